From an optimization exercise on the open Yosys and OpenROAD flow, aimed at small area, a short achievable clock period and few clock cycles per item; shortcuts taken in it are not production practice. Where RTL was checked, it was by simulation tests only, not by an equivalence proof against the original. Order is by start time. A run may have started before the one above it ended, and the first run may already hold edits. Not every run is shown, and edits may drop behaviour that the tests do not exercise. No functional check of the RTL was part of runs 2 to 4 and 6 to 11.

## design/flow/run.sh

```bash
#!/bin/bash
# synth_recipe.tcl (not shown) runs the flow's synth.tcl, then flattens the netlist and writes it again
# the make line also repeats each setting of config.mk as NAME=value (left out here)
make -C /OpenROAD-flow-scripts/flow DESIGN_CONFIG=/design/flow/config.mk WORK_HOME=/design/flow/orfs CLKGATE_MAP_FILE= SYNTH_SCRIPT=/design/flow/synth_recipe.tcl finish
```

## design/flow/constraint.sdc

```tcl
create_clock -name core_clock -period 5.5 [get_ports {clk}]
set_input_delay 1.1000 -clock core_clock [delete_from_list [all_inputs] [get_ports {clk}]]
set_output_delay 1.1000 -clock core_clock [all_outputs]
set_load 0.01 [all_outputs]
```

## design/flow/config.mk

```make
export PLATFORM = sky130hd
export DESIGN_NAME = emrka_top
export DESIGN_NICKNAME = emrka_top
export VERILOG_FILES = /design/flow/design.v
export SDC_FILE = /design/flow/constraint.sdc
export NUM_CORES = 4
export LEC_CHECK = 0
export CAP_MARGIN = 20
export CORE_MARGIN = 2
export CORE_UTILIZATION = 40
export PLACE_DENSITY = 0.6
export SLEW_MARGIN = 20
```

## design/flow/design.v

```verilog
module emrka_top (
    input  wire        clk,
    input  wire        rst_n,
    input  wire        sel,
    input  wire        wr,
    input  wire [4:0]  addr,
    input  wire [1:0]  size,
    input  wire [31:0] wdata,
    output reg  [31:0] rdata,
    output reg         err
);
    localparam [2:0] R_KEY_LO  = 3'd0,
                     R_KEY_HI  = 3'd1,
                     R_DIN_LO  = 3'd2,
                     R_DIN_HI  = 3'd3,
                     R_DOUT_LO = 3'd4,
                     R_DOUT_HI = 3'd5,
                     R_CTRL    = 3'd6,
                     R_STATUS  = 3'd7;
    reg [63:0] key_q;
    reg [63:0] din_q;
    reg [63:0] dout_q;
    reg        busy_q;
    reg        done_q;
    reg        err_cmd_q;
    reg        err_busy_q;
    reg [31:0] h_q;
    reg [31:0] l_q;
    reg [4:0]  i_q;
    reg        mode_q;
    wire       admit  = (size == 2'b10) && (addr[1:0] == 2'b00);
    wire [2:0] reg_ix = addr[4:2];
    wire       do_rd  = sel && admit && !wr;
    wire       do_wr  = sel && admit &&  wr;
    wire wr_droppable = (reg_ix == R_KEY_LO) || (reg_ix == R_KEY_HI) ||
                        (reg_ix == R_DIN_LO) || (reg_ix == R_DIN_HI) ||
                        (reg_ix == R_CTRL);
    wire busy_drop = do_wr && busy_q && wr_droppable;
    wire wr_ok     = do_wr && !busy_q;    
    wire cmd_nop   = (wdata == 32'h0000_0000);
    wire cmd_perm  = (wdata == 32'h0000_0001);
    wire cmd_enc   = (wdata == 32'h0000_0002);
    wire cmd_write = wr_ok && (reg_ix == R_CTRL);
    wire start     = cmd_write && (cmd_perm || cmd_enc);
    wire cmd_bad   = cmd_write && !(cmd_nop || cmd_perm || cmd_enc);
    wire st_write  = do_wr && (reg_ix == R_STATUS);
    always @(*) begin
        rdata = 32'h0000_0000;
        err   = 1'b0;
        if (sel) begin
            if (!admit) begin
                err = 1'b1;
            end else if (!wr) begin
                case (reg_ix)
                    R_DIN_LO:  rdata = din_q[31:0];
                    R_DIN_HI:  rdata = din_q[63:32];
                    R_DOUT_LO: rdata = dout_q[31:0];
                    R_DOUT_HI: rdata = dout_q[63:32];
                    R_STATUS:  rdata = {28'd0, err_busy_q, err_cmd_q, done_q, busy_q};
                    default:   rdata = 32'h0000_0000;
                endcase
            end
        end
    end
    function [4:0] round_const;
        input [2:0] j;
        begin
            case (j)
                3'd0: round_const = 5'd1;
                3'd1: round_const = 5'd29;
                3'd2: round_const = 5'd4;
                3'd3: round_const = 5'd8;
                3'd4: round_const = 5'd17;
                3'd5: round_const = 5'd12;
                3'd6: round_const = 5'd3;
                default: round_const = 5'd14;
            endcase
        end
    endfunction
    wire [4:0]  rot     = round_const(i_q[2:0]);
    wire [63:0] l_dbl   = {l_q, l_q};
    wire [63:0] l_shift = l_dbl << rot;
    wire [31:0] l_rot   = l_shift[63:32];           
    wire [31:0] h_next  = h_q + l_q;
    wire [31:0] l_next  = (l_rot ^ h_next) + {27'd0, i_q};
    wire [63:0] k_eff_start = cmd_enc ? key_q : 64'd0;
    wire [63:0] t_start     = din_q ^ k_eff_start;
    wire [63:0] k_eff_done  = mode_q ? key_q : 64'd0;
    always @(posedge clk) begin
        if (!rst_n) begin
            key_q      <= 64'd0;
            din_q      <= 64'd0;
            dout_q     <= 64'd0;
            busy_q     <= 1'b0;
            done_q     <= 1'b0;
            err_cmd_q  <= 1'b0;
            err_busy_q <= 1'b0;
            h_q        <= 32'd0;
            l_q        <= 32'd0;
            i_q        <= 5'd0;
            mode_q     <= 1'b0;
        end else begin
            if (wr_ok) begin
                case (reg_ix)
                    R_KEY_LO: key_q[31:0]  <= wdata;
                    R_KEY_HI: key_q[63:32] <= wdata;
                    R_DIN_LO: din_q[31:0]  <= wdata;
                    R_DIN_HI: din_q[63:32] <= wdata;
                    default: ;
                endcase
            end
            if (busy_drop)
                err_busy_q <= 1'b1;
            if (cmd_bad)
                err_cmd_q <= 1'b1;
            if (st_write) begin
                if (wdata[1]) done_q     <= 1'b0;
                if (wdata[2]) err_cmd_q  <= 1'b0;
                if (wdata[3]) err_busy_q <= 1'b0;
            end
            if (start) begin
                h_q    <= t_start[63:32];
                l_q    <= t_start[31:0];
                i_q    <= 5'd0;
                mode_q <= cmd_enc;
                busy_q <= 1'b1;
                done_q <= 1'b0;
            end
            if (busy_q) begin
                h_q <= h_next;
                l_q <= l_next;
                i_q <= i_q + 5'd1;
                if (i_q == 5'd31) begin
                    dout_q <= {h_next, l_next} ^ k_eff_done;
                    busy_q <= 1'b0;
                    done_q <= 1'b1;
                end
            end
        end
    end
endmodule
```

==> results by group, run 1 <==
Layout
  – Nets: 2675
  – Area delta synth->final: 16.75%
  – Layout Cell Area excl Fill: between 20000 and 25000 um2
  – Inserted Diodes: 0
  – Layout cell share with drive strength beyond 1: roughly 11%

Hold path
  – Class of the tightest hold or removal check: flip-flop to flip-flop

Global route
  – Via count of the first global-routing pass: 18648
  – Total gr overflow: 0
  – Largest net degree at the start of global routing: ~140
  – First-pass GRT wire length: 121300 um
  – Antenna violations before repair: 0
  – GRT Total Usage: between 30% and 40%

Synth
  – Number of library cell types mapped by synthesis: 100
  – Share of synthesized flip-flops with an asynchronous set or reset: 0%
  – Post-synth design cell area: 19380 um2
  – Number of synthesized flops with an enable pin: 0
  – Yosys reg bits: roughly 270
  – Nets in the synthesized netlist: roughly 2600
  – Gate count after technology mapping: about 2500
  – Total number of yosys warnings: 1
  – Synthesized area per cell: 7.748 um2
  – Seq/Total Area, Yosys: a little over a quarter
  – Primary flip-flop cell chosen by synthesis mapping: dfxtp_1

Place
  – Worst setup slack before clock tree synthesis: 0.1410 ns
  – Port Buffer Count: 75
  – Gp weighted congestion: 0.9604
  – HPWL after detailed placement: 59570 um
  – Post-placement cell area: ~21000 um2

Timing
  – Maximum achievable frequency: approximately 190 MHz
  – Crit path time final: around 5.2 ns
  – Setup Skew: between 0.01 and 0.015 ns
  – Unrepaired setup endpoints after global routing: true
  – Worst Max-Slew Pin Slew: ~1.1 ns
  – Final-layout setup total negative slack: 0 ns
  – Count of final hold-check violations: 0
  – Normalized max-slew margin: between 20% and 30%
  – Post-route worst hold slack: about 0.47 ns
  – Post-route fraction of the period consumed by the critical path: a little over nine tenths
  – Final worst slack: around 0.25 ns
  – Max Slew Vio Count: 0
  – Number of failing setup endpoints in the final timing report: 0

Drt
  – Highest routing layer actually used: met4
  – Remaining antenna violation count after routing: 0
  – Remaining design rule violation count: 0
  – Via count: between 15000 and 20000
  – First DRT Iteration DRCs: 2160
  – Detailed-router iteration count before antenna repair: 5
  – Post-DR vias/cell: just over 6
  – Met2 Routed Length: ~35000 um
  – Total wire length: a little over 80000 um
  – M1 wire length: ~37000 um
  – Routed length per instance: about 25 um
  – Met3 routed wirelength: 7120 um

Floorplanning
  – Placement row count: 80
  – Vertical extent of the die: 224.1 um
  – I/O pin count: 76
  – Initial core utilization: 40.59%
  – Full die area: 50220 um2
  – Die width: approximately 220 um
  – Area of the core region: around 48000 um2

Clock network
  – CTS sink cnt: roughly 270
  – CTS clk-pin slew, worst paths: roughly 0.060 ns
  – Clock tree from TritonCTS: done
  – Clock latency on the worst-skew pair: roughly 0.58 ns
  – Max clock buf depth: 3
  – Inserted Clock Buffers: 30
  – Cell chosen for the clock root: clkbuf_16
  – Number of H-tree levels: 1

Run status
  – Run status: no timing/DRC/antenna violations

Critical path
  – Required time worst endpoint: 5.99 ns
  – Crit start category: flip-flop
  – Reg-to-reg startpoint: i_q[0]
  – Setup slack of the worst register-to-register path: 0.25 ns
  – Worst setup path start: i_q[0]
  – Number of cells on the worst reg-to-reg path: 26
  – Worst setup path endpoint: dout_q[24]
  – Critical path capture point type: flip-flop
  – Type of the worst setup path: flip-flop to flip-flop
  – Capture instance of the worst register-to-register path: dout_q[24]
  – Critical path arrival: approximately 5.7 ns
  – Critical Path Fanout Max: 13

Run
  – Max cap viols: 0
==> synth_stat cells (34+ instances only) <==
master | n | share of area (%)
a211oi_1 | 34 | 1.3
a21boi_0 | 157 | 6.1
a21oi_1 | 129 | 3.3
a22oi_1 | 87 | 3.4
clkbuf_1 | 129 | 2.5
dfxtp_1 | 266 | 27
ha_1 | 42 | 2.7
mux2i_1 | 72 | 3.7
nand2_1 | 588 | 11
nand3_1 | 88 | 2.3
nor2_1 | 84 | 1.6
nor2b_1 | 36 | 1.2
o211a_1 | 35 | 1.8
o21ai_0 | 109 | 2.8
xnor2_1 | 89 | 4.0
xor2_1 | 108 | 4.9
==> critical path: stages (launching register included) <==
cell and delay, ns:
dfxtp_1 0.40, buf_4 0.18, mux2_4 0.25, buf_12 0.18, buf_12 0.16, mux2i_1 0.32, o21ai_0 0.20, nand2_1 0.18
o211ai_1 0.16, a31oi_1 0.22, buf_4 0.17, xnor2_1 0.13, ha_1 0.20, inv_1 0.06, fa_1 0.37, inv_1 0.07
a21oi_1 0.06, o21bai_1 0.16, a21oi_1 0.14, nor3_1 0.23, o21a_1 0.26, nand4_1 0.11, buf_4 0.21, buf_4 0.15
nor3_2 0.18, xor3_1 0.25, o21ai_0 0.15
==> repair_timing <==
item,CTS,global route
setup endpoints to repair,0,42
setup buffers,0,9
resized for setup,0,15
hold buffers,0,0
==> per-layer routing <==
metal / vias up / global-route usage, %
li1: 9058 / -
met1: 9550 / 46.00
met2: 937 / 48.50
met3: 121 / 4.984
met4: 0 / 7.957
met5: - / 0
==> cell families after synthesis <==
logic type / count (synthesis) / synth area share (%)
simple gates: 969 / 22.71
mux: 87 / 5.133
compound gates: 711 / 25.68
fa+ha+maj: 44 / 2.918
flops: 266 / 27.48
xor+xnor: 217 / 11.29
buf+inv: 207 / 4.784
==> worst min-delay path by stage <==
stage / from / endpoint / cells past startpoint
after floorplan: dout_q[23] / dout_q[23] / 2
after global placement: dout_q[17] / dout_q[17] / 2
after detailed placement: dout_q[15] / dout_q[15] / 2
after CTS: dout_q[26] / dout_q[26] / 2
after global routing: key_q[15] / key_q[15] / 2
final: dout_q[26] / dout_q[26] / 2
==> cell type report <==
class | instances | area, um2
multi-input cells | 2029 | 13220
fillers | 4692 | 25120
flip-flops and latches | 266 | 5331
well taps | 615 | 769.5
clock buffers | 42 | 887.1
inverters | 24 | 90.09
clock inverters | 14 | 249.0
repair buffers | 237 | 2076
==> cells in the final DEF, fill, tap and decap left out, drive strengths merged, types with 25 or more instances in the layout <==
cell type,count
o211a,35
nor3,34
nor2,88
xnor2,89
a21boi,158
and2,32
a211oi,34
ha,42
nand3,88
mux2i,72
a21oi,129
nand2,589
o21ai,121
xor2,108
nor2b,36
a22oi,88
dfxtp,266
inv,25
buf,163
clkdlybuf4s50,74
clkbuf,42
==> metrics by stage <==
step,utilization (%),std cells
6_report,47.38,3227
3_3_place_gp,44.69,3161
3_5_place_dp,44.69,3161
5_1_grt,47.38,3227
2_1_floorplan,-,2501
4_1_cts,47.07,3217
==> registers in the layout, summed over array words and instances, names as in the netlist <==
signal	count
i_q	5
dout_q	64
err_busy_q	1
busy_q	1
h_q	32
key_q	64
err_cmd_q	1
done_q	1
l_q	32
mode_q	1
din_q	64
Testbench counts, summed over its fixed seeds: cycles 14,834, items 384.
Power of run 1 is not shown: the default activity estimate is doubtful for this run.
==> inputs of run 2 (changes only) <==
==> design/flow/design.v (replaced) <==
module emrka_top (
    input  wire        clk,
    input  wire        rst_n,
    input  wire        sel,
    input  wire        wr,
    input  wire [4:0]  addr,
    input  wire [1:0]  size,
    input  wire [31:0] wdata,
    output reg  [31:0] rdata,
    output reg         err
);
    localparam [2:0] R_KEY_LO  = 3'd0,
                     R_KEY_HI  = 3'd1,
                     R_DIN_LO  = 3'd2,
                     R_DIN_HI  = 3'd3,
                     R_DOUT_LO = 3'd4,
                     R_DOUT_HI = 3'd5,
                     R_CTRL    = 3'd6,
                     R_STATUS  = 3'd7;
    reg [63:0] key_q;
    reg [63:0] din_q;
    reg [63:0] dout_q;
    reg        busy_q;
    reg        done_q;
    reg        err_cmd_q;
    reg        err_busy_q;
    reg [31:0] h_q;
    reg [31:0] l_q;       
    reg [3:0]  c_q;       
    reg        mode_q;
    wire       admit  = (size == 2'b10) && (addr[1:0] == 2'b00);
    wire [2:0] reg_ix = addr[4:2];
    wire       do_wr  = sel && admit &&  wr;
    wire wr_droppable = (reg_ix != R_DOUT_LO) && (reg_ix != R_DOUT_HI) &&
                        (reg_ix != R_STATUS);
    wire busy_drop = do_wr && busy_q && wr_droppable;
    wire wr_ok     = do_wr && !busy_q;
    wire cmd_hi0   = (wdata[31:2] == 30'd0);
    wire cmd_perm  = cmd_hi0 && (wdata[1:0] == 2'b01);
    wire cmd_enc   = cmd_hi0 && (wdata[1:0] == 2'b10);
    wire cmd_write = wr_ok && (reg_ix == R_CTRL);
    wire start     = cmd_write && (cmd_perm || cmd_enc);
    wire cmd_bad   = cmd_write && !(cmd_hi0 && (wdata[1:0] != 2'b11));
    wire st_write  = do_wr && (reg_ix == R_STATUS);
    always @(*) begin
        rdata = 32'h0000_0000;
        err   = 1'b0;
        if (sel) begin
            if (!admit) begin
                err = 1'b1;
            end else if (!wr) begin
                case (reg_ix)
                    R_DIN_LO:  rdata = din_q[31:0];
                    R_DIN_HI:  rdata = din_q[63:32];
                    R_DOUT_LO: rdata = dout_q[31:0];
                    R_DOUT_HI: rdata = dout_q[63:32];
                    R_STATUS:  rdata = {28'd0, err_busy_q, err_cmd_q, done_q, busy_q};
                    default:   rdata = 32'h0000_0000;
                endcase
            end
        end
    end
    reg [31:0] rot_a, rot_b;
    wire [4:0] p    = (c_q == 4'd0) ? 5'd0 : {c_q - 4'd1, 1'b1};
    wire [4:0] ia   = {c_q, 1'b0};
    wire [31:0] la  = l_q + {27'd0, p};
    wire [31:0] ha  = h_q + l_q + {27'd0, p};
    always @(*) begin
        case (c_q[1:0])
            2'd0: rot_a = {la[30:0], la[31]};         
            2'd1: rot_a = {la[27:0], la[31:28]};      
            2'd2: rot_a = {la[14:0], la[31:15]};      
            default: rot_a = {la[28:0], la[31:29]};   
        endcase
    end
    wire [31:0] xa  = rot_a ^ ha;
    wire [31:0] lb  = xa + {27'd0, ia};
    wire [31:0] hb  = ha + xa + {27'd0, ia};
    always @(*) begin
        case (c_q[1:0])
            2'd0: rot_b = {lb[2:0], lb[31:3]};        
            2'd1: rot_b = {lb[23:0], lb[31:24]};      
            2'd2: rot_b = {lb[19:0], lb[31:20]};      
            default: rot_b = {lb[17:0], lb[31:18]};   
        endcase
    end
    wire [31:0] xb  = rot_b ^ hb;                     
    wire [31:0] l_fin = xb + 32'd31;
    wire [63:0] k_eff_start = cmd_enc ? key_q : 64'd0;
    wire [63:0] t_start     = din_q ^ k_eff_start;
    wire [63:0] k_eff_done  = mode_q ? key_q : 64'd0;
    wire        last        = (c_q == 4'd15);
    always @(posedge clk) begin
        if (!rst_n) begin
            key_q      <= 64'd0;
            din_q      <= 64'd0;
            dout_q     <= 64'd0;
            busy_q     <= 1'b0;
            done_q     <= 1'b0;
            err_cmd_q  <= 1'b0;
            err_busy_q <= 1'b0;
        end else begin
            if (wr_ok) begin
                case (reg_ix)
                    R_KEY_LO: key_q[31:0]  <= wdata;
                    R_KEY_HI: key_q[63:32] <= wdata;
                    R_DIN_LO: din_q[31:0]  <= wdata;
                    R_DIN_HI: din_q[63:32] <= wdata;
                    default: ;
                endcase
            end
            if (busy_drop)
                err_busy_q <= 1'b1;
            if (cmd_bad)
                err_cmd_q <= 1'b1;
            if (st_write) begin
                if (wdata[1]) done_q     <= 1'b0;
                if (wdata[2]) err_cmd_q  <= 1'b0;
                if (wdata[3]) err_busy_q <= 1'b0;
            end
            if (start) begin
                busy_q <= 1'b1;
                done_q <= 1'b0;
            end
            if (busy_q && last) begin
                dout_q <= {hb, l_fin} ^ k_eff_done;
                busy_q <= 1'b0;
                done_q <= 1'b1;
            end
        end
    end
    always @(posedge clk) begin
        if (start) begin
            h_q    <= t_start[63:32];
            l_q    <= t_start[31:0];
            c_q    <= 4'd0;
            mode_q <= cmd_enc;
        end else begin
            h_q    <= hb;
            l_q    <= xb;
            c_q    <= c_q + 4'd1;
        end
    end
endmodule
==> run 2 against run 1 <==
  * The layout now fails its checks (setup timing)
  * Via count up 16%
  * Routed wire length up 8.0%
  * Critical path depth up 9
  * Final cell count up 24%
==> results by group, run 2 <==
Synth
  – Top cell type's share of synthesized area: 26.29% (was 27.48%)
  – Share of synthesized flip-flops with an asynchronous set or reset: 0% (unchanged)
  – Primary flip-flop cell chosen by synthesis mapping: dfxtp_1 (unchanged)
  – Cell taking the most area after synthesis: dfxtp_1 (unchanged)
  – Seq/Total Area, Yosys: 26.44% (was 27.48%)
  – Number of library cell types mapped by synthesis: 88 (was 100)
  – Top cells by area in the synthesized netlist: dfxtp_1 (26%), nand2_1 (10%), xnor2_1 (9.0%) (was dfxtp_1 (27%), nand2_1 (11%), a21boi_0 (6.1%))
  – Post-synth design cell area: 20100 um2 (was 19380 um2)
  – Yosys reg bits: 265 (was 266)
  – Number of synthesized flops with an enable pin: 1 (was 0)
  – Nets in the synthesized netlist: 2857 (was 2588)
  – Most frequently used cell type in the post-synthesis netlist: nand2_1 (unchanged)
  – Total number of yosys warnings: 1 (unchanged)
  – Synthesized area per cell: 7.508 um2 (was 7.748 um2)
  – Gate count after technology mapping: 2677 (was 2501)
  – Most frequent cells after synthesis: nand2_1 (560), a21oi_1 (283), dfxtp_1 (264), xnor2_1 (207), nor2_1 (179) (was nand2_1 (588), dfxtp_1 (266), a21boi_0 (157), a21oi_1 (129), clkbuf_1 (129))

Global route
  – First-pass GRT wire length: 131300 um (was 121300 um)
  – Largest net degree at the start of global routing: 101 (was 138)
  – Antenna violations before repair: 3 (was 0)
  – Via count of the first global-routing pass: 22353 (was 18648)
  – Total gr overflow: 0 (unchanged)
  – GRT Total Usage: 32.16% (was 31.61%)

Place
  – Gp weighted congestion: 1.010 (was 0.9604)
  – HPWL after detailed placement: 64370 um (was 59570 um)
  – Port Buffer Count: 75 (unchanged)
  – DP Cell Count: 3843 (was 3161)
  – Worst setup slack before clock tree synthesis: -2.227 ns (was 0.1410 ns)

Critical path
  – CP max-delay cell: or4_4 (was dfxtp_1)
  – Count of buffering cells on the critical path with inverters included: 6 (was 8)
  – CP max stage delay: 0.55 ns (was 0.40 ns)
  – Critical Path Fanout Max: 8 (was 13)
  – Gate family responsible for the most delay along the worst path: compound AO/OA/AOI/OAI gates (unchanged)
  – Critical path capture point type: flip-flop (unchanged)
  – Crit start category: flip-flop (unchanged)
  – Type of the worst setup path: flip-flop to flip-flop (unchanged)
  – Required time worst endpoint: 5.91 ns (was 5.99 ns)
  – Critical path arrival: 7.96 ns (was 5.73 ns)

Floorplanning
  – Full die area: 52060 um2 (was 50220 um2)
  – Placement row count: 82 (was 80)
  – Die width: 228.2 um (was 224.1 um)
  – Initial core utilization: 40.31% (was 40.59%)
  – I/O pin count: 76 (unchanged)
  – Area of the core region: 49860 um2 (was 47750 um2)
  – Vertical extent of the die: 228.2 um (was 224.1 um)

Drt
  – Total wire length: 87590 um (was 81110 um)
  – Routed length per instance: 21.94 um (was 25.13 um)
  – Remaining design rule violation count: 0 (unchanged)
  – Detailed-router iteration count before antenna repair: 6 (was 5)
  – Post-DR vias/cell: 5.735 (was 6.094)
  – First DRT Iteration DRCs: 2309 (was 2160)
  – Remaining antenna violation count after routing: 0 (unchanged)
  – Via count: 22896 (was 19666)

Layout
  – Most frequent standard cell in the layout excluding fill and tap cells: buf_4 (was nand2_1)
  – Commonest non-fill, non-tap cells in the layout: buf_4 (559), nand2_1 (536), dfxtp_1 (262) (was nand2_1 (587), dfxtp_1 (263), a21boi_0 (157))
  – Non-Filler Instances: 3992 (was 3227)
  – Area delta synth->final: 52.66% (was 16.75%)
  – Nets: 3476 (was 2675)
  – Largest registers: din_q (64), dout_q (64), key_q (64) (unchanged)
  – Layout cell share with drive strength beyond 1: 34.75% (was 11.03%)

Clock network
  – CTS clk-pin slew, worst paths: 0.08 ns (was 0.06 ns)
  – Max clock buf depth: 3 (unchanged)
  – Inserted Clock Buffers: 28 (was 30)
  – CTS sink cnt: 265 (was 266)
  – Clock tree from TritonCTS: done (unchanged)
  – Clock latency on the worst-skew pair: 0.57 ns (was 0.58 ns)
  – Number of H-tree levels: 1 (unchanged)
  – Cell chosen for the clock root: clkbuf_16 (unchanged)

Timing
  – Worst Max-Slew Pin Slew: 0.9324 ns (was 1.116 ns)
  – Crit path time final: 7.551 ns (was 5.246 ns)
  – Final worst slack: -2.051 ns (was 0.2540 ns)
  – Number of failing setup endpoints in the final timing report: 118 (was 0)
  – Unrepaired setup endpoints after global routing: true (unchanged)
  – Max Slew Vio Count: 0 (unchanged)
  – Count of final hold-check violations: 0 (unchanged)
  – Post-route fraction of the period consumed by the critical path: 137.3% (was 95.38%)
  – Maximum achievable frequency: 132.4 MHz (was 190.6 MHz)
  – Normalized max-slew margin: 37.84% (was 24.64%)
  – Post-route worst hold slack: 0.4591 ns (was 0.4742 ns)
  – Setup Skew: 0.01717 ns (was 0.01393 ns)

Run status
  – Failed layout checks: setup timing
  – Run status: finished with violations (was no timing/DRC/antenna violations)

Run
  – Max cap viols: 0 (unchanged)

Hold path
  – Class of the tightest hold or removal check: flip-flop to flip-flop (unchanged)
run 2: repair_timing:
item	in CTS	in global routing
pin swaps	135	164
endpoints found under the hold margin	0	0
hold buffers	0	0
setup buffers	72	57
gates cloned	1	0
endpoints found under the setup margin	119	121
gates resized for setup	294	193
run 2: final timing paths:
path	startpoint	to	slack, ns	depth (start not counted)
worst max-delay path	c_q[0]	dout_q[26]	-2.05	35
worst min-delay path	dout_q[32]	dout_q[32]	0.46	2
worst max register to register	c_q[0]	dout_q[26]	-2.05	35
worst min register to register	dout_q[32]	dout_q[32]	0.46	2
run 2: routing by layer:
metal / global-route usage [%] / part of all wire, % / vias up
li1: - / - / 10687
met4: 10.97 / 3.5 / 0
met5: 0 / 0 / -
met2: 52.22 / 45 / 1081
met1: 43.48 / 43 / 10942
met3: 4.925 / 8.4 / 186
run 2: worst register-to-register path, delay by kind of cell (launching register included):
family,cells,cell delay (ns)
XOR/XNOR,3,0.65
AO/OA/AOI/OAI,12,2.32
AND/OR/NAND/NOR,9,1.85
flip-flops,1,0.36
buffers and inverters,6,0.71
adder cells (fa/ha/maj),5,1.50
run 2: final cells by class:
cell class	instances	area, um2
Antenna cell	2	5.005
Clock buffer	38	799.5
Clock inverter	14	209.0
Fill cell	4418	19180
Inverter	35	138.9
Multi-Input combinational cell	2208	16900
Sequential cell	265	5323
Tap cell	672	840.8
Timing Repair Buffer	758	6465
run 2: per-stage QoR:
stage / TNS [ns] / util [%] / instance area, um2
CTS: -127.28 / 59.06 / 29450
global route: -168.75 / 61.54 / 30680
floorplan: -132.10 / - / 21180
global placement: -135.24 / 53.11 / 26480
finish: -137.19 / 61.54 / 30680
detailed placement: -146.61 / 53.11 / 26480
run 2: logic make-up (layout without fill, tap and decap cells):
kind of cell,Yosys count,in the layout,share of synthesized area (%)
compound gates,711,711,22.60
xor+xnor,319,319,14.01
fa+ha+maj,137,137,8.865
buf+inv,204,845,3.847
flops,265,265,26.44
mux,21,21,1.114
other cells,0,2,0
simple gates,1020,1020,23.13
Power of run 2 is not shown: the default activity estimate is doubtful for this run.
==> inputs of run 3 (changes only) <==
--- a/design/flow/design.v
+++ b/design/flow/design.v
@@ -26,8 +26,9 @@
     reg        err_busy_q;
     reg [31:0] h_q;
     reg [31:0] l_q;       
-    reg [3:0]  c_q;       
-    reg        mode_q;
+    reg [4:0]  j_q;       
+    reg        first_q;   
+    reg        mode_q;    
     wire       admit  = (size == 2'b10) && (addr[1:0] == 2'b00);
     wire [2:0] reg_ix = addr[4:2];
     wire       do_wr  = sel && admit &&  wr;
@@ -36,11 +37,9 @@
     wire busy_drop = do_wr && busy_q && wr_droppable;
     wire wr_ok     = do_wr && !busy_q;
     wire cmd_hi0   = (wdata[31:2] == 30'd0);
-    wire cmd_perm  = cmd_hi0 && (wdata[1:0] == 2'b01);
-    wire cmd_enc   = cmd_hi0 && (wdata[1:0] == 2'b10);
     wire cmd_write = wr_ok && (reg_ix == R_CTRL);
-    wire start     = cmd_write && (cmd_perm || cmd_enc);
-    wire cmd_bad   = cmd_write && !(cmd_hi0 && (wdata[1:0] != 2'b11));
+    wire start     = cmd_write && cmd_hi0 && (wdata[1] ^ wdata[0]);
+    wire cmd_bad   = cmd_write && !(cmd_hi0 && !(wdata[1] && wdata[0]));
     wire st_write  = do_wr && (reg_ix == R_STATUS);
     always @(*) begin
         rdata = 32'h0000_0000;
@@ -60,36 +59,26 @@
             end
         end
     end
-    reg [31:0] rot_a, rot_b;
-    wire [4:0] p    = (c_q == 4'd0) ? 5'd0 : {c_q - 4'd1, 1'b1};
-    wire [4:0] ia   = {c_q, 1'b0};
-    wire [31:0] la  = l_q + {27'd0, p};
-    wire [31:0] ha  = h_q + l_q + {27'd0, p};
+    wire [4:0]  p   = first_q ? 5'd0 : j_q;
+    wire [2:0]  ri  = j_q[2:0] + 3'd1;            
+    wire [31:0] la  = l_q + {27'd0, p};           
+    wire [31:0] hn  = h_q + l_q + {27'd0, p};     
+    reg  [31:0] lr;                               
     always @(*) begin
-        case (c_q[1:0])
-            2'd0: rot_a = {la[30:0], la[31]};         
-            2'd1: rot_a = {la[27:0], la[31:28]};      
-            2'd2: rot_a = {la[14:0], la[31:15]};      
-            default: rot_a = {la[28:0], la[31:29]};   
+        case (ri)
+            3'd0: lr = {la[30:0], la[31]};        
+            3'd1: lr = {la[2:0],  la[31:3]};      
+            3'd2: lr = {la[27:0], la[31:28]};     
+            3'd3: lr = {la[23:0], la[31:24]};     
+            3'd4: lr = {la[14:0], la[31:15]};     
+            3'd5: lr = {la[19:0], la[31:20]};     
+            3'd6: lr = {la[28:0], la[31:29]};     
+            default: lr = {la[17:0], la[31:18]};  
         endcase
     end
-    wire [31:0] xa  = rot_a ^ ha;
-    wire [31:0] lb  = xa + {27'd0, ia};
-    wire [31:0] hb  = ha + xa + {27'd0, ia};
-    always @(*) begin
-        case (c_q[1:0])
-            2'd0: rot_b = {lb[2:0], lb[31:3]};        
-            2'd1: rot_b = {lb[23:0], lb[31:24]};      
-            2'd2: rot_b = {lb[19:0], lb[31:20]};      
-            default: rot_b = {lb[17:0], lb[31:18]};   
-        endcase
-    end
-    wire [31:0] xb  = rot_b ^ hb;                     
-    wire [31:0] l_fin = xb + 32'd31;
-    wire [63:0] k_eff_start = cmd_enc ? key_q : 64'd0;
-    wire [63:0] t_start     = din_q ^ k_eff_start;
-    wire [63:0] k_eff_done  = mode_q ? key_q : 64'd0;
-    wire        last        = (c_q == 4'd15);
+    wire [31:0] xn  = lr ^ hn;                    
+    wire [63:0] t_start = din_q ^ (wdata[1] ? key_q : 64'd0);
+    wire        fin     = !first_q && (j_q == 5'd31);
     always @(posedge clk) begin
         if (!rst_n) begin
             key_q      <= 64'd0;
@@ -122,23 +111,25 @@
                 busy_q <= 1'b1;
                 done_q <= 1'b0;
             end
-            if (busy_q && last) begin
-                dout_q <= {hb, l_fin} ^ k_eff_done;
+            if (busy_q && fin) begin
+                dout_q <= {h_q, la} ^ (mode_q ? key_q : 64'd0);
                 busy_q <= 1'b0;
                 done_q <= 1'b1;
             end
         end
     end
     always @(posedge clk) begin
-        if (start) begin
-            h_q    <= t_start[63:32];
-            l_q    <= t_start[31:0];
-            c_q    <= 4'd0;
-            mode_q <= cmd_enc;
+        if (!busy_q) begin
+            h_q     <= t_start[63:32];
+            l_q     <= t_start[31:0];
+            j_q     <= 5'd31;
+            first_q <= 1'b1;
+            mode_q  <= wdata[1];
         end else begin
-            h_q    <= hb;
-            l_q    <= xb;
-            c_q    <= c_q + 4'd1;
+            h_q     <= hn;
+            l_q     <= xn;
+            j_q     <= j_q + 5'd1;
+            first_q <= 1'b0;
         end
     end
 endmodule
==> run 3 against run 2 <==
  * Now clean on timing, DRC and antenna
  * Core utilization decreased by 15 points
  * Count of clock-buffer cells in the layout is 9 higher
  * Flip-flop and latch count grew 2
  * Hold slack better by 0.018 ns
  * Sequential share of layout area is 10 points higher
  * First-iteration DRC count is 30% lower
  * Critical path depth down 28
  * Synthesized cell count fell by 18%
  * Setup slack improved by 2.6 ns
  * Critical endpoint is now rdata[29]
  * Largest cell class unchanged
  * Highest routed layer unchanged
==> results by group, run 3 <==
Synth
  – Seq/Total Area, Yosys: 31.47% (was 26.44%)
  – Total number of yosys warnings: 1 (unchanged)
  – Top cells by area in the synthesized netlist: dfxtp_1 (31%), nand2_1 (13%), xnor2_1 (6.2%) (was dfxtp_1 (26%), nand2_1 (10%), xnor2_1 (9.0%))
  – Yosys reg bits: 267 (was 265)
  – Most frequent cells after synthesis: nand2_1 (584), dfxtp_1 (266), a21boi_0 (135), clkbuf_1 (134), xnor2_1 (121) (was nand2_1 (560), a21oi_1 (283), dfxtp_1 (264), xnor2_1 (207), nor2_1 (179))
  – Post-synth design cell area: 17020 um2 (was 20100 um2)
  – Gate count after technology mapping: 2197 (was 2677)
  – Number of library cell types mapped by synthesis: 79 (was 88)
  – Cell taking the most area after synthesis: dfxtp_1 (unchanged)
  – Primary flip-flop cell chosen by synthesis mapping: dfxtp_1 (unchanged)
  – Share of synthesized flip-flops with an asynchronous set or reset: 0% (unchanged)
  – Nets in the synthesized netlist: 2317 (was 2857)
  – Number of synthesized flops with an enable pin: 1 (unchanged)
  – Synthesized area per cell: 7.746 um2 (was 7.508 um2)
  – Top cell type's share of synthesized area: 31.29% (was 26.29%)
  – Most frequently used cell type in the post-synthesis netlist: nand2_1 (unchanged)

Floorplanning
  – Area of the core region: 41950 um2 (was 49860 um2)
  – Placement row count: 75 (was 82)
  – Vertical extent of the die: 210.3 um (was 228.2 um)
  – Die width: 210.3 um (was 228.2 um)
  – Initial core utilization: 40.57% (was 40.31%)
  – Full die area: 44210 um2 (was 52060 um2)
  – I/O pin count: 76 (unchanged)

Global route
  – Total gr overflow: 0 (unchanged)
  – Largest net degree at the start of global routing: 105 (was 101)
  – Antenna violations before repair: 0 (was 3)
  – Via count of the first global-routing pass: 15573 (was 22353)
  – GRT Total Usage: 27.51% (was 32.16%)
  – First-pass GRT wire length: 94810 um (was 131300 um)

Critical path
  – Critical Path Fanout Max: 26 (was 8)
  – Number of cells on the worst reg-to-reg path: 17 (was 35)
  – Reg-to-reg startpoint: j_q[0] (was c_q[0])
  – Type of the worst setup path: input pin to output pin (was flip-flop to flip-flop)
  – Crit start category: input pin (was flip-flop)
  – Required time worst endpoint: 4.40 ns (was 5.91 ns)
  – Critical path arrival: 3.84 ns (was 7.96 ns)
  – Capture instance of the worst register-to-register path: l_q[29] (was dout_q[26])
  – Critical path capture point type: output pin (was flip-flop)
  – Setup slack of the worst register-to-register path: 0.69 ns (was -2.05 ns)
  – Worst setup path start: addr[3] (was c_q[0])

Timing
  – Setup Skew: 0.02216 ns (was 0.01717 ns)
  – Max Slew Vio Count: 0 (unchanged)
  – Normalized max-slew margin: 30.43% (was 37.84%)
  – Unrepaired setup endpoints after global routing: false (was true)
  – Count of final hold-check violations: 0 (unchanged)
  – Number of failing setup endpoints in the final timing report: 0 (was 118)
  – Crit path time final: 4.938 ns (was 7.551 ns)
  – Maximum achievable frequency: 202.5 MHz (was 132.4 MHz)
  – Final-layout setup total negative slack: 0 ns (was -137.19 ns)
  – Worst Max-Slew Pin Slew: 1.044 ns (was 0.9324 ns)
  – Post-route fraction of the period consumed by the critical path: 89.78% (was 137.3%)

Clock network
  – Clock latency on the worst-skew pair: 0.58 ns (was 0.57 ns)
  – Number of H-tree levels: 1 (unchanged)
  – Inserted Clock Buffers: 30 (was 28)
  – Setup Fix Bufs, Post-CTS: 0 (was 72)
  – CTS sink cnt: 267 (was 265)
  – Max clock buf depth: 3 (unchanged)
  – Number of resized instances in the post-cts repair step: 0 (was 294)
  – Clock tree from TritonCTS: done (unchanged)
  – Cell chosen for the clock root: clkbuf_16 (unchanged)
  – Quantity of hold-fixing buffers added after cts: 0 (unchanged)
  – CTS clk-pin slew, worst paths: 0.06 ns (was 0.08 ns)

Layout
  – Largest registers: din_q (64), dout_q (64), key_q (64) (unchanged)
  – Nets: 2323 (was 3476)
  – Inserted Diodes: 0 (was 2)
  – Commonest non-fill, non-tap cells in the layout: nand2_1 (583), dfxtp_1 (265), a21boi_0 (135) (was buf_4 (559), nand2_1 (536), dfxtp_1 (262))
  – Layout cell share with drive strength beyond 1: 6.469% (was 34.75%)
  – Area delta synth->final: 13.68% (was 52.66%)
  – Most frequent standard cell in the layout excluding fill and tap cells: nand2_1 (was buf_4)

Drt
  – Post-DR vias/cell: 5.914 (was 5.735)
  – Remaining design rule violation count: 0 (unchanged)
  – Routed length per instance: 22.36 um (was 21.94 um)
  – Via count: 16353 (was 22896)
  – Detailed-router iteration count before antenna repair: 6 (unchanged)
  – First DRT Iteration DRCs: 1618 (was 2309)
  – Total wire length: 61830 um (was 87590 um)
  – Remaining antenna violation count after routing: 0 (unchanged)

Run
  – Max cap viols: 0 (unchanged)

Hold path
  – Class of the tightest hold or removal check: flip-flop to flip-flop (unchanged)
  – Hold-critical path endpoint: key_q[15] (was dout_q[32])
  – Beginning of the worst hold path: key_q[15] (was dout_q[32])
  – Min-Delay Path Depth: 2 (unchanged)

Run status
  – Run status: no timing/DRC/antenna violations (was finished with violations)

Place
  – Port Buffer Count: 75 (unchanged)
  – Gp weighted congestion: 0.9852 (was 1.010)
  – HPWL after detailed placement: 43400 um (was 64370 um)
run 3: cell count changes in the layout (fill, tap and decap cells not counted), moves of 36 or more:
| cell | delta |
|---|---|
| nand2_1 | +47 |
| xnor2_2 | -41 |
| ha_1 | -40 |
| a21boi_0 | +134 |
| nor2_1 | -69 |
| a21oi_1 | -132 |
| a21oi_2 | -49 |
| o211a_1 | +37 |
| buf_4 | -510 |
| buf_6 | -111 |
| o21ai_0 | +36 |
run 3: cells by family (layout without fill, tap and decap cells):
group	count (synthesis)	in the layout	share of synthesized area [%]
simple gates	833	833	20.74
compound gates	603	603	25.25
flops	267	267	31.47
xor+xnor	218	218	11.34
buf+inv	181	210	4.095
fa+ha+maj	77	77	5.970
mux	18	18	1.132
run 3: metal layers:
layer	GRT usage (%)	share of wire, %	vias to the layer above
met5	0	0	-
met4	10.64	3.9	0
met3	4.187	7.7	134
met2	41.88	43	691
met1	39.08	46	7865
li1	-	-	7663
run 3: worst max-delay path by stage:
stage | cells after the start | end
final | 7 | rdata[29]
after global routing | 8 | rdata[8]
after CTS | 8 | rdata[21]
after detailed placement | 8 | rdata[29]
after global placement | 8 | rdata[30]
after floorplan | 17 | l_q[29]
run 3: worst max-delay path: stages:
cell and delay (ns):
clkdlybuf4s50_1 0.61, nor2b_1 0.39, nor2b_2 0.36, buf_4 0.41
a22oi_1 0.18, a21oi_1 0.18, clkdlybuf4s50_1 0.55
run 3: area by class of cell:
cell class                      instances  area, um2
Fill cell                            4070      22600
Tap cell                              539      674.4
Clock inverter                          8      146.4
Sequential cell                       267       5356
Timing Repair Buffer                  123       1104
Multi-Input combinational cell       1749      11030
Inverter                               32      120.1
Clock buffer                           47      915.9
run 3: metrics by stage:
step	util (%)	hold WS, ns	area [um2]	std cells	setup WS (ns)
after floorplan	-	0.4366	17020	2197	1.614
after global placement	43.59	0.4597	18280	2710	0.7404
after detailed placement	43.59	0.4713	18280	2710	0.6174
after CTS	46.12	0.4799	19340	2765	0.6153
after global routing	46.12	0.4976	19340	2765	0.3872
final	46.12	0.4774	19340	2765	0.5620
Power of run 3 is not shown: the default activity estimate is doubtful for this run.
==> inputs of run 4 (changes only) <==
--- a/design/flow/config.mk
+++ b/design/flow/config.mk
@@ -5,8 +5,10 @@
 export SDC_FILE = /design/flow/constraint.sdc
 export NUM_CORES = 4
 export LEC_CHECK = 0
+export ABC_CLOCK_PERIOD_IN_PS = 3000
 export CAP_MARGIN = 20
 export CORE_MARGIN = 2
 export CORE_UTILIZATION = 40
 export PLACE_DENSITY = 0.6
+export SETUP_SLACK_MARGIN = 2.4
 export SLEW_MARGIN = 20
==> run 4 against run 3 <==
  * Die area unchanged
  * Final cell count up 6.4%
  * Setup slack better by 1.3 ns
  * Global-route usage up 3.9 points
  * Fmax up 34%
  * Non-clock buffer count up 178
==> results by group, run 4 <==
Global route
  – Largest net degree at the start of global routing: 77 (was 105)
  – Total gr overflow: 0 (unchanged)
  – Via count of the first global-routing pass: 16519 (was 15573)
  – GRT Total Usage: 31.38% (was 27.51%)
  – Antenna violations before repair: 0 (unchanged)
  – First-pass GRT wire length: 105400 um (was 94810 um)

Run
  – Max cap viols: 0 (unchanged)

Critical path
  – Critical path arrival: 4.16 ns (was 3.84 ns)
  – Type of the worst setup path: flip-flop to flip-flop (was input pin to output pin)
  – Critical Path Fanout Max: 5 (was 26)
  – Crit start category: flip-flop (was input pin)
  – Critical path capture point type: flip-flop (was output pin)
  – Required time worst endpoint: 5.97 ns (was 4.40 ns)

Timing
  – Final-layout setup total negative slack: 0 ns (unchanged)
  – Post-route worst hold slack: 0.4773 ns (was 0.4774 ns)
  – Count of final hold-check violations: 0 (unchanged)
  – Unrepaired setup endpoints after global routing: true (was false)
  – Setup Skew: 0.03173 ns (was 0.02216 ns)
  – Number of failing setup endpoints in the final timing report: 0 (unchanged)
  – Crit path time final: 3.683 ns (was 4.938 ns)
  – Post-route fraction of the period consumed by the critical path: 66.96% (was 89.78%)
  – Normalized max-slew margin: 31.74% (was 30.43%)
  – Worst Max-Slew Pin Slew: 1.018 ns (was 1.044 ns)
  – Max Slew Vio Count: 0 (unchanged)
  – Maximum achievable frequency: 271.5 MHz (was 202.5 MHz)

Layout
  – Multi-input combinational cell area: 13110 um2 (was 11030 um2)
  – Area used by sequential logic in the layout: 5378 um2 (was 5356 um2)
  – FILL cells: 3647 (was 4070)
  – Inserted Diodes: 0 (unchanged)
  – Commonest non-fill, non-tap cells in the layout: nand2_1 (566), dfxtp_1 (256), a21boi_0 (133) (was nand2_1 (583), dfxtp_1 (265), a21boi_0 (135))
  – Most frequent standard cell in the layout excluding fill and tap cells: nand2_1 (unchanged)
  – Area delta synth->final: 37.60% (was 13.68%)
  – Largest registers: din_q (64), dout_q (64), key_q (64) (unchanged)
  – Final Core Density: 55.82% (was 46.12%)
  – Layout cell share with drive strength beyond 1: 27.35% (was 6.469%)
  – Nets: 2502 (was 2323)
  – Non-Filler Instances: 2941 (was 2765)

Clock network
  – Max clock buf depth: 3 (unchanged)
  – Clock tree from TritonCTS: done (unchanged)
  – Inserted Clock Buffers: 30 (unchanged)
  – Number of H-tree levels: 1 (unchanged)
  – CTS sink cnt: 267 (unchanged)
  – CTS clk-pin slew, worst paths: 0.07 ns (was 0.06 ns)
  – Cell chosen for the clock root: clkbuf_16 (unchanged)
  – Clock latency on the worst-skew pair: 0.58 ns (about the same)

Drt
  – Total wire length: 72150 um (was 61830 um)
  – Remaining antenna violation count after routing: 0 (unchanged)
  – Remaining design rule violation count: 0 (unchanged)
  – Via count: 17555 (was 16353)
  – Post-DR vias/cell: 5.969 (was 5.914)
  – First DRT Iteration DRCs: 1887 (was 1618)
  – Detailed-router iteration count before antenna repair: 6 (unchanged)
  – Routed length per instance: 24.53 um (was 22.36 um)

Synth
  – Number of synthesized flops with an enable pin: 1 (unchanged)
  – Most frequently used cell type in the post-synthesis netlist: nand2_1 (unchanged)
  – Gate count after technology mapping: 2197 (unchanged)
  – Cell taking the most area after synthesis: dfxtp_1 (unchanged)
  – Top cell type's share of synthesized area: 31.29% (unchanged)
  – Seq/Total Area, Yosys: 31.47% (unchanged)
  – Nets in the synthesized netlist: 2317 (unchanged)
  – Top cells by area in the synthesized netlist: dfxtp_1 (31%), nand2_1 (13%), xnor2_1 (6.2%) (unchanged)
  – Post-synth design cell area: 17020 um2 (unchanged)
  – Number of library cell types mapped by synthesis: 79 (unchanged)
  – Most frequent cells after synthesis: nand2_1 (584), dfxtp_1 (266), a21boi_0 (135), clkbuf_1 (134), xnor2_1 (121) (unchanged)
  – Synthesized area per cell: 7.746 um2 (unchanged)
  – Yosys reg bits: 267 (unchanged)
  – Total number of yosys warnings: 1 (unchanged)
  – Share of synthesized flip-flops with an asynchronous set or reset: 0% (unchanged)
  – Primary flip-flop cell chosen by synthesis mapping: dfxtp_1 (unchanged)

Floorplanning
  – Vertical extent of the die: 210.3 um (unchanged)
  – Full die area: 44210 um2 (unchanged)
  – Die width: 210.3 um (unchanged)
  – I/O pin count: 76 (unchanged)
  – Initial core utilization: 40.57% (unchanged)
  – Placement row count: 75 (unchanged)
  – Area of the core region: 41950 um2 (unchanged)

Place
  – Port Buffer Count: 75 (unchanged)
  – Gp weighted congestion: 0.9675 (was 0.9852)
  – DP Cell Count: 2717 (was 2710)
  – HPWL after detailed placement: 46280 um (was 43400 um)

Hold path
  – Class of the tightest hold or removal check: flip-flop to flip-flop (unchanged)

Run status
  – Run status: no timing/DRC/antenna violations (unchanged)
-- run 4: area by class of cell --
cell class                      instances  area share, %
Multi-Input combinational cell       1750          56.00
Sequential cell                       267          22.97
Timing Repair Buffer                  301          13.07
Clock buffer                           41          3.772
Tap cell                              539          2.880
Clock inverter                         11         0.7855
Inverter                               32         0.5236
-- run 4: path summary, 6_finish.rpt --
check / startpoint / end / slack, ns / cells after the start
worst min register to register: key_q[55] / key_q[55] / 0.48 / 2
worst max-delay path: first_q / l_q[25] / 1.82 / 16
worst min-delay path: key_q[55] / key_q[55] / 0.48 / 2
worst max register to register: first_q / l_q[25] / 1.82 / 16
-- run 4: repair_timing --
action | 4_1_cts | 5_1_grt
cloned | 11 | 4
hold buffers | 0 | 0
pin swaps | 123 | 116
resized for setup | 463 | 143
endpoints found under the setup margin | 140 | 100
setup buffers | 114 | 43
-- run 4: metal layers --
metal / routed length (um) / share of wire [%] / global-route usage, % / vias to the layer above
li1: - / - / - / 8033
met5: 0 / 0 / 0 / -
met2: 31900 / 44 / 48.18 / 853
met4: 3168 / 4.4 / 12.37 / 0
met1: 30620 / 42 / 43.30 / 8481
met3: 6465 / 9.0 / 6.153 / 188
-- run 4: metrics by stage --
step	worst slack (ns)	instance area, um2
floorplan	2.100	17530
global placement	0.7545	18700
detailed placement	0.6736	18700
CTS	1.834	22330
global route	1.706	23420
finish	1.817	23420
-- run 4: worst max-delay path: stages (launching register included) --
cell and delay, ns:
dfxtp_4 0.38, nand2b_4 0.15, inv_2 0.05, fa_1 0.45
ha_2 0.20, inv_2 0.05, fa_2 0.22, nor2b_4 0.05
o2111a_2 0.30, buf_6 0.12, o31a_1 0.32, and3_4 0.20
o21ba_4 0.20, o21a_1 0.19, o311ai_4 0.35, xnor2_1 0.10
mux2_2 0.26
-- run 4: logic make-up after synthesis --
kind of cell | after synthesis | share of synthesized area (%)
multiplexers | 18 | 1.132
buffers and inverters | 181 | 4.095
adder cells (fa/ha/maj) | 77 | 5.970
AO/OA/AOI/OAI | 603 | 25.25
flip-flops | 267 | 31.47
AND/OR/NAND/NOR | 833 | 20.74
XOR/XNOR | 218 | 11.34
Power of run 4 is not shown: the default activity estimate is doubtful for this run.
==> inputs of run 5 (changes only) <==
--- a/design/flow/design.v
+++ b/design/flow/design.v
@@ -26,8 +26,8 @@
     reg        err_busy_q;
     reg [31:0] h_q;
     reg [31:0] l_q;       
-    reg [4:0]  j_q;       
-    reg        first_q;   
+    reg [5:0]  i_q;       
+    reg [4:0]  p_q;       
     reg        mode_q;    
     wire       admit  = (size == 2'b10) && (addr[1:0] == 2'b00);
     wire [2:0] reg_ix = addr[4:2];
@@ -59,8 +59,8 @@
             end
         end
     end
-    wire [4:0]  p   = first_q ? 5'd0 : j_q;
-    wire [2:0]  ri  = j_q[2:0] + 3'd1;            
+    wire [4:0]  p   = p_q;
+    wire [2:0]  ri  = i_q[2:0];                   
     wire [31:0] la  = l_q + {27'd0, p};           
     wire [31:0] hn  = h_q + l_q + {27'd0, p};     
     reg  [31:0] lr;                               
@@ -78,26 +78,28 @@
     end
     wire [31:0] xn  = lr ^ hn;                    
     wire [63:0] t_start = din_q ^ (wdata[1] ? key_q : 64'd0);
-    wire        fin     = !first_q && (j_q == 5'd31);
+    wire        fin     = i_q[5];
+    wire [31:0] wd_r  = wdata & {32{rst_n}};
+    wire        we_kl = !rst_n || (wr_ok && reg_ix == R_KEY_LO);
+    wire        we_kh = !rst_n || (wr_ok && reg_ix == R_KEY_HI);
+    wire        we_dl = !rst_n || (wr_ok && reg_ix == R_DIN_LO);
+    wire        we_dh = !rst_n || (wr_ok && reg_ix == R_DIN_HI);
+    wire        we_do = !rst_n || (busy_q && fin);
+    wire [63:0] res   = ({h_q, la} ^ (mode_q ? key_q : 64'd0)) & {64{rst_n}};
+    always @(posedge clk) begin
+        if (we_kl) key_q[31:0]  <= wd_r;
+        if (we_kh) key_q[63:32] <= wd_r;
+        if (we_dl) din_q[31:0]  <= wd_r;
+        if (we_dh) din_q[63:32] <= wd_r;
+        if (we_do) dout_q       <= res;
+    end
     always @(posedge clk) begin
         if (!rst_n) begin
-            key_q      <= 64'd0;
-            din_q      <= 64'd0;
-            dout_q     <= 64'd0;
             busy_q     <= 1'b0;
             done_q     <= 1'b0;
             err_cmd_q  <= 1'b0;
             err_busy_q <= 1'b0;
         end else begin
-            if (wr_ok) begin
-                case (reg_ix)
-                    R_KEY_LO: key_q[31:0]  <= wdata;
-                    R_KEY_HI: key_q[63:32] <= wdata;
-                    R_DIN_LO: din_q[31:0]  <= wdata;
-                    R_DIN_HI: din_q[63:32] <= wdata;
-                    default: ;
-                endcase
-            end
             if (busy_drop)
                 err_busy_q <= 1'b1;
             if (cmd_bad)
@@ -112,7 +114,6 @@
                 done_q <= 1'b0;
             end
             if (busy_q && fin) begin
-                dout_q <= {h_q, la} ^ (mode_q ? key_q : 64'd0);
                 busy_q <= 1'b0;
                 done_q <= 1'b1;
             end
@@ -122,14 +123,14 @@
         if (!busy_q) begin
             h_q     <= t_start[63:32];
             l_q     <= t_start[31:0];
-            j_q     <= 5'd31;
-            first_q <= 1'b1;
+            i_q     <= 6'd0;
+            p_q     <= 5'd0;
             mode_q  <= wdata[1];
         end else begin
             h_q     <= hn;
             l_q     <= xn;
-            j_q     <= j_q + 5'd1;
-            first_q <= 1'b0;
+            i_q     <= i_q + 6'd1;
+            p_q     <= i_q[4:0];
         end
     end
 endmodule
==> run 5 against run 4 <==
  * Still clean
  * Non-clock buffer count decreased by 99
  * Core utilization decreased by 5.2 points
  * Synthesized area decreased by 4.1%
  * Count of clock-buffer cells in the layout increased by 3
  * Via count decreased by 18%
  * Fmax increased by 6.1%
  * Final area decreased by 12%
  * Hold slack improved by 0.017 ns
  * Routed wire length decreased by 18%
  * Sequential share of layout area increased by 13 points
  * Clock skew decreased by 0.0089 ns
  * Setup slack improved by 0.21 ns
  * Largest cell class unchanged
  * Highest routed layer unchanged
==> results by group, run 5 <==
Place
  – Post-placement cell area: 17960 um2 (was 18700 um2)
  – HPWL after detailed placement: 38940 um (was 46280 um)
  – Gp weighted congestion: 0.9494 (was 0.9675)
  – Port Buffer Count: 75 (unchanged)
  – Worst setup slack before clock tree synthesis: 0.6302 ns (was 0.6736 ns)

Floorplanning
  – Vertical extent of the die: 206.0 um (was 210.3 um)
  – I/O pin count: 76 (unchanged)
  – Initial core utilization: 40.25% (was 40.57%)
  – Placement row count: 74 (was 75)
  – Die width: 206.0 um (was 210.3 um)
  – Full die area: 42440 um2 (was 44210 um2)
  – Area of the core region: 40550 um2 (was 41950 um2)

Synth
  – Post-synth design cell area: 16320 um2 (was 17020 um2)
  – Primary flip-flop cell chosen by synthesis mapping: edfxtp_1 (was dfxtp_1)
  – Cell taking the most area after synthesis: edfxtp_1 (was dfxtp_1)
  – Seq/Total Area, Yosys: 45.19% (was 31.47%)
  – Top cells by area in the synthesized netlist: edfxtp_1 (36%), dfxtp_1 (9.7%), xnor2_1 (7.2%) (was dfxtp_1 (31%), nand2_1 (13%), xnor2_1 (6.2%))
  – Most frequently used cell type in the post-synthesis netlist: nand2_1 (unchanged)
  – Number of synthesized flops with an enable pin: 193 (was 1)
  – Top cell type's share of synthesized area: 35.51% (was 31.29%)
  – Post-synthesis share of cell area spent on and, or, nand and nor gates: 15.52% (was 20.74%)
  – Nets in the synthesized netlist: 1776 (was 2317)
  – Gate count after technology mapping: 1659 (was 2197)
  – Fraction of synthesized cell area in xor and xnor cells: 10.73% (was 11.34%)
  – Area share of fa/ha/maj cells after synthesis: 5.994% (was 5.970%)
  – Share of synthesized flip-flops with an asynchronous set or reset: 0% (unchanged)
  – Number of library cell types mapped by synthesis: 75 (was 79)
  – Area fraction in compound gates after synthesis: 18.95% (was 25.25%)
  – Proportion of synthesized area in mux cells: 0.7359% (was 1.132%)
  – Dominant combinational cell family by area after synthesis: compound AO/OA/AOI/OAI gates (unchanged)
  – Yosys reg bits: 272 (was 267)
  – Most frequent cells after synthesis: nand2_1 (223), edfxtp_1 (193), xnor2_1 (134), a21oi_1 (116), clkbuf_1 (90) (was nand2_1 (584), dfxtp_1 (266), a21boi_0 (135), clkbuf_1 (134), xnor2_1 (121))
  – Synthesized area per cell: 9.839 um2 (was 7.746 um2)
  – Total number of yosys warnings: 1 (unchanged)

Clock network
  – CTS sink cnt: 272 (was 267)
  – Inserted Clock Buffers: 30 (unchanged)
  – Clock tree from TritonCTS: done (unchanged)
  – CTS clk-pin slew, worst paths: 0.07 ns (about the same)
  – Cell chosen for the clock root: clkbuf_16 (unchanged)
  – Number of H-tree levels: 1 (unchanged)
  – Clock latency on the worst-skew pair: 0.58 ns (about the same)
  – Max clock buf depth: 3 (unchanged)

Timing
  – Final-layout setup total negative slack: 0 ns (unchanged)
  – Maximum achievable frequency: 288.2 MHz (was 271.5 MHz)
  – Count of final hold-check violations: 0 (unchanged)
  – Number of failing setup endpoints in the final timing report: 0 (unchanged)
  – Post-route fraction of the period consumed by the critical path: 63.09% (was 66.96%)
  – Unrepaired setup endpoints after global routing: true (unchanged)
  – Max Slew Vio Count: 0 (unchanged)
  – Setup Skew: 0.02288 ns (was 0.03173 ns)
  – Crit path time final: 3.470 ns (was 3.683 ns)
  – Final worst slack: 2.030 ns (was 1.817 ns)
  – Normalized max-slew margin: 32.22% (was 31.74%)
  – Worst Max-Slew Pin Slew: 1.017 ns (was 1.018 ns)

Critical path
  – Number of cells on the worst reg-to-reg path: 13 (was 16)
  – Type of the worst setup path: flip-flop to flip-flop (unchanged)
  – CP max-delay cell: fa_2 (was fa_1)
  – Crit start category: flip-flop (unchanged)
  – CP max stage delay: 0.50 ns (was 0.45 ns)
  – Gate family responsible for the most delay along the worst path: compound AO/OA/AOI/OAI gates (unchanged)
  – Critical path capture point type: flip-flop (unchanged)
  – Worst setup path start: h_q[2] (was first_q)
  – Critical Path Fanout Max: 3 (was 5)
  – Required time worst endpoint: 5.92 ns (was 5.97 ns)
  – Count of buffering cells on the critical path with inverters included: 1 (was 3)
  – Cell-by-cell trace of the critical path: fa_2 > buf_4 > fa_2 > a211oi_4 > o21ai_2 > a21oi_2 > o211ai_1 > a21boi_2 > o21ai_1 > a21oi_2 > xor2_2 > xnor2_1 > a21oi_1 (was nand2b_4 > inv_2 > fa_1 > ha_2 > inv_2 > fa_2 > nor2b_4 > o2111a_2 > buf_6 > o31a_1 > and3_4 > o21ba_4 > o21a_1 > o311ai_4 > xnor2_1 > mux2_2)
  – Reg-to-reg startpoint: h_q[2] (was first_q)
  – Setup slack of the worst register-to-register path: 2.03 ns (was 1.82 ns)
  – CP Depth: 13 (was 16)
  – Capture instance of the worst register-to-register path: l_q[29] (was l_q[25])
  – Worst setup path endpoint: l_q[29] (was l_q[25])
  – Critical path arrival: 3.89 ns (was 4.16 ns)

Run
  – Max cap viols: 0 (unchanged)

Global route
  – GRT Total Usage: 27.18% (was 31.38%)
  – Total gr overflow: 0 (unchanged)
  – First-pass GRT wire length: 86290 um (was 105400 um)
  – Largest net degree at the start of global routing: 82 (was 77)
  – Antenna violations before repair: 0 (unchanged)
  – Via count of the first global-routing pass: 13579 (was 16519)

Drt
  – Via count: 14341 (was 17555)
  – First DRT Iteration DRCs: 1902 (was 1887)
  – Total wire length: 58930 um (was 72150 um)
  – Remaining design rule violation count: 0 (unchanged)
  – Post-DR vias/cell: 6.110 (was 5.969)
  – Detailed-router iteration count before antenna repair: 6 (unchanged)
  – Remaining antenna violation count after routing: 0 (unchanged)
  – Routed length per instance: 25.11 um (was 24.53 um)

Layout
  – Commonest non-fill, non-tap cells in the layout: nand2_1 (220), edfxtp_1 (193), xnor2_1 (116) (was nand2_1 (566), dfxtp_1 (256), a21boi_0 (133))
  – Inserted Diodes: 0 (unchanged)
  – Largest registers: din_q (64), dout_q (64), key_q (64) (unchanged)
  – Layout cell share with drive strength beyond 1: 22.87% (was 27.35%)
  – Nets: 1908 (was 2502)
  – FILL cells: 3699 (was 3647)
  – Most frequent standard cell in the layout excluding fill and tap cells: nand2_1 (unchanged)
  – Layout Cell Area excl Fill: 20510 um2 (was 23420 um2)
  – Final Core Density: 50.58% (was 55.82%)
  – Area delta synth->final: 25.66% (was 37.60%)

Run status
  – Run status: no timing/DRC/antenna violations (unchanged)

Hold path
  – Class of the tightest hold or removal check: flip-flop to flip-flop (unchanged)
## run 5: cell types whose count changed after synthesis, moves of 15 or more
| cell | change |
|---|---|
| a21oi_1 | +27 |
| o211a_1 | -40 |
| and2_1 | +47 |
| dfxtp_1 | -187 |
| clkbuf_1 | -44 |
| a221oi_1 | +15 |
| o21ai_0 | -16 |
| a21boi_0 | -130 |
| edfxtp_1 | +192 |
| xor2_1 | -34 |
| nand2_1 | -361 |
| and3b_1 | +20 |
## run 5: worst reg2reg max path, cell delays in order (launching register included)
cell and delay [ns]:
dfxtp_4 0.36, fa_2 0.50, buf_4 0.16, fa_2 0.42, a211oi_4 0.24, o21ai_2 0.12
a21oi_2 0.25, o211ai_1 0.28, a21boi_2 0.26, o21ai_1 0.11, a21oi_2 0.19, xor2_2 0.21
xnor2_1 0.14, a21oi_1 0.08
## run 5: worst min path at each step
stage	cells past startpoint	slack (ns)	endpoint	from
2_1_floorplan	1	0.43	i_q[0]	i_q[0]
3_3_place_gp	1	0.45	i_q[0]	i_q[0]
3_5_place_dp	2	0.49	done_q	done_q
4_1_cts	2	0.50	done_q	done_q
5_1_grt	1	0.52	i_q[0]	i_q[0]
6_report	1	0.49	i_q[0]	i_q[0]
## run 5: logic make-up after synthesis
group | Yosys count
AND/OR/NAND/NOR | 519
AO/OA/AOI/OAI | 463
flip-flops | 272
XOR/XNOR | 197
buffers and inverters | 123
adder cells (fa/ha/maj) | 74
multiplexers | 11
## run 5: metrics by stage
| stage | hold slack (ns) | instances |
|---|---|---|
| 6_report | 0.4945 | 2347 |
| 5_1_grt | 0.5215 | 2347 |
| 4_1_cts | 0.4957 | 2319 |
| 3_5_place_dp | 0.4857 | 2208 |
| 3_3_place_gp | 0.4497 | 2208 |
| 2_1_floorplan | 0.4296 | 1659 |
## run 5: final cells by class
cell class	count	area [um2]	share of cell area (%)
clock buffer	44	864.6	4.215
clock inverter	12	77.57	0.3782
inverter	21	78.83	0.3843
multi-input combinational	1264	9609	46.85
sequential	272	7423	36.19
tap	532	665.6	3.245
timing repair buffer	202	1793	8.741
## run 5: layer usage
| metal | GRT usage (%) | up-vias | wire (um) |
|---|---|---|---|
| li1 | - | 6367 | - |
| met2 | 40.56 | 825 | 25510 |
| met3 | 5.377 | 145 | 5935 |
| met5 | 0 | - | 0 |
| met1 | 39.45 | 7004 | 25540 |
| met4 | 8.750 | 0 | 1946 |
## run 5: timing repair
item	in CTS	in global routing
gates cloned	4	0
pin swaps	67	74
setup buffers	51	28
endpoints found under the setup margin	197	142
hold buffers	0	0
gates resized for setup	318	85
Testbench counts for the RTL of run 5, summed over its fixed seeds: cycles 15,218, items 384.
Power of run 5 is not shown: the default activity estimate is doubtful for this run.
==> inputs of run 6 (changes only) <==
--- a/design/flow/design.v
+++ b/design/flow/design.v
@@ -28,6 +28,7 @@
     reg [31:0] l_q;       
     reg [5:0]  i_q;       
     reg [4:0]  p_q;       
+    reg [7:0]  rs_q;      
     reg        mode_q;    
     wire       admit  = (size == 2'b10) && (addr[1:0] == 2'b00);
     wire [2:0] reg_ix = addr[4:2];
@@ -60,22 +61,17 @@
         end
     end
     wire [4:0]  p   = p_q;
-    wire [2:0]  ri  = i_q[2:0];                   
     wire [31:0] la  = l_q + {27'd0, p};           
-    wire [31:0] hn  = h_q + l_q + {27'd0, p};     
-    reg  [31:0] lr;                               
-    always @(*) begin
-        case (ri)
-            3'd0: lr = {la[30:0], la[31]};        
-            3'd1: lr = {la[2:0],  la[31:3]};      
-            3'd2: lr = {la[27:0], la[31:28]};     
-            3'd3: lr = {la[23:0], la[31:24]};     
-            3'd4: lr = {la[14:0], la[31:15]};     
-            3'd5: lr = {la[19:0], la[31:20]};     
-            3'd6: lr = {la[28:0], la[31:29]};     
-            default: lr = {la[17:0], la[31:18]};  
-        endcase
-    end
+    wire [31:0] hn;                               
+    add3 u_add (.a(h_q), .b(l_q), .c(p), .s(hn));
+    wire [31:0] lr  = ({32{rs_q[0]}} & {la[30:0], la[31]})
+                    | ({32{rs_q[1]}} & {la[2:0],  la[31:3]})
+                    | ({32{rs_q[2]}} & {la[27:0], la[31:28]})
+                    | ({32{rs_q[3]}} & {la[23:0], la[31:24]})
+                    | ({32{rs_q[4]}} & {la[14:0], la[31:15]})
+                    | ({32{rs_q[5]}} & {la[19:0], la[31:20]})
+                    | ({32{rs_q[6]}} & {la[28:0], la[31:29]})
+                    | ({32{rs_q[7]}} & {la[17:0], la[31:18]});
     wire [31:0] xn  = lr ^ hn;                    
     wire [63:0] t_start = din_q ^ (wdata[1] ? key_q : 64'd0);
     wire        fin     = i_q[5];
@@ -125,12 +121,45 @@
             l_q     <= t_start[31:0];
             i_q     <= 6'd0;
             p_q     <= 5'd0;
+            rs_q    <= 8'd1;
             mode_q  <= wdata[1];
         end else begin
             h_q     <= hn;
             l_q     <= xn;
             i_q     <= i_q + 6'd1;
             p_q     <= i_q[4:0];
+            rs_q    <= {rs_q[6:0], rs_q[7]};
         end
     end
 endmodule
+module add3 (
+    input  wire [31:0] a,
+    input  wire [31:0] b,
+    input  wire [4:0]  c,
+    output wire [31:0] s
+);
+    wire [31:0] cz = {27'd0, c};
+    wire [31:0] s0 = a ^ b ^ cz;
+    wire [31:0] c0 = {(a[30:0] & b[30:0]) | (a[30:0] & cz[30:0]) | (b[30:0] & cz[30:0]), 1'b0};
+    wire [31:0] g0 = s0 & c0;
+    wire [31:0] p0 = s0 ^ c0;
+    reg  [31:0] g [0:5];
+    reg  [31:0] t [0:5];
+    integer k, i;
+    always @(*) begin
+        g[0] = g0;
+        t[0] = p0;
+        for (k = 0; k < 5; k = k + 1) begin
+            for (i = 0; i < 32; i = i + 1) begin
+                if (((i >> k) & 1) == 1) begin
+                    g[k+1][i] = g[k][i] | (t[k][i] & g[k][((i >> k) << k) - 1]);
+                    t[k+1][i] = t[k][i] & t[k][((i >> k) << k) - 1];
+                end else begin
+                    g[k+1][i] = g[k][i];
+                    t[k+1][i] = t[k][i];
+                end
+            end
+        end
+    end
+    assign s = p0 ^ {g[5][30:0], 1'b0};
+endmodule
==> run 6 against run 5 <==
  * Final cell count decreased by 0.26%
  * Still clean
  * Setup slack worse by 0.12 ns
  * Critical path depth is 2 lower
  * Non-clock buffer count up 37
  * Via count grew 0.94%
==> results by group, run 6 <==
Critical path
  – Critical path arrival: 4.06 ns (was 3.89 ns)
  – Type of the worst setup path: flip-flop to flip-flop (unchanged)
  – Reg-to-reg startpoint: h_q[2] (unchanged)
  – CP max-delay cell: fa_1 (was fa_2)
  – Count of buffering cells on the critical path with inverters included: 1 (unchanged)
  – CP max stage delay: 0.60 ns (was 0.50 ns)
  – Number of cells on the worst reg-to-reg path: 11 (was 13)
  – Crit start category: flip-flop (unchanged)
  – Critical Path Fanout Max: 2 (was 3)
  – Critical path capture point type: flip-flop (unchanged)
  – Required time worst endpoint: 5.97 ns (was 5.92 ns)
  – Capture instance of the worst register-to-register path: l_q[26] (was l_q[29])
  – Setup slack of the worst register-to-register path: 1.91 ns (was 2.03 ns)
  – Gate family responsible for the most delay along the worst path: compound AO/OA/AOI/OAI gates (unchanged)
  – Cell-by-cell trace of the critical path: fa_1 > ha_4 > a211oi_4 > o211ai_1 > buf_4 > a211oi_4 > o31ai_4 > o41ai_2 > xnor2_1 > or4_1 > a31o_2 (was fa_2 > buf_4 > fa_2 > a211oi_4 > o21ai_2 > a21oi_2 > o211ai_1 > a21boi_2 > o21ai_1 > a21oi_2 > xor2_2 > xnor2_1 > a21oi_1)
  – Crit path top cell by count: a211oi_4

Floorplanning
  – Area of the core region: 40550 um2 (unchanged)
  – Vertical extent of the die: 206.2 um (was 206.0 um)
  – Full die area: 42510 um2 (was 42440 um2)
  – I/O pin count: 76 (unchanged)
  – Placement row count: 74 (unchanged)
  – Die width: 206.2 um (was 206.0 um)
  – Initial core utilization: 40.32% (was 40.25%)

Global route
  – GRT Total Usage: 26.17% (was 27.18%)
  – M1 GR Usage: 35.75% (was 39.45%)
  – Layer carrying the most global-route usage: met2 (unchanged)
  – Global-route track usage on met3: 4.305% (was 5.377%)
  – Total gr overflow: 0 (unchanged)
  – Met2 Use GR: 41.80% (was 40.56%)
  – Antenna violations before repair: 0 (unchanged)
  – Largest net degree at the start of global routing: 89 (was 82)
  – First-pass GRT wire length: 84550 um (was 86290 um)
  – Via count of the first global-routing pass: 13861 (was 13579)

Clock network
  – Max clock buf depth: 3 (unchanged)
  – Number of H-tree levels: 1 (unchanged)
  – Inserted Clock Buffers: 30 (unchanged)
  – Clock tree from TritonCTS: done (unchanged)
  – CTS clk-pin slew, worst paths: 0.06 ns (was 0.07 ns)
  – Clock latency on the worst-skew pair: 0.58 ns (about the same)
  – Cell chosen for the clock root: clkbuf_16 (unchanged)
  – CTS sink cnt: 280 (was 272)

Layout
  – Most frequent standard cell in the layout excluding fill and tap cells: nand2_1 (unchanged)
  – Inserted Diodes: 0 (unchanged)
  – Area delta synth->final: 32.05% (was 25.66%)
  – Layout cell share with drive strength beyond 1: 27.42% (was 22.87%)
  – Nets: 1901 (was 1908)
  – Layout Cell Area excl Fill: 21590 um2 (was 20510 um2)
  – Largest registers: din_q (64), dout_q (64), key_q (64) (unchanged)
  – Commonest non-fill, non-tap cells in the layout: nand2_1 (198), edfxtp_1 (193), buf_4 (110) (was nand2_1 (220), edfxtp_1 (193), xnor2_1 (116))

Hold path
  – Class of the tightest hold or removal check: flip-flop to flip-flop (unchanged)
  – Min-Delay Path Depth: 1 (unchanged)
  – Hold-critical path endpoint: i_q[0] (unchanged)
  – Beginning of the worst hold path: i_q[0] (unchanged)

Timing
  – Final-layout setup total negative slack: 0 ns (unchanged)
  – Post-route fraction of the period consumed by the critical path: 65.32% (was 63.09%)
  – Maximum achievable frequency: 278.4 MHz (was 288.2 MHz)
  – Final worst slack: 1.908 ns (was 2.030 ns)
  – Worst Max-Slew Pin Slew: 1.096 ns (was 1.017 ns)
  – Unrepaired setup endpoints after global routing: true (unchanged)
  – Number of failing setup endpoints in the final timing report: 0 (unchanged)
  – Setup Skew: 0.01003 ns (was 0.02288 ns)
  – Count of final hold-check violations: 0 (unchanged)
  – Max Slew Vio Count: 0 (unchanged)
  – Crit path time final: 3.592 ns (was 3.470 ns)
  – Normalized max-slew margin: 26.91% (was 32.22%)

Synth
  – Total number of yosys warnings: 4 (was 1)
  – Top cells by area in the synthesized netlist: edfxtp_1 (35%), dfxtp_1 (11%), ha_1 (4.8%) (was edfxtp_1 (36%), dfxtp_1 (9.7%), xnor2_1 (7.2%))
  – Gate count after technology mapping: 1620 (was 1659)
  – Seq/Total Area, Yosys: 46.10% (was 45.19%)
  – Most frequently used cell type in the post-synthesis netlist: nand2_1 (unchanged)
  – Post-synth design cell area: 16350 um2 (was 16320 um2)
  – Synthesized area per cell: 10.09 um2 (was 9.839 um2)
  – Number of synthesized flops with an enable pin: 193 (unchanged)
  – Share of synthesized flip-flops with an asynchronous set or reset: 0% (unchanged)
  – Most frequent cells after synthesis: nand2_1 (206), edfxtp_1 (193), clkbuf_1 (93), and2_1 (90), xnor2_1 (89) (was nand2_1 (223), edfxtp_1 (193), xnor2_1 (134), a21oi_1 (116), clkbuf_1 (90))
  – Yosys reg bits: 280 (was 272)
  – Primary flip-flop cell chosen by synthesis mapping: edfxtp_1 (unchanged)
  – Nets in the synthesized netlist: 1736 (was 1776)
  – Cell taking the most area after synthesis: edfxtp_1 (unchanged)
  – Top cell type's share of synthesized area: 35.45% (was 35.51%)
  – Number of library cell types mapped by synthesis: 78 (was 75)

Drt
  – Routed length per instance: 25.16 um (was 25.11 um)
  – First DRT Iteration DRCs: 1773 (was 1902)
  – Post-DR vias/cell: 6.184 (was 6.110)
  – Remaining design rule violation count: 0 (unchanged)
  – Detailed-router iteration count before antenna repair: 12 (was 6)
  – Remaining antenna violation count after routing: 0 (unchanged)
  – Via count: 14476 (was 14341)
  – Total wire length: 58890 um (was 58930 um)

Place
  – Port Buffer Count: 75 (unchanged)
  – HPWL after detailed placement: 36490 um (was 38940 um)
  – Gp weighted congestion: 0.9247 (was 0.9494)
  – Worst setup slack before clock tree synthesis: 0.6498 ns (was 0.6302 ns)
  – Post-placement cell area: 18290 um2 (was 17960 um2)

Run
  – Max cap viols: 0 (unchanged)

Run status
  – Run status: no timing/DRC/antenna violations (unchanged)
[run 6: worst max-delay path by stage]
stage,start,endpoint,slack [ns],cells past startpoint
after detailed placement,addr[4],rdata[30],0.65,7
after floorplan,size[0],key_q[0],1.93,3
after global placement,addr[4],rdata[30],0.72,7
after global routing,h_q[2],l_q[23],1.83,13
after CTS,addr[4],rdata[28],1.93,7
final,h_q[2],l_q[26],1.91,11
[run 6: cells by family (layout without fill, tap and decap cells)]
group,Yosys count,in the layout,share of synthesized area [%]
XOR/XNOR,152,152,8.143
buffers and inverters,131,320,3.130
AND/OR/NAND/NOR,560,560,17.87
multiplexers,6,6,0.3979
AO/OA/AOI/OAI,418,418,18.31
adder cells (fa/ha/maj),73,73,6.046
flip-flops,280,280,46.10
[run 6: area by class of cell]
| class | count | area [um2] |
|---|---|---|
| fill | 3550 | 18960 |
| multi-input combinational | 1209 | 9839 |
| sequential | 280 | 7561 |
| timing repair buffer | 239 | 2376 |
| clock buffer | 37 | 808.3 |
| tap | 532 | 665.6 |
| clock inverter | 19 | 245.2 |
| inverter | 25 | 93.84 |
[run 6: stage by stage]
step	cells	hold slack (ns)	util, %
2_1_floorplan	1620	0.4100	-
3_3_place_gp	2167	0.4297	45.08
3_5_place_dp	2167	0.4326	45.10
4_1_cts	2305	0.4551	50.76
5_1_grt	2341	0.4928	53.24
6_report	2341	0.4659	53.24
[run 6: timing repair]
item,in CTS,in global routing
cloned,4,8
resized for setup,332,136
hold buffers,0,0
endpoints found under the setup margin,144,87
endpoints found under the hold margin,0,0
setup buffers,78,28
pin swaps,103,80
[run 6: layer usage]
layer	up-vias	share of wire, %
li1	6442	-
met1	7048	41
met2	806	45
met3	180	9.1
met4	0	5.0
met5	-	0
Power of run 6 is not shown: the default activity estimate is doubtful for this run.
==> inputs of run 7 (changes only) <==
==> design/flow/design.v (replaced) <==
module emrka_top (
    input  wire        clk,
    input  wire        rst_n,
    input  wire        sel,
    input  wire        wr,
    input  wire [4:0]  addr,
    input  wire [1:0]  size,
    input  wire [31:0] wdata,
    output reg  [31:0] rdata,
    output reg         err
);
    localparam [2:0] R_KEY_LO  = 3'd0,
                     R_KEY_HI  = 3'd1,
                     R_DIN_LO  = 3'd2,
                     R_DIN_HI  = 3'd3,
                     R_DOUT_LO = 3'd4,
                     R_DOUT_HI = 3'd5,
                     R_CTRL    = 3'd6,
                     R_STATUS  = 3'd7;
    reg [63:0] key_q;
    reg [63:0] din_q;
    reg [63:0] dout_q;    
    reg        dv_q;      
    reg        busy_q;
    reg        done_q;
    reg        err_cmd_q;
    reg        err_busy_q;
    reg [31:0] h_q;
    reg [31:0] l_q;       
    reg [5:0]  i_q;       
    reg [4:0]  p_q;       
    reg        mode_q;    
    wire       admit  = (size == 2'b10) && (addr[1:0] == 2'b00);
    wire [2:0] reg_ix = addr[4:2];
    wire       do_wr  = sel && admit &&  wr;
    wire wr_droppable = (reg_ix != R_DOUT_LO) && (reg_ix != R_DOUT_HI) &&
                        (reg_ix != R_STATUS);
    wire busy_drop = do_wr && busy_q && wr_droppable;
    wire wr_ok     = do_wr && !busy_q;
    wire cmd_hi0   = (wdata[31:2] == 30'd0);
    wire cmd_write = wr_ok && (reg_ix == R_CTRL);
    wire start     = cmd_write && cmd_hi0 && (wdata[1] ^ wdata[0]);
    wire cmd_bad   = cmd_write && !(cmd_hi0 && !(wdata[1] && wdata[0]));
    wire st_write  = do_wr && (reg_ix == R_STATUS);
    always @(*) begin
        rdata = 32'h0000_0000;
        err   = 1'b0;
        if (sel) begin
            if (!admit) begin
                err = 1'b1;
            end else if (!wr) begin
                case (reg_ix)
                    R_DIN_LO:  rdata = din_q[31:0];
                    R_DIN_HI:  rdata = din_q[63:32];
                    R_DOUT_LO: rdata = dv_q ? dout_q[31:0]  : 32'd0;
                    R_DOUT_HI: rdata = dv_q ? dout_q[63:32] : 32'd0;
                    R_STATUS:  rdata = {28'd0, err_busy_q, err_cmd_q, done_q, busy_q};
                    default:   rdata = 32'h0000_0000;
                endcase
            end
        end
    end
    wire [4:0]  p   = p_q;
    wire [2:0]  ri  = i_q[2:0];                   
    wire [31:0] la  = l_q + {27'd0, p};           
    wire [31:0] hn  = h_q + l_q + {27'd0, p};     
    reg  [31:0] lr;                               
    always @(*) begin
        case (ri)
            3'd0: lr = {la[30:0], la[31]};        
            3'd1: lr = {la[2:0],  la[31:3]};      
            3'd2: lr = {la[27:0], la[31:28]};     
            3'd3: lr = {la[23:0], la[31:24]};     
            3'd4: lr = {la[14:0], la[31:15]};     
            3'd5: lr = {la[19:0], la[31:20]};     
            3'd6: lr = {la[28:0], la[31:29]};     
            default: lr = {la[17:0], la[31:18]};  
        endcase
    end
    wire [31:0] xn  = lr ^ hn;                    
    wire [63:0] t_start = din_q ^ (wdata[1] ? key_q : 64'd0);
    wire        fin     = i_q[5];
    wire [31:0] wd_r  = wdata & {32{rst_n}};
    wire        we_kl = !rst_n || (wr_ok && reg_ix == R_KEY_LO);
    wire        we_kh = !rst_n || (wr_ok && reg_ix == R_KEY_HI);
    wire        we_dl = !rst_n || (wr_ok && reg_ix == R_DIN_LO);
    wire        we_dh = !rst_n || (wr_ok && reg_ix == R_DIN_HI);
    wire [63:0] res   = {h_q, la} ^ (mode_q ? key_q : 64'd0);
    always @(posedge clk) begin
        if (we_kl) key_q[31:0]  <= wd_r;
        if (we_kh) key_q[63:32] <= wd_r;
        if (we_dl) din_q[31:0]  <= wd_r;
        if (we_dh) din_q[63:32] <= wd_r;
        if (busy_q && fin) dout_q <= res;
    end
    always @(posedge clk) begin
        if (!rst_n) begin
            busy_q     <= 1'b0;
            done_q     <= 1'b0;
            dv_q       <= 1'b0;
            err_cmd_q  <= 1'b0;
            err_busy_q <= 1'b0;
        end else begin
            if (busy_drop)
                err_busy_q <= 1'b1;
            if (cmd_bad)
                err_cmd_q <= 1'b1;
            if (st_write) begin
                if (wdata[1]) done_q     <= 1'b0;
                if (wdata[2]) err_cmd_q  <= 1'b0;
                if (wdata[3]) err_busy_q <= 1'b0;
            end
            if (start) begin
                busy_q <= 1'b1;
                done_q <= 1'b0;
            end
            if (busy_q && fin) begin
                dv_q   <= 1'b1;
                busy_q <= 1'b0;
                done_q <= 1'b1;
            end
        end
    end
    always @(posedge clk) begin
        if (!busy_q) begin
            h_q     <= t_start[63:32];
            l_q     <= t_start[31:0];
            i_q     <= 6'd0;
            p_q     <= 5'd0;
            mode_q  <= wdata[1];
        end else begin
            h_q     <= hn;
            l_q     <= xn;
            i_q     <= i_q + 6'd1;
            p_q     <= i_q[4:0];
        end
    end
endmodule
--- a/design/flow/config.mk
+++ b/design/flow/config.mk
@@ -10,5 +10,5 @@
 export CORE_MARGIN = 2
 export CORE_UTILIZATION = 40
 export PLACE_DENSITY = 0.6
-export SETUP_SLACK_MARGIN = 2.4
+export SETUP_SLACK_MARGIN = 2.8
 export SLEW_MARGIN = 20
==> run 7 against run 6 <==
  * Flip-flop and latch count is 7 lower
  * First-iteration DRC count is 2.5% lower
  * Final cell count rose by 1.4%
  * Setup slack got worse by 0.10 ns
  * Highest routed layer unchanged
  * Synthesized area fell by 1.3%
  * Count of clock-buffer cells in the layout grew 6
  * Register-to-register slack better by 0.15 ns
  * Critical path depth down 1
  * Hold slack better by 0.0045 ns
  * Sequential share of layout area shrank 1.5 points
  * Synthesized cell count down 1.7%
==> results by group, run 7 <==
Floorplanning
  – Full die area: 41970 um2 (was 42510 um2)
  – Placement row count: 73 (was 74)
  – Area of the core region: 39820 um2 (was 40550 um2)
  – Vertical extent of the die: 204.9 um (was 206.2 um)
  – Die width: 204.9 um (was 206.2 um)
  – Initial core utilization: 40.53% (was 40.32%)
  – I/O pin count: 76 (unchanged)

Clock network
  – Number of H-tree levels: 1 (unchanged)
  – Clock tree from TritonCTS: done (unchanged)
  – Inserted Clock Buffers: 30 (unchanged)
  – Quantity of hold-fixing buffers added after cts: 0 (unchanged)
  – Max clock buf depth: 3 (unchanged)
  – Cell chosen for the clock root: clkbuf_16 (unchanged)
  – CTS sink cnt: 273 (was 280)
  – CTS clk-pin slew, worst paths: 0.06 ns (about the same)
  – Clock latency on the worst-skew pair: 0.58 ns (about the same)

Synth
  – Synthesized area per cell: 10.13 um2 (was 10.09 um2)
  – Number of library cell types mapped by synthesis: 82 (was 78)
  – Yosys reg bits: 273 (was 280)
  – Share of synthesized flip-flops with an asynchronous set or reset: 0% (unchanged)
  – Cell taking the most area after synthesis: edfxtp_1 (unchanged)
  – Total number of yosys warnings: 1 (was 4)
  – Number of synthesized flops with an enable pin: 193 (unchanged)
  – Post-synth design cell area: 16140 um2 (was 16350 um2)
  – Nets in the synthesized netlist: 1710 (was 1736)
  – Most frequently used cell type in the post-synthesis netlist: nand2_1 (unchanged)
  – Primary flip-flop cell chosen by synthesis mapping: edfxtp_1 (unchanged)
  – Top cells by area in the synthesized netlist: edfxtp_1 (36%), dfxtp_1 (9.9%), xnor2_1 (8.8%) (was edfxtp_1 (35%), dfxtp_1 (11%), ha_1 (4.8%))
  – Seq/Total Area, Yosys: 45.83% (was 46.10%)
  – Gate count after technology mapping: 1593 (was 1620)
  – Top cell type's share of synthesized area: 35.91% (was 35.45%)
  – Most frequent cells after synthesis: nand2_1 (231), edfxtp_1 (193), xnor2_1 (163), nor2_1 (116), o21ai_0 (87) (was nand2_1 (206), edfxtp_1 (193), clkbuf_1 (93), and2_1 (90), xnor2_1 (89))

Layout
  – Commonest non-fill, non-tap cells in the layout: nand2_1 (224), edfxtp_1 (193), xnor2_1 (134) (was nand2_1 (198), edfxtp_1 (193), buf_4 (110))
  – Most frequent standard cell in the layout excluding fill and tap cells: nand2_1 (unchanged)
  – Layout cell share with drive strength beyond 1: 31.49% (was 27.42%)
  – Nets: 1941 (was 1901)
  – Area used by sequential logic in the layout: 7442 um2 (was 7561 um2)
  – FILL cells: 3458 (was 3550)
  – Inserted Diodes: 0 (unchanged)
  – Final Core Density: 55.68% (was 53.24%)
  – Area delta synth->final: 37.39% (was 32.05%)
  – Layout Cell Area excl Fill: 22180 um2 (was 21590 um2)
  – Multi-input combinational cell area: 10180 um2 (was 9839 um2)
  – Largest registers: din_q (64), dout_q (64), key_q (64) (unchanged)

Hold path
  – Class of the tightest hold or removal check: flip-flop to flip-flop (unchanged)

Timing
  – Number of failing setup endpoints in the final timing report: 0 (unchanged)
  – Worst Max-Slew Pin Slew: 1.181 ns (was 1.096 ns)
  – Max Slew Vio Count: 0 (unchanged)
  – Maximum achievable frequency: 270.5 MHz (was 278.4 MHz)
  – Normalized max-slew margin: 20.68% (was 26.91%)
  – Final-layout setup total negative slack: 0 ns (unchanged)
  – Count of final hold-check violations: 0 (unchanged)
  – Post-route fraction of the period consumed by the critical path: 67.20% (was 65.32%)
  – Crit path time final: 3.696 ns (was 3.592 ns)
  – Setup Skew: 0.02212 ns (was 0.01003 ns)
  – Unrepaired setup endpoints after global routing: true (unchanged)

Critical path
  – Critical path capture point type: output pin (was flip-flop)
  – CP max-delay cell: a222oi_1 (was fa_1)
  – Critical Path Fanout Max: 6 (was 2)
  – Gate family responsible for the most delay along the worst path: compound AO/OA/AOI/OAI gates (unchanged)
  – CP max stage delay: 0.49 ns (was 0.60 ns)
  – Required time worst endpoint: 4.40 ns (was 5.97 ns)
  – Type of the worst setup path: input pin to output pin (was flip-flop to flip-flop)
  – Count of buffering cells on the critical path with inverters included: 5 (was 1)
  – Critical path arrival: 2.60 ns (was 4.06 ns)
  – Cell-by-cell trace of the critical path: buf_12 > nand2_4 > nor2_4 > buf_6 > buf_16 > buf_8 > a22o_1 > a222oi_1 > nor2_4 > buf_6 (was fa_1 > ha_4 > a211oi_4 > o211ai_1 > buf_4 > a211oi_4 > o31ai_4 > o41ai_2 > xnor2_1 > or4_1 > a31o_2)
  – Crit start category: input pin (was flip-flop)

Drt
  – Met3 routed wirelength: 4905 um (was 5352 um)
  – Remaining antenna violation count after routing: 0 (unchanged)
  – Remaining design rule violation count: 0 (unchanged)
  – Highest routing layer actually used: met4 (unchanged)
  – Met2 Routed Length: 28210 um (was 26620 um)
  – Post-DR vias/cell: 6.046 (was 6.184)
  – First DRT Iteration DRCs: 1729 (was 1773)
  – Routed length per instance: 25.37 um (was 25.16 um)
  – Detailed-router iteration count before antenna repair: 6 (was 12)
  – Total wire length: 60210 um (was 58890 um)
  – M1 wire length: 24600 um (was 23960 um)
  – Via count: 14346 (was 14476)

Run
  – Max cap viols: 0 (unchanged)

Global route
  – Antenna violations before repair: 0 (unchanged)
  – First-pass GRT wire length: 87750 um (was 84550 um)
  – Total gr overflow: 0 (unchanged)
  – Via count of the first global-routing pass: 14107 (was 13861)
  – Largest net degree at the start of global routing: 73 (was 89)
  – GRT Total Usage: 27.84% (was 26.17%)

Place
  – HPWL after detailed placement: 36310 um (was 36490 um)
  – Port Buffer Count: 75 (unchanged)
  – Gp weighted congestion: 0.9800 (was 0.9247)
  – Post-placement cell area: 17820 um2 (was 18290 um2)

Run status
  – Run status: no timing/DRC/antenna violations (unchanged)
==> run 7: cell count changes after synthesis, sizes merged, moves of 26 or more <==
cell   before  now
xnor2      89  164
nor2       53  117
a22oi      80   17
and2       90   43
o21ai      62   92
and3b      29    0
nand2     208  234
nand3      49   23
==> run 7: path summary, 6_finish.rpt <==
kind / start / to / slack, ns / cells after the start
min reg2reg: i_q[0] / i_q[0] / 0.47 / 1
max: addr[2] / rdata[30] / 1.80 / 10
max reg2reg: h_q[1] / l_q[31] / 2.06 / 12
min: i_q[0] / i_q[0] / 0.47 / 1
==> run 7: timing repair <==
action                                  4_1_cts  5_1_grt
gates cloned                                  5        1
setup buffers                               121       51
endpoints found under the setup margin      268      157
pin swaps                                   129      126
gates resized for setup                     464      123
==> run 7: kinds of logic (layout without fill, tap and decap cells) <==
| logic type | after synthesis | in the layout | share of synthesized area, % |
|---|---|---|---|
| flops | 273 | 273 | 45.83 |
| xor+xnor | 221 | 221 | 12.18 |
| mux | 15 | 15 | 1.031 |
| compound gates | 415 | 415 | 18.29 |
| buf+inv | 108 | 363 | 2.674 |
| simple gates | 487 | 487 | 13.93 |
| fa+ha+maj | 74 | 74 | 6.062 |
==> run 7: worst reg2reg max path, stage by stage (launching register included) <==
cell and delay [ns]:
dfxtp_2 0.33, fa_1 0.53, ha_4 0.21, fa_2 0.36
a211o_1 0.34, a211oi_4 0.34, o21ai_4 0.14, a211oi_4 0.36
nor3_4 0.09, a21oi_2 0.22, xnor2_2 0.17, xnor2_1 0.16
o21ai_1 0.07
==> run 7: through the flow <==
stage          std cells  setup slack [ns]  hold WS [ns]
2_1_floorplan       1593             1.954        0.4178
3_3_place_gp        2139            0.8147        0.4291
3_5_place_dp        2139            0.7196        0.4635
4_1_cts             2321             1.765        0.4751
5_1_grt             2373             1.771        0.5342
6_report            2373             1.804        0.4703
==> run 7: area by class of cell <==
class / count / share of cell area, %
flip-flops and latches: 273 / 33.56
inverters: 15 / 0.2765
well taps: 525 / 2.962
multi-input cells: 1212 / 45.93
clock inverters: 13 / 0.3273
clock buffers: 43 / 4.017
repair buffers: 292 / 12.93
==> run 7: layer usage <==
metal  global-route usage, %  vias up
met2                   45.52      751
met5                       0        -
met4                   10.25        0
met1                   37.26     7041
li1                        -     6393
met3                   4.391      161
Power of run 7 is not shown: the default activity estimate is doubtful for this run.
==> inputs of run 8 (changes only) <==
--- a/design/flow/design.v
+++ b/design/flow/design.v
@@ -78,14 +78,16 @@
         endcase
     end
     wire [31:0] xn  = lr ^ hn;                    
-    wire [63:0] t_start = din_q ^ (wdata[1] ? key_q : 64'd0);
+    wire        k_use   = busy_q ? mode_q : wdata[1];
+    wire [63:0] k_eff   = k_use ? key_q : 64'd0;
+    wire [63:0] t_start = din_q ^ k_eff;
     wire        fin     = i_q[5];
     wire [31:0] wd_r  = wdata & {32{rst_n}};
     wire        we_kl = !rst_n || (wr_ok && reg_ix == R_KEY_LO);
     wire        we_kh = !rst_n || (wr_ok && reg_ix == R_KEY_HI);
     wire        we_dl = !rst_n || (wr_ok && reg_ix == R_DIN_LO);
     wire        we_dh = !rst_n || (wr_ok && reg_ix == R_DIN_HI);
-    wire [63:0] res   = {h_q, la} ^ (mode_q ? key_q : 64'd0);
+    wire [63:0] res   = {h_q, la} ^ k_eff;
     always @(posedge clk) begin
         if (we_kl) key_q[31:0]  <= wd_r;
         if (we_kh) key_q[63:32] <= wd_r;
--- a/design/flow/config.mk
+++ b/design/flow/config.mk
@@ -10,5 +10,5 @@
 export CORE_MARGIN = 2
 export CORE_UTILIZATION = 40
 export PLACE_DENSITY = 0.6
-export SETUP_SLACK_MARGIN = 2.8
+export SETUP_SLACK_MARGIN = 2.4
 export SLEW_MARGIN = 20
==> run 8 against run 7 <==
  * Still clean on timing, DRC and antenna
  * Hold slack better by 0.030 ns
  * Count of clock-buffer cells in the layout down 3
  * Global-route usage up 0.14 points
  * Core utilization down 1.4 points
  * Critical endpoint is now rdata[6]
==> results by group, run 8 <==
Drt
  – Total wire length: 60410 um (was 60210 um)
  – Post-DR vias/cell: 6.177 (was 6.046)
  – Remaining antenna violation count after routing: 0 (unchanged)
  – Remaining design rule violation count: 0 (unchanged)
  – Via count: 14213 (was 14346)
  – Detailed-router iteration count before antenna repair: 9 (was 6)
  – First DRT Iteration DRCs: 1917 (was 1729)
  – Routed length per instance: 26.25 um (was 25.37 um)

Critical path
  – Count of buffering cells on the critical path with inverters included: 7 (was 5)
  – Critical path arrival: 2.64 ns (was 2.60 ns)
  – Gate family responsible for the most delay along the worst path: buffers and inverters (was compound AO/OA/AOI/OAI gates)
  – Critical Path Fanout Max: 7 (was 6)
  – Reg-to-reg startpoint: l_q[1] (was h_q[1])
  – Crit start category: input pin (unchanged)
  – CP max stage delay: 0.20 ns (was 0.49 ns)
  – Critical path capture point type: output pin (unchanged)
  – Worst setup path start: addr[2] (unchanged)
  – CP max-delay cell: buf_12 (was a222oi_1)
  – Crit path top cell by count: buf_6
  – Required time worst endpoint: 4.40 ns (about the same)
  – Type of the worst setup path: input pin to output pin (unchanged)
  – Cell-by-cell trace of the critical path: buf_6 > buf_6 > buf_6 > buf_6 > nand3b_1 > o21ai_1 > nor2_2 > nand3_4 > buf_12 > buf_16 > nor2_2 > buf_2 (was buf_12 > nand2_4 > nor2_4 > buf_6 > buf_16 > buf_8 > a22o_1 > a222oi_1 > nor2_4 > buf_6)

Clock network
  – Number of H-tree levels: 1 (unchanged)
  – CTS sink cnt: 273 (unchanged)
  – Max clock buf depth: 3 (unchanged)
  – Cell chosen for the clock root: clkbuf_16 (unchanged)
  – Clock tree from TritonCTS: done (unchanged)
  – Inserted Clock Buffers: 30 (unchanged)
  – CTS clk-pin slew, worst paths: 0.06 ns (about the same)
  – Clock latency on the worst-skew pair: 0.57 ns (was 0.58 ns)

Floorplanning
  – Vertical extent of the die: 204 um (was 204.9 um)
  – Initial core utilization: 40.36% (was 40.53%)
  – I/O pin count: 76 (unchanged)
  – Full die area: 41620 um2 (was 41970 um2)
  – Die width: 204 um (was 204.9 um)
  – Area of the core region: 39640 um2 (was 39820 um2)
  – Placement row count: 73 (unchanged)

Hold path
  – Beginning of the worst hold path: i_q[0] (unchanged)
  – Class of the tightest hold or removal check: flip-flop to flip-flop (unchanged)

Timing
  – Maximum achievable frequency: 267.1 MHz (was 270.5 MHz)
  – Crit path time final: 3.744 ns (was 3.696 ns)
  – Count of final hold-check violations: 0 (unchanged)
  – Post-route fraction of the period consumed by the critical path: 68.07% (was 67.20%)
  – Setup Skew: 0.01122 ns (was 0.02212 ns)
  – Max Slew Vio Count: 0 (unchanged)
  – Worst Max-Slew Pin Slew: 1.072 ns (was 1.181 ns)
  – Post-route worst hold slack: 0.4999 ns (was 0.4703 ns)
  – Unrepaired setup endpoints after global routing: true (unchanged)
  – Normalized max-slew margin: 27.95% (was 20.68%)
  – Number of failing setup endpoints in the final timing report: 0 (unchanged)
  – Final-layout setup total negative slack: 0 ns (unchanged)

Layout
  – Final Core Density: 54.24% (was 55.68%)
  – Inserted Diodes: 0 (unchanged)
  – Area used by sequential logic in the layout: 7426 um2 (was 7442 um2)
  – Most frequent standard cell in the layout excluding fill and tap cells: edfxtp_1 (was nand2_1)
  – Multi-input combinational cell area: 9763 um2 (was 10180 um2)
  – Commonest non-fill, non-tap cells in the layout: edfxtp_1 (192), nand2_1 (153), xnor2_1 (132) (was nand2_1 (224), edfxtp_1 (193), xnor2_1 (134))
  – FILL cells: 3412 (was 3458)
  – Nets: 1869 (was 1941)
  – Layout Cell Area excl Fill: 21500 um2 (was 22180 um2)
  – Area delta synth->final: 34.38% (was 37.39%)
  – Layout cell share with drive strength beyond 1: 29.45% (was 31.49%)
  – Largest registers: din_q (64), dout_q (64), key_q (64) (unchanged)

Global route
  – First-pass GRT wire length: 87340 um (was 87750 um)
  – Antenna violations before repair: 0 (unchanged)
  – Via count of the first global-routing pass: 13367 (was 14107)
  – GRT Total Usage: 27.97% (was 27.84%)
  – Total gr overflow: 0 (unchanged)
  – Largest net degree at the start of global routing: 89 (was 73)

Synth
  – Gate count after technology mapping: 1548 (was 1593)
  – Most frequently used cell type in the post-synthesis netlist: edfxtp_1 (was nand2_1)
  – Top cells by area in the synthesized netlist: edfxtp_1 (36%), dfxtp_1 (10%), xnor2_1 (8.5%) (was edfxtp_1 (36%), dfxtp_1 (9.9%), xnor2_1 (8.8%))
  – Number of synthesized flops with an enable pin: 192 (was 193)
  – Seq/Total Area, Yosys: 46.17% (was 45.83%)
  – Post-synth design cell area: 16000 um2 (was 16140 um2)
  – Yosys reg bits: 273 (unchanged)
  – Nets in the synthesized netlist: 1665 (was 1710)
  – Number of library cell types mapped by synthesis: 83 (was 82)
  – Total number of yosys warnings: 1 (unchanged)
  – Top cell type's share of synthesized area: 36.03% (was 35.91%)
  – Most frequent cells after synthesis: edfxtp_1 (192), nand2_1 (162), xnor2_1 (155), nor2_1 (121), a21oi_1 (87) (was nand2_1 (231), edfxtp_1 (193), xnor2_1 (163), nor2_1 (116), o21ai_0 (87))
  – Synthesized area per cell: 10.34 um2 (was 10.13 um2)
  – Cell taking the most area after synthesis: edfxtp_1 (unchanged)
  – Primary flip-flop cell chosen by synthesis mapping: edfxtp_1 (unchanged)
  – Share of synthesized flip-flops with an asynchronous set or reset: 0% (unchanged)

Run status
  – Run status: no timing/DRC/antenna violations (unchanged)

Run
  – Max cap viols: 0 (unchanged)

Place
  – HPWL after detailed placement: 37590 um (was 36310 um)
  – Post-placement cell area: 17510 um2 (was 17820 um2)
  – Gp weighted congestion: 0.9776 (was 0.9800)
  – Port Buffer Count: 75 (unchanged)
-- run 8: cell count changes after synthesis, sizes merged, moves of 9 or more --
cell    delta
xnor2      -9
a21o       -9
o221ai     +9
o21ai     -31
a21oi     +19
a22oi      -9
nand2     -71
-- run 8: worst paths after layout --
check	to	slack (ns)	cells past startpoint
setup / recovery	rdata[6]	1.76	12
hold / removal	i_q[0]	0.50	1
setup reg to reg	l_q[31]	2.22	13
hold reg to reg	i_q[0]	0.50	1
-- run 8: through the flow --
step	setup slack [ns]	std cells
floorplan	2.061	1548
global placement	0.8270	2098
detailed placement	0.7912	2099
CTS	1.788	2244
global route	1.699	2301
finish	1.756	2301
-- run 8: repair_timing --
| action | CTS | global route |
|---|---|---|
| pin swaps | 112 | 117 |
| setup endpoints to repair | 152 | 191 |
| cloned | 11 | 0 |
| setup buffers | 78 | 57 |
| hold buffers | 0 | 0 |
| gates resized for setup | 380 | 151 |
-- run 8: worst register-to-register path, stage by stage (launching register included) --
cell	delay, ns
dfxtp_4	0.35
fa_1	0.61
ha_4	0.17
fa_2	0.20
a211oi_2	0.07
o21a_2	0.24
a211oi_4	0.41
o21ai_4	0.15
a21oi_4	0.22
buf_6	0.15
o221ai_4	0.12
xnor2_2	0.17
xnor2_1	0.17
a21oi_1	0.08
-- run 8: metal layers --
metal  part of all wire, %  up-vias  track usage (%)  routed length, um
met5                     0        -                0                  0
met4                   4.0        0            10.97               2428
met3                    10      162            5.740               6192
met2                    44      860            41.82              26390
met1                    42     6982            39.68              25400
li1                      -     6209                -                  -
-- run 8: cells by family (layout without fill, tap and decap cells) --
logic type      count (synthesis)  count (layout)  share of synthesized area, %
compound gates                415             415                         18.74
xor+xnor                      219             219                         11.99
fa+ha+maj                      74              74                         6.115
buf+inv                       110             337                         2.706
flops                         273             273                         46.17
mux                            21              21                         1.400
simple gates                  436             437                         12.88
-- run 8: final cells by class --
cell class	count	share of cell area, %
Clock inverter	16	0.6110
Clock buffer	40	3.951
Sequential cell	273	34.54
Multi-Input combinational cell	1166	45.41
Tap cell	525	3.055
Timing Repair Buffer	259	12.04
Inverter	22	0.4015
Power of run 8 is not shown: the default activity estimate is doubtful for this run.
==> inputs of run 9 (changes only) <==
--- a/design/flow/design.v
+++ b/design/flow/design.v
@@ -63,7 +63,10 @@
     wire [4:0]  p   = p_q;
     wire [2:0]  ri  = i_q[2:0];                   
     wire [31:0] la  = l_q + {27'd0, p};           
-    wire [31:0] hn  = h_q + l_q + {27'd0, p};     
+    wire [31:0] pz  = {27'd0, p};
+    wire [31:0] cs  = h_q ^ l_q ^ pz;
+    wire [31:0] cc  = (h_q & l_q) | (h_q & pz) | (l_q & pz);
+    wire [31:0] hn  = cs + {cc[30:0], 1'b0};
     reg  [31:0] lr;                               
     always @(*) begin
         case (ri)
==> run 9 against run 8 <==
  * Setup slack better by 0.17 ns
  * Final area is 5.2% lower
  * Global-route usage decreased by 1.5 points
  * Register-to-register slack got worse by 0.15 ns
  * Critical endpoint is now rdata[5]
  * Largest cell class unchanged
==> results by group, run 9 <==
Critical path
  – Critical path arrival: 2.47 ns (was 2.64 ns)
  – Capture instance of the worst register-to-register path: l_q[29] (was l_q[31])
  – CP max-delay cell: a222oi_1 (was buf_12)
  – Crit path top cell by count: buf_12 (was buf_6)
  – Type of the worst setup path: input pin to output pin (unchanged)
  – Cell-by-cell trace of the critical path: buf_8 > buf_12 > nand2_4 > nor2_4 > buf_12 > buf_16 > a22o_1 > a222oi_1 > nor2_1 > buf_2 (was buf_6 > buf_6 > buf_6 > buf_6 > nand3b_1 > o21ai_1 > nor2_2 > nand3_4 > buf_12 > buf_16 > nor2_2 > buf_2)
  – Critical Path Fanout Max: 8 (was 7)
  – CP max stage delay: 0.29 ns (was 0.20 ns)
  – Critical path capture point type: output pin (unchanged)
  – Number of cells on the worst reg-to-reg path: 12 (was 13)
  – Crit start category: input pin (unchanged)
  – Reg-to-reg startpoint: h_q[1] (was l_q[1])
  – Setup slack of the worst register-to-register path: 2.07 ns (was 2.22 ns)
  – Required time worst endpoint: 4.40 ns (about the same)

Global route
  – Via count of the first global-routing pass: 12799 (was 13367)
  – Largest net degree at the start of global routing: 71 (was 89)
  – GRT Total Usage: 26.49% (was 27.97%)
  – Total gr overflow: 0 (unchanged)
  – First-pass GRT wire length: 83040 um (was 87340 um)
  – Antenna violations before repair: 0 (unchanged)

Floorplanning
  – Vertical extent of the die: 202.7 um (was 204 um)
  – Placement row count: 72 (was 73)
  – Area of the core region: 38830 um2 (was 39640 um2)
  – Full die area: 41090 um2 (was 41620 um2)
  – Initial core utilization: 40.67% (was 40.36%)
  – I/O pin count: 76 (unchanged)
  – Die width: 202.7 um (was 204 um)

Hold path
  – Min-Delay Path Depth: 1 (unchanged)
  – Beginning of the worst hold path: i_q[0] (unchanged)
  – Class of the tightest hold or removal check: flip-flop to flip-flop (unchanged)
  – Hold-critical path endpoint: i_q[0] (unchanged)

Clock network
  – Quantity of hold-fixing buffers added after cts: 0 (unchanged)
  – Max clock buf depth: 3 (unchanged)
  – CTS sink cnt: 273 (unchanged)
  – Inserted Clock Buffers: 30 (unchanged)
  – Clock latency on the worst-skew pair: 0.57 ns (about the same)
  – Number of H-tree levels: 1 (unchanged)
  – Cell chosen for the clock root: clkbuf_16 (unchanged)
  – CTS clk-pin slew, worst paths: 0.06 ns (about the same)
  – Clock tree from TritonCTS: done (unchanged)

Synth
  – Most frequently used cell type in the post-synthesis netlist: edfxtp_1 (unchanged)
  – Total number of yosys warnings: 1 (unchanged)
  – Proportion of synthesized area in mux cells: 1.426% (was 1.400%)
  – Dominant combinational cell family by area after synthesis: compound AO/OA/AOI/OAI gates (unchanged)
  – Primary flip-flop cell chosen by synthesis mapping: edfxtp_1 (unchanged)
  – Area share of fa/ha/maj cells after synthesis: 6.196% (was 6.115%)
  – Area fraction in compound gates after synthesis: 17.68% (was 18.74%)
  – Number of library cell types mapped by synthesis: 77 (was 83)
  – Cell taking the most area after synthesis: edfxtp_1 (unchanged)
  – Share of synthesized flip-flops with an asynchronous set or reset: 0% (unchanged)
  – Gate count after technology mapping: 1517 (was 1548)
  – Seq/Total Area, Yosys: 46.78% (was 46.17%)
  – Post-synth design cell area: 15790 um2 (was 16000 um2)
  – Fraction of synthesized cell area in xor and xnor cells: 12.22% (was 11.99%)
  – Top cells by area in the synthesized netlist: edfxtp_1 (37%), dfxtp_1 (10%), xnor2_1 (8.8%) (was edfxtp_1 (36%), dfxtp_1 (10%), xnor2_1 (8.5%))
  – Yosys reg bits: 273 (unchanged)
  – Most frequent cells after synthesis: edfxtp_1 (192), nand2_1 (165), xnor2_1 (158), nor2_1 (117), dfxtp_1 (81) (was edfxtp_1 (192), nand2_1 (162), xnor2_1 (155), nor2_1 (121), a21oi_1 (87))
  – Nets in the synthesized netlist: 1634 (was 1665)
  – Top cell type's share of synthesized area: 36.51% (was 36.03%)
  – Post-synthesis share of cell area spent on and, or, nand and nor gates: 13.02% (was 12.88%)
  – Number of synthesized flops with an enable pin: 192 (unchanged)
  – Synthesized area per cell: 10.41 um2 (was 10.34 um2)

Drt
  – Remaining antenna violation count after routing: 0 (unchanged)
  – Detailed-router iteration count before antenna repair: 9 (unchanged)
  – First DRT Iteration DRCs: 1625 (was 1917)
  – Remaining design rule violation count: 0 (unchanged)
  – Total wire length: 55940 um (was 60410 um)
  – Post-DR vias/cell: 6.102 (was 6.177)
  – Routed length per instance: 25.26 um (was 26.25 um)
  – Via count: 13515 (was 14213)

Place
  – Port Buffer Count: 75 (unchanged)
  – HPWL after detailed placement: 36520 um (was 37590 um)
  – Gp weighted congestion: 0.9661 (was 0.9776)
  – Worst setup slack before clock tree synthesis: 0.5600 ns (was 0.7912 ns)

Layout
  – Area used by sequential logic in the layout: 7426 um2 (unchanged)
  – Area delta synth->final: 29.03% (was 34.38%)
  – Most frequent standard cell in the layout excluding fill and tap cells: edfxtp_1 (unchanged)
  – Inserted Diodes: 0 (unchanged)
  – Commonest non-fill, non-tap cells in the layout: edfxtp_1 (192), nand2_1 (159), xnor2_1 (137) (was edfxtp_1 (192), nand2_1 (153), xnor2_1 (132))
  – Layout cell share with drive strength beyond 1: 25.22% (was 29.45%)
  – Largest registers: din_q (64), dout_q (64), key_q (64) (unchanged)
  – FILL cells: 3381 (was 3412)
  – Nets: 1790 (was 1869)
  – Multi-input combinational cell area: 9310 um2 (was 9763 um2)

Timing
  – Post-route fraction of the period consumed by the critical path: 64.97% (was 68.07%)
  – Unrepaired setup endpoints after global routing: true (unchanged)
  – Final-layout setup total negative slack: 0 ns (unchanged)
  – Number of failing setup endpoints in the final timing report: 0 (unchanged)
  – Count of final hold-check violations: 0 (unchanged)
  – Max Slew Vio Count: 0 (unchanged)
  – Worst Max-Slew Pin Slew: 0.9112 ns (was 1.072 ns)
  – Setup Skew: 0.01120 ns (was 0.01122 ns)
  – Final worst slack: 1.927 ns (was 1.756 ns)
  – Crit path time final: 3.573 ns (was 3.744 ns)
  – Normalized max-slew margin: 39.25% (was 27.95%)
  – Maximum achievable frequency: 279.8 MHz (was 267.1 MHz)

Run
  – Max cap viols: 0 (unchanged)

Run status
  – Run status: no timing/DRC/antenna violations (unchanged)
-- run 9: area by class of cell --
cell class / instances / area share, %
Multi-Input combinational cell: 1139 / 45.69
Tap cell: 518 / 3.181
Timing Repair Buffer: 207 / 9.499
Clock buffer: 47 / 4.298
Clock inverter: 9 / 0.4851
Inverter: 22 / 0.4053
Sequential cell: 273 / 36.44
-- run 9: logic make-up (layout without fill, tap and decap cells) --
kind of cell	Yosys count	after routing
AOI/OAI and AO/OA	384	385
xor gates and xnor gates	218	218
adders and majority gates	74	74
buffers and inverters	107	285
DFF	273	273
muxes	21	21
and+or+nand+nor	440	441
-- run 9: routing by layer --
metal | up-vias | GRT usage [%] | routed length [um]
met1 | 6605 | 37.51 | 23670
met5 | - | 0 | 0
met4 | 0 | 7.690 | 1758
met3 | 138 | 4.799 | 5457
li1 | 6001 | - | -
met2 | 771 | 41.49 | 25060
-- run 9: worst max-delay path, delay by kind of cell --
family | cells | cell delay, ns
buffers and inverters | 5 | 0.66
AOI/OAI and AO/OA | 2 | 0.50
and+or+nand+nor | 3 | 0.21
-- run 9: how the worst max path moves through the flow --
| stage | startpoint | to | slack (ns) |
|---|---|---|---|
| CTS | addr[4] | rdata[27] | 1.92 |
| finish | addr[4] | rdata[5] | 1.93 |
| global route | addr[4] | rdata[27] | 1.87 |
| detailed placement | addr[2] | rdata[8] | 0.56 |
| floorplan | size[0] | key_q[0] | 2.06 |
| global placement | addr[2] | rdata[4] | 0.69 |
-- run 9: through the flow --
stage	hold slack [ns]	instance area (um2)	utilization (%)	cells
6_report	0.4907	20380	52.48	2215
5_1_grt	0.5495	20380	52.48	2215
4_1_cts	0.4947	19690	50.71	2192
3_5_place_dp	0.4831	17410	44.83	2069
3_3_place_gp	0.4786	17390	44.80	2068
2_1_floorplan	0.4460	16040	-	1517
-- run 9: timing repair --
item	4_1_cts	5_1_grt
resized for setup	334	112
endpoints found under the setup margin	108	82
setup buffers	60	23
pin swaps	85	108
cloned	7	0
Power of run 9 is not shown: the default activity estimate is doubtful for this run.
==> inputs of run 10 (changes only) <==
--- a/design/flow/design.v
+++ b/design/flow/design.v
@@ -42,23 +42,20 @@
     wire start     = cmd_write && cmd_hi0 && (wdata[1] ^ wdata[0]);
     wire cmd_bad   = cmd_write && !(cmd_hi0 && !(wdata[1] && wdata[0]));
     wire st_write  = do_wr && (reg_ix == R_STATUS);
+    wire       rd_ok  = sel && !wr && admit;
+    wire       s_dl   = (reg_ix == R_DIN_LO);
+    wire       s_dh   = (reg_ix == R_DIN_HI);
+    wire       s_ol   = (reg_ix == R_DOUT_LO) && dv_q;
+    wire       s_oh   = (reg_ix == R_DOUT_HI) && dv_q;
+    wire       s_st   = (reg_ix == R_STATUS);
+    wire [31:0] rsel  = ({32{s_dl}} & din_q[31:0])
+                      | ({32{s_dh}} & din_q[63:32])
+                      | ({32{s_ol}} & dout_q[31:0])
+                      | ({32{s_oh}} & dout_q[63:32])
+                      | ({32{s_st}} & {28'd0, err_busy_q, err_cmd_q, done_q, busy_q});
     always @(*) begin
-        rdata = 32'h0000_0000;
-        err   = 1'b0;
-        if (sel) begin
-            if (!admit) begin
-                err = 1'b1;
-            end else if (!wr) begin
-                case (reg_ix)
-                    R_DIN_LO:  rdata = din_q[31:0];
-                    R_DIN_HI:  rdata = din_q[63:32];
-                    R_DOUT_LO: rdata = dv_q ? dout_q[31:0]  : 32'd0;
-                    R_DOUT_HI: rdata = dv_q ? dout_q[63:32] : 32'd0;
-                    R_STATUS:  rdata = {28'd0, err_busy_q, err_cmd_q, done_q, busy_q};
-                    default:   rdata = 32'h0000_0000;
-                endcase
-            end
-        end
+        rdata = {32{rd_ok}} & rsel;
+        err   = sel && !admit;
     end
     wire [4:0]  p   = p_q;
     wire [2:0]  ri  = i_q[2:0];                   
==> run 10 against run 9 <==
  * Still clean on timing, DRC and antenna
  * Count of clock-buffer cells in the layout decreased by 3
  * Non-clock buffer count increased by 46
  * Final cell count increased by 3.1%
  * Global-route usage increased by 0.74 points
  * Synthesized area increased by 1.2%
  * Die area increased by 1.2%
  * Highest routed layer unchanged
==> results by group, run 10 <==
Run status
  – Run status: no timing/DRC/antenna violations (unchanged)

Drt
  – Remaining antenna violation count after routing: 0 (unchanged)
  – Routed length per instance: 25.86 um (was 25.26 um)
  – Via count: 13673 (was 13515)
  – First DRT Iteration DRCs: 1466 (was 1625)
  – Remaining design rule violation count: 0 (unchanged)
  – Total wire length: 59060 um (was 55940 um)
  – Post-DR vias/cell: 5.986 (was 6.102)
  – Detailed-router iteration count before antenna repair: 6 (was 9)

Timing
  – Crit path time final: 3.544 ns (was 3.573 ns)
  – Unrepaired setup endpoints after global routing: true (unchanged)
  – Number of failing setup endpoints in the final timing report: 0 (unchanged)
  – Maximum achievable frequency: 282.1 MHz (was 279.8 MHz)
  – Max Slew Vio Count: 0 (unchanged)
  – Final-layout setup total negative slack: 0 ns (unchanged)
  – Setup Skew: 0.01248 ns (was 0.01120 ns)
  – Normalized max-slew margin: 17.95% (was 39.25%)
  – Count of final hold-check violations: 0 (unchanged)
  – Worst Max-Slew Pin Slew: 1.222 ns (was 0.9112 ns)
  – Post-route fraction of the period consumed by the critical path: 64.44% (was 64.97%)

Place
  – DP Cell Count: 2085 (was 2069)
  – Port Buffer Count: 75 (unchanged)
  – HPWL after detailed placement: 33760 um (was 36520 um)
  – Gp weighted congestion: 0.9501 (was 0.9661)

Run
  – Max cap viols: 0 (unchanged)

Floorplanning
  – I/O pin count: 76 (unchanged)
  – Die width: 203.9 um (was 202.7 um)
  – Area of the core region: 39550 um2 (was 38830 um2)
  – Initial core utilization: 40.43% (was 40.67%)
  – Vertical extent of the die: 203.9 um (was 202.7 um)
  – Placement row count: 73 (was 72)
  – Full die area: 41590 um2 (was 41090 um2)

Layout
  – Nets: 1852 (was 1790)
  – Non-Filler Instances: 2284 (was 2215)
  – Largest registers: din_q (64), dout_q (64), key_q (64) (unchanged)
  – Most frequent standard cell in the layout excluding fill and tap cells: edfxtp_1 (unchanged)
  – Final Core Density: 54.60% (was 52.48%)
  – Layout cell share with drive strength beyond 1: 31.61% (was 25.22%)
  – Area delta synth->final: 35.04% (was 29.03%)
  – Inserted Diodes: 0 (unchanged)
  – Commonest non-fill, non-tap cells in the layout: edfxtp_1 (192), nand2_1 (163), xnor2_1 (142) (was edfxtp_1 (192), nand2_1 (159), xnor2_1 (137))

Clock network
  – Max clock buf depth: 3 (unchanged)
  – Clock tree from TritonCTS: done (unchanged)
  – CTS clk-pin slew, worst paths: 0.06 ns (about the same)
  – CTS sink cnt: 273 (unchanged)
  – Number of H-tree levels: 1 (unchanged)
  – Inserted Clock Buffers: 30 (unchanged)
  – Cell chosen for the clock root: clkbuf_16 (unchanged)
  – Clock latency on the worst-skew pair: 0.57 ns (about the same)

Synth
  – Top cells by area in the synthesized netlist: edfxtp_1 (36%), dfxtp_1 (10%), xnor2_1 (8.6%) (was edfxtp_1 (37%), dfxtp_1 (10%), xnor2_1 (8.8%))
  – Top cell type's share of synthesized area: 36.06% (was 36.51%)
  – Number of library cell types mapped by synthesis: 86 (was 77)
  – Post-synth design cell area: 15990 um2 (was 15790 um2)
  – Number of synthesized flops with an enable pin: 192 (unchanged)
  – Gate count after technology mapping: 1533 (was 1517)
  – Share of synthesized flip-flops with an asynchronous set or reset: 0% (unchanged)
  – Total number of yosys warnings: 1 (unchanged)
  – Most frequent cells after synthesis: edfxtp_1 (192), nand2_1 (167), xnor2_1 (157), a21oi_1 (109), nor2_1 (93) (was edfxtp_1 (192), nand2_1 (165), xnor2_1 (158), nor2_1 (117), dfxtp_1 (81))
  – Nets in the synthesized netlist: 1650 (was 1634)
  – Cell taking the most area after synthesis: edfxtp_1 (unchanged)
  – Yosys reg bits: 273 (unchanged)
  – Seq/Total Area, Yosys: 46.20% (was 46.78%)
  – Primary flip-flop cell chosen by synthesis mapping: edfxtp_1 (unchanged)
  – Most frequently used cell type in the post-synthesis netlist: edfxtp_1 (unchanged)
  – Synthesized area per cell: 10.43 um2 (was 10.41 um2)

Critical path
  – Worst setup path start: addr[4] (unchanged)
  – Critical path arrival: 2.44 ns (was 2.47 ns)
  – Critical Path Fanout Max: 8 (unchanged)
  – Crit start category: input pin (unchanged)
  – Required time worst endpoint: 4.40 ns (about the same)
  – Reg-to-reg startpoint: l_q[1] (was h_q[1])
  – Type of the worst setup path: input pin to output pin (unchanged)
  – Critical path capture point type: output pin (unchanged)

Global route
  – Total gr overflow: 0 (unchanged)
  – First-pass GRT wire length: 84810 um (was 83040 um)
  – Largest net degree at the start of global routing: 80 (was 71)
  – Antenna violations before repair: 0 (unchanged)
  – GRT Total Usage: 27.23% (was 26.49%)
  – Via count of the first global-routing pass: 13469 (was 12799)

Hold path
  – Beginning of the worst hold path: err_busy_q (was i_q[0])
  – Class of the tightest hold or removal check: flip-flop to flip-flop (unchanged)
run 10: cell types whose count changed after synthesis, moves of 8 or more:
cell and change:
a21oi_1 +30, a22oi_1 +65, clkbuf_8 +11, a222oi_1 -27, o21bai_1 -8, o21ai_0 +13, nor2_1 -24, a22o_1 -35
run 10: metrics by stage:
| stage | setup WS [ns] | hold WS [ns] | area [um2] |
|---|---|---|---|
| after floorplan | 2.153 | 0.4523 | 16510 |
| after global placement | 0.7550 | 0.4677 | 17690 |
| after detailed placement | 0.6640 | 0.4768 | 17690 |
| after CTS | 1.945 | 0.4942 | 20760 |
| after global routing | 1.858 | 0.5271 | 21590 |
| final | 1.956 | 0.4990 | 21590 |
run 10: final timing paths:
path | slack, ns | depth (start not counted) | end
worst max register to register | 1.99 | 14 | l_q[17]
worst min-delay path | 0.50 | 2 | err_busy_q
worst max-delay path | 1.96 | 10 | rdata[24]
worst min register to register | 0.50 | 2 | err_busy_q
run 10: layout make-up:
| type | instances | area [um2] |
|---|---|---|
| tap | 525 | 656.9 |
| sequential | 273 | 7416 |
| clock inverter | 12 | 76.32 |
| clock buffer | 44 | 864.6 |
| inverter | 22 | 82.58 |
| multi-input combinational | 1155 | 9814 |
| timing repair buffer | 253 | 2681 |
| fill | 3350 | 17960 |
run 10: cells by family after synthesis:
family / Yosys count / synth area share [%]
compound gates: 418 / 17.87
simple gates: 417 / 12.66
flops: 273 / 46.20
xor+xnor: 225 / 12.56
buf+inv: 108 / 3.388
fa+ha+maj: 74 / 6.119
mux: 18 / 1.197
run 10: what timing repair did:
action	in CTS	in global routing
resized for setup	379	103
setup buffers	98	27
endpoints found under the setup margin	94	136
hold buffers	0	0
cloned	14	4
pin swaps	120	98
endpoints found under the hold margin	0	0
run 10: per-layer routing:
layer  up-vias  global-route usage [%]  part of all wire (%)
li1       6105                       -                     -
met1      6716                   35.44                    41
met2       663                   44.28                    46
met3       189                   4.974                   7.8
met4         0                   12.14                   5.5
met5         -                       0                     0
run 10: worst max-delay path: stages:
cell	delay [ns]
buf_6	0.10
buf_12	0.11
buf_8	0.11
and4b_4	0.19
buf_12	0.14
buf_12	0.13
buf_16	0.16
a22oi_2	0.19
a21oi_2	0.07
buf_2	0.14
Power of run 10 is not shown: the default activity estimate is doubtful for this run.
==> inputs of run 11 (changes only) <==
--- a/design/flow/config.mk
+++ b/design/flow/config.mk
@@ -8,7 +8,8 @@
 export ABC_CLOCK_PERIOD_IN_PS = 3000
 export CAP_MARGIN = 20
 export CORE_MARGIN = 2
-export CORE_UTILIZATION = 40
-export PLACE_DENSITY = 0.6
-export SETUP_SLACK_MARGIN = 2.4
+export CORE_UTILIZATION = 50
+export CTS_BUF_LIST = sky130_fd_sc_hd__clkbuf_8
+export PLACE_DENSITY = 0.65
+export SETUP_SLACK_MARGIN = 2.2
 export SLEW_MARGIN = 20
==> run 11 against run 10 <==
  * Global-route usage increased by 5.7 points
  * Via count increased by 0.86%
  * Setup slack worse by 0.064 ns
  * Critical path type unchanged
  * Largest cell class unchanged
==> results by group, run 11 <==
Clock network
  – CTS sink cnt: 273 (unchanged)
  – Inserted Clock Buffers: 45 (was 30)
  – Clock latency on the worst-skew pair: 0.57 ns (about the same)
  – Max clock buf depth: 3 (unchanged)
  – Cell chosen for the clock root: clkbuf_8 (was clkbuf_16)
  – CTS clk-pin slew, worst paths: 0.06 ns (about the same)
  – Number of H-tree levels: 2 (was 1)
  – Clock tree from TritonCTS: done (unchanged)
  – Quantity of hold-fixing buffers added after cts: 0 (unchanged)

Critical path
  – Capture instance of the worst register-to-register path: l_q[31] (was l_q[17])
  – Type of the worst setup path: input pin to output pin (unchanged)
  – Critical path capture point type: output pin (unchanged)
  – Critical path arrival: 2.51 ns (was 2.44 ns)
  – Number of cells on the worst reg-to-reg path: 13 (was 14)
  – Crit path top cell by count: buf_6 (was buf_12)
  – Cell-by-cell trace of the critical path: buf_6 > buf_6 > buf_6 > nor4bb_4 > buf_6 > buf_12 > buf_16 > a222oi_1 > nor2_1 > buf_2 (was buf_6 > buf_12 > buf_8 > and4b_4 > buf_12 > buf_12 > buf_16 > a22oi_2 > a21oi_2 > buf_2)
  – CP max stage delay: 0.31 ns (was 0.19 ns)
  – Worst setup path endpoint: rdata[3] (was rdata[24])
  – Required time worst endpoint: 4.40 ns (about the same)
  – Setup slack of the worst register-to-register path: 2.00 ns (was 1.99 ns)
  – CP max-delay cell: a222oi_1 (was and4b_4)
  – Critical Path Fanout Max: 7 (was 8)
  – Reg-to-reg startpoint: l_q[1] (unchanged)
  – Worst setup path start: addr[4] (unchanged)
  – Crit start category: input pin (unchanged)

Drt
  – Post-DR vias/cell: 6.337 (was 5.986)
  – Highest routing layer actually used: met4 (unchanged)
  – Met3 routed wirelength: 5411 um (was 4607 um)
  – Remaining design rule violation count: 0 (unchanged)
  – M1 wire length: 22740 um (was 23970 um)
  – Via count: 13790 (was 13673)
  – Remaining antenna violation count after routing: 0 (unchanged)
  – Detailed-router iteration count before antenna repair: 7 (was 6)
  – Routed length per instance: 25.97 um (was 25.86 um)
  – First DRT Iteration DRCs: 1907 (was 1466)
  – Total wire length: 56510 um (was 59060 um)
  – Met2 Routed Length: 25210 um (was 27250 um)

Timing
  – Unrepaired setup endpoints after global routing: true (unchanged)
  – Number of failing setup endpoints in the final timing report: 0 (unchanged)
  – Setup Skew: 0.02557 ns (was 0.01248 ns)
  – Normalized max-slew margin: 25.87% (was 17.95%)
  – Final-layout setup total negative slack: 0 ns (unchanged)
  – Count of final hold-check violations: 0 (unchanged)
  – Worst Max-Slew Pin Slew: 1.112 ns (was 1.222 ns)
  – Crit path time final: 3.609 ns (was 3.544 ns)
  – Post-route fraction of the period consumed by the critical path: 65.61% (was 64.44%)
  – Maximum achievable frequency: 277.1 MHz (was 282.1 MHz)
  – Max Slew Vio Count: 0 (unchanged)

Synth
  – Synthesized area per cell: 10.43 um2 (unchanged)
  – Seq/Total Area, Yosys: 46.20% (unchanged)
  – Top cell type's share of synthesized area: 36.06% (unchanged)
  – Number of library cell types mapped by synthesis: 86 (unchanged)
  – Total number of yosys warnings: 1 (unchanged)
  – Top cells by area in the synthesized netlist: edfxtp_1 (36%), dfxtp_1 (10%), xnor2_1 (8.6%) (unchanged)
  – Nets in the synthesized netlist: 1650 (unchanged)
  – Yosys reg bits: 273 (unchanged)
  – Most frequently used cell type in the post-synthesis netlist: edfxtp_1 (unchanged)
  – Most frequent cells after synthesis: edfxtp_1 (192), nand2_1 (167), xnor2_1 (157), a21oi_1 (109), nor2_1 (93) (unchanged)
  – Post-synth design cell area: 15990 um2 (unchanged)
  – Gate count after technology mapping: 1533 (unchanged)
  – Number of synthesized flops with an enable pin: 192 (unchanged)
  – Primary flip-flop cell chosen by synthesis mapping: edfxtp_1 (unchanged)
  – Share of synthesized flip-flops with an asynchronous set or reset: 0% (unchanged)
  – Cell taking the most area after synthesis: edfxtp_1 (unchanged)

Place
  – Post-placement cell area: 17270 um2 (was 17690 um2)
  – Port Buffer Count: 75 (unchanged)
  – Gp weighted congestion: 0.9674 (was 0.9501)
  – HPWL after detailed placement: 32310 um (was 33760 um)

Hold path
  – Class of the tightest hold or removal check: flip-flop to flip-flop (unchanged)

Global route
  – GRT Total Usage: 32.96% (was 27.23%)
  – Antenna violations before repair: 0 (unchanged)
  – Largest net degree at the start of global routing: 72 (was 80)
  – Via count of the first global-routing pass: 13319 (was 13469)
  – Total gr overflow: 0 (unchanged)
  – First-pass GRT wire length: 82610 um (was 84810 um)

Floorplanning
  – Area of the core region: 31560 um2 (was 39550 um2)
  – Full die area: 33430 um2 (was 41590 um2)
  – I/O pin count: 76 (unchanged)
  – Initial core utilization: 50.67% (was 40.43%)
  – Die width: 182.8 um (was 203.9 um)
  – Vertical extent of the die: 182.8 um (was 203.9 um)
  – Placement row count: 65 (was 73)

Layout
  – Inserted Diodes: 0 (unchanged)
  – Layout cell share with drive strength beyond 1: 27.56% (was 31.61%)
  – Final Core Density: 65.93% (was 54.60%)
  – Most frequent standard cell in the layout excluding fill and tap cells: edfxtp_1 (unchanged)
  – Layout Cell Area excl Fill: 20810 um2 (was 21590 um2)
  – Largest registers: din_q (64), dout_q (64), key_q (64) (unchanged)
  – Nets: 1854 (was 1852)
  – Area delta synth->final: 30.12% (was 35.04%)
  – Commonest non-fill, non-tap cells in the layout: edfxtp_1 (192), nand2_1 (165), xnor2_1 (145) (was edfxtp_1 (192), nand2_1 (163), xnor2_1 (142))

Run
  – Max cap viols: 0 (unchanged)

Run status
  – Run status: no timing/DRC/antenna violations (unchanged)
## run 11: what timing repair did
action | 4_1_cts | 5_1_grt
cloned | 12 | 2
pin swaps | 70 | 66
resized for setup | 348 | 93
setup endpoints to repair | 81 | 75
setup buffers | 90 | 28
## run 11: metrics by stage
| step | std cells | setup WS (ns) | hold slack, ns |
|---|---|---|---|
| 2_1_floorplan | 1533 | 1.882 | 0.4523 |
| 3_3_place_gp | 1960 | 0.8724 | 0.4617 |
| 3_5_place_dp | 1960 | 0.7555 | 0.4892 |
| 4_1_cts | 2146 | 1.884 | 0.5107 |
| 5_1_grt | 2176 | 1.833 | 0.5229 |
| 6_report | 2176 | 1.891 | 0.5071 |
## run 11: layout make-up
cell class | instances | area, um2
well taps | 402 | 503.0
inverters | 22 | 86.33
repair buffers | 242 | 2525
multi-input cells | 1153 | 9361
fillers | 2442 | 10750
clock buffers | 51 | 701.9
clock inverters | 33 | 211.5
flip-flops and latches | 273 | 7416
## run 11: worst min path at each step
stage	startpoint	endpoint	slack (ns)	cells past startpoint
4_1_cts	err_busy_q	err_busy_q	0.51	2
6_report	err_busy_q	err_busy_q	0.51	2
5_1_grt	err_busy_q	err_busy_q	0.52	2
3_5_place_dp	dv_q	dv_q	0.49	1
3_3_place_gp	err_busy_q	err_busy_q	0.46	2
2_1_floorplan	err_busy_q	err_busy_q	0.45	2
## run 11: metal layers
metal  global-route usage [%]  vias up
met2                    51.47      768
met1                    43.97     6697
met5                        0        -
li1                         -     6093
met4                    13.98        0
met3                    8.082      232
## run 11: logic make-up after synthesis
logic type	after synthesis	synth area share, %
AOI/OAI and AO/OA	418	17.87
and+or+nand+nor	417	12.66
DFF	273	46.20
xor gates and xnor gates	225	12.56
buffers and inverters	108	3.388
adders and majority gates	74	6.119
muxes	18	1.197
## run 11: worst max-delay path: cells and delay by family
family / cells / cell delay (ns)
buffers and inverters: 7 / 0.86
AND/OR/NAND/NOR: 2 / 0.23
AO/OA/AOI/OAI: 1 / 0.31
Power of run 11 is not shown: the default activity estimate is doubtful for this run.
==> inputs of run 12 (changes only) <==
--- a/design/flow/design.v
+++ b/design/flow/design.v
@@ -63,7 +63,8 @@
     wire [31:0] pz  = {27'd0, p};
     wire [31:0] cs  = h_q ^ l_q ^ pz;
     wire [31:0] cc  = (h_q & l_q) | (h_q & pz) | (l_q & pz);
-    wire [31:0] hn  = cs + {cc[30:0], 1'b0};
+    wire [31:0] hn;
+    add2_sk u_add (.a(cs), .b({cc[30:0], 1'b0}), .s(hn));
     reg  [31:0] lr;                               
     always @(*) begin
         case (ri)
@@ -138,3 +139,22 @@
         end
     end
 endmodule
+module add2_sk (input wire [31:0] a, input wire [31:0] b, output wire [31:0] s);
+    reg  [31:0] g [0:5];
+    reg  [31:0] t [0:5];
+    integer k, i;
+    always @(*) begin
+        g[0] = a & b;
+        t[0] = a ^ b;
+        for (k = 0; k < 5; k = k + 1)
+            for (i = 0; i < 32; i = i + 1)
+                if (((i >> k) & 1) == 1) begin
+                    g[k+1][i] = g[k][i] | (t[k][i] & g[k][((i >> k) << k) - 1]);
+                    t[k+1][i] = t[k][i] & t[k][((i >> k) << k) - 1];
+                end else begin
+                    g[k+1][i] = g[k][i];
+                    t[k+1][i] = t[k][i];
+                end
+    end
+    assign s = a ^ b ^ {g[5][30:0], 1'b0};
+endmodule
--- a/design/flow/config.mk
+++ b/design/flow/config.mk
@@ -8,8 +8,7 @@
 export ABC_CLOCK_PERIOD_IN_PS = 3000
 export CAP_MARGIN = 20
 export CORE_MARGIN = 2
-export CORE_UTILIZATION = 50
-export CTS_BUF_LIST = sky130_fd_sc_hd__clkbuf_8
-export PLACE_DENSITY = 0.65
-export SETUP_SLACK_MARGIN = 2.2
+export CORE_UTILIZATION = 40
+export PLACE_DENSITY = 0.6
+export SETUP_SLACK_MARGIN = 2.0
 export SLEW_MARGIN = 20
==> run 12 against run 11 <==
  * Final cell count is 0.18% lower
  * Critical path depth is 1 lower
  * Setup slack better by 0.091 ns
  * Highest routed layer unchanged
  * Via count is 6.8% lower
  * Largest cell class unchanged
==> results by group, run 12 <==
Layout
  – Area delta synth->final: 23.86% (was 30.12%)
  – FILL cells: 3562 (was 2442)
  – Inserted Diodes: 0 (unchanged)
  – Area used by sequential logic in the layout: 7390 um2 (was 7416 um2)
  – Nets: 1752 (was 1854)
  – Multi-input combinational cell area: 8387 um2 (was 9361 um2)
  – Largest registers: din_q (64), dout_q (64), key_q (64) (unchanged)
  – Layout cell share with drive strength beyond 1: 18.92% (was 27.56%)
  – Commonest non-fill, non-tap cells in the layout: nand2_1 (194), edfxtp_1 (192), xnor2_1 (147) (was edfxtp_1 (192), nand2_1 (165), xnor2_1 (145))
  – Most frequent standard cell in the layout excluding fill and tap cells: nand2_1 (was edfxtp_1)

Synth
  – Seq/Total Area, Yosys: 47.45% (was 46.20%)
  – Yosys reg bits: 273 (unchanged)
  – Area fraction in compound gates after synthesis: 16.83% (was 17.87%)
  – Gate count after technology mapping: 1497 (was 1533)
  – Synthesized area per cell: 10.40 um2 (was 10.43 um2)
  – Top cell type's share of synthesized area: 37.03% (was 36.06%)
  – Dominant combinational cell family by area after synthesis: compound AO/OA/AOI/OAI gates (unchanged)
  – Post-synth design cell area: 15570 um2 (was 15990 um2)
  – Area share of fa/ha/maj cells after synthesis: 6.670% (was 6.119%)
  – Number of synthesized flops with an enable pin: 192 (unchanged)
  – Primary flip-flop cell chosen by synthesis mapping: edfxtp_1 (unchanged)
  – Post-synthesis share of cell area spent on and, or, nand and nor gates: 12.06% (was 12.66%)
  – Number of library cell types mapped by synthesis: 78 (was 86)
  – Fraction of synthesized cell area in xor and xnor cells: 13.17% (was 12.56%)
  – Total number of yosys warnings: 4 (was 1)
  – Most frequent cells after synthesis: nand2_1 (195), edfxtp_1 (192), xnor2_1 (153), a21oi_1 (88), dfxtp_1 (81) (was edfxtp_1 (192), nand2_1 (167), xnor2_1 (157), a21oi_1 (109), nor2_1 (93))
  – Share of synthesized flip-flops with an asynchronous set or reset: 0% (unchanged)
  – Proportion of synthesized area in mux cells: 1.021% (was 1.197%)
  – Most frequently used cell type in the post-synthesis netlist: nand2_1 (was edfxtp_1)
  – Cell taking the most area after synthesis: edfxtp_1 (unchanged)
  – Nets in the synthesized netlist: 1617 (was 1650)
  – Top cells by area in the synthesized netlist: edfxtp_1 (37%), dfxtp_1 (10%), xnor2_1 (8.6%) (was edfxtp_1 (36%), dfxtp_1 (10%), xnor2_1 (8.6%))

Place
  – HPWL after detailed placement: 34740 um (was 32310 um)
  – Port Buffer Count: 75 (unchanged)
  – Gp weighted congestion: 0.9753 (was 0.9674)

Timing
  – Number of failing setup endpoints in the final timing report: 0 (unchanged)
  – Crit path time final: 3.518 ns (was 3.609 ns)
  – Maximum achievable frequency: 284.3 MHz (was 277.1 MHz)
  – Unrepaired setup endpoints after global routing: true (unchanged)
  – Setup Skew: 0.01989 ns (was 0.02557 ns)
  – Worst Max-Slew Pin Slew: 1.039 ns (was 1.112 ns)
  – Final-layout setup total negative slack: 0 ns (unchanged)
  – Max Slew Vio Count: 0 (unchanged)
  – Post-route fraction of the period consumed by the critical path: 63.96% (was 65.61%)
  – Normalized max-slew margin: 30.71% (was 25.87%)
  – Count of final hold-check violations: 0 (unchanged)

Floorplanning
  – Vertical extent of the die: 201.3 um (was 182.8 um)
  – Die width: 201.3 um (was 182.8 um)
  – Placement row count: 72 (was 65)
  – Initial core utilization: 40.38% (was 50.67%)
  – I/O pin count: 76 (unchanged)
  – Area of the core region: 38560 um2 (was 31560 um2)
  – Full die area: 40520 um2 (was 33430 um2)

Critical path
  – Critical Path Fanout Max: 7 (unchanged)
  – Capture instance of the worst register-to-register path: l_q[11] (was l_q[31])
  – Crit start category: input pin (unchanged)
  – Type of the worst setup path: input pin to output pin (unchanged)
  – CP max-delay cell: nor4bb_4 (was a222oi_1)
  – Setup slack of the worst register-to-register path: 2.06 ns (was 2.00 ns)
  – CP max stage delay: 0.31 ns (about the same)
  – Cell-by-cell trace of the critical path: buf_6 > buf_6 > nor4bb_4 > buf_4 > buf_12 > buf_12 > a22oi_1 > a21oi_1 > buf_2 (was buf_6 > buf_6 > buf_6 > nor4bb_4 > buf_6 > buf_12 > buf_16 > a222oi_1 > nor2_1 > buf_2)
  – Critical path arrival: 2.42 ns (was 2.51 ns)
  – Number of cells on the worst reg-to-reg path: 8 (was 13)
  – Reg-to-reg startpoint: l_q[4] (was l_q[1])
  – Required time worst endpoint: 4.40 ns (about the same)
  – Critical path capture point type: output pin (unchanged)

Drt
  – Via count: 12850 (was 13790)
  – Met2 Routed Length: 26200 um (was 25210 um)
  – Remaining design rule violation count: 0 (unchanged)
  – Highest routing layer actually used: met4 (unchanged)
  – Met3 routed wirelength: 4131 um (was 5411 um)
  – Remaining antenna violation count after routing: 0 (unchanged)
  – First DRT Iteration DRCs: 1387 (was 1907)
  – Detailed-router iteration count before antenna repair: 10 (was 7)
  – Post-DR vias/cell: 5.916 (was 6.337)
  – Routed length per instance: 25.77 um (was 25.97 um)
  – Total wire length: 55980 um (was 56510 um)
  – M1 wire length: 23170 um (was 22740 um)

Clock network
  – Max clock buf depth: 3 (unchanged)
  – Clock tree from TritonCTS: done (unchanged)
  – Clock latency on the worst-skew pair: 0.57 ns (about the same)
  – Number of H-tree levels: 1 (was 2)
  – Cell chosen for the clock root: clkbuf_16 (was clkbuf_8)
  – Inserted Clock Buffers: 30 (was 45)
  – CTS sink cnt: 273 (unchanged)
  – CTS clk-pin slew, worst paths: 0.06 ns (about the same)

Run status
  – Run status: no timing/DRC/antenna violations (unchanged)

Hold path
  – Class of the tightest hold or removal check: flip-flop to flip-flop (unchanged)
  – Hold-critical path endpoint: i_q[0] (was err_busy_q)
  – Beginning of the worst hold path: i_q[0] (was err_busy_q)
  – Min-Delay Path Depth: 1 (was 2)

Global route
  – Largest net degree at the start of global routing: 73 (was 72)
  – First-pass GRT wire length: 81600 um (was 82610 um)
  – Via count of the first global-routing pass: 12893 (was 13319)
  – Total gr overflow: 0 (unchanged)
  – Antenna violations before repair: 0 (unchanged)
  – GRT Total Usage: 26.85% (was 32.96%)

Run
  – Max cap viols: 0 (unchanged)
==> run 12: cell types whose count changed in the layout (fill, tap and decap cells not counted), sizes merged, moves of 8 or more <==
cell | before | now
buf | 204 | 138
nand2 | 168 | 195
a21oi | 110 | 89
o221ai | 6 | 20
and2 | 50 | 38
nor2 | 93 | 81
a211oi | 15 | 5
nor2b | 14 | 4
a31oi | 16 | 8
clkbuf | 53 | 45
==> run 12: metrics by stage <==
step	utilization [%]	instances	setup slack, ns	hold WS [ns]	area (um2)
CTS	48.41	2145	1.978	0.4669	18670
floorplan	-	1497	1.673	0.4296	15610
detailed placement	44.36	2057	0.7656	0.4543	17110
global placement	44.36	2057	0.8197	0.4458	17110
global route	50.01	2172	1.889	0.4876	19280
finish	50.01	2172	1.982	0.4695	19280
==> run 12: final cells by class <==
class	count	share of cell area, %
sequential	273	38.32
clock buffer	40	4.458
multi-input combinational	1109	43.49
clock inverter	14	0.6748
inverter	38	0.7397
tap	518	3.361
timing repair buffer	180	8.954
==> run 12: metal layers <==
metal | track usage, % | vias to the layer above
li1 | - | 5804
met1 | 35.04 | 6328
met2 | 44.83 | 587
met3 | 4.114 | 131
met4 | 10.74 | 0
met5 | 0 | -
==> run 12: kinds of logic (layout without fill, tap and decap cells) <==
kind of cell    after synthesis  in the layout
compound gates              388            388
xor+xnor                    225            225
fa+ha+maj                    77             77
buf+inv                     115            272
flops                       273            273
mux                          15             15
simple gates                404            404
==> run 12: worst max-delay path, delay by kind of cell <==
kind / cells / cell delay [ns]
AO/OA/AOI/OAI: 2 / 0.21
buffers and inverters: 6 / 0.78
AND/OR/NAND/NOR: 1 / 0.31
==> run 12: what timing repair did <==
action / CTS / global route
hold buffers: 0 / 0
setup endpoints to repair: 72 / 72
setup buffers: 26 / 26
resized for setup: 217 / 84
pin swaps: 15 / 50
gates cloned: 8 / 1
==> run 12: worst max path at each step <==
stage	startpoint	endpoint	slack [ns]	cells after the start
6_report	addr[2]	rdata[13]	1.98	9
5_1_grt	addr[2]	rdata[8]	1.89	9
4_1_cts	addr[4]	rdata[27]	1.98	9
3_5_place_dp	addr[3]	rdata[27]	0.77	7
3_3_place_gp	addr[3]	rdata[19]	0.82	7
2_1_floorplan	size[0]	din_q[0]	1.67	4
Testbench counts for the RTL of run 12, summed over its fixed seeds: cycles 15,218, items 384.
Power of run 12 is not shown: the default activity estimate is doubtful for this run.
==> inputs of run 13 (changes only) <==
--- a/design/flow/config.mk
+++ b/design/flow/config.mk
@@ -12,3 +12,4 @@
 export PLACE_DENSITY = 0.6
 export SETUP_SLACK_MARGIN = 2.0
 export SLEW_MARGIN = 20
+export TNS_END_PERCENT = 10
==> run 13 against run 12 <==
  * Setup slack worse by 0.081 ns
  * Largest cell class unchanged
  * Fmax is 2.3% lower
  * Flip-flop and latch count stayed put
  * Critical endpoint is now rdata[23]
  * Still clean on timing, DRC and antenna
  * Sequential share of layout area is 1.1 points higher
  * Final area is 2.7% lower
==> results by group, run 13 <==
Clock network
  – Clock latency on the worst-skew pair: 0.57 ns (about the same)
  – Clock tree from TritonCTS: done (unchanged)
  – CTS sink cnt: 273 (unchanged)
  – Inserted Clock Buffers: 29 (was 30)
  – Quantity of hold-fixing buffers added after cts: 0 (unchanged)
  – Cell chosen for the clock root: clkbuf_16 (unchanged)
  – Max clock buf depth: 3 (unchanged)
  – Number of H-tree levels: 1 (unchanged)
  – CTS clk-pin slew, worst paths: 0.06 ns (about the same)

Global route
  – Largest net degree at the start of global routing: 73 (unchanged)
  – GRT Total Usage: 26.32% (was 26.85%)
  – Total gr overflow: 0 (unchanged)
  – Antenna violations before repair: 1 (was 0)
  – Via count of the first global-routing pass: 12660 (was 12893)
  – First-pass GRT wire length: 80430 um (was 81600 um)

Critical path
  – Number of cells on the worst reg-to-reg path: 12 (was 8)
  – Reg-to-reg startpoint: p_q[0] (was l_q[4])
  – Setup slack of the worst register-to-register path: 2.00 ns (was 2.06 ns)
  – Type of the worst setup path: input pin to output pin (unchanged)
  – Critical path capture point type: output pin (unchanged)
  – Critical path arrival: 2.50 ns (was 2.42 ns)
  – Capture instance of the worst register-to-register path: l_q[18] (was l_q[11])
  – Required time worst endpoint: 4.40 ns (about the same)
  – Critical Path Fanout Max: 8 (was 7)
  – Crit start category: input pin (unchanged)
  – Worst setup path start: addr[4] (was addr[2])

Floorplanning
  – Vertical extent of the die: 201.3 um (unchanged)
  – Placement row count: 72 (unchanged)
  – Initial core utilization: 40.38% (unchanged)
  – Full die area: 40520 um2 (unchanged)
  – I/O pin count: 76 (unchanged)
  – Die width: 201.3 um (unchanged)
  – Area of the core region: 38560 um2 (unchanged)

Synth
  – Share of synthesized flip-flops with an asynchronous set or reset: 0% (unchanged)
  – Top cells by area in the synthesized netlist: edfxtp_1 (37%), dfxtp_1 (10%), xnor2_1 (8.6%) (unchanged)
  – Most frequently used cell type in the post-synthesis netlist: nand2_1 (unchanged)
  – Seq/Total Area, Yosys: 47.45% (unchanged)
  – Synthesized area per cell: 10.40 um2 (unchanged)
  – Number of library cell types mapped by synthesis: 78 (unchanged)
  – Top cell type's share of synthesized area: 37.03% (unchanged)
  – Yosys reg bits: 273 (unchanged)
  – Primary flip-flop cell chosen by synthesis mapping: edfxtp_1 (unchanged)
  – Gate count after technology mapping: 1497 (unchanged)
  – Nets in the synthesized netlist: 1617 (unchanged)
  – Post-synth design cell area: 15570 um2 (unchanged)
  – Cell taking the most area after synthesis: edfxtp_1 (unchanged)
  – Number of synthesized flops with an enable pin: 192 (unchanged)
  – Total number of yosys warnings: 4 (unchanged)
  – Most frequent cells after synthesis: nand2_1 (195), edfxtp_1 (192), xnor2_1 (153), a21oi_1 (88), dfxtp_1 (81) (unchanged)

Layout
  – Area delta synth->final: 20.53% (was 23.86%)
  – Commonest non-fill, non-tap cells in the layout: nand2_1 (194), edfxtp_1 (192), xnor2_1 (144) (was nand2_1 (194), edfxtp_1 (192), xnor2_1 (147))
  – Layout cell share with drive strength beyond 1: 15.79% (was 18.92%)
  – Non-Filler Instances: 2141 (was 2172)
  – Most frequent standard cell in the layout excluding fill and tap cells: nand2_1 (unchanged)
  – Largest registers: din_q (64), dout_q (64), key_q (64) (unchanged)
  – Nets: 1721 (was 1752)
  – FILL cells: 3597 (was 3562)

Drt
  – Detailed-router iteration count before antenna repair: 10 (unchanged)
  – Remaining design rule violation count: 0 (unchanged)
  – Routed length per instance: 25.53 um (was 25.77 um)
  – Post-DR vias/cell: 5.930 (was 5.916)
  – First DRT Iteration DRCs: 1331 (was 1387)
  – Total wire length: 54660 um (was 55980 um)
  – Via count: 12696 (was 12850)
  – Remaining antenna violation count after routing: 0 (unchanged)

Timing
  – Worst Max-Slew Pin Slew: 1.076 ns (was 1.039 ns)
  – Setup Skew: 0.01859 ns (was 0.01989 ns)
  – Unrepaired setup endpoints after global routing: true (unchanged)
  – Normalized max-slew margin: 28.25% (was 30.71%)
  – Count of final hold-check violations: 0 (unchanged)
  – Post-route worst hold slack: 0.5032 ns (was 0.4695 ns)
  – Final-layout setup total negative slack: 0 ns (unchanged)
  – Maximum achievable frequency: 277.9 MHz (was 284.3 MHz)
  – Max Slew Vio Count: 0 (unchanged)
  – Final worst slack: 1.901 ns (was 1.982 ns)
  – Crit path time final: 3.599 ns (was 3.518 ns)
  – Number of failing setup endpoints in the final timing report: 0 (unchanged)
  – Post-route fraction of the period consumed by the critical path: 65.43% (was 63.96%)

Place
  – Port Buffer Count: 75 (unchanged)
  – Worst setup slack before clock tree synthesis: 0.8375 ns (was 0.7656 ns)
  – DP Cell Count: 2055 (was 2057)
  – HPWL after detailed placement: 35010 um (was 34740 um)
  – Gp weighted congestion: 0.9988 (was 0.9753)

Hold path
  – Hold-critical path endpoint: err_busy_q (was i_q[0])
  – Class of the tightest hold or removal check: flip-flop to flip-flop (unchanged)
  – Min-Delay Path Depth: 2 (was 1)
  – Beginning of the worst hold path: err_busy_q (was i_q[0])

Run
  – Max cap viols: 0 (unchanged)

Run status
  – Run status: no timing/DRC/antenna violations (unchanged)
## run 13: cell types whose count changed in the layout (fill, tap and decap cells not counted), sizes merged
cell / delta
buf: -30
bufinv: +1
clkbuf: -9
clkdlybuf4s50: +1
clkinv: -1
diode: +2
dlygate4sd2: +3
inv: +1
o31a: +1
## run 13: worst max-delay path, cell delays in order
cell	delay, ns
dlygate4sd2_1	0.26
and4b_2	0.27
buf_6	0.14
buf_16	0.13
buf_12	0.15
a22oi_1	0.20
a21oi_1	0.09
buf_2	0.14
## run 13: worst max-delay path by stage
stage | endpoint | cells after the start | slack, ns
2_1_floorplan | din_q[0] | 4 | 1.67
3_3_place_gp | rdata[30] | 6 | 0.89
3_5_place_dp | rdata[26] | 7 | 0.84
4_1_cts | l_q[9] | 14 | 1.86
5_1_grt | l_q[18] | 12 | 1.85
6_report | rdata[23] | 8 | 1.90
## run 13: cell type report
class | instances | area, um2 | area share, %
Clock buffer | 36 | 752.0 | 4.007
Timing Repair Buffer | 149 | 1373 | 7.314
Sequential cell | 273 | 7391 | 39.39
Antenna cell | 2 | 5.005 | 0.02667
Tap cell | 518 | 648.1 | 3.454
Clock inverter | 15 | 153.9 | 0.8201
Inverter | 38 | 142.6 | 0.7601
Multi-Input combinational cell | 1110 | 8300 | 44.23
## run 13: routing by layer
metal / global-route usage (%) / vias up / routed length [um]
met4: 13.00 / 0 / 2720
met2: 42.78 / 555 / 25390
li1: - / 5737 / -
met3: 4.697 / 130 / 4096
met5: 0 / - / 0
met1: 33.91 / 6274 / 22460
## run 13: per-stage QoR
step / area [um2] / utilization, %
finish: 18770 / 48.67
global route: 18760 / 48.66
CTS: 18340 / 47.57
detailed placement: 17100 / 44.35
global placement: 17090 / 44.33
floorplan: 15600 / -
## run 13: cells by family (layout without fill, tap and decap cells)
family	after synthesis	in the layout	share of synthesized area (%)
AND/OR/NAND/NOR	404	404	12.06
AO/OA/AOI/OAI	388	389	16.83
flip-flops	273	273	47.45
XOR/XNOR	225	225	13.17
buffers and inverters	115	238	2.797
adder cells (fa/ha/maj)	77	77	6.670
multiplexers	15	15	1.021
other	0	2	0
## run 13: repair_timing
item	CTS	global route
endpoints found under the setup margin	78	76
pin swaps	8	20
cloned	7	1
setup buffers	11	14
resized for setup	202	51
Power of run 13 is not shown: the default activity estimate is doubtful for this run.
==> inputs of run 14 (changes only) <==
--- a/design/flow/design.v
+++ b/design/flow/design.v
@@ -27,8 +27,8 @@
     reg        err_busy_q;
     reg [31:0] h_q;
     reg [31:0] l_q;       
-    reg [5:0]  i_q;       
     reg [4:0]  p_q;       
+    reg        f_q;       
     reg        mode_q;    
     wire       admit  = (size == 2'b10) && (addr[1:0] == 2'b00);
     wire [2:0] reg_ix = addr[4:2];
@@ -58,7 +58,7 @@
         err   = sel && !admit;
     end
     wire [4:0]  p   = p_q;
-    wire [2:0]  ri  = i_q[2:0];                   
+    wire [2:0]  ri  = f_q ? 3'd0 : p_q[2:0] + 3'd1;   
     wire [31:0] la  = l_q + {27'd0, p};           
     wire [31:0] pz  = {27'd0, p};
     wire [31:0] cs  = h_q ^ l_q ^ pz;
@@ -82,7 +82,7 @@
     wire        k_use   = busy_q ? mode_q : wdata[1];
     wire [63:0] k_eff   = k_use ? key_q : 64'd0;
     wire [63:0] t_start = din_q ^ k_eff;
-    wire        fin     = i_q[5];
+    wire        fin     = !f_q && (p_q == 5'd31);
     wire [31:0] wd_r  = wdata & {32{rst_n}};
     wire        we_kl = !rst_n || (wr_ok && reg_ix == R_KEY_LO);
     wire        we_kh = !rst_n || (wr_ok && reg_ix == R_KEY_HI);
@@ -128,14 +128,14 @@
         if (!busy_q) begin
             h_q     <= t_start[63:32];
             l_q     <= t_start[31:0];
-            i_q     <= 6'd0;
+            f_q     <= 1'b1;
             p_q     <= 5'd0;
             mode_q  <= wdata[1];
         end else begin
             h_q     <= hn;
             l_q     <= xn;
-            i_q     <= i_q + 6'd1;
-            p_q     <= i_q[4:0];
+            f_q     <= 1'b0;
+            p_q     <= f_q ? 5'd0 : p_q + 5'd1;
         end
     end
 endmodule
--- a/design/flow/config.mk
+++ b/design/flow/config.mk
@@ -10,6 +10,6 @@
 export CORE_MARGIN = 2
 export CORE_UTILIZATION = 40
 export PLACE_DENSITY = 0.6
-export SETUP_SLACK_MARGIN = 2.0
+export SETUP_SLACK_MARGIN = 2.2
 export SLEW_MARGIN = 20
 export TNS_END_PERCENT = 10
==> run 14 against run 13 <==
  * Final area is 0.39% lower
  * Hold slack improved by 0.0093 ns
  * Core utilization up 1.3 points
  * Clock skew decreased by 0.0098 ns
  * Non-clock buffer count rose by 32
  * Critical path type unchanged
  * Largest cell class unchanged
  * Global-route usage rose by 0.28 points
  * Count of clock-buffer cells in the layout stayed put
  * Setup slack worse by 0.025 ns
  * Critical path depth rose by 2
  * Sequential share of layout area shrank 0.33 points
  * Fmax fell by 0.68%
  * Still clean
==> results by group, run 14 <==
Timing
  – Number of failing setup endpoints in the final timing report: 0 (unchanged)
  – Crit path time final: 3.623 ns (was 3.599 ns)
  – Worst Max-Slew Pin Slew: 1.164 ns (was 1.076 ns)
  – Maximum achievable frequency: 276.0 MHz (was 277.9 MHz)
  – Final worst slack: 1.877 ns (was 1.901 ns)
  – Max Slew Vio Count: 0 (unchanged)
  – Count of final hold-check violations: 0 (unchanged)
  – Final-layout setup total negative slack: 0 ns (unchanged)
  – Setup Skew: 0.008786 ns (was 0.01859 ns)
  – Post-route fraction of the period consumed by the critical path: 65.88% (was 65.43%)
  – Normalized max-slew margin: 21.84% (was 28.25%)
  – Unrepaired setup endpoints after global routing: true (unchanged)
  – Post-route worst hold slack: 0.5125 ns (was 0.5032 ns)

Synth
  – Number of library cell types mapped by synthesis: 71 (was 78)
  – Gate count after technology mapping: 1451 (was 1497)
  – Top cell type's share of synthesized area: 38.14% (was 37.03%)
  – Primary flip-flop cell chosen by synthesis mapping: edfxtp_1 (unchanged)
  – Number of synthesized flops with an enable pin: 192 (unchanged)
  – Post-synth design cell area: 15120 um2 (was 15570 um2)
  – Most frequent cells after synthesis: nand2_1 (205), edfxtp_1 (192), xnor2_1 (140), a21oi_1 (86), xor2_1 (82) (was nand2_1 (195), edfxtp_1 (192), xnor2_1 (153), a21oi_1 (88), dfxtp_1 (81))
  – Nets in the synthesized netlist: 1568 (was 1617)
  – Synthesized area per cell: 10.42 um2 (was 10.40 um2)
  – Share of synthesized flip-flops with an asynchronous set or reset: 0% (unchanged)
  – Cell taking the most area after synthesis: edfxtp_1 (unchanged)
  – Total number of yosys warnings: 4 (unchanged)
  – Most frequently used cell type in the post-synthesis netlist: nand2_1 (unchanged)
  – Yosys reg bits: 268 (was 273)
  – Seq/Total Area, Yosys: 48.20% (was 47.45%)
  – Top cells by area in the synthesized netlist: edfxtp_1 (38%), dfxtp_1 (10%), xnor2_1 (8.1%) (was edfxtp_1 (37%), dfxtp_1 (10%), xnor2_1 (8.6%))

Layout
  – Layout cell share with drive strength beyond 1: 17.95% (was 15.79%)
  – Largest registers: din_q (64), dout_q (64), key_q (64) (unchanged)
  – FILL cells: 3421 (was 3597)
  – Nets: 1704 (was 1721)
  – Inserted Diodes: 0 (was 2)
  – Area used by sequential logic in the layout: 7301 um2 (was 7391 um2)
  – Most frequent standard cell in the layout excluding fill and tap cells: nand2_1 (unchanged)
  – Commonest non-fill, non-tap cells in the layout: nand2_1 (200), edfxtp_1 (192), xnor2_1 (133) (was nand2_1 (194), edfxtp_1 (192), xnor2_1 (144))
  – Area delta synth->final: 23.64% (was 20.53%)
  – Multi-input combinational cell area: 7918 um2 (was 8300 um2)

Global route
  – Total gr overflow: 0 (unchanged)
  – Via count of the first global-routing pass: 12103 (was 12660)
  – Largest net degree at the start of global routing: 64 (was 73)
  – Antenna violations before repair: 0 (was 1)
  – GRT Total Usage: 26.60% (was 26.32%)
  – Global-route track usage on met3: 4.459% (was 4.697%)
  – First-pass GRT wire length: 77780 um (was 80430 um)
  – Layer carrying the most global-route usage: met2 (unchanged)
  – M1 GR Usage: 35.67% (was 33.91%)
  – Met2 Use GR: 42.92% (was 42.78%)

Hold path
  – Beginning of the worst hold path: done_q (was err_busy_q)
  – Min-Delay Path Depth: 2 (unchanged)
  – Hold-critical path endpoint: done_q (was err_busy_q)
  – Class of the tightest hold or removal check: flip-flop to flip-flop (unchanged)

Drt
  – Via count: 12658 (was 12696)
  – Routed length per instance: 25.17 um (was 25.53 um)
  – Post-DR vias/cell: 5.968 (was 5.930)
  – Total wire length: 53380 um (was 54660 um)
  – First DRT Iteration DRCs: 1683 (was 1331)
  – Remaining design rule violation count: 0 (unchanged)
  – Remaining antenna violation count after routing: 0 (unchanged)
  – Detailed-router iteration count before antenna repair: 8 (was 10)

Critical path
  – Reg-to-reg startpoint: p_q[0] (unchanged)
  – CP Depth: 10 (was 8)
  – Capture instance of the worst register-to-register path: l_q[2] (was l_q[18])
  – Required time worst endpoint: 4.40 ns (about the same)
  – Critical path arrival: 2.52 ns (was 2.50 ns)
  – Worst setup path start: addr[4] (unchanged)
  – Number of cells on the worst reg-to-reg path: 15 (was 12)
  – Setup slack of the worst register-to-register path: 2.11 ns (was 2.00 ns)
  – Gate family responsible for the most delay along the worst path: buffers and inverters (unchanged)
  – Cell-by-cell trace of the critical path: buf_6 > buf_6 > buf_6 > buf_6 > nor2_4 > buf_6 > buf_16 > a222oi_1 > a21oi_1 > clkdlybuf4s15_1 (was dlygate4sd2_1 > and4b_2 > buf_6 > buf_16 > buf_12 > a22oi_1 > a21oi_1 > buf_2)
  – Count of buffering cells on the critical path with inverters included: 7 (was 5)
  – Critical Path Fanout Max: 5 (was 8)
  – Critical path capture point type: output pin (unchanged)
  – CP max-delay cell: clkdlybuf4s15_1 (was and4b_2)
  – CP max stage delay: 0.26 ns (was 0.27 ns)
  – Crit start category: input pin (unchanged)
  – Crit path top cell by count: buf_6
  – Type of the worst setup path: input pin to output pin (unchanged)

Place
  – Gp weighted congestion: 1.006 (was 0.9988)
  – Worst setup slack before clock tree synthesis: 0.8406 ns (was 0.8375 ns)
  – Port Buffer Count: 75 (unchanged)
  – HPWL after detailed placement: 34560 um (was 35010 um)

Clock network
  – Cell chosen for the clock root: clkbuf_16 (unchanged)
  – Clock latency on the worst-skew pair: 0.56 ns (was 0.57 ns)
  – Number of H-tree levels: 1 (unchanged)
  – Inserted Clock Buffers: 29 (unchanged)
  – Clock tree from TritonCTS: done (unchanged)
  – CTS clk-pin slew, worst paths: 0.06 ns (about the same)
  – Max clock buf depth: 3 (unchanged)
  – Quantity of hold-fixing buffers added after cts: 0 (unchanged)
  – CTS sink cnt: 268 (was 273)

Floorplanning
  – I/O pin count: 76 (unchanged)
  – Vertical extent of the die: 198.4 um (was 201.3 um)
  – Initial core utilization: 40.42% (was 40.38%)
  – Die width: 198.4 um (was 201.3 um)
  – Area of the core region: 37400 um2 (was 38560 um2)
  – Full die area: 39370 um2 (was 40520 um2)
  – Placement row count: 71 (was 72)

Run status
  – Run status: no timing/DRC/antenna violations (unchanged)

Run
  – Max cap viols: 0 (unchanged)
[run 14: cell type report]
cell class | instances | area share [%]
Multi-Input combinational cell | 1082 | 42.36
Timing Repair Buffer | 181 | 9.371
Sequential cell | 268 | 39.06
Clock buffer | 36 | 4.237
Tap cell | 511 | 3.421
Inverter | 25 | 0.5020
Clock inverter | 18 | 1.051
[run 14: stage by stage]
stage	cells	utilization, %	area (um2)
after floorplan	1451	-	15190
after global placement	2016	44.72	16720
after detailed placement	2016	44.72	16720
after CTS	2095	48.59	18170
after global routing	2121	49.98	18690
final	2121	49.98	18690
[run 14: worst max path at each step]
stage,slack [ns],end
finish,1.88,rdata[24]
CTS,1.61,l_q[13]
detailed placement,0.84,rdata[29]
floorplan,1.99,key_q[0]
global route,1.83,rdata[12]
global placement,0.94,rdata[26]
[run 14: cells by family after synthesis]
| logic type | Yosys count | synth area share (%) |
|---|---|---|
| AND/OR/NAND/NOR | 413 | 12.55 |
| AO/OA/AOI/OAI | 362 | 16.40 |
| flip-flops | 268 | 48.20 |
| XOR/XNOR | 224 | 13.08 |
| buffers and inverters | 102 | 2.615 |
| adder cells (fa/ha/maj) | 74 | 6.621 |
| multiplexers | 8 | 0.5380 |
[run 14: routing by layer]
| metal | share of wire, % | wire [um] |
|---|---|---|
| met3 | 8.7 | 4622 |
| met1 | 41 | 21970 |
| met2 | 46 | 24430 |
| met4 | 4.4 | 2358 |
| met5 | 0 | 0 |
[run 14: timing repair]
action | CTS | global route
pin swaps | 28 | 60
endpoints found under the setup margin | 79 | 87
gates resized for setup | 137 | 124
gates cloned | 10 | 2
setup buffers | 15 | 24
[run 14: tightest hold or removal path, delay by kind of cell, from the launching register on]
kind	cells	cell delay (ns)
AND/OR/NAND/NOR	1	0.06
AO/OA/AOI/OAI	1	0.08
flip-flops	1	0.32
Testbench counts for the RTL of run 14, summed over its fixed seeds: cycles 15,218, items 384.
Power of run 14 is not shown: the default activity estimate is doubtful for this run.
==> inputs of run 15 (changes only) <==
--- a/design/flow/design.v
+++ b/design/flow/design.v
@@ -65,19 +65,15 @@
     wire [31:0] cc  = (h_q & l_q) | (h_q & pz) | (l_q & pz);
     wire [31:0] hn;
     add2_sk u_add (.a(cs), .b({cc[30:0], 1'b0}), .s(hn));
-    reg  [31:0] lr;                               
-    always @(*) begin
-        case (ri)
-            3'd0: lr = {la[30:0], la[31]};        
-            3'd1: lr = {la[2:0],  la[31:3]};      
-            3'd2: lr = {la[27:0], la[31:28]};     
-            3'd3: lr = {la[23:0], la[31:24]};     
-            3'd4: lr = {la[14:0], la[31:15]};     
-            3'd5: lr = {la[19:0], la[31:20]};     
-            3'd6: lr = {la[28:0], la[31:29]};     
-            default: lr = {la[17:0], la[31:18]};  
-        endcase
-    end
+    wire [7:0] oh = 8'd1 << ri;
+    wire [31:0] lr  = ({32{oh[0]}} & {la[30:0], la[31]})
+                    | ({32{oh[1]}} & {la[2:0],  la[31:3]})
+                    | ({32{oh[2]}} & {la[27:0], la[31:28]})
+                    | ({32{oh[3]}} & {la[23:0], la[31:24]})
+                    | ({32{oh[4]}} & {la[14:0], la[31:15]})
+                    | ({32{oh[5]}} & {la[19:0], la[31:20]})
+                    | ({32{oh[6]}} & {la[28:0], la[31:29]})
+                    | ({32{oh[7]}} & {la[17:0], la[31:18]});
     wire [31:0] xn  = lr ^ hn;                    
     wire        k_use   = busy_q ? mode_q : wdata[1];
     wire [63:0] k_eff   = k_use ? key_q : 64'd0;
--- a/design/flow/config.mk
+++ b/design/flow/config.mk
@@ -10,6 +10,6 @@
 export CORE_MARGIN = 2
 export CORE_UTILIZATION = 40
 export PLACE_DENSITY = 0.6
-export SETUP_SLACK_MARGIN = 2.2
+export SETUP_SLACK_MARGIN = 2.0
 export SLEW_MARGIN = 20
 export TNS_END_PERCENT = 10
==> run 15 against run 14 <==
  * Still clean on timing, DRC and antenna
  * Fmax increased by 1.7%
  * Hold slack worse by 0.022 ns
  * Global-route usage fell by 0.52 points
  * Critical path depth is 2 lower
  * Final area grew 1.2%
  * Non-clock buffer count down 14
  * Flip-flop and latch count unchanged
  * Setup slack improved by 0.059 ns
  * First-iteration DRC count shrank 5.5%
  * Routed wire length increased by 1.4%
  * Core utilization shrank 1.2 points
  * Critical endpoint is now rdata[26]
  * Highest routed layer unchanged
==> results by group, run 15 <==
Critical path
  – Crit start category: input pin (unchanged)
  – Critical path arrival: 2.46 ns (was 2.52 ns)
  – Critical Path Fanout Max: 15 (was 5)
  – Critical path capture point type: output pin (unchanged)
  – Required time worst endpoint: 4.40 ns (about the same)
  – Type of the worst setup path: input pin to output pin (unchanged)

Clock network
  – CTS sink cnt: 268 (unchanged)
  – Clock latency on the worst-skew pair: 0.57 ns (was 0.56 ns)
  – Quantity of hold-fixing buffers added after cts: 0 (unchanged)
  – Clock tree from TritonCTS: done (unchanged)
  – Cell chosen for the clock root: clkbuf_16 (unchanged)
  – Max clock buf depth: 3 (unchanged)
  – Number of H-tree levels: 1 (unchanged)
  – Inserted Clock Buffers: 28 (was 29)
  – CTS clk-pin slew, worst paths: 0.06 ns (about the same)

Layout
  – FILL cells: 3582 (was 3421)
  – Non-Filler Instances: 2186 (was 2121)
  – Layout cell share with drive strength beyond 1: 16.97% (was 17.95%)
  – Inserted Diodes: 0 (unchanged)
  – Largest registers: din_q (64), dout_q (64), key_q (64) (unchanged)
  – Layout Cell Area excl Fill: 18910 um2 (was 18690 um2)
  – Area delta synth->final: 20.26% (was 23.64%)
  – Nets: 1763 (was 1704)
  – Most frequent standard cell in the layout excluding fill and tap cells: nand2_1 (unchanged)
  – Commonest non-fill, non-tap cells in the layout: nand2_1 (216), edfxtp_1 (192), xnor2_1 (116) (was nand2_1 (200), edfxtp_1 (192), xnor2_1 (133))

Synth
  – Top cells by area in the synthesized netlist: edfxtp_1 (37%), dfxtp_1 (9.7%), xnor2_1 (6.7%) (was edfxtp_1 (38%), dfxtp_1 (10%), xnor2_1 (8.1%))
  – Gate count after technology mapping: 1533 (was 1451)
  – Number of synthesized flops with an enable pin: 192 (unchanged)
  – Share of synthesized flip-flops with an asynchronous set or reset: 0% (unchanged)
  – Post-synth design cell area: 15730 um2 (was 15120 um2)
  – Most frequent cells after synthesis: nand2_1 (218), edfxtp_1 (192), xnor2_1 (120), o21ai_0 (82), dfxtp_1 (76) (was nand2_1 (205), edfxtp_1 (192), xnor2_1 (140), a21oi_1 (86), xor2_1 (82))
  – Nets in the synthesized netlist: 1650 (was 1568)
  – Cell taking the most area after synthesis: edfxtp_1 (unchanged)
  – Top cell type's share of synthesized area: 36.66% (was 38.14%)
  – Total number of yosys warnings: 4 (unchanged)
  – Primary flip-flop cell chosen by synthesis mapping: edfxtp_1 (unchanged)
  – Seq/Total Area, Yosys: 46.33% (was 48.20%)
  – Synthesized area per cell: 10.26 um2 (was 10.42 um2)
  – Number of library cell types mapped by synthesis: 96 (was 71)
  – Most frequently used cell type in the post-synthesis netlist: nand2_1 (unchanged)
  – Yosys reg bits: 268 (unchanged)

Drt
  – Remaining antenna violation count after routing: 0 (unchanged)
  – Remaining design rule violation count: 0 (unchanged)
  – Via count: 13299 (was 12658)
  – First DRT Iteration DRCs: 1591 (was 1683)
  – Post-DR vias/cell: 6.084 (was 5.968)
  – Detailed-router iteration count before antenna repair: 7 (was 8)
  – Routed length per instance: 24.75 um (was 25.17 um)
  – Total wire length: 54110 um (was 53380 um)

Timing
  – Unrepaired setup endpoints after global routing: true (unchanged)
  – Final-layout setup total negative slack: 0 ns (unchanged)
  – Max Slew Vio Count: 0 (unchanged)
  – Post-route worst hold slack: 0.4910 ns (was 0.5125 ns)
  – Crit path time final: 3.564 ns (was 3.623 ns)
  – Maximum achievable frequency: 280.6 MHz (was 276.0 MHz)
  – Count of final hold-check violations: 0 (unchanged)
  – Worst Max-Slew Pin Slew: 1.186 ns (was 1.164 ns)
  – Setup Skew: 0.03214 ns (was 0.008786 ns)
  – Post-route fraction of the period consumed by the critical path: 64.80% (was 65.88%)
  – Number of failing setup endpoints in the final timing report: 0 (unchanged)
  – Normalized max-slew margin: 20.65% (was 21.84%)

Floorplanning
  – Full die area: 40920 um2 (was 39370 um2)
  – Vertical extent of the die: 202.3 um (was 198.4 um)
  – Die width: 202.3 um (was 198.4 um)
  – Placement row count: 72 (was 71)
  – Area of the core region: 38740 um2 (was 37400 um2)
  – I/O pin count: 76 (unchanged)
  – Initial core utilization: 40.60% (was 40.42%)

Place
  – Port Buffer Count: 75 (unchanged)
  – HPWL after detailed placement: 36620 um (was 34560 um)
  – Gp weighted congestion: 0.9508 (was 1.006)
  – Post-placement cell area: 17140 um2 (was 16720 um2)
  – DP Cell Count: 2083 (was 2016)

Run
  – Max cap viols: 0 (unchanged)

Global route
  – Via count of the first global-routing pass: 12893 (was 12103)
  – Largest net degree at the start of global routing: 55 (was 64)
  – GRT Total Usage: 26.08% (was 26.60%)
  – Antenna violations before repair: 0 (unchanged)
  – Total gr overflow: 0 (unchanged)
  – First-pass GRT wire length: 80950 um (was 77780 um)

Hold path
  – Class of the tightest hold or removal check: flip-flop to flip-flop (unchanged)

Run status
  – Run status: no timing/DRC/antenna violations (unchanged)
[run 15: cell count changes after synthesis, sizes merged, moves of 9 or more]
cell    delta
a21oi     -28
nand2     +14
nor4      +17
nor2      +10
a221oi    -12
xnor2     -17
buf        +9
o21a       +9
nor3      +32
o221ai    +10
xor2      -22
[run 15: through the flow]
stage	util (%)	setup slack [ns]
detailed placement	44.25	0.7960
finish	48.83	1.936
CTS	48.11	1.927
global placement	44.25	0.8324
global route	48.83	1.835
floorplan	-	1.907
[run 15: cells by family after synthesis]
| family | after synthesis | synth area share (%) |
|---|---|---|
| AND/OR/NAND/NOR | 522 | 16.29 |
| AO/OA/AOI/OAI | 356 | 16.35 |
| flip-flops | 268 | 46.33 |
| XOR/XNOR | 186 | 10.73 |
| buffers and inverters | 110 | 2.784 |
| adder cells (fa/ha/maj) | 74 | 6.364 |
| multiplexers | 17 | 1.146 |
[run 15: repair_timing]
action	in CTS	in global routing
pin swaps	47	7
setup endpoints to repair	68	64
setup buffers	32	13
gates resized for setup	216	29
cloned	6	0
hold endpoints to repair	0	0
[run 15: worst paths after layout]
kind | start | end | slack, ns | cells after the start
worst max register to register | p_q[2] | l_q[30] | 1.98 | 11
worst min-delay path | err_busy_q | err_busy_q | 0.49 | 2
worst max-delay path | addr[2] | rdata[26] | 1.94 | 8
worst min register to register | err_busy_q | err_busy_q | 0.49 | 2
[run 15: cell type report]
class	instances	area, um2	area share (%)
Clock buffer	34	754.5	3.989
Clock inverter	18	195.2	1.032
Inverter	26	97.59	0.5160
Multi-Input combinational cell	1155	8418	44.51
Sequential cell	268	7301	38.60
Tap cell	518	648.1	3.427
Timing Repair Buffer	167	1500	7.931
[run 15: critical path, stage by stage]
cell	delay, ns
buf_4	0.21
nand2b_4	0.19
nor2_4	0.06
buf_12	0.13
buf_16	0.14
a222oi_1	0.37
a21oi_2	0.10
buf_2	0.15
[run 15: per-layer routing]
metal  routed length (um)  up-vias  track usage (%)
met3                 5348      121            4.821
met2                23850      749            39.62
met1                23160     6455            37.10
met4                 1746        0            9.541
met5                    0        -                0
li1                     -     5974                -
Testbench counts for the RTL of run 15, summed over its fixed seeds: cycles 15,218, items 384.
Power of run 15 is not shown: the default activity estimate is doubtful for this run.
==> inputs of run 16 (changes only) <==
--- a/design/flow/config.mk
+++ b/design/flow/config.mk
@@ -10,6 +10,6 @@
 export CORE_MARGIN = 2
 export CORE_UTILIZATION = 40
 export PLACE_DENSITY = 0.6
-export SETUP_SLACK_MARGIN = 2.0
+export SETUP_SLACK_MARGIN = 1.8
 export SLEW_MARGIN = 20
 export TNS_END_PERCENT = 10
==> run 16 against run 15 <==
  * Hold slack better by 0.00051 ns
  * Global-route usage down 0.83 points
  * Flip-flop and latch count unchanged
  * Via count down 1.6%
==> results by group, run 16 <==
Layout
  – Inserted Diodes: 0 (unchanged)
  – Commonest non-fill, non-tap cells in the layout: nand2_1 (217), edfxtp_1 (192), xnor2_1 (119) (was nand2_1 (216), edfxtp_1 (192), xnor2_1 (116))
  – Largest registers: din_q (64), dout_q (64), key_q (64) (unchanged)
  – Layout cell share with drive strength beyond 1: 13.13% (was 16.97%)
  – FILL cells: 3623 (was 3582)
  – Area delta synth->final: 16.60% (was 20.26%)
  – Most frequent standard cell in the layout excluding fill and tap cells: nand2_1 (unchanged)
  – Nets: 1733 (was 1763)

Synth
  – Number of synthesized flops with an enable pin: 192 (unchanged)
  – Most frequently used cell type in the post-synthesis netlist: nand2_1 (unchanged)
  – Yosys reg bits: 268 (unchanged)
  – Most frequent cells after synthesis: nand2_1 (218), edfxtp_1 (192), xnor2_1 (120), o21ai_0 (82), dfxtp_1 (76) (unchanged)
  – Post-synth design cell area: 15730 um2 (unchanged)
  – Share of synthesized flip-flops with an asynchronous set or reset: 0% (unchanged)
  – Synthesized area per cell: 10.26 um2 (unchanged)
  – Gate count after technology mapping: 1533 (unchanged)
  – Nets in the synthesized netlist: 1650 (unchanged)
  – Top cell type's share of synthesized area: 36.66% (unchanged)
  – Primary flip-flop cell chosen by synthesis mapping: edfxtp_1 (unchanged)
  – Top cells by area in the synthesized netlist: edfxtp_1 (37%), dfxtp_1 (9.7%), xnor2_1 (6.7%) (unchanged)
  – Number of library cell types mapped by synthesis: 96 (unchanged)
  – Cell taking the most area after synthesis: edfxtp_1 (unchanged)
  – Total number of yosys warnings: 4 (unchanged)
  – Seq/Total Area, Yosys: 46.33% (unchanged)

Drt
  – Remaining design rule violation count: 0 (unchanged)
  – Total wire length: 52340 um (was 54110 um)
  – Via count: 13089 (was 13299)
  – First DRT Iteration DRCs: 1696 (was 1591)
  – Post-DR vias/cell: 6.071 (was 6.084)
  – Detailed-router iteration count before antenna repair: 9 (was 7)
  – Remaining antenna violation count after routing: 0 (unchanged)
  – Routed length per instance: 24.28 um (was 24.75 um)

Clock network
  – CTS sink cnt: 268 (unchanged)
  – Quantity of hold-fixing buffers added after cts: 0 (unchanged)
  – Clock latency on the worst-skew pair: 0.58 ns (was 0.57 ns)
  – Cell chosen for the clock root: clkbuf_16 (unchanged)
  – Clock tree from TritonCTS: done (unchanged)
  – Inserted Clock Buffers: 28 (unchanged)
  – Max clock buf depth: 3 (unchanged)
  – Number of H-tree levels: 1 (unchanged)
  – CTS clk-pin slew, worst paths: 0.07 ns (was 0.06 ns)

Hold path
  – Min-Delay Path Depth: 2 (unchanged)
  – Class of the tightest hold or removal check: flip-flop to flip-flop (unchanged)

Critical path
  – Critical Path Fanout Max: 5 (was 15)
  – Crit start category: flip-flop (was input pin)
  – Cell-by-cell trace of the critical path: fa_1 > ha_1 > and2_4 > a221oi_4 > a21oi_2 > o211a_4 > o211ai_4 > a2111oi_4 > o41ai_4 > buf_4 > xnor3_1 > mux2_2 (was buf_4 > nand2b_4 > nor2_4 > buf_12 > buf_16 > a222oi_1 > a21oi_2 > buf_2)
  – Critical path capture point type: flip-flop (was output pin)
  – CP max-delay cell: fa_1 (was a222oi_1)
  – Number of cells on the worst reg-to-reg path: 12 (was 11)
  – Critical path arrival: 4.20 ns (was 2.46 ns)
  – CP max stage delay: 0.43 ns (was 0.37 ns)
  – Type of the worst setup path: flip-flop to flip-flop (was input pin to output pin)
  – Required time worst endpoint: 5.94 ns (was 4.40 ns)

Timing
  – Normalized max-slew margin: 24.70% (was 20.65%)
  – Crit path time final: 3.753 ns (was 3.564 ns)
  – Setup Skew: 0.03378 ns (was 0.03214 ns)
  – Max Slew Vio Count: 0 (unchanged)
  – Maximum achievable frequency: 266.5 MHz (was 280.6 MHz)
  – Unrepaired setup endpoints after global routing: true (unchanged)
  – Post-route fraction of the period consumed by the critical path: 68.23% (was 64.80%)
  – Count of final hold-check violations: 0 (unchanged)
  – Number of failing setup endpoints in the final timing report: 0 (unchanged)
  – Final-layout setup total negative slack: 0 ns (unchanged)
  – Worst Max-Slew Pin Slew: 1.126 ns (was 1.186 ns)

Global route
  – Via count of the first global-routing pass: 12592 (was 12893)
  – Total gr overflow: 0 (unchanged)
  – First-pass GRT wire length: 78850 um (was 80950 um)
  – GRT Total Usage: 25.25% (was 26.08%)
  – Largest net degree at the start of global routing: 55 (unchanged)
  – Antenna violations before repair: 0 (unchanged)

Place
  – Port Buffer Count: 75 (unchanged)
  – Gp weighted congestion: 0.9508 (unchanged)
  – HPWL after detailed placement: 36620 um (unchanged)

Floorplanning
  – Full die area: 40920 um2 (unchanged)
  – Die width: 202.3 um (unchanged)
  – Initial core utilization: 40.60% (unchanged)
  – Vertical extent of the die: 202.3 um (unchanged)
  – Area of the core region: 38740 um2 (unchanged)
  – I/O pin count: 76 (unchanged)
  – Placement row count: 72 (unchanged)

Run
  – Max cap viols: 0 (unchanged)

Run status
  – Run status: no timing/DRC/antenna violations (unchanged)
run 16: layout make-up:
class	count	area, um2	area share [%]
clock buffers	34	754.5	4.114
clock inverters	18	195.2	1.064
inverters	26	97.59	0.5322
multi-input cells	1155	8203	44.73
flip-flops and latches	268	7292	39.76
well taps	518	648.1	3.534
repair buffers	137	1149	6.263
run 16: final timing paths:
kind	start	to	slack, ns
hold reg to reg	err_busy_q	err_busy_q	0.49
setup reg to reg	h_q[4]	l_q[31]	1.75
setup / recovery	h_q[4]	l_q[31]	1.75
hold / removal	err_busy_q	err_busy_q	0.49
run 16: repair_timing:
item	in CTS	in global routing
setup endpoints to repair	58	48
pin swaps	31	3
setup buffers	11	7
cloned	3	0
resized for setup	160	13
run 16: routing by layer:
metal | part of all wire (%) | GRT usage (%) | vias to the layer above
met5 | 0 | 0 | -
met2 | 44 | 38.41 | 698
met1 | 43 | 36.26 | 6360
met4 | 3.0 | 8.342 | 0
li1 | - | - | 5914
met3 | 10 | 4.644 | 117
run 16: cells by family (layout without fill, tap and decap cells):
group	Yosys count	after routing	synth area share (%)
adder cells (fa/ha/maj)	74	74	6.364
XOR/XNOR	186	186	10.73
multiplexers	17	17	1.146
AO/OA/AOI/OAI	356	356	16.35
AND/OR/NAND/NOR	522	522	16.29
flip-flops	268	268	46.33
buffers and inverters	110	215	2.784
run 16: per-stage QoR:
step	setup WS (ns)	hold WS (ns)	std cells	utilization, %	instance area (um2)
6_report	1.747	0.4915	2156	47.34	18340
2_1_floorplan	1.907	0.4406	1533	-	15730
3_3_place_gp	0.8324	0.4595	2083	44.25	17140
5_1_grt	1.634	0.5558	2156	47.34	18340
4_1_cts	1.654	0.4935	2149	46.98	18200
3_5_place_dp	0.7960	0.4646	2083	44.25	17140
run 16: critical path: cells and delay by family (launching register included):
kind	cells	cell delay [ns]
AO/OA/AOI/OAI	6	1.39
adder cells (fa/ha/maj)	2	0.81
XOR/XNOR	1	0.37
flip-flops	1	0.36
multiplexers	1	0.26
AND/OR/NAND/NOR	1	0.21
buffers and inverters	1	0.20
Power of run 16 is not shown: the default activity estimate is doubtful for this run.
==> inputs of run 17 (changes only) <==
--- a/design/flow/design.v
+++ b/design/flow/design.v
@@ -65,15 +65,19 @@
     wire [31:0] cc  = (h_q & l_q) | (h_q & pz) | (l_q & pz);
     wire [31:0] hn;
     add2_sk u_add (.a(cs), .b({cc[30:0], 1'b0}), .s(hn));
-    wire [7:0] oh = 8'd1 << ri;
-    wire [31:0] lr  = ({32{oh[0]}} & {la[30:0], la[31]})
-                    | ({32{oh[1]}} & {la[2:0],  la[31:3]})
-                    | ({32{oh[2]}} & {la[27:0], la[31:28]})
-                    | ({32{oh[3]}} & {la[23:0], la[31:24]})
-                    | ({32{oh[4]}} & {la[14:0], la[31:15]})
-                    | ({32{oh[5]}} & {la[19:0], la[31:20]})
-                    | ({32{oh[6]}} & {la[28:0], la[31:29]})
-                    | ({32{oh[7]}} & {la[17:0], la[31:18]});
+    reg  [31:0] lr;                               
+    always @(*) begin
+        case (ri)
+            3'd0: lr = {la[30:0], la[31]};        
+            3'd1: lr = {la[2:0],  la[31:3]};      
+            3'd2: lr = {la[27:0], la[31:28]};     
+            3'd3: lr = {la[23:0], la[31:24]};     
+            3'd4: lr = {la[14:0], la[31:15]};     
+            3'd5: lr = {la[19:0], la[31:20]};     
+            3'd6: lr = {la[28:0], la[31:29]};     
+            default: lr = {la[17:0], la[31:18]};  
+        endcase
+    end
     wire [31:0] xn  = lr ^ hn;                    
     wire        k_use   = busy_q ? mode_q : wdata[1];
     wire [63:0] k_eff   = k_use ? key_q : 64'd0;
--- a/design/flow/config.mk
+++ b/design/flow/config.mk
@@ -10,6 +10,6 @@
 export CORE_MARGIN = 2
 export CORE_UTILIZATION = 40
 export PLACE_DENSITY = 0.6
-export SETUP_SLACK_MARGIN = 1.8
+export SETUP_SLACK_MARGIN = 2.0
 export SLEW_MARGIN = 20
 export TNS_END_PERCENT = 10
==> run 17 against run 16 <==
  * Still clean
  * First-iteration DRC count down 9.6%
  * Routed wire length grew 2.6%
  * Register-to-register slack gained 0.25 ns
  * Flip-flop and latch count is the same
  * Core utilization grew 1.7 points
  * Sequential share of layout area about the same
  * Non-clock buffer count is 30 higher
  * Synthesized area is 3.9% lower
  * Global-route usage is 2.1 points higher
  * Clock skew down 0.019 ns
  * Largest cell class unchanged
==> results by group, run 17 <==
Synth
  – Primary flip-flop cell chosen by synthesis mapping: edfxtp_1 (unchanged)
  – Yosys reg bits: 268 (unchanged)
  – Cell taking the most area after synthesis: edfxtp_1 (unchanged)
  – Share of synthesized flip-flops with an asynchronous set or reset: 0% (unchanged)
  – Synthesized area per cell: 10.42 um2 (was 10.26 um2)
  – Top cells by area in the synthesized netlist: edfxtp_1 (38%), dfxtp_1 (10%), xnor2_1 (8.1%) (was edfxtp_1 (37%), dfxtp_1 (9.7%), xnor2_1 (6.7%))
  – Most frequently used cell type in the post-synthesis netlist: nand2_1 (unchanged)
  – Total number of yosys warnings: 4 (unchanged)
  – Number of library cell types mapped by synthesis: 71 (was 96)
  – Gate count after technology mapping: 1451 (was 1533)
  – Top cell type's share of synthesized area: 38.14% (was 36.66%)
  – Number of synthesized flops with an enable pin: 192 (unchanged)
  – Post-synth design cell area: 15120 um2 (was 15730 um2)
  – Nets in the synthesized netlist: 1568 (was 1650)
  – Seq/Total Area, Yosys: 48.20% (was 46.33%)
  – Most frequent cells after synthesis: nand2_1 (205), edfxtp_1 (192), xnor2_1 (140), a21oi_1 (86), xor2_1 (82) (was nand2_1 (218), edfxtp_1 (192), xnor2_1 (120), o21ai_0 (82), dfxtp_1 (76))

Global route
  – Global-route track usage on met3: 5.493% (was 4.644%)
  – Met2 Use GR: 42.77% (was 38.41%)
  – Largest net degree at the start of global routing: 72 (was 55)
  – Layer carrying the most global-route usage: met2 (unchanged)
  – M1 GR Usage: 36.64% (was 36.26%)
  – First-pass GRT wire length: 79200 um (was 78850 um)
  – Antenna violations before repair: 1 (was 0)
  – Via count of the first global-routing pass: 12198 (was 12592)
  – Total gr overflow: 0 (unchanged)
  – GRT Total Usage: 27.38% (was 25.25%)

Drt
  – Routed length per instance: 25.51 um (was 24.28 um)
  – Detailed-router iteration count before antenna repair: 7 (was 9)
  – Total wire length: 53700 um (was 52340 um)
  – Post-DR vias/cell: 5.985 (was 6.071)
  – First DRT Iteration DRCs: 1534 (was 1696)
  – Via count: 12598 (was 13089)
  – Remaining antenna violation count after routing: 0 (unchanged)
  – Remaining design rule violation count: 0 (unchanged)

Clock network
  – Inserted Clock Buffers: 29 (was 28)
  – CTS clk-pin slew, worst paths: 0.06 ns (was 0.07 ns)
  – Clock latency on the worst-skew pair: 0.57 ns (was 0.58 ns)
  – Clock tree from TritonCTS: done (unchanged)
  – Max clock buf depth: 3 (unchanged)
  – CTS sink cnt: 268 (unchanged)
  – Cell chosen for the clock root: clkbuf_16 (unchanged)
  – Quantity of hold-fixing buffers added after cts: 0 (unchanged)
  – Number of H-tree levels: 1 (unchanged)

Layout
  – Commonest non-fill, non-tap cells in the layout: nand2_1 (201), edfxtp_1 (192), xnor2_1 (133) (was nand2_1 (217), edfxtp_1 (192), xnor2_1 (119))
  – Most frequent standard cell in the layout excluding fill and tap cells: nand2_1 (unchanged)
  – Area delta synth->final: 21.37% (was 16.60%)
  – Final Core Density: 49.06% (was 47.34%)
  – Layout cell share with drive strength beyond 1: 16.37% (was 13.13%)
  – Nets: 1689 (was 1733)
  – Inserted Diodes: 0 (unchanged)
  – Largest registers: din_q (64), dout_q (64), key_q (64) (unchanged)

Critical path
  – Crit start category: input pin (was flip-flop)
  – Setup slack of the worst register-to-register path: 2.00 ns (was 1.75 ns)
  – Reg-to-reg startpoint: p_q[0] (was h_q[4])
  – Type of the worst setup path: input pin to output pin (was flip-flop to flip-flop)
  – Critical path arrival: 2.47 ns (was 4.20 ns)
  – Critical Path Fanout Max: 7 (was 5)
  – Required time worst endpoint: 4.40 ns (was 5.94 ns)
  – Worst setup path start: addr[2] (was h_q[4])
  – Critical path capture point type: output pin (was flip-flop)

Place
  – Port Buffer Count: 75 (unchanged)
  – Gp weighted congestion: 0.9987 (was 0.9508)
  – HPWL after detailed placement: 33650 um (was 36620 um)

Timing
  – Maximum achievable frequency: 280.2 MHz (was 266.5 MHz)
  – Worst Max-Slew Pin Slew: 0.9895 ns (was 1.126 ns)
  – Setup Skew: 0.01459 ns (was 0.03378 ns)
  – Number of failing setup endpoints in the final timing report: 0 (unchanged)
  – Post-route fraction of the period consumed by the critical path: 64.90% (was 68.23%)
  – Crit path time final: 3.569 ns (was 3.753 ns)
  – Normalized max-slew margin: 33.99% (was 24.70%)
  – Unrepaired setup endpoints after global routing: true (unchanged)
  – Max Slew Vio Count: 0 (unchanged)
  – Count of final hold-check violations: 0 (unchanged)
  – Final-layout setup total negative slack: 0 ns (unchanged)

Hold path
  – Class of the tightest hold or removal check: flip-flop to flip-flop (unchanged)
  – Beginning of the worst hold path: dv_q (was err_busy_q)

Floorplanning
  – Placement row count: 71 (was 72)
  – Die width: 198.4 um (was 202.3 um)
  – Vertical extent of the die: 198.4 um (was 202.3 um)
  – I/O pin count: 76 (unchanged)
  – Area of the core region: 37400 um2 (was 38740 um2)
  – Full die area: 39370 um2 (was 40920 um2)
  – Initial core utilization: 40.42% (was 40.60%)

Run status
  – Run status: no timing/DRC/antenna violations (unchanged)

Run
  – Max cap viols: 0 (unchanged)
## run 17: changes by cell type after synthesis, sizes merged, moves of 9 or more
cell and delta:
xor2 +22, o21a -9, buf -9, a21oi +28, o221ai -10, nand2 -14, nor2 -10, nor3 -32
a221oi +12, xnor2 +17, nor4 -17
## run 17: what timing repair did
action,4_1_cts,5_1_grt
cloned,9,0
endpoints found under the setup margin,68,75
setup buffers,25,6
pin swaps,46,4
resized for setup,241,26
## run 17: area by class of cell
| class | count | area (um2) |
|---|---|---|
| clock buffers | 37 | 765.7 |
| clock inverters | 16 | 106.4 |
| fillers | 3409 | 19050 |
| inverters | 25 | 93.84 |
| multi-input cells | 1081 | 7876 |
| flip-flops and latches | 268 | 7288 |
| well taps | 511 | 639.4 |
| repair buffers | 167 | 1579 |
## run 17: path summary, 6_finish.rpt
check,endpoint,cells after the start
hold reg to reg,dv_q,1
setup / recovery,rdata[5],10
hold / removal,dv_q,1
setup reg to reg,l_q[13],10
## run 17: logic make-up (layout without fill, tap and decap cells)
kind of cell / after synthesis / in the layout / synth area share (%)
compound gates: 362 / 362 / 16.40
xor+xnor: 224 / 224 / 13.08
fa+ha+maj: 74 / 74 / 6.621
buf+inv: 102 / 245 / 2.615
flops: 268 / 268 / 48.20
mux: 8 / 8 / 0.5380
simple gates: 413 / 413 / 12.55
## run 17: per-layer routing
metal,vias to the layer above,part of all wire (%)
met5,-,0.030
met4,2,5.4
met3,155,9.7
met2,696,44
met1,6130,40
li1,5615,-
## run 17: stage by stage
step                area [um2]  setup slack (ns)  instances  hold WS (ns)
floorplan                15150             1.722       1451        0.4406
global placement         16680            0.8965       2012        0.4632
detailed placement       16680            0.8482       2012        0.4654
CTS                      18150             1.905       2099        0.4981
global route             18350             1.842       2105        0.5186
finish                   18350             1.931       2105        0.4969
## run 17: critical path, stage by stage
cell      delay, ns
buf_6          0.09
buf_6          0.12
nand2_4        0.06
nor2_4         0.07
buf_6          0.13
buf_6          0.12
buf_16         0.15
a222oi_1       0.38
a21oi_2        0.09
buf_2          0.14
Testbench counts for the RTL of run 17, summed over its fixed seeds: cycles 15,218, items 384.
Power of run 17 is not shown: the default activity estimate is doubtful for this run.
==> inputs of run 18 (changes only) <==
--- a/design/flow/design.v
+++ b/design/flow/design.v
@@ -65,19 +65,15 @@
     wire [31:0] cc  = (h_q & l_q) | (h_q & pz) | (l_q & pz);
     wire [31:0] hn;
     add2_sk u_add (.a(cs), .b({cc[30:0], 1'b0}), .s(hn));
-    reg  [31:0] lr;                               
-    always @(*) begin
-        case (ri)
-            3'd0: lr = {la[30:0], la[31]};        
-            3'd1: lr = {la[2:0],  la[31:3]};      
-            3'd2: lr = {la[27:0], la[31:28]};     
-            3'd3: lr = {la[23:0], la[31:24]};     
-            3'd4: lr = {la[14:0], la[31:15]};     
-            3'd5: lr = {la[19:0], la[31:20]};     
-            3'd6: lr = {la[28:0], la[31:29]};     
-            default: lr = {la[17:0], la[31:18]};  
-        endcase
-    end
+    wire [7:0] oh = 8'd1 << ri;
+    wire [31:0] lr  = ({32{oh[0]}} & {la[30:0], la[31]})
+                    | ({32{oh[1]}} & {la[2:0],  la[31:3]})
+                    | ({32{oh[2]}} & {la[27:0], la[31:28]})
+                    | ({32{oh[3]}} & {la[23:0], la[31:24]})
+                    | ({32{oh[4]}} & {la[14:0], la[31:15]})
+                    | ({32{oh[5]}} & {la[19:0], la[31:20]})
+                    | ({32{oh[6]}} & {la[28:0], la[31:29]})
+                    | ({32{oh[7]}} & {la[17:0], la[31:18]});
     wire [31:0] xn  = lr ^ hn;                    
     wire        k_use   = busy_q ? mode_q : wdata[1];
     wire [63:0] k_eff   = k_use ? key_q : 64'd0;
--- a/design/flow/config.mk
+++ b/design/flow/config.mk
@@ -6,10 +6,11 @@
 export NUM_CORES = 4
 export LEC_CHECK = 0
 export ABC_CLOCK_PERIOD_IN_PS = 3000
-export CAP_MARGIN = 20
+export CAP_MARGIN = 10
 export CORE_MARGIN = 2
 export CORE_UTILIZATION = 40
+export CTS_BUF_LIST = sky130_fd_sc_hd__clkbuf_8
 export PLACE_DENSITY = 0.6
 export SETUP_SLACK_MARGIN = 2.0
-export SLEW_MARGIN = 20
+export SLEW_MARGIN = 10
 export TNS_END_PERCENT = 10
==> run 18 against run 17 <==
  * Routed wire length grew 0.99%
  * Critical path type unchanged
  * Still clean on timing, DRC and antenna
  * Hold slack lost 0.0032 ns
  * Non-clock buffer count grew 5
  * Via count grew 6.5%
  * Final area grew 2.7%
  * Die area grew 3.9%
  * Synthesized area grew 4.0%
  * Critical endpoint is now rdata[22]
  * Flip-flop and latch count is the same
  * Critical path depth shrank 3
==> results by group, run 18 <==
Layout
  – Most frequent standard cell in the layout excluding fill and tap cells: nand2_1 (unchanged)
  – Largest registers: din_q (64), dout_q (64), key_q (64) (unchanged)
  – Nets: 1784 (was 1689)
  – Area delta synth->final: 19.83% (was 21.37%)
  – Layout cell share with drive strength beyond 1: 17.50% (was 16.37%)
  – Inserted Diodes: 0 (unchanged)
  – Commonest non-fill, non-tap cells in the layout: nand2_1 (216), edfxtp_1 (192), xnor2_1 (117) (was nand2_1 (201), edfxtp_1 (192), xnor2_1 (133))

Global route
  – Antenna violations before repair: 0 (was 1)
  – Via count of the first global-routing pass: 13004 (was 12198)
  – Total gr overflow: 0 (unchanged)
  – Largest net degree at the start of global routing: 55 (was 72)
  – First-pass GRT wire length: 81100 um (was 79200 um)
  – GRT Total Usage: 26.10% (was 27.38%)

Critical path
  – Critical path capture point type: output pin (unchanged)
  – Worst setup path endpoint: rdata[22] (was rdata[5])
  – Number of cells on the worst reg-to-reg path: 12 (was 10)
  – Setup slack of the worst register-to-register path: 1.94 ns (was 2.00 ns)
  – Type of the worst setup path: input pin to output pin (unchanged)
  – Capture instance of the worst register-to-register path: l_q[31] (was l_q[13])
  – Worst setup path start: addr[0] (was addr[2])
  – Reg-to-reg startpoint: l_q[4] (was p_q[0])
  – Critical Path Fanout Max: 8 (was 7)
  – Critical path arrival: 2.52 ns (was 2.47 ns)
  – Crit start category: input pin (unchanged)
  – Required time worst endpoint: 4.40 ns (about the same)

Place
  – HPWL after detailed placement: 36620 um (was 33650 um)
  – Gp weighted congestion: 0.9508 (was 0.9987)
  – Port Buffer Count: 75 (unchanged)

Clock network
  – CTS sink cnt: 268 (unchanged)
  – Quantity of hold-fixing buffers added after cts: 0 (unchanged)
  – Cell chosen for the clock root: clkbuf_8 (was clkbuf_16)
  – Number of H-tree levels: 2 (was 1)
  – CTS clk-pin slew, worst paths: 0.06 ns (about the same)
  – Clock tree from TritonCTS: done (unchanged)
  – Inserted Clock Buffers: 44 (was 29)
  – Clock latency on the worst-skew pair: 0.59 ns (was 0.57 ns)
  – Max clock buf depth: 3 (unchanged)

Hold path
  – Min-Delay Path Depth: 2 (was 1)
  – Class of the tightest hold or removal check: flip-flop to flip-flop (unchanged)

Drt
  – Routed length per instance: 24.42 um (was 25.51 um)
  – Via count: 13411 (was 12598)
  – Post-DR vias/cell: 6.038 (was 5.985)
  – Detailed-router iteration count before antenna repair: 7 (unchanged)
  – Total wire length: 54230 um (was 53700 um)
  – Remaining design rule violation count: 0 (unchanged)
  – First DRT Iteration DRCs: 1527 (was 1534)
  – Remaining antenna violation count after routing: 0 (unchanged)

Synth
  – Area share of fa/ha/maj cells after synthesis: 6.364% (was 6.621%)
  – Seq/Total Area, Yosys: 46.33% (was 48.20%)
  – Most frequent cells after synthesis: nand2_1 (218), edfxtp_1 (192), xnor2_1 (120), o21ai_0 (82), dfxtp_1 (76) (was nand2_1 (205), edfxtp_1 (192), xnor2_1 (140), a21oi_1 (86), xor2_1 (82))
  – Post-synthesis share of cell area spent on and, or, nand and nor gates: 16.29% (was 12.55%)
  – Dominant combinational cell family by area after synthesis: compound AO/OA/AOI/OAI gates (unchanged)
  – Fraction of synthesized cell area in xor and xnor cells: 10.73% (was 13.08%)
  – Number of synthesized flops with an enable pin: 192 (unchanged)
  – Synthesized area per cell: 10.26 um2 (was 10.42 um2)
  – Yosys reg bits: 268 (unchanged)
  – Area fraction in compound gates after synthesis: 16.35% (was 16.40%)
  – Primary flip-flop cell chosen by synthesis mapping: edfxtp_1 (unchanged)
  – Post-synth design cell area: 15730 um2 (was 15120 um2)
  – Proportion of synthesized area in mux cells: 1.146% (was 0.5379%)
  – Most frequently used cell type in the post-synthesis netlist: nand2_1 (unchanged)
  – Number of library cell types mapped by synthesis: 96 (was 71)
  – Nets in the synthesized netlist: 1650 (was 1568)
  – Cell taking the most area after synthesis: edfxtp_1 (unchanged)
  – Total number of yosys warnings: 4 (unchanged)
  – Gate count after technology mapping: 1533 (was 1451)
  – Top cell type's share of synthesized area: 36.66% (was 38.14%)
  – Top cells by area in the synthesized netlist: edfxtp_1 (37%), dfxtp_1 (9.7%), xnor2_1 (6.7%) (was edfxtp_1 (38%), dfxtp_1 (10%), xnor2_1 (8.1%))
  – Share of synthesized flip-flops with an asynchronous set or reset: 0% (unchanged)

Timing
  – Count of final hold-check violations: 0 (unchanged)
  – Setup Skew: 0.02259 ns (was 0.01459 ns)
  – Post-route fraction of the period consumed by the critical path: 65.73% (was 64.90%)
  – Maximum achievable frequency: 276.6 MHz (was 280.2 MHz)
  – Max Slew Vio Count: 0 (unchanged)
  – Final-layout setup total negative slack: 0 ns (unchanged)
  – Unrepaired setup endpoints after global routing: true (unchanged)
  – Worst Max-Slew Pin Slew: 1.112 ns (was 0.9895 ns)
  – Number of failing setup endpoints in the final timing report: 0 (unchanged)
  – Normalized max-slew margin: 25.62% (was 33.99%)
  – Crit path time final: 3.615 ns (was 3.569 ns)

Floorplanning
  – Die width: 202.3 um (was 198.4 um)
  – Area of the core region: 38740 um2 (was 37400 um2)
  – Vertical extent of the die: 202.3 um (was 198.4 um)
  – I/O pin count: 76 (unchanged)
  – Initial core utilization: 40.60% (was 40.42%)
  – Full die area: 40920 um2 (was 39370 um2)
  – Placement row count: 72 (was 71)

Run status
  – Run status: no timing/DRC/antenna violations (unchanged)

Run
  – Max cap viols: 0 (unchanged)
run 18: kinds of logic after synthesis:
logic type      count (synthesis)
flops                         268
compound gates                356
fa+ha+maj                      74
xor+xnor                      186
buf+inv                       110
mux                            17
simple gates                  522
run 18: stage by stage:
step	setup slack (ns)	area (um2)	hold slack (ns)	cells	util (%)
3_5_place_dp	0.7960	17140	0.4646	2083	44.25
3_3_place_gp	0.8324	17140	0.4595	2083	44.25
4_1_cts	1.864	18460	0.4943	2197	47.65
2_1_floorplan	1.907	15730	0.4406	1533	-
5_1_grt	1.830	18850	0.5573	2221	48.65
6_report	1.885	18850	0.4937	2221	48.65
run 18: worst min-delay path by stage:
stage / from / endpoint / slack, ns
floorplan: dv_q / dv_q / 0.44
detailed placement: dv_q / dv_q / 0.46
global route: dv_q / dv_q / 0.56
CTS: err_busy_q / err_busy_q / 0.49
finish: err_busy_q / err_busy_q / 0.49
global placement: dv_q / dv_q / 0.46
run 18: critical path: stages:
cell and delay [ns]:
dlygate4sd2_1 0.26, nor4b_4 0.31, nand3b_1 0.13, buf_6 0.16
bufbuf_16 0.29, a21oi_1 0.12, buf_2 0.15
run 18: routing by layer:
metal  GRT usage, %  vias to the layer above  wire [um]
li1               -                     6018          -
met4          9.437                        0       1580
met5              0                        -          0
met2          40.17                      695      24290
met1          36.44                     6568      23340
met3          5.256                      130       5013
run 18: layout make-up:
class | instances | area [um2]
Fill cell | 3638 | 19890
Multi-Input combinational cell | 1155 | 8412
Sequential cell | 268 | 7302
Timing Repair Buffer | 172 | 1525
Clock buffer | 51 | 701.9
Tap cell | 518 | 648.1
Clock inverter | 31 | 160.2
Inverter | 26 | 97.59
run 18: repair_timing:
action                     4_1_cts  5_1_grt
setup endpoints to repair       68       67
gates resized for setup        201       37
setup buffers                   26       24
cloned                           6        0
pin swaps                       43       24
Testbench counts for the RTL of run 18, summed over its fixed seeds: cycles 15,218, items 384.
Power of run 18 is not shown: the default activity estimate is doubtful for this run.
==> inputs of run 19 (changes only) <==
--- a/design/flow/design.v
+++ b/design/flow/design.v
@@ -65,15 +65,19 @@
     wire [31:0] cc  = (h_q & l_q) | (h_q & pz) | (l_q & pz);
     wire [31:0] hn;
     add2_sk u_add (.a(cs), .b({cc[30:0], 1'b0}), .s(hn));
-    wire [7:0] oh = 8'd1 << ri;
-    wire [31:0] lr  = ({32{oh[0]}} & {la[30:0], la[31]})
-                    | ({32{oh[1]}} & {la[2:0],  la[31:3]})
-                    | ({32{oh[2]}} & {la[27:0], la[31:28]})
-                    | ({32{oh[3]}} & {la[23:0], la[31:24]})
-                    | ({32{oh[4]}} & {la[14:0], la[31:15]})
-                    | ({32{oh[5]}} & {la[19:0], la[31:20]})
-                    | ({32{oh[6]}} & {la[28:0], la[31:29]})
-                    | ({32{oh[7]}} & {la[17:0], la[31:18]});
+    reg  [31:0] lr;                               
+    always @(*) begin
+        case (ri)
+            3'd0: lr = {la[30:0], la[31]};        
+            3'd1: lr = {la[2:0],  la[31:3]};      
+            3'd2: lr = {la[27:0], la[31:28]};     
+            3'd3: lr = {la[23:0], la[31:24]};     
+            3'd4: lr = {la[14:0], la[31:15]};     
+            3'd5: lr = {la[19:0], la[31:20]};     
+            3'd6: lr = {la[28:0], la[31:29]};     
+            default: lr = {la[17:0], la[31:18]};  
+        endcase
+    end
     wire [31:0] xn  = lr ^ hn;                    
     wire        k_use   = busy_q ? mode_q : wdata[1];
     wire [63:0] k_eff   = k_use ? key_q : 64'd0;
==> design/flow/config.mk (replaced) <==
export PLATFORM = sky130hd
export DESIGN_NAME = emrka_top
export DESIGN_NICKNAME = emrka_top
export VERILOG_FILES = /design/flow/design.v
export SDC_FILE = /design/flow/constraint.sdc
export NUM_CORES = 4
export LEC_CHECK = 0
export ABC_CLOCK_PERIOD_IN_PS = 3000
export CAP_MARGIN = 20
export CORE_MARGIN = 2
export CORE_UTILIZATION = 40
export PLACE_DENSITY = 0.6
export SETUP_SLACK_MARGIN = 2.0
export SLEW_MARGIN = 20
export TNS_END_PERCENT = 2
==> run 19 against run 18 <==
  * Still clean on timing, DRC and antenna
  * Synthesized area fell by 3.9%
  * Non-clock buffer count fell by 10
  * Routed wire length fell by 0.72%
  * Die area fell by 3.8%
  * Flip-flop and latch count did not move
  * Critical endpoint is now rdata[4]
  * Highest routed layer is now met5
==> results by group, run 19 <==
Global route
  – Largest net degree at the start of global routing: 72 (was 55)
  – Total gr overflow: 0 (unchanged)
  – First-pass GRT wire length: 79070 um (was 81100 um)
  – Antenna violations before repair: 1 (was 0)
  – Via count of the first global-routing pass: 12152 (was 13004)
  – GRT Total Usage: 27.37% (was 26.10%)

Critical path
  – CP max-delay cell: a222oi_1 (was nor4b_4)
  – Number of cells on the worst reg-to-reg path: 11 (was 12)
  – CP max stage delay: 0.39 ns (was 0.31 ns)
  – Crit path top cell by count: buf_6
  – Required time worst endpoint: 4.40 ns (about the same)
  – Crit start category: input pin (unchanged)
  – Critical path capture point type: output pin (unchanged)
  – Type of the worst setup path: input pin to output pin (unchanged)
  – Critical path arrival: 2.48 ns (was 2.52 ns)
  – Critical Path Fanout Max: 7 (was 8)
  – Cell-by-cell trace of the critical path: buf_6 > buf_6 > nand2_4 > nor2_4 > buf_6 > buf_6 > buf_16 > a222oi_1 > a21oi_2 > buf_2 (was dlygate4sd2_1 > nor4b_4 > nand3b_1 > buf_6 > bufbuf_16 > a21oi_1 > buf_2)

Timing
  – Count of final hold-check violations: 0 (unchanged)
  – Number of failing setup endpoints in the final timing report: 0 (unchanged)
  – Maximum achievable frequency: 279.7 MHz (was 276.6 MHz)
  – Setup Skew: 0.01464 ns (was 0.02259 ns)
  – Post-route worst hold slack: 0.5022 ns (was 0.4937 ns)
  – Unrepaired setup endpoints after global routing: true (unchanged)
  – Final-layout setup total negative slack: 0 ns (unchanged)
  – Worst Max-Slew Pin Slew: 0.9827 ns (was 1.112 ns)
  – Post-route fraction of the period consumed by the critical path: 65.02% (was 65.73%)
  – Crit path time final: 3.576 ns (was 3.615 ns)
  – Max Slew Vio Count: 0 (unchanged)
  – Normalized max-slew margin: 34.45% (was 25.62%)

Run
  – Max cap viols: 0 (unchanged)

Clock network
  – Cell chosen for the clock root: clkbuf_16 (was clkbuf_8)
  – Inserted Clock Buffers: 29 (was 44)
  – Clock tree from TritonCTS: done (unchanged)
  – Clock latency on the worst-skew pair: 0.57 ns (was 0.59 ns)
  – CTS clk-pin slew, worst paths: 0.06 ns (about the same)
  – Number of H-tree levels: 1 (was 2)
  – CTS sink cnt: 268 (unchanged)
  – Max clock buf depth: 3 (unchanged)
  – Quantity of hold-fixing buffers added after cts: 0 (unchanged)

Floorplanning
  – Die width: 198.4 um (was 202.3 um)
  – Initial core utilization: 40.42% (was 40.60%)
  – Placement row count: 71 (was 72)
  – Area of the core region: 37400 um2 (was 38740 um2)
  – I/O pin count: 76 (unchanged)
  – Full die area: 39370 um2 (was 40920 um2)
  – Vertical extent of the die: 198.4 um (was 202.3 um)

Synth
  – Seq/Total Area, Yosys: 48.20% (was 46.33%)
  – Number of library cell types mapped by synthesis: 71 (was 96)
  – Most frequently used cell type in the post-synthesis netlist: nand2_1 (unchanged)
  – Primary flip-flop cell chosen by synthesis mapping: edfxtp_1 (unchanged)
  – Synthesized area per cell: 10.42 um2 (was 10.26 um2)
  – Total number of yosys warnings: 4 (unchanged)
  – Number of synthesized flops with an enable pin: 192 (unchanged)
  – Cell taking the most area after synthesis: edfxtp_1 (unchanged)
  – Top cells by area in the synthesized netlist: edfxtp_1 (38%), dfxtp_1 (10%), xnor2_1 (8.1%) (was edfxtp_1 (37%), dfxtp_1 (9.7%), xnor2_1 (6.7%))
  – Post-synth design cell area: 15120 um2 (was 15730 um2)
  – Top cell type's share of synthesized area: 38.14% (was 36.66%)
  – Most frequent cells after synthesis: nand2_1 (205), edfxtp_1 (192), xnor2_1 (140), a21oi_1 (86), xor2_1 (82) (was nand2_1 (218), edfxtp_1 (192), xnor2_1 (120), o21ai_0 (82), dfxtp_1 (76))
  – Nets in the synthesized netlist: 1568 (was 1650)
  – Yosys reg bits: 268 (unchanged)
  – Gate count after technology mapping: 1451 (was 1533)
  – Share of synthesized flip-flops with an asynchronous set or reset: 0% (unchanged)

Drt
  – Remaining design rule violation count: 0 (unchanged)
  – Post-DR vias/cell: 5.959 (was 6.038)
  – Remaining antenna violation count after routing: 0 (unchanged)
  – First DRT Iteration DRCs: 1559 (was 1527)
  – Total wire length: 53840 um (was 54230 um)
  – Via count: 12514 (was 13411)
  – Routed length per instance: 25.64 um (was 24.42 um)
  – Detailed-router iteration count before antenna repair: 8 (was 7)

Hold path
  – Min-Delay Path Depth: 1 (was 2)
  – Class of the tightest hold or removal check: flip-flop to flip-flop (unchanged)

Layout
  – Nets: 1684 (was 1784)
  – Layout cell share with drive strength beyond 1: 15.73% (was 17.50%)
  – Commonest non-fill, non-tap cells in the layout: nand2_1 (202), edfxtp_1 (192), xnor2_1 (135) (was nand2_1 (216), edfxtp_1 (192), xnor2_1 (117))
  – Largest registers: din_q (64), dout_q (64), key_q (64) (unchanged)
  – Most frequent standard cell in the layout excluding fill and tap cells: nand2_1 (unchanged)
  – Multi-input combinational cell area: 7844 um2 (was 8412 um2)
  – Area used by sequential logic in the layout: 7288 um2 (was 7302 um2)
  – Inserted Diodes: 0 (unchanged)
  – FILL cells: 3408 (was 3638)
  – Final Core Density: 48.89% (was 48.65%)
  – Area delta synth->final: 20.94% (was 19.83%)

Place
  – Gp weighted congestion: 0.9987 (was 0.9508)
  – HPWL after detailed placement: 33650 um (was 36620 um)
  – Port Buffer Count: 75 (unchanged)

Run status
  – Run status: no timing/DRC/antenna violations (unchanged)
-- run 19: path summary, 6_finish.rpt --
path / start / to / slack, ns
worst max-delay path: addr[2] / rdata[4] / 1.92
worst min register to register: dv_q / dv_q / 0.50
worst max register to register: l_q[17] / l_q[29] / 1.97
worst min-delay path: dv_q / dv_q / 0.50
-- run 19: cells by family after synthesis --
family          after synthesis  synth area share [%]
xor+xnor                    224                 13.08
mux                           8                0.5380
simple gates                413                 12.55
fa+ha+maj                    74                 6.621
compound gates              362                 16.40
buf+inv                     102                 2.615
flops                       268                 48.20
-- run 19: final cells by class --
class	count	share of cell area (%)
multi-input cells	1081	42.90
flip-flops and latches	268	39.86
repair buffers	162	8.458
clock buffers	37	4.188
well taps	511	3.497
clock inverters	16	0.5817
inverters	25	0.5132
-- run 19: what timing repair did --
| action | in CTS | in global routing |
|---|---|---|
| setup buffers | 23 | 3 |
| pin swaps | 46 | 7 |
| gates cloned | 9 | 0 |
| gates resized for setup | 235 | 25 |
| setup endpoints to repair | 68 | 75 |
-- run 19: metrics by stage --
stage,std cells,instance area (um2),setup slack [ns]
4_1_cts,2097,18110,1.888
3_5_place_dp,2012,16680,0.8482
6_report,2100,18280,1.924
2_1_floorplan,1451,15150,1.722
5_1_grt,2100,18280,1.825
3_3_place_gp,2012,16680,0.8965
-- run 19: critical path: cells and delay by family --
kind,cells,cell delay (ns)
AOI/OAI and AO/OA,2,0.48
buffers and inverters,6,0.76
and+or+nand+nor,2,0.12
-- run 19: per-layer routing --
layer | GRT usage (%) | wire length (um) | vias to the layer above
met5 | 0 | 16 | -
met4 | 12.47 | 2714 | 2
met3 | 5.578 | 4856 | 159
met2 | 43.22 | 24300 | 683
met1 | 36.31 | 21950 | 6059
li1 | - | - | 5611
Testbench counts for the RTL of run 19, summed over its fixed seeds: cycles 15,218, items 384.
Power of run 19 is not shown: the default activity estimate is doubtful for this run.
==> inputs of run 20 (changes only) <==
--- a/design/flow/config.mk
+++ b/design/flow/config.mk
@@ -8,8 +8,8 @@
 export ABC_CLOCK_PERIOD_IN_PS = 3000
 export CAP_MARGIN = 20
 export CORE_MARGIN = 2
-export CORE_UTILIZATION = 40
-export PLACE_DENSITY = 0.6
+export CORE_UTILIZATION = 50
+export PLACE_DENSITY = 0.65
 export SETUP_SLACK_MARGIN = 2.0
 export SLEW_MARGIN = 20
-export TNS_END_PERCENT = 2
+export TNS_END_PERCENT = 10
==> run 20 against run 19 <==
  * Global-route usage increased by 4.0 points
  * Synthesized cell count unchanged
  * Critical path type unchanged
  * Hold slack improved by 0.018 ns
  * Synthesized area unchanged
  * Non-clock buffer count decreased by 8
  * Clock skew increased by 0.0095 ns
  * Count of clock-buffer cells in the layout decreased by 3
  * Fmax decreased by 1.8%
  * Final cell count decreased by 6.2%
  * Register-to-register slack about the same
==> results by group, run 20 <==
Run status
  – Run status: no timing/DRC/antenna violations (unchanged)

Layout
  – Final Core Density: 60.47% (was 48.89%)
  – Commonest non-fill, non-tap cells in the layout: nand2_1 (203), edfxtp_1 (192), xnor2_1 (134) (was nand2_1 (202), edfxtp_1 (192), xnor2_1 (135))
  – Layout cell share with drive strength beyond 1: 14.62% (was 15.73%)
  – Largest registers: din_q (64), dout_q (64), key_q (64) (unchanged)
  – Inserted Diodes: 0 (unchanged)
  – Most frequent standard cell in the layout excluding fill and tap cells: nand2_1 (unchanged)
  – Area delta synth->final: 18.86% (was 20.94%)
  – FILL cells: 2438 (was 3408)
  – Nets: 1676 (was 1684)

Synth
  – Most frequent cells after synthesis: nand2_1 (205), edfxtp_1 (192), xnor2_1 (140), a21oi_1 (86), xor2_1 (82) (unchanged)
  – Post-synth design cell area: 15120 um2 (unchanged)
  – Most frequently used cell type in the post-synthesis netlist: nand2_1 (unchanged)
  – Area share of fa/ha/maj cells after synthesis: 6.621% (unchanged)
  – Synthesized area per cell: 10.42 um2 (unchanged)
  – Fraction of synthesized cell area in xor and xnor cells: 13.08% (unchanged)
  – Proportion of synthesized area in mux cells: 0.5379% (unchanged)
  – Number of synthesized flops with an enable pin: 192 (unchanged)
  – Total number of yosys warnings: 4 (unchanged)
  – Post-synthesis share of cell area spent on and, or, nand and nor gates: 12.55% (unchanged)
  – Yosys reg bits: 268 (unchanged)
  – Share of synthesized flip-flops with an asynchronous set or reset: 0% (unchanged)
  – Top cells by area in the synthesized netlist: edfxtp_1 (38%), dfxtp_1 (10%), xnor2_1 (8.1%) (unchanged)
  – Cell taking the most area after synthesis: edfxtp_1 (unchanged)
  – Nets in the synthesized netlist: 1568 (unchanged)
  – Top cell type's share of synthesized area: 38.14% (unchanged)
  – Number of library cell types mapped by synthesis: 71 (unchanged)
  – Dominant combinational cell family by area after synthesis: compound AO/OA/AOI/OAI gates (unchanged)
  – Gate count after technology mapping: 1451 (unchanged)
  – Area fraction in compound gates after synthesis: 16.40% (unchanged)
  – Primary flip-flop cell chosen by synthesis mapping: edfxtp_1 (unchanged)
  – Seq/Total Area, Yosys: 48.20% (unchanged)

Floorplanning
  – Area of the core region: 29720 um2 (was 37400 um2)
  – Full die area: 31640 um2 (was 39370 um2)
  – Die width: 177.9 um (was 198.4 um)
  – Initial core utilization: 50.87% (was 40.42%)
  – Placement row count: 63 (was 71)
  – I/O pin count: 76 (unchanged)
  – Vertical extent of the die: 177.9 um (was 198.4 um)

Clock network
  – Inserted Clock Buffers: 29 (unchanged)
  – Quantity of hold-fixing buffers added after cts: 0 (unchanged)
  – Max clock buf depth: 3 (unchanged)
  – Clock tree from TritonCTS: done (unchanged)
  – Number of H-tree levels: 1 (unchanged)
  – Clock latency on the worst-skew pair: 0.56 ns (was 0.57 ns)
  – CTS clk-pin slew, worst paths: 0.06 ns (about the same)
  – Cell chosen for the clock root: clkbuf_16 (unchanged)
  – CTS sink cnt: 268 (unchanged)

Run
  – Max cap viols: 0 (unchanged)

Drt
  – Post-DR vias/cell: 6.373 (was 5.959)
  – Detailed-router iteration count before antenna repair: 6 (was 8)
  – Total wire length: 50040 um (was 53840 um)
  – First DRT Iteration DRCs: 1891 (was 1559)
  – Remaining antenna violation count after routing: 0 (unchanged)
  – Remaining design rule violation count: 0 (unchanged)
  – Via count: 12554 (was 12514)
  – Routed length per instance: 25.40 um (was 25.64 um)

Critical path
  – Type of the worst setup path: input pin to output pin (unchanged)
  – Critical path arrival: 2.54 ns (was 2.48 ns)
  – Critical Path Fanout Max: 8 (was 7)
  – Required time worst endpoint: 4.40 ns (about the same)
  – Crit path top cell by count: buf_6 (unchanged)
  – Cell-by-cell trace of the critical path: buf_6 > buf_6 > nor3b_4 > buf_6 > buf_12 > buf_16 > a222oi_1 > nor2_2 > buf_2 (was buf_6 > buf_6 > nand2_4 > nor2_4 > buf_6 > buf_6 > buf_16 > a222oi_1 > a21oi_2 > buf_2)
  – Crit start category: input pin (unchanged)
  – Critical path capture point type: output pin (unchanged)
  – CP max stage delay: 0.43 ns (was 0.39 ns)
  – CP max-delay cell: a222oi_1 (unchanged)

Place
  – Gp weighted congestion: 0.9616 (was 0.9987)
  – Port Buffer Count: 75 (unchanged)
  – HPWL after detailed placement: 33580 um (was 33650 um)

Timing
  – Worst Max-Slew Pin Slew: 1.128 ns (was 0.9827 ns)
  – Crit path time final: 3.643 ns (was 3.576 ns)
  – Count of final hold-check violations: 0 (unchanged)
  – Number of failing setup endpoints in the final timing report: 0 (unchanged)
  – Post-route worst hold slack: 0.5197 ns (was 0.5022 ns)
  – Setup Skew: 0.02416 ns (was 0.01464 ns)
  – Unrepaired setup endpoints after global routing: true (unchanged)
  – Final-layout setup total negative slack: 0 ns (unchanged)
  – Max Slew Vio Count: 0 (unchanged)
  – Post-route fraction of the period consumed by the critical path: 66.23% (was 65.02%)
  – Normalized max-slew margin: 24.23% (was 34.45%)
  – Maximum achievable frequency: 274.5 MHz (was 279.7 MHz)

Hold path
  – Class of the tightest hold or removal check: flip-flop to flip-flop (unchanged)

Global route
  – Largest net degree at the start of global routing: 72 (unchanged)
  – First-pass GRT wire length: 74030 um (was 79070 um)
  – GRT Total Usage: 31.41% (was 27.37%)
  – Antenna violations before repair: 0 (was 1)
  – Total gr overflow: 0 (unchanged)
  – Via count of the first global-routing pass: 11893 (was 12152)
[run 20: per-layer routing]
metal  vias up  global-route usage (%)  routed length (um)
li1       5580                       -                   -
met1      6104                   47.42               21760
met2       766                   46.41               21450
met4         0                   7.445                1196
met3       104                   6.063                5633
met5         -                       0                   0
[run 20: cell families after synthesis]
logic type | count (synthesis)
AO/OA/AOI/OAI | 362
XOR/XNOR | 224
adder cells (fa/ha/maj) | 74
buffers and inverters | 102
flip-flops | 268
multiplexers | 8
AND/OR/NAND/NOR | 413
[run 20: timing repair]
item,4_1_cts,5_1_grt
gates resized for setup,195,24
cloned,4,0
setup endpoints to repair,62,78
setup buffers,16,4
pin swaps,28,8
[run 20: layout make-up]
| type | count | area [um2] | share of cell area, % |
|---|---|---|---|
| clock buffers | 34 | 754.5 | 4.199 |
| clock inverters | 18 | 175.2 | 0.9748 |
| inverters | 25 | 93.84 | 0.5222 |
| multi-input cells | 1081 | 7764 | 43.20 |
| flip-flops and latches | 268 | 7292 | 40.58 |
| well taps | 390 | 488.0 | 2.716 |
| repair buffers | 154 | 1403 | 7.805 |
[run 20: worst max-delay path, delay by kind of cell]
| kind | cells | cell delay, ns |
|---|---|---|
| buffers and inverters | 6 | 0.78 |
| AOI/OAI and AO/OA | 1 | 0.43 |
| and+or+nand+nor | 2 | 0.22 |
[run 20: worst paths after layout]
kind | slack (ns) | start | end | cells past startpoint
min | 0.52 | done_q | done_q | 2
max | 1.86 | addr[2] | rdata[2] | 9
max reg2reg | 1.97 | p_q[0] | l_q[21] | 15
min reg2reg | 0.52 | done_q | done_q | 2
[run 20: metrics by stage]
step                instances  setup WS (ns)  instance area (um2)
global placement         1894         0.8666                16560
floorplan                1451          1.722                15150
CTS                      1966          1.854                17820
global route             1970          1.822                17970
finish                   1970          1.857                17970
detailed placement       1894         0.7789                16560
Power of run 20 is not shown: the default activity estimate is doubtful for this run.
==> inputs of run 21 (changes only) <==
--- a/design/flow/config.mk
+++ b/design/flow/config.mk
@@ -12,4 +12,4 @@
 export PLACE_DENSITY = 0.65
 export SETUP_SLACK_MARGIN = 2.0
 export SLEW_MARGIN = 20
-export TNS_END_PERCENT = 10
+export TNS_END_PERCENT = 2
==> run 21 against run 20 <==
  * Die area did not move
  * Flip-flop and latch count did not move
  * Clock skew rose by 0.0023 ns
  * Global-route usage fell by 0.22 points
  * Synthesized cell count did not move
  * Fmax fell by 0.25%
  * Non-clock buffer count fell by 4
  * Register-to-register slack got worse by 0.02 ns
  * Routed wire length fell by 0.76%
  * Critical path depth rose by 1
  * Largest cell class unchanged
==> results by group, run 21 <==
Place
  – Port Buffer Count: 75 (unchanged)
  – HPWL after detailed placement: 33580 um (unchanged)
  – Worst setup slack before clock tree synthesis: 0.7789 ns (unchanged)
  – Gp weighted congestion: 0.9616 (unchanged)

Synth
  – Post-synth design cell area: 15120 um2 (unchanged)
  – Synthesized area per cell: 10.42 um2 (unchanged)
  – Share of synthesized flip-flops with an asynchronous set or reset: 0% (unchanged)
  – Cell taking the most area after synthesis: edfxtp_1 (unchanged)
  – Most frequently used cell type in the post-synthesis netlist: nand2_1 (unchanged)
  – Most frequent cells after synthesis: nand2_1 (205), edfxtp_1 (192), xnor2_1 (140), a21oi_1 (86), xor2_1 (82) (unchanged)
  – Primary flip-flop cell chosen by synthesis mapping: edfxtp_1 (unchanged)
  – Top cells by area in the synthesized netlist: edfxtp_1 (38%), dfxtp_1 (10%), xnor2_1 (8.1%) (unchanged)
  – Yosys reg bits: 268 (unchanged)
  – Number of library cell types mapped by synthesis: 71 (unchanged)
  – Seq/Total Area, Yosys: 48.20% (unchanged)
  – Number of synthesized flops with an enable pin: 192 (unchanged)
  – Nets in the synthesized netlist: 1568 (unchanged)
  – Gate count after technology mapping: 1451 (unchanged)
  – Top cell type's share of synthesized area: 38.14% (unchanged)
  – Total number of yosys warnings: 4 (unchanged)

Critical path
  – Critical path capture point type: output pin (unchanged)
  – Setup slack of the worst register-to-register path: 1.95 ns (was 1.97 ns)
  – Cell-by-cell trace of the critical path: buf_2 > buf_12 > nand2_4 > nor3b_4 > buf_6 > buf_12 > buf_16 > a222oi_1 > nor2_2 > buf_2 (was buf_6 > buf_6 > nor3b_4 > buf_6 > buf_12 > buf_16 > a222oi_1 > nor2_2 > buf_2)
  – Crit start category: input pin (unchanged)
  – Number of cells on the worst reg-to-reg path: 14 (was 15)
  – Required time worst endpoint: 4.40 ns (about the same)
  – CP max-delay cell: a222oi_1 (unchanged)
  – Type of the worst setup path: input pin to output pin (unchanged)
  – CP max stage delay: 0.43 ns (about the same)
  – Critical Path Fanout Max: 8 (unchanged)
  – Critical path arrival: 2.55 ns (was 2.54 ns)

Layout
  – Layout cell share with drive strength beyond 1: 14.02% (was 14.62%)
  – Nets: 1672 (was 1676)
  – Area delta synth->final: 17.97% (was 18.86%)
  – Largest registers: din_q (64), dout_q (64), key_q (64) (unchanged)
  – Most frequent standard cell in the layout excluding fill and tap cells: nand2_1 (unchanged)
  – Inserted Diodes: 0 (unchanged)
  – FILL cells: 2458 (was 2438)
  – Commonest non-fill, non-tap cells in the layout: nand2_1 (203), edfxtp_1 (192), xnor2_1 (135) (was nand2_1 (203), edfxtp_1 (192), xnor2_1 (134))

Global route
  – Via count of the first global-routing pass: 11829 (was 11893)
  – Total gr overflow: 0 (unchanged)
  – First-pass GRT wire length: 73600 um (was 74030 um)
  – Largest net degree at the start of global routing: 72 (unchanged)
  – GRT Total Usage: 31.19% (was 31.41%)
  – Antenna violations before repair: 0 (unchanged)

Timing
  – Count of final hold-check violations: 0 (unchanged)
  – Final worst slack: 1.848 ns (was 1.857 ns)
  – Unrepaired setup endpoints after global routing: true (unchanged)
  – Crit path time final: 3.652 ns (was 3.643 ns)
  – Setup Skew: 0.02643 ns (was 0.02416 ns)
  – Worst Max-Slew Pin Slew: 1.097 ns (was 1.128 ns)
  – Post-route worst hold slack: 0.5130 ns (was 0.5197 ns)
  – Normalized max-slew margin: 26.34% (was 24.23%)
  – Post-route fraction of the period consumed by the critical path: 66.39% (was 66.23%)
  – Max Slew Vio Count: 0 (unchanged)
  – Maximum achievable frequency: 273.9 MHz (was 274.5 MHz)
  – Number of failing setup endpoints in the final timing report: 0 (unchanged)
  – Final-layout setup total negative slack: 0 ns (unchanged)

Clock network
  – CTS sink cnt: 268 (unchanged)
  – Number of H-tree levels: 1 (unchanged)
  – Cell chosen for the clock root: clkbuf_16 (unchanged)
  – Clock latency on the worst-skew pair: 0.57 ns (was 0.56 ns)
  – Clock tree from TritonCTS: done (unchanged)
  – Inserted Clock Buffers: 29 (unchanged)
  – Max clock buf depth: 3 (unchanged)
  – CTS clk-pin slew, worst paths: 0.06 ns (about the same)

Floorplanning
  – Placement row count: 63 (unchanged)
  – Area of the core region: 29720 um2 (unchanged)
  – Full die area: 31640 um2 (unchanged)
  – Vertical extent of the die: 177.9 um (unchanged)
  – I/O pin count: 76 (unchanged)
  – Die width: 177.9 um (unchanged)
  – Initial core utilization: 50.87% (unchanged)

Drt
  – Met3 routed wirelength: 5099 um (was 5633 um)
  – First DRT Iteration DRCs: 1888 (was 1891)
  – Met2 Routed Length: 21290 um (was 21450 um)
  – Total wire length: 49660 um (was 50040 um)
  – Highest routing layer actually used: met4 (unchanged)
  – Detailed-router iteration count before antenna repair: 9 (was 6)
  – Via count: 12523 (was 12554)
  – M1 wire length: 22040 um (was 21760 um)
  – Remaining design rule violation count: 0 (unchanged)
  – Remaining antenna violation count after routing: 0 (unchanged)
  – Post-DR vias/cell: 6.370 (was 6.373)
  – Routed length per instance: 25.26 um (was 25.40 um)

Run status
  – Run status: no timing/DRC/antenna violations (unchanged)

Run
  – Max cap viols: 0 (unchanged)

Hold path
  – Min-Delay Path Depth: 2 (unchanged)
  – Class of the tightest hold or removal check: flip-flop to flip-flop (unchanged)
==> run 21: changes by cell type in the layout (fill, tap and decap cells not counted), sizes merged <==
cell           delta
buf               -3
clkdlybuf4s15     -3
clkbuf            +2
clkdlybuf4s50     +1
dlygate4sd2       -1
==> run 21: worst max-delay path: cells and delay by family <==
family / cells / cell delay, ns
buf+inv: 6 / 0.81
compound gates: 1 / 0.43
simple gates: 3 / 0.19
==> run 21: metrics by stage <==
stage          util [%]  instances  area, um2
2_1_floorplan         -       1451      15150
3_3_place_gp      55.73       1894      16560
3_5_place_dp      55.73       1894      16560
4_1_cts           59.73       1964      17750
5_1_grt           60.01       1966      17830
6_report          60.01       1966      17830
==> run 21: kinds of logic (layout without fill, tap and decap cells) <==
| family | after synthesis | in the layout | synth area share [%] |
|---|---|---|---|
| adders and majority gates | 74 | 74 | 6.621 |
| xor gates and xnor gates | 224 | 224 | 13.08 |
| AOI/OAI and AO/OA | 362 | 362 | 16.40 |
| and+or+nand+nor | 413 | 413 | 12.55 |
| buffers and inverters | 102 | 227 | 2.615 |
| DFF | 268 | 268 | 48.20 |
| muxes | 8 | 8 | 0.5380 |
==> run 21: final timing paths <==
check / start / end
worst max-delay path: addr[4] / rdata[2]
worst max register to register: p_q[0] / l_q[2]
worst min register to register: done_q / done_q
worst min-delay path: done_q / done_q
==> run 21: area by class of cell <==
cell class	count	area [um2]	share of cell area, %
Clock inverter	18	175.2	0.9822
Multi-Input combinational cell	1081	7720	43.29
Clock buffer	34	754.5	4.230
Tap cell	390	488.0	2.736
Inverter	25	93.84	0.5262
Timing Repair Buffer	150	1314	7.366
Sequential cell	268	7289	40.87
==> run 21: per-layer routing <==
layer | global-route usage (%) | vias up
met5 | 0 | -
met4 | 7.445 | 0
met3 | 6.170 | 109
met2 | 46.03 | 748
met1 | 47.02 | 6096
li1 | - | 5570
==> run 21: repair_timing <==
action                                  in CTS  in global routing
resized for setup                          188                 22
pin swaps                                   26                  3
setup buffers                               15                  2
gates cloned                                 3                  0
endpoints found under the hold margin        0                  0
endpoints found under the setup margin      62                 77
hold buffers                                 0                  0
Power of run 21 is not shown: the default activity estimate is doubtful for this run.
==> inputs of run 22 (changes only) <==
--- a/design/flow/config.mk
+++ b/design/flow/config.mk
@@ -8,8 +8,8 @@
 export ABC_CLOCK_PERIOD_IN_PS = 3000
 export CAP_MARGIN = 20
 export CORE_MARGIN = 2
-export CORE_UTILIZATION = 50
-export PLACE_DENSITY = 0.65
+export CORE_UTILIZATION = 60
+export PLACE_DENSITY = 0.7
 export SETUP_SLACK_MARGIN = 2.0
 export SLEW_MARGIN = 20
 export TNS_END_PERCENT = 2
==> run 22 against run 21 <==
  * Still clean on timing, DRC and antenna
  * Synthesized area is the same
  * Register-to-register slack gained 0.06 ns
  * Routed wire length grew 3.0%
  * Final area shrank 0.29%
  * Die area shrank 16%
  * Final cell count shrank 3.3%
  * Synthesized cell count is the same
  * Setup slack gained 0.067 ns
  * Hold slack lost 0.017 ns
  * Non-clock buffer count shrank 4
  * First-iteration DRC count grew 20%
==> results by group, run 22 <==
Layout
  – Commonest non-fill, non-tap cells in the layout: nand2_1 (203), edfxtp_1 (192), xnor2_1 (132) (was nand2_1 (203), edfxtp_1 (192), xnor2_1 (135))
  – Nets: 1667 (was 1672)
  – Multi-input combinational cell area: 7727 um2 (was 7720 um2)
  – Layout cell share with drive strength beyond 1: 13.99% (was 14.02%)
  – Layout Cell Area excl Fill: 17780 um2 (was 17830 um2)
  – FILL cells: 1872 (was 2458)
  – Largest registers: din_q (64), dout_q (64), key_q (64) (unchanged)
  – Inserted Diodes: 0 (unchanged)
  – Most frequent standard cell in the layout excluding fill and tap cells: nand2_1 (unchanged)
  – Area used by sequential logic in the layout: 7291 um2 (was 7289 um2)
  – Area delta synth->final: 17.62% (was 17.97%)

Drt
  – Total wire length: 51150 um (was 49660 um)
  – Post-DR vias/cell: 6.674 (was 6.370)
  – Remaining antenna violation count after routing: 0 (unchanged)
  – First DRT Iteration DRCs: 2262 (was 1888)
  – Detailed-router iteration count before antenna repair: 15 (was 9)
  – Via count: 12693 (was 12523)
  – Routed length per instance: 26.89 um (was 25.26 um)
  – Remaining design rule violation count: 0 (unchanged)

Place
  – HPWL after detailed placement: 34370 um (was 33580 um)
  – Port Buffer Count: 75 (unchanged)
  – Post-placement cell area: 16460 um2 (was 16560 um2)
  – Gp weighted congestion: 1.009 (was 0.9616)

Synth
  – Share of synthesized flip-flops with an asynchronous set or reset: 0% (unchanged)
  – Post-synth design cell area: 15120 um2 (unchanged)
  – Primary flip-flop cell chosen by synthesis mapping: edfxtp_1 (unchanged)
  – Total number of yosys warnings: 4 (unchanged)
  – Most frequently used cell type in the post-synthesis netlist: nand2_1 (unchanged)
  – Seq/Total Area, Yosys: 48.20% (unchanged)
  – Top cells by area in the synthesized netlist: edfxtp_1 (38%), dfxtp_1 (10%), xnor2_1 (8.1%) (unchanged)
  – Most frequent cells after synthesis: nand2_1 (205), edfxtp_1 (192), xnor2_1 (140), a21oi_1 (86), xor2_1 (82) (unchanged)
  – Post-synthesis share of cell area spent on and, or, nand and nor gates: 12.55% (unchanged)
  – Proportion of synthesized area in mux cells: 0.5379% (unchanged)
  – Gate count after technology mapping: 1451 (unchanged)
  – Number of synthesized flops with an enable pin: 192 (unchanged)
  – Dominant combinational cell family by area after synthesis: compound AO/OA/AOI/OAI gates (unchanged)
  – Number of library cell types mapped by synthesis: 71 (unchanged)
  – Cell taking the most area after synthesis: edfxtp_1 (unchanged)
  – Area share of fa/ha/maj cells after synthesis: 6.621% (unchanged)
  – Area fraction in compound gates after synthesis: 16.40% (unchanged)
  – Yosys reg bits: 268 (unchanged)
  – Top cell type's share of synthesized area: 38.14% (unchanged)
  – Fraction of synthesized cell area in xor and xnor cells: 13.08% (unchanged)
  – Nets in the synthesized netlist: 1568 (unchanged)
  – Synthesized area per cell: 10.42 um2 (unchanged)

Timing
  – Normalized max-slew margin: 24.04% (was 26.34%)
  – Count of final hold-check violations: 0 (unchanged)
  – Maximum achievable frequency: 279.0 MHz (was 273.9 MHz)
  – Setup Skew: 0.01484 ns (was 0.02643 ns)
  – Final-layout setup total negative slack: 0 ns (unchanged)
  – Number of failing setup endpoints in the final timing report: 0 (unchanged)
  – Post-route fraction of the period consumed by the critical path: 65.18% (was 66.39%)
  – Unrepaired setup endpoints after global routing: true (unchanged)
  – Worst Max-Slew Pin Slew: 1.136 ns (was 1.097 ns)
  – Max Slew Vio Count: 0 (unchanged)
  – Crit path time final: 3.585 ns (was 3.652 ns)

Floorplanning
  – Full die area: 26480 um2 (was 31640 um2)
  – Placement row count: 58 (was 63)
  – Die width: 162.7 um (was 177.9 um)
  – I/O pin count: 76 (unchanged)
  – Vertical extent of the die: 162.7 um (was 177.9 um)
  – Area of the core region: 24960 um2 (was 29720 um2)
  – Initial core utilization: 60.56% (was 50.87%)

Critical path
  – Required time worst endpoint: 4.40 ns (about the same)
  – Crit start category: input pin (unchanged)
  – Setup slack of the worst register-to-register path: 2.01 ns (was 1.95 ns)
  – Critical Path Fanout Max: 8 (unchanged)
  – Number of cells on the worst reg-to-reg path: 14 (unchanged)
  – Capture instance of the worst register-to-register path: l_q[31] (was l_q[2])
  – Critical path arrival: 2.48 ns (was 2.55 ns)
  – Reg-to-reg startpoint: h_q[4] (was p_q[0])
  – Type of the worst setup path: input pin to output pin (unchanged)
  – Critical path capture point type: output pin (unchanged)

Global route
  – Antenna violations before repair: 0 (unchanged)
  – Largest net degree at the start of global routing: 71 (was 72)
  – Total gr overflow: 0 (unchanged)
  – GRT Total Usage: 36.93% (was 31.19%)
  – First-pass GRT wire length: 73040 um (was 73600 um)
  – Via count of the first global-routing pass: 11647 (was 11829)

Hold path
  – Hold-critical path endpoint: err_cmd_q (was done_q)
  – Class of the tightest hold or removal check: flip-flop to flip-flop (unchanged)
  – Beginning of the worst hold path: err_cmd_q (was done_q)
  – Min-Delay Path Depth: 2 (unchanged)

Clock network
  – Number of H-tree levels: 1 (unchanged)
  – Clock tree from TritonCTS: done (unchanged)
  – Clock latency on the worst-skew pair: 0.55 ns (was 0.57 ns)
  – CTS sink cnt: 268 (unchanged)
  – Cell chosen for the clock root: clkbuf_16 (unchanged)
  – Max clock buf depth: 3 (unchanged)
  – CTS clk-pin slew, worst paths: 0.06 ns (about the same)
  – Inserted Clock Buffers: 28 (was 29)
  – Quantity of hold-fixing buffers added after cts: 0 (unchanged)

Run
  – Max cap viols: 0 (unchanged)

Run status
  – Run status: no timing/DRC/antenna violations (unchanged)
-- run 22: changes by cell type in the layout (fill, tap and decap cells not counted), sizes merged, moves of 3 or more --
cell          before  now
dlygate4sd2        3    0
dlymetal6s2s       0    4
buf              108   85
clkbuf            36   56
clkinv            14   11
-- run 22: how the worst max path moves through the flow --
| stage | from | to | slack, ns | depth (start not counted) |
|---|---|---|---|---|
| 3_5_place_dp | addr[4] | rdata[8] | 0.58 | 7 |
| 6_report | addr[2] | rdata[3] | 1.92 | 8 |
| 2_1_floorplan | size[0] | din_q[0] | 1.72 | 3 |
| 4_1_cts | addr[2] | rdata[15] | 1.56 | 8 |
| 3_3_place_gp | addr[4] | rdata[31] | 0.75 | 7 |
| 5_1_grt | h_q[4] | l_q[9] | 1.87 | 14 |
-- run 22: layout make-up --
type                            count  share of cell area [%]
Multi-Input combinational cell   1081                   43.46
Sequential cell                   268                   41.00
Timing Repair Buffer              146                   7.465
Clock buffer                       35                   4.264
Tap cell                          330                   2.322
Clock inverter                     17                  0.9640
Inverter                           25                  0.5277
-- run 22: per-layer routing --
metal / vias to the layer above / part of all wire [%] / global-route usage (%)
met4: 0 / 3.1 / 9.332
met5: - / 0 / 0
li1: 5566 / - / -
met2: 986 / 42 / 52.27
met3: 127 / 14 / 9.142
met1: 6014 / 41 / 56.72
-- run 22: per-stage QoR --
stage / hold WS, ns / utilization [%] / instances / setup WS [ns]
2_1_floorplan: 0.4406 / - / 1451 / 1.722
3_3_place_gp: 0.4586 / 65.88 / 1828 / 0.7475
3_5_place_dp: 0.4649 / 65.94 / 1829 / 0.5785
4_1_cts: 0.4799 / 70.38 / 1894 / 1.564
5_1_grt: 0.5192 / 71.23 / 1902 / 1.868
6_report: 0.4959 / 71.23 / 1902 / 1.915
-- run 22: cells by family (layout without fill, tap and decap cells) --
| family | after synthesis | after routing |
|---|---|---|
| compound gates | 362 | 362 |
| buf+inv | 102 | 223 |
| xor+xnor | 224 | 224 |
| flops | 268 | 268 |
| simple gates | 413 | 413 |
| fa+ha+maj | 74 | 74 |
| mux | 8 | 8 |
-- run 22: timing repair --
action                     in CTS  in global routing
setup buffers                  12                  3
cloned                          1                  5
setup endpoints to repair      55                 79
resized for setup              72                123
pin swaps                      19                 19
-- run 22: worst max-delay path, stage by stage --
cell and delay, ns:
buf_2 0.13, buf_8 0.13, nor3b_4 0.15, buf_6 0.15
buf_12 0.15, a222oi_1 0.48, nor2_4 0.05, buf_6 0.13
Power of run 22 is not shown: the default activity estimate is doubtful for this run.
==> inputs of run 23 (changes only) <==
--- a/design/flow/design.v
+++ b/design/flow/design.v
@@ -65,19 +65,15 @@
     wire [31:0] cc  = (h_q & l_q) | (h_q & pz) | (l_q & pz);
     wire [31:0] hn;
     add2_sk u_add (.a(cs), .b({cc[30:0], 1'b0}), .s(hn));
-    reg  [31:0] lr;                               
-    always @(*) begin
-        case (ri)
-            3'd0: lr = {la[30:0], la[31]};        
-            3'd1: lr = {la[2:0],  la[31:3]};      
-            3'd2: lr = {la[27:0], la[31:28]};     
-            3'd3: lr = {la[23:0], la[31:24]};     
-            3'd4: lr = {la[14:0], la[31:15]};     
-            3'd5: lr = {la[19:0], la[31:20]};     
-            3'd6: lr = {la[28:0], la[31:29]};     
-            default: lr = {la[17:0], la[31:18]};  
-        endcase
-    end
+    wire [7:0] oh = 8'd1 << ri;
+    wire [31:0] lr  = ({32{oh[0]}} & {la[30:0], la[31]})
+                    | ({32{oh[1]}} & {la[2:0],  la[31:3]})
+                    | ({32{oh[2]}} & {la[27:0], la[31:28]})
+                    | ({32{oh[3]}} & {la[23:0], la[31:24]})
+                    | ({32{oh[4]}} & {la[14:0], la[31:15]})
+                    | ({32{oh[5]}} & {la[19:0], la[31:20]})
+                    | ({32{oh[6]}} & {la[28:0], la[31:29]})
+                    | ({32{oh[7]}} & {la[17:0], la[31:18]});
     wire [31:0] xn  = lr ^ hn;                    
     wire        k_use   = busy_q ? mode_q : wdata[1];
     wire [63:0] k_eff   = k_use ? key_q : 64'd0;
--- a/design/flow/config.mk
+++ b/design/flow/config.mk
@@ -8,8 +8,8 @@
 export ABC_CLOCK_PERIOD_IN_PS = 3000
 export CAP_MARGIN = 20
 export CORE_MARGIN = 2
-export CORE_UTILIZATION = 60
-export PLACE_DENSITY = 0.7
+export CORE_UTILIZATION = 50
+export PLACE_DENSITY = 0.65
 export SETUP_SLACK_MARGIN = 2.0
 export SLEW_MARGIN = 20
 export TNS_END_PERCENT = 2
==> run 23 against run 22 <==
  * Still clean
  * Final cell count grew 8.0%
  * Core utilization down 11 points
  * Flip-flop and latch count stayed put
  * Largest cell class unchanged
==> results by group, run 23 <==
Run status
  – Run status: no timing/DRC/antenna violations (unchanged)

Floorplanning
  – Die width: 181.4 um (was 162.7 um)
  – Initial core utilization: 51.15% (was 60.56%)
  – I/O pin count: 76 (unchanged)
  – Full die area: 32890 um2 (was 26480 um2)
  – Vertical extent of the die: 181.4 um (was 162.7 um)
  – Area of the core region: 30750 um2 (was 24960 um2)
  – Placement row count: 64 (was 58)

Place
  – HPWL after detailed placement: 36530 um (was 34370 um)
  – Gp weighted congestion: 0.9484 (was 1.009)
  – Worst setup slack before clock tree synthesis: 1.057 ns (was 0.5785 ns)
  – Port Buffer Count: 75 (unchanged)
  – DP Cell Count: 1958 (was 1829)

Clock network
  – Max clock buf depth: 3 (unchanged)
  – Clock latency on the worst-skew pair: 0.58 ns (was 0.55 ns)
  – Clock tree from TritonCTS: done (unchanged)
  – CTS sink cnt: 268 (unchanged)
  – Quantity of hold-fixing buffers added after cts: 0 (unchanged)
  – Inserted Clock Buffers: 29 (was 28)
  – Cell chosen for the clock root: clkbuf_16 (unchanged)
  – Number of H-tree levels: 1 (unchanged)
  – CTS clk-pin slew, worst paths: 0.06 ns (about the same)

Drt
  – Post-DR vias/cell: 6.585 (was 6.674)
  – Via count: 13532 (was 12693)
  – Remaining antenna violation count after routing: 0 (unchanged)
  – Detailed-router iteration count before antenna repair: 9 (was 15)
  – Total wire length: 53910 um (was 51150 um)
  – Remaining design rule violation count: 0 (unchanged)
  – Routed length per instance: 26.23 um (was 26.89 um)
  – First DRT Iteration DRCs: 2277 (was 2262)

Critical path
  – Type of the worst setup path: flip-flop to flip-flop (was input pin to output pin)
  – Critical Path Fanout Max: 10 (was 8)
  – Critical path capture point type: flip-flop (was output pin)
  – CP max-delay cell: xnor2_1 (was a222oi_1)
  – Required time worst endpoint: 5.97 ns (was 4.40 ns)
  – Critical path arrival: 4.11 ns (was 2.48 ns)
  – Crit start category: flip-flop (was input pin)
  – CP max stage delay: 0.74 ns (was 0.48 ns)
  – Cell-by-cell trace of the critical path: ha_1 > a21o_1 > a21o_1 > a21boi_4 > nor4_1 > xnor2_1 > o22ai_1 > nor3_1 > xnor2_1 > mux2_2 (was buf_2 > buf_8 > nor3b_4 > buf_6 > buf_12 > a222oi_1 > nor2_4 > buf_6)

Global route
  – Via count of the first global-routing pass: 12639 (was 11647)
  – GRT Total Usage: 32.34% (was 36.93%)
  – Antenna violations before repair: 0 (unchanged)
  – First-pass GRT wire length: 80240 um (was 73040 um)
  – Largest net degree at the start of global routing: 70 (was 71)
  – Total gr overflow: 0 (unchanged)

Synth
  – Share of synthesized flip-flops with an asynchronous set or reset: 0% (unchanged)
  – Seq/Total Area, Yosys: 46.33% (was 48.20%)
  – Primary flip-flop cell chosen by synthesis mapping: edfxtp_1 (unchanged)
  – Yosys reg bits: 268 (unchanged)
  – Gate count after technology mapping: 1533 (was 1451)
  – Nets in the synthesized netlist: 1650 (was 1568)
  – Post-synth design cell area: 15730 um2 (was 15120 um2)
  – Most frequently used cell type in the post-synthesis netlist: nand2_1 (unchanged)
  – Total number of yosys warnings: 4 (unchanged)
  – Cell taking the most area after synthesis: edfxtp_1 (unchanged)
  – Top cell type's share of synthesized area: 36.66% (was 38.14%)
  – Number of library cell types mapped by synthesis: 96 (was 71)
  – Most frequent cells after synthesis: nand2_1 (218), edfxtp_1 (192), xnor2_1 (120), o21ai_0 (82), dfxtp_1 (76) (was nand2_1 (205), edfxtp_1 (192), xnor2_1 (140), a21oi_1 (86), xor2_1 (82))
  – Top cells by area in the synthesized netlist: edfxtp_1 (37%), dfxtp_1 (9.7%), xnor2_1 (6.7%) (was edfxtp_1 (38%), dfxtp_1 (10%), xnor2_1 (8.1%))
  – Number of synthesized flops with an enable pin: 192 (unchanged)
  – Synthesized area per cell: 10.26 um2 (was 10.42 um2)

Timing
  – Normalized max-slew margin: 26.62% (was 24.04%)
  – Crit path time final: 3.639 ns (was 3.585 ns)
  – Final worst slack: 1.861 ns (was 1.915 ns)
  – Worst Max-Slew Pin Slew: 1.095 ns (was 1.136 ns)
  – Maximum achievable frequency: 274.8 MHz (was 279.0 MHz)
  – Setup Skew: 0.02254 ns (was 0.01484 ns)
  – Post-route fraction of the period consumed by the critical path: 66.16% (was 65.18%)
  – Number of failing setup endpoints in the final timing report: 0 (unchanged)
  – Final-layout setup total negative slack: 0 ns (unchanged)
  – Max Slew Vio Count: 0 (unchanged)
  – Unrepaired setup endpoints after global routing: true (unchanged)
  – Count of final hold-check violations: 0 (unchanged)

Layout
  – Commonest non-fill, non-tap cells in the layout: nand2_1 (217), edfxtp_1 (192), xnor2_1 (118) (was nand2_1 (203), edfxtp_1 (192), xnor2_1 (132))
  – Layout cell share with drive strength beyond 1: 16.27% (was 13.99%)
  – Area delta synth->final: 18.65% (was 17.62%)
  – Most frequent standard cell in the layout excluding fill and tap cells: nand2_1 (unchanged)
  – Inserted Diodes: 0 (unchanged)
  – Non-Filler Instances: 2055 (was 1902)
  – Largest registers: din_q (64), dout_q (64), key_q (64) (unchanged)
  – FILL cells: 2579 (was 1872)
  – Nets: 1753 (was 1667)

Run
  – Max cap viols: 0 (unchanged)

Hold path
  – Class of the tightest hold or removal check: flip-flop to flip-flop (unchanged)
-- run 23: area by class of cell --
| cell class | instances | area (um2) | share of cell area, % |
|---|---|---|---|
| Sequential cell | 268 | 7301 | 39.12 |
| Tap cell | 396 | 495.5 | 2.655 |
| Clock buffer | 35 | 778.2 | 4.171 |
| Inverter | 26 | 97.59 | 0.5230 |
| Clock inverter | 19 | 212.7 | 1.140 |
| Multi-Input combinational cell | 1155 | 8349 | 44.74 |
| Timing Repair Buffer | 156 | 1426 | 7.644 |
-- run 23: layer usage --
layer	global-route usage, %	vias to the layer above	part of all wire (%)	routed length (um)
met5	0	-	0	0
met4	9.854	0	3.4	1815
met3	6.995	151	12	6700
met2	47.46	929	43	22940
met1	47.79	6504	42	22460
li1	-	5948	-	-
-- run 23: path summary, 6_finish.rpt --
| kind | end | cells after the start | startpoint | slack [ns] |
|---|---|---|---|---|
| setup / recovery | l_q[3] | 10 | p_q[1] | 1.86 |
| hold / removal | err_busy_q | 2 | err_busy_q | 0.54 |
| setup reg to reg | l_q[3] | 10 | p_q[1] | 1.86 |
| hold reg to reg | err_busy_q | 2 | err_busy_q | 0.54 |
-- run 23: cells by family (layout without fill, tap and decap cells) --
logic type               after synthesis  after routing  synth area share (%)
XOR/XNOR                             186            186                 10.73
multiplexers                          17             17                 1.146
flip-flops                           268            268                 46.33
AND/OR/NAND/NOR                      522            522                 16.29
buffers and inverters                110            236                 2.784
AO/OA/AOI/OAI                        356            356                 16.35
adder cells (fa/ha/maj)               74             74                 6.364
-- run 23: critical path, delay by kind of cell, from the launching register on --
family          cells  cell delay, ns
compound gates      4            1.05
xor+xnor            2            0.85
fa+ha+maj           1            0.29
flops               1            0.48
mux                 1            0.27
simple gates        2            0.58
-- run 23: per-stage QoR --
stage	utilization [%]	hold slack [ns]	cell area [um2]
final	60.69	0.5395	18660
after global routing	60.69	0.5655	18660
after CTS	59.92	0.5535	18420
after detailed placement	55.31	0.4868	17010
after global placement	55.31	0.4884	17010
after floorplan	-	0.4406	15730
-- run 23: timing repair --
action / in CTS / in global routing
setup buffers: 19 / 18
cloned: 6 / 0
gates resized for setup: 190 / 29
pin swaps: 27 / 21
setup endpoints to repair: 67 / 70
Testbench counts for the RTL of run 23, summed over its fixed seeds: cycles 15,218, items 384.
Power of run 23 is not shown: the default activity estimate is doubtful for this run.
==> inputs of run 24 (changes only) <==
--- a/design/flow/config.mk
+++ b/design/flow/config.mk
@@ -8,8 +8,8 @@
 export ABC_CLOCK_PERIOD_IN_PS = 3000
 export CAP_MARGIN = 20
 export CORE_MARGIN = 2
-export CORE_UTILIZATION = 50
-export PLACE_DENSITY = 0.65
+export CORE_UTILIZATION = 60
+export PLACE_DENSITY = 0.7
 export SETUP_SLACK_MARGIN = 2.0
 export SLEW_MARGIN = 20
 export TNS_END_PERCENT = 2
==> run 24 against run 23 <==
  * Via count up 0.56%
  * Fmax up 2.1%
  * Count of clock-buffer cells in the layout up 3
  * Critical path depth down 3
  * Final cell count down 3.3%
  * Die area down 16%
  * Critical path type is now input pin to output pin
  * Largest cell class unchanged
==> results by group, run 24 <==
Place
  – Port Buffer Count: 75 (unchanged)
  – Post-placement cell area: 16890 um2 (was 17010 um2)
  – HPWL after detailed placement: 35610 um (was 36530 um)
  – Gp weighted congestion: 0.9669 (was 0.9484)

Timing
  – Unrepaired setup endpoints after global routing: true (unchanged)
  – Normalized max-slew margin: 31.15% (was 26.62%)
  – Post-route fraction of the period consumed by the critical path: 64.82% (was 66.16%)
  – Setup Skew: 0.02790 ns (was 0.02254 ns)
  – Crit path time final: 3.565 ns (was 3.639 ns)
  – Maximum achievable frequency: 280.5 MHz (was 274.8 MHz)
  – Max Slew Vio Count: 0 (unchanged)
  – Worst Max-Slew Pin Slew: 1.027 ns (was 1.095 ns)
  – Count of final hold-check violations: 0 (unchanged)
  – Number of failing setup endpoints in the final timing report: 0 (unchanged)
  – Final-layout setup total negative slack: 0 ns (unchanged)

Global route
  – Global-route track usage on met3: 7.150% (was 6.995%)
  – Total gr overflow: 0 (unchanged)
  – Met2 Use GR: 54.01% (was 47.46%)
  – Layer carrying the most global-route usage: met1 (unchanged)
  – M1 GR Usage: 56.52% (was 47.79%)
  – Via count of the first global-routing pass: 12724 (was 12639)
  – First-pass GRT wire length: 77910 um (was 80240 um)
  – GRT Total Usage: 36.88% (was 32.34%)
  – Largest net degree at the start of global routing: 44 (was 70)
  – Antenna violations before repair: 1 (was 0)

Clock network
  – Inserted Clock Buffers: 28 (was 29)
  – CTS sink cnt: 268 (unchanged)
  – Clock tree from TritonCTS: done (unchanged)
  – Max clock buf depth: 3 (unchanged)
  – Cell chosen for the clock root: clkbuf_16 (unchanged)
  – Clock latency on the worst-skew pair: 0.57 ns (was 0.58 ns)
  – CTS clk-pin slew, worst paths: 0.06 ns (about the same)
  – Quantity of hold-fixing buffers added after cts: 0 (unchanged)
  – Number of H-tree levels: 1 (unchanged)

Critical path
  – Cell-by-cell trace of the critical path: dlygate4sd2_1 > nor4b_4 > nand3b_1 > buf_6 > buf_16 > nor2_2 > buf_2 (was ha_1 > a21o_1 > a21o_1 > a21boi_4 > nor4_1 > xnor2_1 > o22ai_1 > nor3_1 > xnor2_1 > mux2_2)
  – Setup slack of the worst register-to-register path: 1.97 ns (was 1.86 ns)
  – Number of cells on the worst reg-to-reg path: 12 (was 10)
  – Required time worst endpoint: 4.40 ns (was 5.97 ns)
  – Critical path capture point type: output pin (was flip-flop)
  – CP max stage delay: 0.29 ns (was 0.74 ns)
  – Critical path arrival: 2.46 ns (was 4.11 ns)
  – CP max-delay cell: nor4b_4 (was xnor2_1)
  – Reg-to-reg startpoint: h_q[4] (was p_q[1])
  – Capture instance of the worst register-to-register path: l_q[31] (was l_q[3])
  – Critical Path Fanout Max: 8 (was 10)
  – Crit start category: input pin (was flip-flop)
  – Type of the worst setup path: input pin to output pin (was flip-flop to flip-flop)

Synth
  – Nets in the synthesized netlist: 1650 (unchanged)
  – Post-synth design cell area: 15730 um2 (unchanged)
  – Number of library cell types mapped by synthesis: 96 (unchanged)
  – Seq/Total Area, Yosys: 46.33% (unchanged)
  – Post-synthesis share of cell area spent on and, or, nand and nor gates: 16.29% (unchanged)
  – Fraction of synthesized cell area in xor and xnor cells: 10.73% (unchanged)
  – Area share of fa/ha/maj cells after synthesis: 6.364% (unchanged)
  – Yosys reg bits: 268 (unchanged)
  – Number of synthesized flops with an enable pin: 192 (unchanged)
  – Gate count after technology mapping: 1533 (unchanged)
  – Proportion of synthesized area in mux cells: 1.146% (unchanged)
  – Top cell type's share of synthesized area: 36.66% (unchanged)
  – Synthesized area per cell: 10.26 um2 (unchanged)
  – Top cells by area in the synthesized netlist: edfxtp_1 (37%), dfxtp_1 (9.7%), xnor2_1 (6.7%) (unchanged)
  – Area fraction in compound gates after synthesis: 16.35% (unchanged)
  – Dominant combinational cell family by area after synthesis: compound AO/OA/AOI/OAI gates (unchanged)
  – Share of synthesized flip-flops with an asynchronous set or reset: 0% (unchanged)
  – Most frequent cells after synthesis: nand2_1 (218), edfxtp_1 (192), xnor2_1 (120), o21ai_0 (82), dfxtp_1 (76) (unchanged)
  – Total number of yosys warnings: 4 (unchanged)
  – Primary flip-flop cell chosen by synthesis mapping: edfxtp_1 (unchanged)
  – Cell taking the most area after synthesis: edfxtp_1 (unchanged)
  – Most frequently used cell type in the post-synthesis netlist: nand2_1 (unchanged)

Layout
  – Largest registers: din_q (64), dout_q (64), key_q (64) (unchanged)
  – Layout cell share with drive strength beyond 1: 16.76% (was 16.27%)
  – Most frequent standard cell in the layout excluding fill and tap cells: nand2_1 (unchanged)
  – Inserted Diodes: 0 (unchanged)
  – Area delta synth->final: 17.10% (was 18.65%)
  – FILL cells: 1965 (was 2579)
  – Layout Cell Area excl Fill: 18420 um2 (was 18660 um2)
  – Commonest non-fill, non-tap cells in the layout: nand2_1 (217), edfxtp_1 (192), xnor2_1 (118) (unchanged)
  – Nets: 1748 (was 1753)

Floorplanning
  – Placement row count: 59 (was 64)
  – Area of the core region: 25910 um2 (was 30750 um2)
  – Full die area: 27520 um2 (was 32890 um2)
  – Die width: 165.9 um (was 181.4 um)
  – Vertical extent of the die: 165.9 um (was 181.4 um)
  – I/O pin count: 76 (unchanged)
  – Initial core utilization: 60.70% (was 51.15%)

Drt
  – Remaining antenna violation count after routing: 0 (unchanged)
  – First DRT Iteration DRCs: 2238 (was 2277)
  – Routed length per instance: 26.25 um (was 26.23 um)
  – Total wire length: 52190 um (was 53910 um)
  – Via count: 13608 (was 13532)
  – Post-DR vias/cell: 6.845 (was 6.585)
  – Detailed-router iteration count before antenna repair: 7 (was 9)
  – Remaining design rule violation count: 0 (unchanged)

Run status
  – Run status: no timing/DRC/antenna violations (unchanged)

Hold path
  – Hold-critical path endpoint: dv_q (was err_busy_q)
  – Beginning of the worst hold path: dv_q (was err_busy_q)
  – Min-Delay Path Depth: 1 (was 2)
  – Class of the tightest hold or removal check: flip-flop to flip-flop (unchanged)

Run
  – Max cap viols: 0 (unchanged)
-- run 24: cell count changes in the layout (fill, tap and decap cells not counted), sizes merged --
cell / before / now
clkinvlp: 1 / 2
inv: 28 / 26
clkbuf: 36 / 39
clkinv: 12 / 11
buf: 109 / 111
bufinv: 4 / 1
clkdlybuf4s15: 6 / 0
-- run 24: timing repair --
item,in CTS,in global routing
pin swaps,9,16
resized for setup,191,43
setup buffers,17,20
gates cloned,2,0
endpoints found under the setup margin,69,62
-- run 24: through the flow --
step / std cells / hold slack (ns) / utilization [%] / setup WS, ns
2_1_floorplan: 1533 / 0.4406 / - / 1.907
3_3_place_gp: 1897 / 0.4684 / 65.20 / 0.7215
3_5_place_dp: 1897 / 0.4754 / 65.20 / 0.6932
4_1_cts: 1968 / 0.4907 / 69.77 / 1.890
5_1_grt: 1988 / 0.5151 / 71.08 / 1.848
6_report: 1988 / 0.4862 / 71.08 / 1.935
-- run 24: area by class of cell --
class                           instances  area, um2  area share, %
Multi-Input combinational cell       1155       8357          45.37
Timing Repair Buffer                  152       1271          6.902
Inverter                               26      97.59         0.5299
Tap cell                              335      419.2          2.276
Clock buffer                           38      830.8          4.511
Sequential cell                       268       7307          39.67
Clock inverter                         14      135.1         0.7337
-- run 24: cells by family (layout without fill, tap and decap cells) --
| kind of cell | Yosys count | after routing |
|---|---|---|
| buffers and inverters | 110 | 230 |
| XOR/XNOR | 186 | 186 |
| multiplexers | 17 | 17 |
| flip-flops | 268 | 268 |
| AO/OA/AOI/OAI | 356 | 356 |
| AND/OR/NAND/NOR | 522 | 522 |
| adder cells (fa/ha/maj) | 74 | 74 |
-- run 24: worst max-delay path, delay by kind of cell --
kind | cells | cell delay, ns
buffers and inverters | 4 | 0.76
and+or+nand+nor | 3 | 0.60
-- run 24: worst max-delay path by stage --
stage	from	slack, ns	end	depth (start not counted)
6_report	size[0]	1.94	rdata[3]	7
5_1_grt	h_q[4]	1.85	l_q[31]	12
4_1_cts	addr[3]	1.89	rdata[12]	7
3_5_place_dp	addr[2]	0.69	rdata[12]	7
3_3_place_gp	addr[2]	0.72	rdata[26]	7
2_1_floorplan	addr[3]	1.91	rdata[13]	7
-- run 24: per-layer routing --
metal	wire, um	vias up
li1	-	5921
met1	21120	6509
met2	21880	1014
met3	7438	162
met4	1733	2
met5	13	-
Power of run 24 is not shown: the default activity estimate is doubtful for this run.
==> inputs of run 25 (changes only) <==
--- a/design/flow/design.v
+++ b/design/flow/design.v
@@ -65,15 +65,19 @@
     wire [31:0] cc  = (h_q & l_q) | (h_q & pz) | (l_q & pz);
     wire [31:0] hn;
     add2_sk u_add (.a(cs), .b({cc[30:0], 1'b0}), .s(hn));
-    wire [7:0] oh = 8'd1 << ri;
-    wire [31:0] lr  = ({32{oh[0]}} & {la[30:0], la[31]})
-                    | ({32{oh[1]}} & {la[2:0],  la[31:3]})
-                    | ({32{oh[2]}} & {la[27:0], la[31:28]})
-                    | ({32{oh[3]}} & {la[23:0], la[31:24]})
-                    | ({32{oh[4]}} & {la[14:0], la[31:15]})
-                    | ({32{oh[5]}} & {la[19:0], la[31:20]})
-                    | ({32{oh[6]}} & {la[28:0], la[31:29]})
-                    | ({32{oh[7]}} & {la[17:0], la[31:18]});
+    reg  [31:0] lr;                               
+    always @(*) begin
+        case (ri)
+            3'd0: lr = {la[30:0], la[31]};        
+            3'd1: lr = {la[2:0],  la[31:3]};      
+            3'd2: lr = {la[27:0], la[31:28]};     
+            3'd3: lr = {la[23:0], la[31:24]};     
+            3'd4: lr = {la[14:0], la[31:15]};     
+            3'd5: lr = {la[19:0], la[31:20]};     
+            3'd6: lr = {la[28:0], la[31:29]};     
+            default: lr = {la[17:0], la[31:18]};  
+        endcase
+    end
     wire [31:0] xn  = lr ^ hn;                    
     wire        k_use   = busy_q ? mode_q : wdata[1];
     wire [63:0] k_eff   = k_use ? key_q : 64'd0;
--- a/design/flow/config.mk
+++ b/design/flow/config.mk
@@ -8,7 +8,7 @@
 export ABC_CLOCK_PERIOD_IN_PS = 3000
 export CAP_MARGIN = 20
 export CORE_MARGIN = 2
-export CORE_UTILIZATION = 60
+export CORE_UTILIZATION = 55
 export PLACE_DENSITY = 0.7
 export SETUP_SLACK_MARGIN = 2.0
 export SLEW_MARGIN = 20
==> run 25 against run 24 <==
  * Still clean on timing, DRC and antenna
  * Final cell count shrank 2.6%
  * Global-route usage down 1.3 points
  * Routed wire length shrank 2.2%
  * Synthesized cell count decreased by 5.3%
  * Register-to-register slack worse by 0.08 ns
  * Non-clock buffer count is 17 higher
  * Hold slack worse by 0.00050 ns
  * Flip-flop and latch count is the same
  * Critical path depth rose by 3
  * Core utilization down 3.4 points
  * Largest cell class unchanged
==> results by group, run 25 <==
Run status
  – Run status: no timing/DRC/antenna violations (unchanged)

Synth
  – Post-synth design cell area: 15120 um2 (was 15730 um2)
  – Number of library cell types mapped by synthesis: 71 (was 96)
  – Seq/Total Area, Yosys: 48.20% (was 46.33%)
  – Primary flip-flop cell chosen by synthesis mapping: edfxtp_1 (unchanged)
  – Most frequent cells after synthesis: nand2_1 (205), edfxtp_1 (192), xnor2_1 (140), a21oi_1 (86), xor2_1 (82) (was nand2_1 (218), edfxtp_1 (192), xnor2_1 (120), o21ai_0 (82), dfxtp_1 (76))
  – Top cell type's share of synthesized area: 38.14% (was 36.66%)
  – Yosys reg bits: 268 (unchanged)
  – Synthesized area per cell: 10.42 um2 (was 10.26 um2)
  – Top cells by area in the synthesized netlist: edfxtp_1 (38%), dfxtp_1 (10%), xnor2_1 (8.1%) (was edfxtp_1 (37%), dfxtp_1 (9.7%), xnor2_1 (6.7%))
  – Total number of yosys warnings: 4 (unchanged)
  – Cell taking the most area after synthesis: edfxtp_1 (unchanged)
  – Number of synthesized flops with an enable pin: 192 (unchanged)
  – Share of synthesized flip-flops with an asynchronous set or reset: 0% (unchanged)
  – Most frequently used cell type in the post-synthesis netlist: nand2_1 (unchanged)
  – Nets in the synthesized netlist: 1568 (was 1650)
  – Gate count after technology mapping: 1451 (was 1533)

Timing
  – Normalized max-slew margin: 34.74% (was 31.15%)
  – Final-layout setup total negative slack: 0 ns (unchanged)
  – Crit path time final: 3.634 ns (was 3.565 ns)
  – Setup Skew: 0.01609 ns (was 0.02790 ns)
  – Post-route worst hold slack: 0.4857 ns (was 0.4862 ns)
  – Max Slew Vio Count: 0 (unchanged)
  – Post-route fraction of the period consumed by the critical path: 66.07% (was 64.82%)
  – Final worst slack: 1.866 ns (was 1.935 ns)
  – Worst Max-Slew Pin Slew: 0.9720 ns (was 1.027 ns)
  – Number of failing setup endpoints in the final timing report: 0 (unchanged)
  – Maximum achievable frequency: 275.2 MHz (was 280.5 MHz)
  – Count of final hold-check violations: 0 (unchanged)
  – Unrepaired setup endpoints after global routing: true (unchanged)

Global route
  – Global-route track usage on met3: 7.020% (was 7.150%)
  – Met2 Use GR: 51.48% (was 54.01%)
  – M1 GR Usage: 53.17% (was 56.52%)
  – Antenna violations before repair: 0 (was 1)
  – Via count of the first global-routing pass: 12295 (was 12724)
  – First-pass GRT wire length: 76920 um (was 77910 um)
  – Total gr overflow: 0 (unchanged)
  – Layer carrying the most global-route usage: met1 (unchanged)
  – GRT Total Usage: 35.62% (was 36.88%)
  – Largest net degree at the start of global routing: 73 (was 44)

Floorplanning
  – Area of the core region: 26950 um2 (was 25910 um2)
  – Initial core utilization: 56.10% (was 60.70%)
  – Placement row count: 60 (was 59)
  – Die width: 169.8 um (was 165.9 um)
  – I/O pin count: 76 (unchanged)
  – Full die area: 28830 um2 (was 27520 um2)
  – Vertical extent of the die: 169.8 um (was 165.9 um)

Drt
  – Remaining design rule violation count: 0 (unchanged)
  – Post-DR vias/cell: 6.630 (was 6.845)
  – Total wire length: 51020 um (was 52190 um)
  – Via count: 12835 (was 13608)
  – Detailed-router iteration count before antenna repair: 7 (unchanged)
  – Routed length per instance: 26.35 um (was 26.25 um)
  – Remaining antenna violation count after routing: 0 (unchanged)
  – First DRT Iteration DRCs: 2205 (was 2238)

Layout
  – Most frequent standard cell in the layout excluding fill and tap cells: nand2_1 (unchanged)
  – Layout cell share with drive strength beyond 1: 16.36% (was 16.76%)
  – Commonest non-fill, non-tap cells in the layout: nand2_1 (202), edfxtp_1 (192), xnor2_1 (134) (was nand2_1 (217), edfxtp_1 (192), xnor2_1 (118))
  – Nets: 1690 (was 1748)
  – FILL cells: 2000 (was 1965)
  – Inserted Diodes: 0 (unchanged)
  – Largest registers: din_q (64), dout_q (64), key_q (64) (unchanged)
  – Area delta synth->final: 20.64% (was 17.10%)

Place
  – Gp weighted congestion: 0.9931 (was 0.9669)
  – HPWL after detailed placement: 33190 um (was 35610 um)
  – Port Buffer Count: 75 (unchanged)
  – Worst setup slack before clock tree synthesis: 0.8513 ns (was 0.6932 ns)

Critical path
  – Required time worst endpoint: 4.40 ns (about the same)
  – Type of the worst setup path: input pin to output pin (unchanged)
  – Crit start category: input pin (unchanged)
  – Critical path capture point type: output pin (unchanged)
  – Number of cells on the worst reg-to-reg path: 11 (was 12)
  – Critical path arrival: 2.53 ns (was 2.46 ns)
  – Setup slack of the worst register-to-register path: 1.89 ns (was 1.97 ns)
  – Critical Path Fanout Max: 8 (unchanged)
  – Capture instance of the worst register-to-register path: l_q[0] (was l_q[31])
  – Reg-to-reg startpoint: p_q[0] (was h_q[4])

Hold path
  – Class of the tightest hold or removal check: flip-flop to flip-flop (unchanged)
  – Min-Delay Path Depth: 2 (was 1)
  – Beginning of the worst hold path: err_cmd_q (was dv_q)
  – Hold-critical path endpoint: err_cmd_q (was dv_q)

Clock network
  – Max clock buf depth: 3 (unchanged)
  – Inserted Clock Buffers: 28 (unchanged)
  – CTS clk-pin slew, worst paths: 0.06 ns (about the same)
  – Clock tree from TritonCTS: done (unchanged)
  – Number of H-tree levels: 1 (unchanged)
  – Cell chosen for the clock root: clkbuf_16 (unchanged)
  – Clock latency on the worst-skew pair: 0.55 ns (was 0.57 ns)
  – CTS sink cnt: 268 (unchanged)

Run
  – Max cap viols: 0 (unchanged)
==> run 25: worst max path at each step <==
| stage | startpoint | slack, ns | to |
|---|---|---|---|
| final | addr[3] | 1.87 | rdata[27] |
| after global routing | addr[3] | 1.83 | rdata[30] |
| after CTS | addr[2] | 1.94 | rdata[31] |
| after detailed placement | size[0] | 0.85 | rdata[19] |
| after global placement | size[0] | 0.91 | rdata[27] |
| after floorplan | size[0] | 1.72 | din_q[0] |
==> run 25: final cells by class <==
cell class	instances	area [um2]	share of cell area [%]
multi-input cells	1081	7805	42.79
flip-flops and latches	268	7295	39.99
repair buffers	169	1659	9.097
clock buffers	36	834.6	4.576
well taps	341	426.7	2.339
clock inverters	16	125.1	0.6860
inverters	25	93.84	0.5145
==> run 25: kinds of logic (layout without fill, tap and decap cells) <==
group / count (synthesis) / in the layout / share of synthesized area, %
DFF: 268 / 268 / 48.20
muxes: 8 / 8 / 0.5380
xor gates and xnor gates: 224 / 224 / 13.08
and+or+nand+nor: 413 / 413 / 12.55
adders and majority gates: 74 / 74 / 6.621
buffers and inverters: 102 / 246 / 2.615
AOI/OAI and AO/OA: 362 / 362 / 16.40
==> run 25: what timing repair did <==
| action | CTS | global route |
|---|---|---|
| gates resized for setup | 227 | 20 |
| gates cloned | 10 | 0 |
| hold buffers | 0 | 0 |
| endpoints found under the setup margin | 73 | 82 |
| setup buffers | 26 | 6 |
| pin swaps | 60 | 12 |
==> run 25: through the flow <==
step	cell area, um2	instances	util, %
after floorplan	15150	1451	-
after global placement	16490	1842	61.19
after detailed placement	16490	1842	61.19
after CTS	18080	1930	67.09
after global routing	18240	1936	67.67
final	18240	1936	67.67
==> run 25: critical path: stages <==
cell	delay, ns
buf_6	0.09
buf_6	0.13
buf_12	0.12
nor3b_4	0.26
buf_6	0.19
buf_12	0.11
buf_16	0.14
a222oi_1	0.09
a21oi_1	0.15
buf_2	0.14
==> run 25: layer usage <==
metal / up-vias / wire length [um] / part of all wire (%)
met5: - / 0 / 0
met3: 151 / 6125 / 12
met2: 884 / 21400 / 42
met4: 0 / 2050 / 4.0
met1: 6188 / 21450 / 42
li1: 5612 / - / -
Testbench counts for the RTL of run 25, summed over its fixed seeds: cycles 15,218, items 384.
Power of run 25 is not shown: the default activity estimate is doubtful for this run.

[separate check: timing with driven ports]
The results above use ideal ports. As a check the final layouts listed here were re-extracted and re-timed, cells and wires unchanged. Step 1 assumes that a clkbuf_16 drives the clock port and a buf_2 every other input. Step 2 also shifts input and output timing later by t, the mid clock arrival at the registers, as if the neighbouring blocks saw the same clock. a / b / c = no drivers / after step 1 / after step 2; a / b = the first two.
| run | t (ns) | slack for setup (ns) | slew at the worst register clock pin (ns) | worst data-port slew with drivers (ns) | cell pins on the clock port's net |
|---|---|---|---|---|---|
| run 1 | 0.624 | 0.254 / 0.254 / 0.254 | 0.07 / 0.07 | 0.04 | 1 |
| run 2 | 0.616 | -2.051 / -2.051 / -2.051 | 0.08 / 0.08 | 0.04 | 1 |
| run 3 | 0.627 | 0.562 / 0.532 / 0.532 | 0.07 / 0.07 | 0.04 | 1 |
| run 4 | 0.620 | 1.817 / 1.803 / 1.803 | 0.07 / 0.07 | 0.04 | 1 |
| run 5 | 0.625 | 2.030 / 1.978 / 1.940 | 0.07 / 0.07 | 0.09 | 1 |
| run 6 | 0.629 | 1.908 / 1.865 / 1.865 | 0.07 / 0.07 | 0.07 | 1 |
| run 7 | 0.623 | 1.804 / 1.757 / 1.757 | 0.07 / 0.07 | 0.06 | 1 |
| run 8 | 0.620 | 1.756 / 1.716 / 1.716 | 0.07 / 0.07 | 0.06 | 1 |
| run 9 | 0.615 | 1.927 / 1.888 / 1.888 | 0.06 / 0.06 | 0.07 | 1 |
| run 10 | 0.619 | 1.956 / 1.921 / 1.897 | 0.07 / 0.07 | 0.06 | 1 |
| run 11 | 0.609 | 1.891 / 1.859 / 1.745 | 0.07 / 0.07 | 0.06 | 1 |
| run 12 | 0.618 | 1.982 / 1.952 / 1.641 | 0.07 / 0.07 | 0.04 | 1 |
| run 13 | 0.619 | 1.901 / 1.878 / 1.603 | 0.07 / 0.07 | 0.04 | 1 |
| run 14 | 0.613 | 1.877 / 1.843 / 1.843 | 0.06 / 0.06 | 0.04 | 1 |
| run 15 | 0.604 | 1.936 / 1.909 / 1.611 | 0.07 / 0.07 | 0.04 | 1 |
| run 16 | 0.609 | 1.747 / 1.747 / 1.541 | 0.07 / 0.07 | 0.04 | 1 |
| run 17 | 0.616 | 1.931 / 1.897 / 1.870 | 0.07 / 0.07 | 0.05 | 1 |
| run 18 | 0.623 | 1.885 / 1.867 / 1.483 | 0.07 / 0.07 | 0.05 | 1 |
| run 19 | 0.617 | 1.924 / 1.866 / 1.861 | 0.07 / 0.07 | 0.06 | 1 |
| run 20 | 0.596 | 1.857 / 1.826 / 1.677 | 0.07 / 0.07 | 0.04 | 1 |
| run 21 | 0.599 | 1.848 / 1.822 / 1.581 | 0.07 / 0.07 | 0.04 | 1 |
| run 22 | 0.597 | 1.915 / 1.897 / 1.775 | 0.07 / 0.07 | 0.04 | 1 |
| run 23 | 0.627 | 1.861 / 1.859 / 1.565 | 0.07 / 0.07 | 0.04 | 1 |
| run 24 | 0.607 | 1.935 / 1.908 / 1.744 | 0.08 / 0.08 | 0.05 | 1 |
| run 25 | 0.595 | 1.866 / 1.834 / 1.547 | 0.07 / 0.07 | 0.04 | 1 |
The setup slack of run 18, which loses most, moves by -0.018 ns with the drivers and by -0.402 ns with both steps.
